This is an optimization exercise on Yosys and OpenROAD, whose aim is small area, a short achievable clock period and few clock cycles per item, not a production implementation.
At most, simulation tests tie the RTL to the original design; equivalence was not proved.
The runs stand in the order in which they began. Some may have run side by side, so a run need not build on the results above it, and the first need not be the original design.
Not every run is shown, and edits may drop behaviour that the tests do not exercise.
No functional check of the RTL was part of runs 3, 6 and 7.

==> flow/run.sh <==
#!/bin/bash
# synth_recipe.tcl (not shown) runs the flow's synth.tcl, then flattens the netlist and writes it again
# the make line also repeats each setting of config.mk as NAME=value (left out here)
make -C /OpenROAD-flow-scripts/flow DESIGN_CONFIG=/design/flow/config.mk WORK_HOME=/design/flow/orfs CLKGATE_MAP_FILE= SYNTH_SCRIPT=/design/flow/synth_recipe.tcl finish
==> flow/config.mk <==
export PLATFORM = sky130hd
export DESIGN_NAME = tea_cbc_engine
export DESIGN_NICKNAME = tea_cbc_engine
export VERILOG_FILES = /design/flow/design.v
export SDC_FILE = /design/flow/constraint.sdc
export NUM_CORES = 4
export LEC_CHECK = 0
export CAP_MARGIN = 20
export CORE_MARGIN = 2
export CORE_UTILIZATION = 40
export SLEW_MARGIN = 20
==> flow/constraint.sdc <==
create_clock -name core_clock -period 11.0 [get_ports {clk}]
set_input_delay 2.2000 -clock core_clock [delete_from_list [all_inputs] [get_ports {clk}]]
set_output_delay 2.2000 -clock core_clock [all_outputs]
set_load 0.01 [all_outputs]
==> flow/design.v <==
module tea_cbc_engine (
    input  wire         clk,
    input  wire         rst,
    input  wire         in_valid,
    output wire         in_ready,
    input  wire [1:0]   in_op,
    input  wire         in_first,
    input  wire [127:0] in_key,
    input  wire [31:0]  in_a,
    input  wire [31:0]  in_b,
    output wire         out_valid,
    input  wire         out_ready,
    output wire [31:0]  out_a,
    output wire [31:0]  out_b
);
    localparam [31:0] DELTA   = 32'h9E3779B9;
    localparam [31:0] SUM_END = 32'hC6EF3720;    
    localparam [1:0] S_IDLE = 2'd0, S_RUN = 2'd1, S_DONE = 2'd2;
    localparam [1:0] OP_E = 2'd0, OP_D = 2'd1, OP_CBCE = 2'd2, OP_CBCD = 2'd3;
    reg [1:0]   state;
    reg [4:0]   round;
    reg         decrypt;
    reg [127:0] key;
    reg [31:0]  a, b, c;
    reg [31:0]  cv_a, cv_b;        
    reg [31:0]  xo_a, xo_b;        
    reg [31:0]  res_a, res_b;      
    wire [31:0] k0 = key[31:0];
    wire [31:0] k1 = key[63:32];
    wire [31:0] k2 = key[95:64];
    wire [31:0] k3 = key[127:96];
    function [31:0] mix;
        input [31:0] v, sum, ka, kb;
        begin
            mix = ((v << 4) + ka) ^ (v + sum) ^ ((v >> 5) + kb);
        end
    endfunction
    wire [31:0] enc_a = a + mix(b, c, k0, k1);
    wire [31:0] enc_b = b + mix(enc_a, c, k2, k3);
    wire [31:0] dec_b = b - mix(a, c, k2, k3);
    wire [31:0] dec_a = a - mix(dec_b, c, k0, k1);
    wire in_fire  = in_valid && in_ready;
    wire out_fire = out_valid && out_ready;
    wire        in_cbc   = in_op[1];
    wire        in_dec   = in_op[0];
    wire [31:0] chain_a  = (in_cbc && !in_first) ? cv_a : 32'd0;
    wire [31:0] chain_b  = (in_cbc && !in_first) ? cv_b : 32'd0;
    assign in_ready  = (state == S_IDLE);
    assign out_valid = (state == S_DONE);
    assign out_a     = res_a;
    assign out_b     = res_b;
    reg is_cbce;
    always @(posedge clk) begin
        if (rst) begin
            state   <= S_IDLE;
            round   <= 5'd0;
            decrypt <= 1'b0;
            is_cbce <= 1'b0;
            key     <= 128'd0;
            a       <= 32'd0;
            b       <= 32'd0;
            c       <= 32'd0;
            cv_a    <= 32'd0;
            cv_b    <= 32'd0;
            xo_a    <= 32'd0;
            xo_b    <= 32'd0;
            res_a   <= 32'd0;
            res_b   <= 32'd0;
        end else begin
            case (state)
                S_IDLE: begin
                    if (in_fire) begin
                        key     <= in_key;
                        decrypt <= in_dec;
                        is_cbce <= (in_op == OP_CBCE);
                        round   <= 5'd0;
                        state   <= S_RUN;
                        if (in_dec) begin
                            a    <= in_a;
                            b    <= in_b;
                            c    <= SUM_END;
                            xo_a <= chain_a;
                            xo_b <= chain_b;
                            if (in_cbc) begin
                                cv_a <= in_a;
                                cv_b <= in_b;
                            end
                        end else begin
                            a    <= in_a ^ chain_a;
                            b    <= in_b ^ chain_b;
                            c    <= DELTA;
                            xo_a <= 32'd0;
                            xo_b <= 32'd0;
                        end
                    end
                end
                S_RUN: begin
                    if (decrypt) begin
                        a <= dec_a;
                        b <= dec_b;
                        c <= c - DELTA;
                    end else begin
                        a <= enc_a;
                        b <= enc_b;
                        c <= c + DELTA;
                    end
                    round <= round + 5'd1;
                    if (round == 5'd31) begin
                        state <= S_DONE;
                        if (decrypt) begin
                            res_a <= dec_a ^ xo_a;
                            res_b <= dec_b ^ xo_b;
                        end else begin
                            res_a <= enc_a;
                            res_b <= enc_b;
                        end
                        if (is_cbce) begin
                            cv_a <= enc_a;
                            cv_b <= enc_b;
                        end
                    end
                end
                S_DONE: begin
                    if (out_fire)
                        state <= S_IDLE;
                end
                default: state <= S_IDLE;
            endcase
        end
    end
endmodule
==> flow_summary_export.csv, run 1 <==
group,metric,value,unit
cts,cts_hold_buffers,0,
cts,worstSkewPairLatency,0.68,ns
timing,maxSlewHeadroom,0.161,
floorplanning,ios,265,
cts,clk_pin_slew,0.06,ns
logic_synthesis,synth_area,43100,sq um
final_layout,fin_nets,6610,
global_route,gr-usage-all-layers,0.317,
logic_synthesis,synthArstFlopShare,0,
logic_synthesis,synth_warnings,1,
cts,htree_levels,2,
min_path,hold_path.class,"flip-flop to flip-flop",
timing,period_share,0.949,
logic_synthesis,dominantRegCellSynth,"dfxtp_1",
logic_synthesis,ys_types,86,
timing,finalHoldViolations,0,
logic_synthesis,ys_seq_area_frac,0.197,
logic_synthesis,synthCells,5585,
floorplanning,die_w,332,microns
logic_synthesis,synthMostInstantiatedCell,"a21oi_1",
floorplanning,die_y,332,microns
final_layout,layout-drive-gt1-share,0.0576,
place,io_buffers,264,
logic_synthesis,ys_ff_latch,425,
status,status,"finished clean",
floorplanning,core-area,107000,sq um
global_route,antenna_found_initial,6,
logic_synthesis,yosys.area_share.simple,0.159,
job,maxCapViolCount,0,
worst_setup_path,critPathTopFamily,"compound AO/OA/AOI/OAI gates",
logic_synthesis,synth_top_area_share,0.197,
logic_synthesis,synth.largest_area_cell,"dfxtp_1",
cts,cts_tree,"built",
worst_setup_path,crit_type,"flip-flop to flip-flop",
logic_synthesis,synth_edf_count,0,
floorplanning,rows,120,
logic_synthesis,synth_common_cells,"a21oi_1, nand2_1, xnor2_1",
route,routedWlPerCell,24.7,microns
worst_setup_path,slowest_stage,"ha_1",
logic_synthesis,synth_xor_area_frac,0.177,
floorplanning,die_area,110000,sq um
cts,cts_buffer_depth,3,
final_layout,final-instance-count-excl-fill,7322,
global_route,gr-total-overflow,0,
global_route,grt_pass1_wl,264,mm
route,vias,43700,
logic_synthesis,synth.area.mux_share,0.00397,
logic_synthesis,synth_area_leaders,"dfxtp_1, ha_1, xnor2_1",
place,place_area,48200,sq um
worst_setup_path,endpoint_kind,"flip-flop",
route,drc_errors,0,
final_layout,design_area,50100,sq um
worst_setup_path,required,11.55,ns
global_route,grt_pass1_vias,40900,
route,dr.pass1.iters,6,
cts,clkSinkCount,425,
route,drt_iter0_markers,5113,
cts,cts_root_buf,"clkbuf_16",
worst_setup_path,cpPeakStageDelay,0.46,ns
logic_synthesis,synth_adder_area_share,0.158,
global_route,grt_max_degree,146,
place,placedCellCount,7220,
worst_setup_path,cp_num_buf_inv,3,
worst_setup_path,cp_max_fo,7,
worst_setup_path,cp.arrival,10.99,ns
timing,clock_skew,0.0382,ns
final_layout,area_growth,16.1,%
timing,fin_hold_ws,0.451,ns
timing,slew_violations,0,
final_layout,fillers,10800,
timing,finalSetupViolations,0,
logic_synthesis,avgSynthCellArea,7.72,sq um
logic_synthesis,synth_nets,6320,
place,gp_congestion,0.990,
route,post_drt_via_cell_ratio,5.96,
route,ant_nets,0,
place,dpl.hpwl,145,mm
floorplanning,initial_utilization,0.403,
worst_setup_path,start_kind,"flip-flop",
timing,fmax,95.8,MHz
final_layout,seq_area,8510,sq um
logic_synthesis,synth-compound-area-share,0.273,
logic_synthesis,synth_comb_area_leader,"compound AO/OA/AOI/OAI gates",
timing,worst_pin_slew,1.25,ns
final_layout,multi_input_area,33400,sq um
worst_setup_path,cpMostUsedCell,"a21o_1",
route,wirelength,181,mm
final_layout,fin_util,0.468,
cts,numCtsBuffers,54,
timing,layout_min_cycle_time,10.44,ns
cells in the final DEF (no fill, tap or decap), types with 15 or more instances in the layout:
| cell type | n |
|---|---|
| xnor2_1 | 614 |
| o21ai_0 | 241 |
| o31ai_1 | 26 |
| clkbuf_16 | 55 |
| nor3_1 | 96 |
| mux2i_1 | 16 |
| a21oi_1 | 658 |
| dfxtp_1 | 424 |
| ha_1 | 519 |
| or2_2 | 17 |
| nand3_1 | 69 |
| nand2_1 | 638 |
| nor2b_1 | 49 |
| a31oi_1 | 45 |
| o21a_1 | 61 |
| a22oi_1 | 68 |
| o22ai_1 | 15 |
| a211oi_1 | 125 |
| or3_1 | 20 |
| o211ai_1 | 59 |
| nor2_1 | 455 |
| a31o_2 | 17 |
| inv_1 | 151 |
| buf_4 | 173 |
| xor2_1 | 230 |
| and2_1 | 30 |
| nand2b_1 | 56 |
| a311oi_1 | 25 |
| and3_1 | 42 |
| fa_1 | 17 |
| nand4_1 | 32 |
| o21bai_1 | 78 |
| a2111oi_0 | 23 |
| clkdlybuf4s50_1 | 263 |
| a21o_1 | 243 |
| a21boi_0 | 16 |
| a221oi_1 | 25 |
worst paths after layout:
kind,startpoint,endpoint,depth (start not counted),slack (ns)
worst max-delay path,c[0],b[31],45,0.56
worst min-delay path,res_a[22],res_a[22],2,0.45
worst max register to register,c[0],b[31],45,0.56
worst min register to register,res_a[22],res_a[22],2,0.45
through the flow:
stage	worst slack, ns	TNS, ns
final	0.562	0
after global routing	-0.00939	-0.00939
after CTS	0.538	0
after detailed placement	0.580	0
after global placement	0.553	0
after floorplan	1.88	0
final cells by class:
type | count | area share
inverter | 152 | 0.0114
multi-input combinational | 4802 | 0.668
antenna | 1 | 0.0000500
sequential | 425 | 0.170
timing repair buffer | 440 | 0.0794
tap | 1403 | 0.0350
clock buffer | 76 | 0.0311
clock inverter | 23 | 0.00560
registers in the layout, indices dropped and copies added (netlist names):
| name | count |
|---|---|
| key | 128 |
| a | 32 |
| b | 32 |
| c | 32 |
| cv_a | 32 |
| cv_b | 32 |
| res_a | 32 |
| res_b | 32 |
| xo_a | 32 |
| xo_b | 32 |
| round | 5 |
| state | 2 |
| decrypt | 1 |
| is_cbce | 1 |
metal layers:
layer	track usage	part of all wire
met2	0.459	0.40
met3	0.0612	0.11
met4	0.0717	0.020
met1	0.476	0.47
met5	0	0
tightest hold or removal path, stage by stage (launching register included):
cell	delay [ns]
dfxtp_1	0.31
nand2_1	0.05
nand2_1	0.04
repair_timing:
item                                    4_1_cts  5_1_grt
endpoints found under the setup margin        0        7
gates resized for setup                       0       11
setup buffers                                 0        2
cells by family (layout without fill, tap and decap cells):
| family | Yosys count | after routing |
|---|---|---|
| other cells | 0 | 1 |
| fa+ha+maj | 536 | 536 |
| buf+inv | 358 | 691 |
| flops | 425 | 425 |
| compound gates | 1835 | 1835 |
| simple gates | 1555 | 1555 |
| mux | 17 | 17 |
| xor+xnor | 859 | 859 |
Testbench counts, summed over its fixed seeds: cycles 108,800, items 3,200.
Power of run 1 is left out: the tool's default activity adds up to more than one toggle a clock period on the data nets, which glitch-free logic cannot reach.
==> inputs of run 2 (changes only) <==
==> flow/design.v (replaced) <==
module tea_cbc_engine (
    input  wire         clk,
    input  wire         rst,
    input  wire         in_valid,
    output wire         in_ready,
    input  wire [1:0]   in_op,
    input  wire         in_first,
    input  wire [127:0] in_key,
    input  wire [31:0]  in_a,
    input  wire [31:0]  in_b,
    output wire         out_valid,
    input  wire         out_ready,
    output wire [31:0]  out_a,
    output wire [31:0]  out_b
);
    reg [31:0] p, q;           
    reg [63:0] kr;             
    reg [31:0] cv_a, cv_b;     
    reg        cvz;            
    reg [5:0]  n;              
    reg        run, outv, dec;
    reg [31:0] s;              
    function [31:0] s_of;
        input [4:0] j;
        begin
            case (j)
            5'd0: s_of = 32'h9E3779B9;
            5'd1: s_of = 32'h3C6EF372;
            5'd2: s_of = 32'hDAA66D2B;
            5'd3: s_of = 32'h78DDE6E4;
            5'd4: s_of = 32'h1715609D;
            5'd5: s_of = 32'hB54CDA56;
            5'd6: s_of = 32'h5384540F;
            5'd7: s_of = 32'hF1BBCDC8;
            5'd8: s_of = 32'h8FF34781;
            5'd9: s_of = 32'h2E2AC13A;
            5'd10: s_of = 32'hCC623AF3;
            5'd11: s_of = 32'h6A99B4AC;
            5'd12: s_of = 32'h08D12E65;
            5'd13: s_of = 32'hA708A81E;
            5'd14: s_of = 32'h454021D7;
            5'd15: s_of = 32'hE3779B90;
            5'd16: s_of = 32'h81AF1549;
            5'd17: s_of = 32'h1FE68F02;
            5'd18: s_of = 32'hBE1E08BB;
            5'd19: s_of = 32'h5C558274;
            5'd20: s_of = 32'hFA8CFC2D;
            5'd21: s_of = 32'h98C475E6;
            5'd22: s_of = 32'h36FBEF9F;
            5'd23: s_of = 32'hD5336958;
            5'd24: s_of = 32'h736AE311;
            5'd25: s_of = 32'h11A25CCA;
            5'd26: s_of = 32'hAFD9D683;
            5'd27: s_of = 32'h4E11503C;
            5'd28: s_of = 32'hEC48C9F5;
            5'd29: s_of = 32'h8A8043AE;
            5'd30: s_of = 32'h28B7BD67;
            5'd31: s_of = 32'hC6EF3720;
            endcase
        end
    endfunction
    function [31:0] add;
        input [31:0] x, y;
        input        inv, ci;
        reg   [31:0] u, g, p, gn, pn;
        integer      i, j, l;
        begin
            u = x ^ {32{inv}};
            g = u & y;
            p = u ^ y;
            g[0] = g[0] | (p[0] & ci);
            for (l = 0; l < 5; l = l + 1) begin
                gn = g; pn = p;
                for (i = 0; i < 32; i = i + 1)
                    if ((i >> l) & 1) begin
                        j = ((i >> l) << l) - 1;
                        gn[i] = g[i] | (p[i] & g[j]);
                        pn[i] = p[i] & p[j];
                    end
                g = gn; p = pn;
            end
            add = x ^ y ^ {g[30:0], ci};
        end
    endfunction
    wire [5:0]  n1 = n + 6'd1;
    wire [31:0] ka = kr[31:0];
    wire [31:0] kb = kr[63:32];
    wire [31:0] t1 = {add({4'b0, q[27:0]}, {4'b0, ka[31:4]}, 1'b0, 1'b0), ka[3:0]};
    wire [31:0] t2 = add(q, s, 1'b0, 1'b0);
    wire [31:0] t3 = add({5'b0, q[31:5]}, kb, 1'b0, 1'b0);
    wire [31:0] mx = t1 ^ t2 ^ t3;
    wire [31:0] nw = add(p, mx, dec, 1'b0);
    wire in_dec = in_op[0];
    wire use_cv = in_op[1] & ~in_first & ~cvz;
    wire [31:0] ch_a = use_cv ? cv_a : 32'd0;
    wire [31:0] ch_b = use_cv ? cv_b : 32'd0;
    wire last = run & (n == 6'd63);
    wire load = in_valid & ~run & (~outv | out_ready);
    assign in_ready  = last;
    assign out_valid = outv;
    assign out_a     = p;
    assign out_b     = q;
    always @(posedge clk) begin
        if (run ? (~n[0] ^ dec) : in_dec)
            kr <= in_key[127:64];
        else
            kr <= in_key[63:0];
        if (run)
            s <= s_of(n1[5:1] ^ {5{dec}});
        else
            s <= s_of({5{in_dec}});
        if (load) begin
            n   <= 6'd0;
            dec <= in_dec;
            if (in_dec) begin
                p <= in_b;
                q <= in_a;
            end else begin
                p <= in_a ^ ch_a;
                q <= in_b ^ ch_b;
            end
        end else if (run) begin
            n <= n1;
            if (last & dec) begin
                p <= nw ^ ch_a;
                q <= q ^ ch_b;
            end else begin
                p <= q;
                q <= nw;
            end
        end
        if (rst) begin
            run  <= 1'b0;
            outv <= 1'b0;
            cvz  <= 1'b1;
        end else begin
            if (load)
                run <= 1'b1;
            else if (last)
                run <= 1'b0;
            if (last)
                outv <= 1'b1;
            else if (out_ready)
                outv <= 1'b0;
            if (last & in_op[1]) begin
                cvz <= 1'b0;
                if (in_dec) begin
                    cv_a <= in_a;
                    cv_b <= in_b;
                end else begin
                    cv_a <= q;
                    cv_b <= nw;
                end
            end
        end
    end
endmodule
==> run 2 against run 1 <==
- core utilization up 3.1 points
- count of clock-buffer cells in the layout is 33 lower
- first-iteration DRC count shrank 75%
- largest cell class unchanged
- cell count down 61%
- synthesized cell count decreased by 65%
- critical path depth decreased by 21
- area after synthesis down 58%
- design area shrank 55%
- register-to-register slack better by 3.7 ns
- clock skew rose by 0.00058 ns
- flip-flop and latch count is 191 lower
- still clean on timing, DRC and antenna
- via count fell by 64%
==> flow_summary_export.csv, run 2 <==
group,metric,value,unit
floorplanning,die_w,218,microns
logic_synthesis,synth_edf_count,129,
worst_setup_path,cpPeakStageDelay,0.61,ns
timing,finalHoldViolations,0,
route,dr.pass1.iters,5,
final_layout,largest_reg_flops,64,
logic_synthesis,ys_ff_latch,234,
timing,finalSetupViolations,0,
logic_synthesis,ys_seq_area_frac,0.327,
cts,cts_hold_buffers,0,
floorplanning,rows,78,
worst_setup_path,endpoint_kind,"flip-flop",
route,post_drt_via_cell_ratio,5.53,
global_route,gr-usage-all-layers,0.255,
final_layout,mostFrequentLayoutCells,"clkdlybuf4s50_1, nand2_1, xnor2_1",
worst_setup_path,cp_num_buf_inv,1,
floorplanning,core-area,45200,sq um
route,drc_errors,0,
cts,post-cts-setup-buffers,0,
job,maxCapViolCount,0,
logic_synthesis,synth_area_leaders,"edfxtp_1, dfxtp_1, xnor2_1",
cts,clk_pin_slew,0.06,ns
logic_synthesis,synth_top_area_share,0.212,
global_route,grt_pass1_wl,91.9,mm
min_path,hold_path.class,"flip-flop to flip-flop",
worst_setup_path,required,11.42,ns
logic_synthesis,synthArstFlopShare,0,
logic_synthesis,synth_common_cells,"nand2_1, xnor2_1, o21ai_0",
floorplanning,die_y,218,microns
timing,maxSlewHeadroom,0.253,
timing,clock_skew,0.0388,ns
worst_setup_path,cpMostUsedCell,"a21o_1",
global_route,gr-total-overflow,0,
cts,clkSinkCount,234,
floorplanning,initial_utilization,0.404,
worst_setup_path,critPathTopFamily,"compound AO/OA/AOI/OAI gates",
timing,final.setup.tns,0,ns
logic_synthesis,synth_area,18300,sq um
timing,fmax,149,MHz
logic_synthesis,synthCells,1972,
cts,htree_levels,1,
worst_setup_path,slowest_stage,"a311oi_1",
route,ant_nets,0,
route,routedWlPerCell,21.6,microns
floorplanning,ios,265,
final_layout,layout-drive-gt1-share,0.0837,
worst_setup_path,crit_type,"flip-flop to flip-flop",
global_route,grt_pass1_vias,15200,
logic_synthesis,synth_warnings,1,
route,drt_iter0_markers,1297,
status,status,"finished clean",
timing,period_share,0.610,
logic_synthesis,synth_nets,2312,
timing,worst_pin_slew,1.12,ns
cts,cts_tree,"built",
final_layout,fillers,4173,
worst_setup_path,cp.depth,24,
cts,worstSkewPairLatency,0.60,ns
timing,layout_min_cycle_time,6.71,ns
cts,numCtsBuffers,29,
floorplanning,die_area,47400,sq um
cts,cts_root_buf,"clkbuf_16",
worst_setup_path,path_cells,"ha_1, inv_1, fa_1, nor2b_1, o2111ai_1, a311oi_1, a21oi_1, o21ai_0, a21o_1, fa_1, xnor2_1, xor2_1, ha_1, a21o_1, a21o_1, a21o_1, a21oi_1, o21ai_0, a21o_1, a31o_2, a21oi_1, xor3_1, o21ai_0, a21boi_0",
worst_setup_path,r2r_setup_slack,4.29,ns
logic_synthesis,ys_types,74,
place,gp_congestion,0.948,
logic_synthesis,synth.largest_area_cell,"edfxtp_1",
logic_synthesis,synthMostInstantiatedCell,"nand2_1",
global_route,antenna_found_initial,2,
final_layout,largest-register,"kr",
timing,slew_violations,0,
global_route,grt_max_degree,93,
logic_synthesis,avgSynthCellArea,9.26,sq um
worst_setup_path,rr_worst_depth,24,
final_layout,fin_nets,2539,
route,wirelength,61.0,mm
worst_setup_path,cp_max_fo,7,
worst_setup_path,cp.arrival,7.13,ns
final_layout,fin_util,0.499,
min_path,hold_depth,2,
place,dpl.hpwl,45.5,mm
final_layout,final_common_cell,"clkdlybuf4s50_1",
route,vias,15600,
worst_setup_path,start_kind,"flip-flop",
timing,rsz0062_at_grt,"false",
cts,cts_resized,0,
logic_synthesis,dominantRegCellSynth,"edfxtp_1",
final_layout,area_growth,23.4,%
place,io_buffers,264,
cts,cts_buffer_depth,3,
-- run 2: cell count changes after synthesis, sizes merged, moves of 106 or more --
cell,previous run,this run
a211oi,126,15
a21o,244,53
a21oi,662,157
clkbuf,178,72
dfxtp,425,105
edfxtp,0,129
ha,519,126
nand2,641,216
nor2,455,98
xnor2,619,193
-- run 2: worst register-to-register path: stages, from the launching register on --
cell	delay, ns
edfxtp_1	0.46
ha_1	0.19
inv_1	0.05
fa_1	0.40
nor2b_1	0.18
o2111ai_1	0.19
a311oi_1	0.61
a21oi_1	0.25
o21ai_0	0.43
a21o_1	0.21
fa_1	0.43
xnor2_1	0.22
xor2_1	0.14
ha_1	0.24
a21o_1	0.19
a21o_1	0.19
a21o_1	0.20
a21oi_1	0.23
o21ai_0	0.15
a21o_1	0.22
a31o_2	0.31
a21oi_1	0.26
xor3_1	0.44
o21ai_0	0.16
a21boi_0	0.18
-- run 2: through the flow --
stage	cell area (sq um)	hold WS (ns)	std cells	setup slack, ns
finish	22500	0.495	2824	4.29
global route	22500	0.534	2823	3.82
CTS	22500	0.499	2822	4.36
detailed placement	21500	0.488	2768	4.42
global placement	21500	0.473	2768	4.48
floorplan	18300	0.439	1972	3.46
-- run 2: kinds of logic (layout without fill, tap and decap cells) --
logic type / after synthesis / after routing / share of synthesized area
buf+inv: 159 / 409 / 0.0328
fa+ha+maj: 141 / 141 / 0.103
compound gates: 536 / 536 / 0.180
simple gates: 447 / 447 / 0.109
mux: 106 / 106 / 0.0639
other cells: 0 / 2 / 0
xor+xnor: 349 / 349 / 0.185
flops: 234 / 234 / 0.327
-- run 2: final cells by class --
class	instances	area [sq um]	area share
Antenna cell	2	5.00	0.000222
Clock buffer	43	903	0.0401
Clock inverter	11	104	0.00461
Inverter	73	275	0.0122
Multi-Input combinational cell	1579	11700	0.521
Sequential cell	234	5980	0.265
Tap cell	600	751	0.0333
Timing Repair Buffer	282	2780	0.123
-- run 2: final timing paths --
kind	start	end
worst max register to register	q[5]	p[25]
worst min register to register	cvz	cvz
worst min-delay path	cvz	cvz
worst max-delay path	q[5]	p[25]
-- run 2: per-layer routing --
metal  up-vias  wire length [microns]  share of wire  global-route usage
met4         0                   1680          0.027              0.0756
li1       7488                      -              -                   -
met2       552                  28400           0.47               0.415
met5         -                      0              0                   0
met3        87                   4420          0.072              0.0474
met1      7502                  26500           0.43               0.342
Testbench counts for the RTL of run 2, summed over its fixed seeds: cycles 208,008, items 3,200.
Power of run 2 is left out for the same reason.
==> inputs of run 3 (changes only) <==
--- a/flow/design.v
+++ b/flow/design.v
@@ -13,13 +13,13 @@
     output wire [31:0]  out_a,
     output wire [31:0]  out_b
 );
-    reg [31:0] p, q;           
+    reg [31:0] p, q, m;        
     reg [63:0] kr;             
+    reg [31:0] s;              
     reg [31:0] cv_a, cv_b;     
     reg        cvz;            
-    reg [5:0]  n;              
+    reg [6:0]  n;              
     reg        run, outv, dec;
-    reg [31:0] s;              
     function [31:0] s_of;
         input [4:0] j;
         begin
@@ -61,13 +61,12 @@
     endfunction
     function [31:0] add;
         input [31:0] x, y;
-        input        inv, ci;
-        reg   [31:0] u, g, p, gn, pn;
+        input        ci;
+        reg   [31:0] g, p, gn, pn;
         integer      i, j, l;
         begin
-            u = x ^ {32{inv}};
-            g = u & y;
-            p = u ^ y;
+            g = x & y;
+            p = x ^ y;
             g[0] = g[0] | (p[0] & ci);
             for (l = 0; l < 5; l = l + 1) begin
                 gn = g; pn = p;
@@ -82,45 +81,61 @@
             add = x ^ y ^ {g[30:0], ci};
         end
     endfunction
-    wire [5:0]  n1 = n + 6'd1;
+    function [31:0] csc;
+        input [31:0] x, y, z;
+        begin
+            csc = {(x[30:0] & y[30:0]) | (x[30:0] & z[30:0]) | (y[30:0] & z[30:0]), 1'b0};
+        end
+    endfunction
     wire [31:0] ka = kr[31:0];
     wire [31:0] kb = kr[63:32];
-    wire [31:0] t1 = {add({4'b0, q[27:0]}, {4'b0, ka[31:4]}, 1'b0, 1'b0), ka[3:0]};
-    wire [31:0] t2 = add(q, s, 1'b0, 1'b0);
-    wire [31:0] t3 = add({5'b0, q[31:5]}, kb, 1'b0, 1'b0);
-    wire [31:0] mx = t1 ^ t2 ^ t3;
-    wire [31:0] nw = add(p, mx, dec, 1'b0);
+    wire [31:0] nw = add(p, m, dec);
+    wire [31:0] a1 = {p[27:0], 4'b0};
+    wire [31:0] b1 = {m[27:0], 4'b0};
+    wire [31:0] t1 = add(a1 ^ b1 ^ ka, csc(a1, b1, ka) | {27'b0, dec, 4'b0}, 1'b0);
+    wire [31:0] t2 = add(p ^ m ^ s, csc(p, m, s) | {31'b0, dec}, 1'b0);
+    wire [5:0]  lo = {1'b0, p[4:0]} + {1'b0, m[4:0]} + {5'b0, dec};
+    wire [31:0] a3 = {5'b0, p[31:5]};
+    wire [31:0] b3 = {5'b0, m[31:5]};
+    wire [31:0] s3 = a3 ^ b3 ^ kb;
+    wire [31:0] c3 = csc(a3, b3, kb) | {31'b0, lo[5]};
+    wire [31:0] y3 = add({5'b0, s3[26:0]}, {5'b0, c3[26:0]}, 1'b0);
+    wire        ov = (p[31] & m[31]) | ((p[31] ^ m[31]) & ~nw[31]);
+    wire        k3 = (c3[27] & y3[27]) | ((c3[27] ^ y3[27]) & ~ov);
+    wire [31:0] t3 = {kb[31:27] + {4'b0, k3}, y3[26:0]};
+    wire [31:0] mx = t1 ^ t2 ^ t3 ^ {32{dec}};
     wire in_dec = in_op[0];
     wire use_cv = in_op[1] & ~in_first & ~cvz;
     wire [31:0] ch_a = use_cv ? cv_a : 32'd0;
     wire [31:0] ch_b = use_cv ? cv_b : 32'd0;
-    wire last = run & (n == 6'd63);
+    wire last = run & n[6];
     wire load = in_valid & ~run & (~outv | out_ready);
     assign in_ready  = last;
     assign out_valid = outv;
     assign out_a     = p;
     assign out_b     = q;
     always @(posedge clk) begin
-        if (run ? (~n[0] ^ dec) : in_dec)
-            kr <= in_key[127:64];
-        else
-            kr <= in_key[63:0];
-        if (run)
-            s <= s_of(n1[5:1] ^ {5{dec}});
-        else
-            s <= s_of({5{in_dec}});
+        if (run) begin
+            kr <= (~n[0] ^ dec) ? in_key[127:64] : in_key[63:0];
+            s  <= s_of(n[5:1] + {4'b0, n[0]} ^ {5{dec}});
+        end else begin
+            kr <= in_dec ? in_key[127:64] : in_key[63:0];
+            s  <= s_of({5{in_dec}});
+        end
         if (load) begin
-            n   <= 6'd0;
+            n   <= 7'd0;
             dec <= in_dec;
+            m   <= {32{in_dec}};
             if (in_dec) begin
-                p <= in_b;
-                q <= in_a;
+                p <= in_a;
+                q <= in_b;
             end else begin
-                p <= in_a ^ ch_a;
-                q <= in_b ^ ch_b;
+                p <= in_b ^ ch_b;
+                q <= in_a ^ ch_a;
             end
         end else if (run) begin
-            n <= n1;
+            n <= n + 7'd1;
+            m <= mx;
             if (last & dec) begin
                 p <= nw ^ ch_a;
                 q <= q ^ ch_b;
--- a/flow/config.mk
+++ b/flow/config.mk
@@ -8,4 +8,5 @@
 export CAP_MARGIN = 20
 export CORE_MARGIN = 2
 export CORE_UTILIZATION = 40
+export SETUP_SLACK_MARGIN = 5
 export SLEW_MARGIN = 20
==> run 3 against run 2 <==
- sequential share of layout area is 1.2 points higher
- die area is 12% higher
- critical path type unchanged
- register-to-register slack better by 1.0 ns
- non-clock buffer count is 18 higher
- core utilization hardly changed
==> flow_summary_export.csv, run 3 <==
group,metric,value,unit
final_layout,area_growth,22.6,%
cts,cts_buffer_depth,3,
route,post_drt_via_cell_ratio,5.47,
worst_setup_path,endpoint_kind,"flip-flop",
logic_synthesis,synth_top_area_share,0.236,
worst_setup_path,cpPeakStageDelay,0.38,ns
logic_synthesis,avgSynthCellArea,9.75,sq um
global_route,grt_max_degree,100,
cts,htree_levels,2,
global_route,antenna_found_initial,1,
worst_setup_path,cp_max_fo,3,
cts,worstSkewPairLatency,0.56,ns
job,maxCapViolCount,0,
logic_synthesis,synth_warnings,1,
logic_synthesis,synth_area_leaders,"edfxtp_1, dfxtp_1, fa_1",
cts,clk_pin_slew,0.06,ns
global_route,gr-usage-all-layers,0.243,
cts,clkSinkCount,267,
logic_synthesis,synthMostInstantiatedCell,"nand2_1",
logic_synthesis,synth_nets,2538,
worst_setup_path,required,11.27,ns
timing,clock_skew,0.0204,ns
floorplanning,rows,82,
final_layout,fillers,4578,
cts,cts_hold_buffers,0,
route,wirelength,65.2,mm
route,drc_errors,0,
floorplanning,core-area,50400,sq um
timing,layout_min_cycle_time,5.67,ns
route,dr.pass1.iters,6,
cts,cts_root_buf,"clkbuf_16",
global_route,grt_pass1_vias,16600,
floorplanning,ios,265,
place,io_buffers,264,
logic_synthesis,synth_area,20500,sq um
logic_synthesis,ys_types,76,
timing,fmax,176,MHz
logic_synthesis,synth.largest_area_cell,"edfxtp_1",
timing,period_share,0.516,
route,ant_nets,0,
worst_setup_path,cp.arrival,5.94,ns
logic_synthesis,synthCells,2101,
final_layout,fin_nets,2781,
route,vias,16700,
timing,finalSetupViolations,0,
global_route,gr-total-overflow,0,
floorplanning,die_area,53000,sq um
logic_synthesis,ys_seq_area_frac,0.340,
place,dpl.hpwl,48.4,mm
min_path,hold_path.class,"flip-flop to flip-flop",
floorplanning,initial_utilization,0.406,
timing,worst_pin_slew,1.10,ns
route,drt_iter0_markers,1678,
route,routedWlPerCell,21.4,microns
logic_synthesis,synth_edf_count,161,
status,status,"finished clean",
timing,final.setup.tns,0,ns
floorplanning,die_y,230,microns
floorplanning,die_w,230,microns
cts,cts_tree,"built",
timing,rsz0062_at_grt,"false",
place,gp_congestion,0.934,
timing,slew_violations,0,
timing,maxSlewHeadroom,0.265,
logic_synthesis,dominantRegCellSynth,"edfxtp_1",
logic_synthesis,synthArstFlopShare,0,
worst_setup_path,crit_type,"flip-flop to flip-flop",
final_layout,largest_reg_flops,64,
final_layout,final_common_cell,"clkdlybuf4s50_1",
logic_synthesis,ys_ff_latch,267,
logic_synthesis,synth_common_cells,"nand2_1, o21ai_0, xnor2_1",
worst_setup_path,start_kind,"flip-flop",
global_route,grt_pass1_wl,98.9,mm
final_layout,layout-drive-gt1-share,0.0924,
final_layout,mostFrequentLayoutCells,"clkdlybuf4s50_1, nand2_1, o21ai_0",
cts,numCtsBuffers,35,
worst_setup_path,cpMostUsedCell,"xnor2_1",
worst_setup_path,slowest_stage,"fa_2",
final_layout,largest-register,"kr",
timing,finalHoldViolations,0,
[run 3: changes by cell type after synthesis, sizes merged, moves of 17 or more]
cell / before / now
fa: 15 / 106
inv: 73 / 90
xnor2: 193 / 227
xor2: 134 / 105
nand2: 216 / 242
o21ai: 181 / 240
edfxtp: 129 / 161
[run 3: critical path: cells and delay by family (launching register included)]
kind            cells  cell delay, ns
flops               1            0.37
compound gates     13            2.26
buf+inv             3            0.17
simple gates        3            0.36
xor+xnor            5            0.75
fa+ha+maj           6            1.48
[run 3: layer usage]
metal  vias to the layer above  routed length [microns]  global-route usage
met5                         -                        0                   0
met4                         0                     1440              0.0645
met3                        86                     4250              0.0350
met2                       582                    29100               0.373
met1                      8177                    30400               0.357
li1                       7818                        -                   -
[run 3: final timing paths]
kind	startpoint	end	slack, ns	cells after the start
setup / recovery	p[0]	m[29]	5.33	30
hold / removal	cvz	cvz	0.50	2
setup reg to reg	p[0]	m[29]	5.33	30
hold reg to reg	cvz	cvz	0.50	2
[run 3: cells by family (layout without fill, tap and decap cells)]
| family | after synthesis | in the layout | share of synthesized area |
|---|---|---|---|
| AOI/OAI and AO/OA | 541 | 541 | 0.155 |
| xor gates and xnor gates | 335 | 335 | 0.145 |
| adders and majority gates | 238 | 238 | 0.184 |
| buffers and inverters | 186 | 456 | 0.0372 |
| DFF | 267 | 267 | 0.340 |
| muxes | 85 | 85 | 0.0464 |
| other | 0 | 1 | 0 |
| and+or+nand+nor | 449 | 449 | 0.0920 |
[run 3: repair_timing]
item	in CTS	in global routing
pin swaps	6	15
gates resized for setup	4	11
setup buffers	12	7
endpoints found under the setup margin	5	4
[run 3: metrics by stage]
| stage | cell area [sq um] | hold WS [ns] | instances | utilization | setup WS (ns) |
|---|---|---|---|---|---|
| after floorplan | 20500 | 0.439 | 2101 | - | 5.09 |
| after global placement | 23700 | 0.474 | 2959 | 0.471 | 4.65 |
| after detailed placement | 23700 | 0.493 | 2959 | 0.471 | 4.57 |
| after CTS | 25000 | 0.513 | 3035 | 0.496 | 5.02 |
| after global routing | 25100 | 0.539 | 3044 | 0.498 | 4.99 |
| final | 25100 | 0.500 | 3044 | 0.498 | 5.33 |
[run 3: final cells by class]
| type | count | area (sq um) | share of cell area |
|---|---|---|---|
| well taps | 672 | 841 | 0.0335 |
| multi-input cells | 1648 | 12900 | 0.513 |
| diodes | 1 | 2.50 | 0.0000997 |
| flip-flops and latches | 267 | 6960 | 0.277 |
| clock inverters | 21 | 186 | 0.00743 |
| clock buffers | 43 | 947 | 0.0377 |
| repair buffers | 300 | 2930 | 0.117 |
| inverters | 92 | 352 | 0.0140 |
Power of run 3 is not shown: the default activity estimate is doubtful for this run.
==> inputs of run 4 (changes only) <==
==> flow/design.v: back to that of run 2 <==
==> run 4 against run 3 <==
- register-to-register slack got worse by 0.15 ns
- die area fell by 11%
- highest routed layer unchanged
- routed wire length is 5.9% lower
- first-iteration DRC count is 24% lower
- sequential share of layout area decreased by 1.6 points
- count of clock-buffer cells in the layout decreased by 7
- critical endpoint is now p[30]
- fmax is 2.6% lower
- synthesized cell count fell by 6.1%
- worst setup slack got worse by 0.15 ns
- flip-flop and latch count is 33 lower
- design area down 9.0%
==> flow_summary_export.csv, run 4 <==
group,metric,value,unit
status,status,"finished clean",
floorplanning,die_area,47400,sq um
route,drt_iter0_markers,1281,
route,wirelength,61.4,mm
floorplanning,initial_utilization,0.404,
worst_setup_path,cpMostUsedCell,"a21o_1",
worst_setup_path,rr_startpoint,"q[5]",
job,maxCapViolCount,0,
final_layout,fin_nets,2557,
worst_setup_path,path_cells,"ha_1, inv_1, fa_1, nor2b_2, o2111ai_2, a311oi_2, a21oi_2, o21ai_2, a21o_1, fa_1, xnor2_1, xor2_1, ha_1, a21o_1, a21o_1, a21o_1, a21oi_2, o21ai_1, a21o_1, a31o_4, a21o_4, or4_1, nand4_1, o22ai_1",
global_route,grt_pass1_wl,90.7,mm
cts,worstSkewPairLatency,0.61,ns
route,routedWlPerCell,21.6,microns
place,gp_congestion,0.972,
logic_synthesis,synthMostInstantiatedCell,"nand2_1",
final_layout,multi_input_area,11900,sq um
logic_synthesis,synth_common_cells,"nand2_1, xnor2_1, o21ai_0",
worst_setup_path,cp_num_buf_inv,1,
cts,htree_levels,1,
floorplanning,die_w,218,microns
timing,maxSlewHeadroom,0.387,
worst_setup_path,critPathCapture,"p[30]",
worst_setup_path,r2r_end,"p[30]",
final_layout,largest_reg_flops,64,
final_layout,layout-drive-gt1-share,0.107,
place,dpl.hpwl,45.3,mm
cts,cts_hold_buffers,0,
floorplanning,rows,78,
logic_synthesis,ys_seq_area_frac,0.327,
route,ant_nets,0,
global_route,antenna_found_initial,1,
logic_synthesis,synth_area_leaders,"edfxtp_1, dfxtp_1, xnor2_1",
logic_synthesis,synth.largest_area_cell,"edfxtp_1",
worst_setup_path,crit_type,"flip-flop to flip-flop",
route,post_drt_via_cell_ratio,5.54,
timing,slew_violations,0,
worst_setup_path,crit_start,"q[5]",
cts,numCtsBuffers,30,
global_route,gr-total-overflow,0,
floorplanning,core-area,45200,sq um
worst_setup_path,cp.arrival,6.17,ns
worst_setup_path,required,11.34,ns
worst_setup_path,cpPeakStageDelay,0.51,ns
worst_setup_path,endpoint_kind,"flip-flop",
worst_setup_path,r2r_setup_slack,5.17,ns
logic_synthesis,synthCells,1972,
floorplanning,ios,265,
min_path,hold_path.class,"flip-flop to flip-flop",
place,io_buffers,264,
cts,cts_root_buf,"clkbuf_16",
worst_setup_path,critPathTopFamily,"compound AO/OA/AOI/OAI gates",
final_layout,seq_area,5980,sq um
timing,finalHoldViolations,0,
logic_synthesis,ys_types,74,
timing,layout_min_cycle_time,5.83,ns
final_layout,fin_util,0.506,
final_layout,design_area,22800,sq um
cts,clkSinkCount,234,
logic_synthesis,synth_edf_count,129,
final_layout,fillers,4208,
logic_synthesis,ys_ff_latch,234,
worst_setup_path,rr_worst_depth,24,
final_layout,area_growth,25.1,%
timing,final.setup.tns,0,ns
cts,cts_tree,"built",
logic_synthesis,synth_nets,2312,
route,drc_errors,0,
route,dr.pass1.iters,8,
worst_setup_path,cp_max_fo,7,
cts,cts_buffer_depth,3,
timing,worst_pin_slew,0.914,ns
final_layout,largest-register,"kr",
logic_synthesis,synth_warnings,1,
cts,clk_pin_slew,0.07,ns
final_layout,mostFrequentLayoutCells,"clkdlybuf4s50_1, nand2_1, xnor2_1",
logic_synthesis,synthArstFlopShare,0,
logic_synthesis,synth_top_area_share,0.212,
timing,fmax,172,MHz
global_route,grt_pass1_vias,15000,
logic_synthesis,avgSynthCellArea,9.26,sq um
global_route,gr-usage-all-layers,0.252,
route,vias,15700,
timing,clock_skew,0.0308,ns
worst_setup_path,slowest_stage,"or4_1",
floorplanning,die_y,218,microns
worst_setup_path,cp.depth,24,
logic_synthesis,dominantRegCellSynth,"edfxtp_1",
timing,finalSetupViolations,0,
timing,period_share,0.530,
timing,rsz0062_at_grt,"true",
place,place_area,21500,sq um
final_layout,final_common_cell,"clkdlybuf4s50_1",
logic_synthesis,synth_area,18300,sq um
global_route,grt_max_degree,104,
worst_setup_path,start_kind,"flip-flop",
[run 4: logic make-up (layout without fill, tap and decap cells)]
kind of cell	after synthesis	in the layout	share of synthesized area
AO/OA/AOI/OAI	536	536	0.180
XOR/XNOR	349	349	0.185
adder cells (fa/ha/maj)	141	141	0.103
buffers and inverters	159	428	0.0328
flip-flops	234	234	0.327
multiplexers	106	106	0.0639
other	0	1	0
AND/OR/NAND/NOR	447	447	0.109
[run 4: worst min-delay path by stage]
stage,from,to,slack (ns),cells past startpoint
final,n[5],n[5],0.51,2
after global routing,n[5],n[5],0.54,2
after CTS,n[5],n[5],0.51,2
after detailed placement,n[4],n[4],0.51,2
after global placement,cvz,cvz,0.47,2
after floorplan,cvz,cvz,0.44,2
[run 4: layout make-up]
class / count / share of cell area
antenna: 1 / 0.000110
multi-input combinational: 1579 / 0.522
timing repair buffer: 299 / 0.127
sequential: 234 / 0.262
clock inverter: 20 / 0.00783
tap: 600 / 0.0329
clock buffer: 36 / 0.0365
inverter: 73 / 0.0120
[run 4: metrics by stage]
step	hold slack, ns	setup WS (ns)	instances
global route	0.535	4.95	2842
detailed placement	0.506	4.48	2768
global placement	0.473	4.54	2768
finish	0.506	5.17	2842
floorplan	0.439	5.40	1972
CTS	0.511	5.00	2832
[run 4: worst min-delay path, cell delays in order (launching register included)]
cell,delay (ns)
dfxtp_1,0.34
nand2_1,0.06
o21ai_0,0.06
[run 4: repair_timing]
item | CTS | global route
pin swaps | 5 | 21
setup buffers | 8 | 9
hold endpoints to repair | 0 | 0
endpoints found under the setup margin | 26 | 16
gates resized for setup | 7 | 31
[run 4: metal layers]
metal	global-route usage	vias up	share of wire
met4	0.0925	0	0.032
met5	0	-	0
li1	-	7503	-
met2	0.403	595	0.46
met1	0.338	7547	0.43
met3	0.0463	97	0.073
Testbench counts for the RTL of run 4, summed over its fixed seeds: cycles 208,008, items 3,200.
Power of run 4 is not shown: default switching activity piles up to over one toggle a cycle in this logic, so the estimate is an artifact.
==> inputs of run 5 (changes only) <==
==> flow/flow/run.sh (new file) <==
#!/bin/bash
# The standard layout (standard.sh), with Yosys's extraction of full and
# half adders into fa/ha cells turned off, so that ABC maps the adders itself.
set -euo pipefail
export ADDER_MAP_FILE=
bash standard.sh > standard.log 2>&1
==> flow/standard.sh (new file) <==
#!/bin/bash
# synth_recipe.tcl (not shown) runs the flow's synth.tcl, then flattens the netlist and writes it again
# the make line also repeats each setting of config.mk as NAME=value (left out here)
make -C /OpenROAD-flow-scripts/flow DESIGN_CONFIG=/design/flow/config.mk WORK_HOME=/design/flow/orfs CLKGATE_MAP_FILE= SYNTH_SCRIPT=/design/flow/synth_recipe.tcl "${@:-finish}"
removed: flow/run.sh
==> run 5 against run 4 <==
- still clean on timing, DRC and antenna
- via count is 10% higher
- design area grew 2.9%
- non-clock buffer count is 48 higher
- critical path type unchanged
- largest cell class unchanged
==> flow_summary_export.csv, run 5 <==
group,metric,value,unit
timing,layout_min_cycle_time,5.77,ns
worst_setup_path,rr_startpoint,"q[3]",
logic_synthesis,ys_types,92,
logic_synthesis,synth_adder_area_share,0.0318,
global_route,gr-usage-all-layers,0.251,
floorplanning,die_area,49000,sq um
route,wirelength,64.1,mm
status,status,"finished clean",
timing,clock_skew,0.00984,ns
logic_synthesis,synthMostInstantiatedCell,"xnor2_1",
worst_setup_path,r2r_setup_slack,5.23,ns
final_layout,seq_area,5980,sq um
final_layout,fillers,4332,
timing,period_share,0.524,
floorplanning,die_w,221,microns
final_layout,final-instance-count-excl-fill,3067,
worst_setup_path,cp.arrival,6.05,ns
logic_synthesis,synth_top_area_share,0.205,
route,vias,17300,
global_route,gr-total-overflow,0,
logic_synthesis,dominantRegCellSynth,"edfxtp_1",
place,placedCellCount,2961,
worst_setup_path,cp_max_fo,9,
logic_synthesis,synth_xor_area_frac,0.222,
cts,cts_root_buf,"clkbuf_16",
logic_synthesis,synthCells,2189,
route,ant_nets,0,
logic_synthesis,synth_warnings,1,
worst_setup_path,rr_worst_depth,18,
logic_synthesis,synth_nets,2388,
logic_synthesis,synth.largest_area_cell,"edfxtp_1",
final_layout,area_growth,24.5,%
logic_synthesis,synth_common_cells,"xnor2_1, nand2_1, o21ai_0",
cts,htree_levels,1,
floorplanning,initial_utilization,0.406,
floorplanning,ios,265,
worst_setup_path,crit_start,"q[3]",
final_layout,mostFrequentLayoutCells,"xnor2_1, nand2_1, clkdlybuf4s50_1",
global_route,grt_max_degree,96,
timing,fmax,173,MHz
timing,maxSlewHeadroom,0.290,
logic_synthesis,ys_ff_latch,234,
final_layout,multi_input_area,12200,sq um
final_layout,layout-drive-gt1-share,0.116,
floorplanning,die_y,221,microns
final_layout,diodes,0,
worst_setup_path,critPathCapture,"p[25]",
cts,numCtsBuffers,29,
timing,finalHoldViolations,0,
floorplanning,rows,79,
final_layout,fin_nets,2637,
global_route,grt_pass1_vias,16600,
logic_synthesis,synth_area,18900,sq um
worst_setup_path,r2r_end,"p[25]",
final_layout,final_common_cell,"xnor2_1",
final_layout,largest_reg_flops,64,
cts,clk_pin_slew,0.06,ns
worst_setup_path,endpoint_kind,"flip-flop",
global_route,grt_pass1_wl,97.1,mm
timing,slew_violations,0,
route,dr.pass1.iters,6,
min_path,hold_path.class,"flip-flop to flip-flop",
logic_synthesis,ys_seq_area_frac,0.316,
logic_synthesis,synth_area_leaders,"edfxtp_1, xnor2_1, dfxtp_1",
worst_setup_path,crit_type,"flip-flop to flip-flop",
timing,rsz0062_at_grt,"false",
timing,finalSetupViolations,0,
place,gp_congestion,0.925,
global_route,antenna_found_initial,0,
cts,clkSinkCount,234,
worst_setup_path,start_kind,"flip-flop",
route,drc_errors,0,
final_layout,largest-register,"kr",
logic_synthesis,avgSynthCellArea,8.63,sq um
timing,fin_hold_ws,0.497,ns
cts,worstSkewPairLatency,0.56,ns
logic_synthesis,yosys.area_share.simple,0.129,
floorplanning,core-area,46600,sq um
logic_synthesis,synth-compound-area-share,0.198,
job,maxCapViolCount,0,
timing,worst_pin_slew,1.06,ns
logic_synthesis,synthArstFlopShare,0,
route,routedWlPerCell,20.9,microns
cts,cts_buffer_depth,3,
place,io_buffers,264,
place,dpl.hpwl,47.0,mm
logic_synthesis,synth.area.mux_share,0.0597,
min_path,hold_depth,2,
timing,final.setup.tns,0,ns
route,drt_iter0_markers,1363,
cts,cts_tree,"built",
logic_synthesis,synth_comb_area_leader,"XOR/XNOR gates",
route,post_drt_via_cell_ratio,5.65,
logic_synthesis,synth_edf_count,129,
worst_setup_path,required,11.28,ns
-- run 5: changes by cell type in the layout (fill, tap and decap cells not counted), moves of 31 or more --
| cell | delta |
|---|---|
| a21o_1 | -31 |
| buf_4 | +47 |
| maj3_1 | +51 |
| ha_1 | -122 |
| nand2_1 | +53 |
| xnor2_1 | +99 |
-- run 5: per-layer routing --
| layer | part of all wire | GRT usage |
|---|---|---|
| met1 | 0.41 | 0.308 |
| met2 | 0.48 | 0.433 |
| met3 | 0.061 | 0.0368 |
| met4 | 0.048 | 0.115 |
| met5 | 0 | 0 |
-- run 5: stage by stage --
stage / util / cell area, sq um / worst slack (ns)
after floorplan: - / 18900 / 5.79
after global routing: 0.505 / 23500 / 5.01
final: 0.505 / 23500 / 5.23
after detailed placement: 0.473 / 22000 / 4.93
after global placement: 0.473 / 22000 / 4.99
after CTS: 0.496 / 23100 / 5.05
-- run 5: layout make-up --
type,instances,area share
clock buffers,44,0.0394
clock inverters,9,0.00218
inverters,77,0.0124
multi-input cells,1749,0.519
flip-flops and latches,234,0.254
well taps,607,0.0323
repair buffers,347,0.141
-- run 5: worst min-delay path by stage --
stage	from	endpoint	slack, ns
after global routing	n[2]	n[2]	0.53
after global placement	n[2]	n[2]	0.48
after floorplan	cvz	cvz	0.44
after detailed placement	n[2]	n[2]	0.49
final	n[2]	n[2]	0.50
after CTS	n[2]	n[2]	0.49
-- run 5: cell families (layout without fill, tap and decap cells) --
logic type	count (synthesis)	count (layout)
xor gates and xnor gates	446	446
and+or+nand+nor	545	545
DFF	234	234
adders and majority gates	59	59
buffers and inverters	206	477
AOI/OAI and AO/OA	597	597
muxes	102	102
-- run 5: worst max-delay path, stage by stage, from the launching register on --
cell and delay, ns:
edfxtp_1 0.60, xor2_1 0.37, and4_1 0.36, o211ai_1 0.18, nand3_1 0.33, a31oi_1 0.19
maj3_1 0.41, xnor3_1 0.42, xor2_2 0.27, o21ai_0 0.15, a211o_1 0.36, a21oi_1 0.20
o22ai_1 0.18, or3_1 0.49, maj3_1 0.40, xor2_2 0.20, xor2_1 0.20, nand2_1 0.07
o311ai_1 0.09
-- run 5: what timing repair did --
action | 4_1_cts | 5_1_grt
setup buffers | 11 | 42
pin swaps | 0 | 1
hold buffers | 0 | 0
gates resized for setup | 1 | 9
endpoints found under the setup margin | 7 | 18
Power of run 5 is left out for the same reason.
==> inputs of run 6 (changes only) <==
--- a/flow/design.v
+++ b/flow/design.v
@@ -13,13 +13,13 @@
     output wire [31:0]  out_a,
     output wire [31:0]  out_b
 );
-    reg [31:0] p, q;           
+    reg [31:0] p, q, m;        
     reg [63:0] kr;             
+    reg [31:0] s;              
     reg [31:0] cv_a, cv_b;     
     reg        cvz;            
-    reg [5:0]  n;              
+    reg [6:0]  n;              
     reg        run, outv, dec;
-    reg [31:0] s;              
     function [31:0] s_of;
         input [4:0] j;
         begin
@@ -61,13 +61,12 @@
     endfunction
     function [31:0] add;
         input [31:0] x, y;
-        input        inv, ci;
-        reg   [31:0] u, g, p, gn, pn;
+        input        ci;
+        reg   [31:0] g, p, gn, pn;
         integer      i, j, l;
         begin
-            u = x ^ {32{inv}};
-            g = u & y;
-            p = u ^ y;
+            g = x & y;
+            p = x | y;
             g[0] = g[0] | (p[0] & ci);
             for (l = 0; l < 5; l = l + 1) begin
                 gn = g; pn = p;
@@ -79,48 +78,69 @@
                     end
                 g = gn; p = pn;
             end
-            add = x ^ y ^ {g[30:0], ci};
+            add = x ^ (y ^ {g[30:0], ci});
         end
     endfunction
-    wire [5:0]  n1 = n + 6'd1;
+    function [31:0] csc;
+        input [31:0] x, y, z;
+        begin
+            csc = {(x[30:0] & y[30:0]) | (x[30:0] & z[30:0]) | (y[30:0] & z[30:0]), 1'b0};
+        end
+    endfunction
     wire [31:0] ka = kr[31:0];
     wire [31:0] kb = kr[63:32];
-    wire [31:0] t1 = {add({4'b0, q[27:0]}, {4'b0, ka[31:4]}, 1'b0, 1'b0), ka[3:0]};
-    wire [31:0] t2 = add(q, s, 1'b0, 1'b0);
-    wire [31:0] t3 = add({5'b0, q[31:5]}, kb, 1'b0, 1'b0);
-    wire [31:0] mx = t1 ^ t2 ^ t3;
-    wire [31:0] nw = add(p, mx, dec, 1'b0);
+    wire [31:0] nw = add(p, m, dec);
+    wire [31:0] a1 = {p[27:0], 4'b0};
+    wire [31:0] b1 = {m[27:0], 4'b0};
+    wire [31:0] t1 = add(a1 ^ b1 ^ ka, csc(a1, b1, ka) | {27'b0, dec, 4'b0}, 1'b0);
+    wire [31:0] t2 = add(p ^ m ^ s, csc(p, m, s) | {31'b0, dec}, 1'b0);
+    wire [4:0]  g5 = p[4:0] & m[4:0];
+    wire [4:0]  r5 = p[4:0] | m[4:0];
+    wire        c5 = g5[4] | (r5[4] & g5[3]) | (r5[4] & r5[3] & g5[2]) |
+                     (r5[4] & r5[3] & r5[2] & g5[1]) | (r5[4] & r5[3] & r5[2] & r5[1] & g5[0]) |
+                     (&r5 & dec);
+    wire [31:0] a3 = {5'b0, p[31:5]};
+    wire [31:0] b3 = {5'b0, m[31:5]};
+    wire [31:0] s3 = a3 ^ b3 ^ kb;
+    wire [31:0] c3 = csc(a3, b3, kb) | {31'b0, c5};
+    wire [31:0] y3 = add({5'b0, s3[26:0]}, {5'b0, c3[26:0]}, 1'b0);
+    wire        ov = (p[31] & m[31]) | ((p[31] ^ m[31]) & ~nw[31]);
+    wire        k3 = (c3[27] & y3[27]) | ((c3[27] ^ y3[27]) & ~ov);
+    wire [4:0]  kb1 = kb[31:27] + 5'd1;
+    wire [31:0] t3 = {k3 ? kb1 : kb[31:27], y3[26:0]};
+    wire [31:0] mx = t1 ^ t2 ^ t3 ^ {32{dec}};
     wire in_dec = in_op[0];
     wire use_cv = in_op[1] & ~in_first & ~cvz;
     wire [31:0] ch_a = use_cv ? cv_a : 32'd0;
     wire [31:0] ch_b = use_cv ? cv_b : 32'd0;
-    wire last = run & (n == 6'd63);
+    wire last = run & n[6];
     wire load = in_valid & ~run & (~outv | out_ready);
     assign in_ready  = last;
     assign out_valid = outv;
     assign out_a     = p;
     assign out_b     = q;
     always @(posedge clk) begin
-        if (run ? (~n[0] ^ dec) : in_dec)
-            kr <= in_key[127:64];
-        else
-            kr <= in_key[63:0];
-        if (run)
-            s <= s_of(n1[5:1] ^ {5{dec}});
-        else
-            s <= s_of({5{in_dec}});
+        if (run) begin
+            kr <= (~n[0] ^ dec) ? in_key[127:64] : in_key[63:0];
+            s  <= s_of(n[5:1] + {4'b0, n[0]} ^ {5{dec}});
+        end else begin
+            kr <= in_dec ? in_key[127:64] : in_key[63:0];
+            s  <= s_of({5{in_dec}});
+        end
         if (load) begin
-            n   <= 6'd0;
+            n   <= 7'd0;
             dec <= in_dec;
+            m   <= {32{in_dec}};
             if (in_dec) begin
-                p <= in_b;
-                q <= in_a;
+                p <= in_a;
+                q <= in_b;
             end else begin
-                p <= in_a ^ ch_a;
-                q <= in_b ^ ch_b;
+                p <= in_b ^ ch_b;
+                q <= in_a ^ ch_a;
             end
         end else if (run) begin
-            n <= n1;
+            n <= n + 7'd1;
+            m <= mx;
             if (last & dec) begin
                 p <= nw ^ ch_a;
                 q <= q ^ ch_b;
==> run 6 against run 5 <==
- design area is 13% higher
- core utilization is 2.3 points lower
- critical path depth is 5 lower
- first-iteration DRC count is 49% higher
- synthesized cell count is 19% higher
- cell count is 15% higher
- highest routed layer unchanged
==> flow_summary_export.csv, run 6 <==
group,metric,value,unit
final_layout,fillers,5282,
logic_synthesis,synth_top_area_share,0.217,
logic_synthesis,synth_area,22300,sq um
worst_setup_path,rr_worst_depth,13,
global_route,gr-total-overflow,0,
logic_synthesis,avgSynthCellArea,8.57,sq um
floorplanning,die_y,240,microns
final_layout,diodes,0,
timing,final.setup.tns,0,ns
route,drc_errors,0,
route,wirelength,76.4,mm
cts,htree_levels,2,
job,maxCapViolCount,0,
timing,finalHoldViolations,0,
timing,layout_min_cycle_time,5.76,ns
logic_synthesis,synthMostInstantiatedCell,"xnor2_1",
final_layout,largest-register,"kr",
route,post_drt_via_cell_ratio,5.71,
route,vias,20200,
status,status,"finished clean",
logic_synthesis,synthCells,2599,
worst_setup_path,endpoint_kind,"flip-flop",
timing,worst_pin_slew,1.15,ns
global_route,gr-usage-all-layers,0.262,
cts,cts_hold_buffers,0,
logic_synthesis,synth_area_leaders,"edfxtp_1, xnor2_1, dfxtp_1",
floorplanning,initial_utilization,0.404,
timing,period_share,0.524,
timing,rsz0062_at_grt,"false",
min_path,holdPathEnd,"n[4]",
cts,clk_pin_slew,0.06,ns
global_route,grt_max_degree,104,
timing,finalSetupViolations,0,
route,routedWlPerCell,21.6,microns
logic_synthesis,ys_seq_area_frac,0.313,
min_path,hold_path.class,"flip-flop to flip-flop",
timing,maxSlewHeadroom,0.227,
floorplanning,core-area,55100,sq um
timing,clock_skew,0.0233,ns
timing,slew_violations,0,
floorplanning,die_w,240,microns
worst_setup_path,r2r_setup_slack,5.24,ns
logic_synthesis,synth.largest_area_cell,"edfxtp_1",
global_route,grt_pass1_vias,19300,
final_layout,fin_nets,2966,
worst_setup_path,required,11.20,ns
logic_synthesis,dominantRegCellSynth,"edfxtp_1",
logic_synthesis,synth_common_cells,"xnor2_1, o21ai_0, nand2_1",
cts,cts_buffer_depth,3,
final_layout,final_common_cell,"xnor2_1",
worst_setup_path,crit_type,"flip-flop to flip-flop",
route,ant_nets,0,
cts,worstSkewPairLatency,0.57,ns
global_route,grt_pass1_wl,116,mm
worst_setup_path,r2r_end,"p[18]",
cts,post-cts-setup-buffers,0,
logic_synthesis,synth_warnings,1,
floorplanning,rows,86,
cts,clkSinkCount,267,
route,dr.pass1.iters,9,
final_layout,mostFrequentLayoutCells,"xnor2_1, o21ai_0, nand2_1",
logic_synthesis,synthArstFlopShare,0,
logic_synthesis,synth_nets,2798,
place,dpl.hpwl,57.3,mm
place,io_buffers,264,
place,gp_congestion,0.971,
final_layout,layout-drive-gt1-share,0.0706,
final_layout,largest_reg_flops,64,
logic_synthesis,ys_ff_latch,267,
min_path,hold_depth,2,
worst_setup_path,cp_max_fo,12,
floorplanning,ios,265,
worst_setup_path,cp.arrival,5.95,ns
cts,cts_resized,0,
cts,cts_tree,"built",
logic_synthesis,synth_edf_count,161,
logic_synthesis,ys_types,75,
cts,cts_root_buf,"clkbuf_16",
timing,fmax,174,MHz
floorplanning,die_area,57600,sq um
worst_setup_path,rr_startpoint,"dec",
cts,numCtsBuffers,34,
global_route,antenna_found_initial,1,
route,drt_iter0_markers,2025,
final_layout,area_growth,19.5,%
worst_setup_path,start_kind,"flip-flop",
min_path,min_from,"n[4]",
-- run 6: worst max-delay path by stage --
stage	start	to	slack (ns)	depth (start not counted)
3_5_place_dp	dec	p[18]	5.40	13
6_report	dec	p[18]	5.24	13
3_3_place_gp	dec	p[18]	5.47	13
4_1_cts	dec	p[18]	5.36	13
5_1_grt	dec	p[18]	5.10	13
2_1_floorplan	rst	cv_a[0]	5.79	1
-- run 6: critical path, cell delays in order, from the launching register on --
cell      delay [ns]
edfxtp_1        0.60
maj3_2          0.41
maj3_2          0.36
o21ai_0         0.42
a41oi_1         0.28
or2_2           0.38
maj3_1          0.43
maj3_1          0.42
a21o_1          0.25
xor2_1          0.59
xor2_1          0.14
nor2_1          0.12
a21oi_1         0.05
o21ai_0         0.90
-- run 6: kinds of logic after synthesis --
group / share of synthesized area
mux: 0.0424
xor+xnor: 0.245
buf+inv: 0.0409
flops: 0.313
fa+ha+maj: 0.0549
compound gates: 0.190
simple gates: 0.115
-- run 6: cell type report --
class	instances	area (sq um)	share of cell area
clock buffers	47	951	0.0358
clock inverters	14	144	0.00541
inverters	77	294	0.0111
multi-input cells	2092	14400	0.543
flip-flops and latches	267	6960	0.262
well taps	748	936	0.0352
repair buffers	295	2870	0.108
-- run 6: per-layer routing --
| metal | vias up | share of wire | wire length [microns] | track usage |
|---|---|---|---|---|
| met2 | 935 | 0.44 | 33900 | 0.413 |
| met3 | 125 | 0.083 | 6360 | 0.0427 |
| met1 | 9689 | 0.45 | 34200 | 0.370 |
| met5 | - | 0 | 0 | 0 |
| li1 | 9473 | - | - | - |
| met4 | 0 | 0.026 | 2000 | 0.0757 |
-- run 6: stage by stage --
step | std cells | hold slack (ns) | util | instance area (sq um) | setup WS (ns)
finish | 3540 | 0.502 | 0.483 | 26600 | 5.24
global route | 3540 | 0.535 | 0.483 | 26600 | 5.10
CTS | 3540 | 0.499 | 0.483 | 26600 | 5.36
detailed placement | 3479 | 0.490 | 0.463 | 25500 | 5.40
global placement | 3479 | 0.473 | 0.463 | 25500 | 5.47
floorplan | 2599 | 0.439 | - | 22300 | 5.79
Power of run 6 is not shown: the default activity estimate is doubtful for this run.
==> inputs of run 7 (changes only) <==
==> flow/design.v (replaced) <==
module tea_cbc_engine (
    input  wire         clk,
    input  wire         rst,
    input  wire         in_valid,
    output wire         in_ready,
    input  wire [1:0]   in_op,
    input  wire         in_first,
    input  wire [127:0] in_key,
    input  wire [31:0]  in_a,
    input  wire [31:0]  in_b,
    output wire         out_valid,
    input  wire         out_ready,
    output wire [31:0]  out_a,
    output wire [31:0]  out_b
);
    reg [31:0] p, q;           
    reg [63:0] kr;             
    reg [31:0] cv_a, cv_b;     
    reg        cvz;            
    reg [5:0]  n;              
    reg        run, fixe, fixd, outv, dec;
    reg [31:0] s;              
    function [31:0] s_of;
        input [4:0] j;
        begin
            case (j)
            5'd0: s_of = 32'h9E3779B9;
            5'd1: s_of = 32'h3C6EF372;
            5'd2: s_of = 32'hDAA66D2B;
            5'd3: s_of = 32'h78DDE6E4;
            5'd4: s_of = 32'h1715609D;
            5'd5: s_of = 32'hB54CDA56;
            5'd6: s_of = 32'h5384540F;
            5'd7: s_of = 32'hF1BBCDC8;
            5'd8: s_of = 32'h8FF34781;
            5'd9: s_of = 32'h2E2AC13A;
            5'd10: s_of = 32'hCC623AF3;
            5'd11: s_of = 32'h6A99B4AC;
            5'd12: s_of = 32'h08D12E65;
            5'd13: s_of = 32'hA708A81E;
            5'd14: s_of = 32'h454021D7;
            5'd15: s_of = 32'hE3779B90;
            5'd16: s_of = 32'h81AF1549;
            5'd17: s_of = 32'h1FE68F02;
            5'd18: s_of = 32'hBE1E08BB;
            5'd19: s_of = 32'h5C558274;
            5'd20: s_of = 32'hFA8CFC2D;
            5'd21: s_of = 32'h98C475E6;
            5'd22: s_of = 32'h36FBEF9F;
            5'd23: s_of = 32'hD5336958;
            5'd24: s_of = 32'h736AE311;
            5'd25: s_of = 32'h11A25CCA;
            5'd26: s_of = 32'hAFD9D683;
            5'd27: s_of = 32'h4E11503C;
            5'd28: s_of = 32'hEC48C9F5;
            5'd29: s_of = 32'h8A8043AE;
            5'd30: s_of = 32'h28B7BD67;
            5'd31: s_of = 32'hC6EF3720;
            endcase
        end
    endfunction
    function [31:0] add;
        input [31:0] x, y;
        input        inv, ci;
        reg   [31:0] u, g, p, gn, pn;
        integer      i, j, l;
        begin
            u = x ^ {32{inv}};
            g = u & y;
            p = u ^ y;
            g[0] = g[0] | (p[0] & ci);
            for (l = 0; l < 5; l = l + 1) begin
                gn = g; pn = p;
                for (i = 0; i < 32; i = i + 1)
                    if (((i + 1) % (2 << l)) == 0) begin
                        j = i - (1 << l);
                        gn[i] = g[i] | (p[i] & g[j]);
                        pn[i] = p[i] & p[j];
                    end
                g = gn; p = pn;
            end
            for (l = 3; l >= 0; l = l - 1) begin
                gn = g; pn = p;
                for (i = 0; i < 32; i = i + 1)
                    if (((i + 1) % (2 << l)) == (1 << l) && i >= (2 << l)) begin
                        j = i - (1 << l);
                        gn[i] = g[i] | (p[i] & g[j]);
                        pn[i] = p[i] & p[j];
                    end
                g = gn; p = pn;
            end
            add = x ^ y ^ {g[30:0], ci};
        end
    endfunction
    wire [5:0]  n1 = n + 6'd1;
    wire [31:0] ka = kr[31:0];
    wire [31:0] kb = kr[63:32];
    wire [31:0] t1 = {add({4'b0, q[27:0]}, {4'b0, ka[31:4]}, 1'b0, 1'b0), ka[3:0]};
    wire [31:0] t2 = add(q, s, 1'b0, 1'b0);
    wire [31:0] t3 = add({5'b0, q[31:5]}, kb, 1'b0, 1'b0);
    wire [31:0] mx = t1 ^ t2 ^ t3;
    wire [31:0] nw = add(p, mx, dec, 1'b0);
    wire in_dec = in_op[0];
    wire use_cv = in_op[1] & ~in_first & ~cvz;
    wire [31:0] ch_a = use_cv ? cv_a : 32'd0;
    wire [31:0] ch_b = use_cv ? cv_b : 32'd0;
    wire fix  = fixe | fixd;
    wire busy = run | fix;
    wire last = run & (n == 6'd63);
    wire load = in_valid & ~busy & (~outv | out_ready);
    wire acc  = (last & ~dec) | fixd;      
    assign in_ready  = acc;
    assign out_valid = outv;
    assign out_a     = p;
    assign out_b     = q;
    always @(posedge clk) begin
        if (run) begin
            kr <= (~n[0] ^ dec) ? in_key[127:64] : in_key[63:0];
            s  <= s_of(n1[5:1] ^ {5{dec}});
        end else begin
            kr <= in_dec ? in_key[127:64] : in_key[63:0];
            s  <= s_of({5{in_dec}});
        end
        if (load) begin
            n   <= 6'd0;
            dec <= in_dec;
            p   <= in_b;
            q   <= in_a;
        end else if (fix) begin
            p <= q ^ ch_a;
            q <= p ^ ch_b;
        end else if (run) begin
            n <= n1;
            p <= q;
            q <= nw;
        end
        if (rst) begin
            run  <= 1'b0;
            fixe <= 1'b0;
            fixd <= 1'b0;
            outv <= 1'b0;
            cvz  <= 1'b1;
        end else begin
            fixe <= load & ~in_dec;
            fixd <= last & dec;
            if (load & in_dec | fixe)
                run <= 1'b1;
            else if (last)
                run <= 1'b0;
            if (acc)
                outv <= 1'b1;
            else if (out_ready)
                outv <= 1'b0;
            if (acc & in_op[1]) begin
                cvz <= 1'b0;
                if (dec) begin
                    cv_a <= in_a;
                    cv_b <= in_b;
                end else begin
                    cv_a <= q;
                    cv_b <= nw;
                end
            end
        end
    end
endmodule
==> flow/run.sh (new file) <==
#!/bin/bash
# synth_recipe.tcl (not shown) runs the flow's synth.tcl, then flattens the netlist and writes it again
# the make line also repeats each setting of config.mk as NAME=value (left out here)
make -C /OpenROAD-flow-scripts/flow DESIGN_CONFIG=/design/flow/config.mk WORK_HOME=/design/flow/orfs CLKGATE_MAP_FILE= SYNTH_SCRIPT=/design/flow/synth_recipe.tcl finish
removed: flow/flow/run.sh
removed: flow/standard.sh
==> run 7 against run 6 <==
- clock skew fell by 0.011 ns
- flip-flop and latch count fell by 31
- routed wire length fell by 28%
- register-to-register slack got worse by 0.05 ns
- non-clock buffer count rose by 16
- critical endpoint is now q[30]
- largest cell class unchanged
==> flow_summary_export.csv, run 7 <==
group,metric,value,unit
worst_setup_path,cp_max_fo,6,
logic_synthesis,synth_common_cells,"nand2_1, xnor2_1, edfxtp_1",
logic_synthesis,synthArstFlopShare,0,
route,vias,13600,
job,maxCapViolCount,0,
cts,htree_levels,1,
timing,final.setup.tns,0,ns
route,dr.pass1.iters,5,
timing,finalHoldViolations,0,
worst_setup_path,required,11.31,ns
worst_setup_path,rr_worst_depth,24,
timing,layout_min_cycle_time,5.81,ns
timing,fmax,172,MHz
logic_synthesis,synth_warnings,1,
worst_setup_path,endpoint_kind,"flip-flop",
final_layout,area_growth,27.4,%
status,status,"finished clean",
logic_synthesis,avgSynthCellArea,9.73,sq um
place,gp_congestion,0.889,
logic_synthesis,synth_nets,2074,
timing,finalSetupViolations,0,
cts,worstSkewPairLatency,0.56,ns
worst_setup_path,cp.arrival,6.12,ns
timing,worst_pin_slew,1.06,ns
route,ant_nets,0,
route,drc_errors,0,
route,wirelength,54.7,mm
logic_synthesis,synth_area_leaders,"edfxtp_1, dfxtp_1, xnor2_1",
global_route,grt_pass1_vias,13400,
final_layout,fin_nets,2348,
min_path,hold_path.class,"flip-flop to flip-flop",
cts,cts_root_buf,"clkbuf_16",
worst_setup_path,crit_type,"flip-flop to flip-flop",
cts,cts_buffer_depth,3,
final_layout,final_common_cell,"clkdlybuf4s50_1",
floorplanning,ios,265,
worst_setup_path,start_kind,"flip-flop",
floorplanning,die_w,208,microns
route,drt_iter0_markers,1032,
floorplanning,rows,74,
logic_synthesis,synth_area,16600,sq um
final_layout,largest_reg_flops,64,
logic_synthesis,synthMostInstantiatedCell,"nand2_1",
floorplanning,initial_utilization,0.405,
cts,cts_tree,"built",
global_route,antenna_found_initial,5,
timing,rsz0062_at_grt,"false",
final_layout,layout-drive-gt1-share,0.110,
floorplanning,die_area,43100,sq um
final_layout,final-instance-count-excl-fill,2535,
cts,clkSinkCount,236,
logic_synthesis,synth.largest_area_cell,"edfxtp_1",
route,post_drt_via_cell_ratio,5.37,
logic_synthesis,dominantRegCellSynth,"edfxtp_1",
logic_synthesis,synthCells,1705,
logic_synthesis,ys_ff_latch,236,
logic_synthesis,ys_seq_area_frac,0.363,
floorplanning,core-area,40900,sq um
global_route,grt_max_degree,102,
global_route,grt_pass1_wl,82.1,mm
global_route,gr-total-overflow,0,
cts,clk_pin_slew,0.06,ns
timing,clock_skew,0.0123,ns
global_route,gr-usage-all-layers,0.248,
place,io_buffers,264,
logic_synthesis,synth_top_area_share,0.234,
final_layout,fin_util,0.517,
min_path,hold_depth,2,
timing,slew_violations,0,
final_layout,largest-register,"kr",
logic_synthesis,ys_types,64,
timing,period_share,0.528,
cts,numCtsBuffers,29,
place,placedCellCount,2453,
logic_synthesis,synth_edf_count,129,
final_layout,mostFrequentLayoutCells,"clkdlybuf4s50_1, nand2_1, xnor2_1",
place,dpl.hpwl,41.1,mm
floorplanning,die_y,208,microns
route,routedWlPerCell,21.6,microns
timing,maxSlewHeadroom,0.290,
run 7: changes by cell type after synthesis, moves of 32 or more:
cell	change
a21oi_1	-61
clkbuf_1	-81
edfxtp_1	-32
fa_1	+44
ha_1	+126
maj3_1	-113
nand2_1	-76
nor2_1	-92
o21ai_0	-174
xnor2_1	-165
xor2_1	-106
run 7: routing by layer:
metal,up-vias,wire length (microns),global-route usage
met3,49,3690,0.0313
met5,-,0,0
met4,0,698,0.0396
met1,6569,25100,0.359
li1,6524,-,-
met2,464,25300,0.402
run 7: cell families (layout without fill, tap and decap cells):
family	after synthesis	in the layout	synth area share
DFF	236	236	0.363
xor gates and xnor gates	283	283	0.150
and+or+nand+nor	392	392	0.102
buffers and inverters	151	447	0.0342
AOI/OAI and AO/OA	388	388	0.146
other	0	2	0
muxes	85	85	0.0574
adders and majority gates	170	170	0.148
run 7: path summary, 6_finish.rpt:
check	from	end	slack, ns
worst max register to register	q[0]	q[30]	5.19
worst min register to register	n[1]	n[1]	0.48
worst max-delay path	q[0]	q[30]	5.19
worst min-delay path	n[1]	n[1]	0.48
run 7: critical path: stages, from the launching register on:
cell and delay (ns):
edfxtp_1 0.43, ha_2 0.22, fa_2 0.36, a21o_1 0.19, a21oi_4 0.21, o211ai_1 0.13
a21o_1 0.20, a21oi_2 0.15, nor2_1 0.07, a211oi_2 0.27, buf_4 0.17, fa_1 0.16
xnor2_1 0.13, xnor2_1 0.11, xnor2_1 0.26, ha_1 0.31, a21o_1 0.19, a21o_1 0.17
a221o_1 0.37, a221o_1 0.39, a41oi_4 0.27, o21ai_4 0.14, a41oi_4 0.19, xor2_1 0.11
a221o_2 0.36
run 7: area by class of cell:
class	count	area (sq um)
Multi-Input combinational cell	1318	10200
Tap cell	532	666
Inverter	83	315
Antenna cell	2	5.00
Timing Repair Buffer	311	3020
Fill cell	3813	19800
Sequential cell	236	6020
Clock inverter	8	71.3
Clock buffer	45	866
run 7: per-stage QoR:
step                area (sq um)  hold WS, ns  setup WS (ns)
detailed placement         19800        0.471           4.35
CTS                        20900        0.479           5.01
global placement           19800        0.467           4.49
global route               21100        0.505           4.98
floorplan                  16600        0.439           5.20
finish                     21100        0.476           5.19
run 7: what timing repair did:
action                     in CTS  in global routing
resized for setup              10                 20
pin swaps                       1                 18
hold buffers                    0                  0
setup buffers                   5                 20
setup endpoints to repair      26                 24
Power of run 7 is left out: the tool's default activity adds up to more than one toggle a clock period on the data nets, which glitch-free logic cannot reach.
==> inputs of run 8 (changes only) <==
--- a/flow/design.v
+++ b/flow/design.v
@@ -72,18 +72,8 @@
             for (l = 0; l < 5; l = l + 1) begin
                 gn = g; pn = p;
                 for (i = 0; i < 32; i = i + 1)
-                    if (((i + 1) % (2 << l)) == 0) begin
-                        j = i - (1 << l);
-                        gn[i] = g[i] | (p[i] & g[j]);
-                        pn[i] = p[i] & p[j];
-                    end
-                g = gn; p = pn;
-            end
-            for (l = 3; l >= 0; l = l - 1) begin
-                gn = g; pn = p;
-                for (i = 0; i < 32; i = i + 1)
-                    if (((i + 1) % (2 << l)) == (1 << l) && i >= (2 << l)) begin
-                        j = i - (1 << l);
+                    if ((i >> l) & 1) begin
+                        j = ((i >> l) << l) - 1;
                         gn[i] = g[i] | (p[i] & g[j]);
                         pn[i] = p[i] & p[j];
                     end
==> run 8 against run 7 <==
- synthesized cell count decreased by 1.4%
- core utilization fell by 0.80 points
- first-iteration DRC count rose by 25%
- clock skew up 0.0067 ns
- register-to-register slack better by 0.20 ns
- flip-flop and latch count stayed put
- critical path depth shrank 1
- worst setup slack better by 0.20 ns
- via count grew 0.61%
- count of clock-buffer cells in the layout fell by 8
- critical endpoint is now q[19]
==> flow_summary_export.csv, run 8 <==
group,metric,value,unit
cts,cts_root_buf,"clkbuf_16",
global_route,gr-total-overflow,0,
timing,period_share,0.510,
final_layout,layout-drive-gt1-share,0.0983,
place,place_area,19700,sq um
logic_synthesis,synth_area,16500,sq um
worst_setup_path,cpPeakStageDelay,0.43,ns
global_route,use_met1,0.354,
logic_synthesis,synthArstFlopShare,0,
worst_setup_path,start_kind,"flip-flop",
worst_setup_path,cp.arrival,5.93,ns
cts,post-cts-setup-buffers,0,
timing,fin_ws,5.39,ns
logic_synthesis,synthCells,1681,
logic_synthesis,synth_warnings,1,
logic_synthesis,synth_nets,2021,
final_layout,largest_reg_flops,64,
cts,clk_pin_slew,0.06,ns
worst_setup_path,cp_max_fo,5,
logic_synthesis,synth_area_leaders,"edfxtp_1, dfxtp_1, xnor2_1",
global_route,use_met3,0.0349,
timing,finalSetupViolations,0,
floorplanning,die_w,207,microns
worst_setup_path,rr_startpoint,"q[0]",
logic_synthesis,synth.largest_area_cell,"edfxtp_1",
global_route,grt_pass1_vias,13000,
worst_setup_path,slowest_stage,"edfxtp_1",
floorplanning,core-area,40700,sq um
final_layout,seq_area,6020,sq um
cts,worstSkewPairLatency,0.58,ns
worst_setup_path,critPathTopFamily,"compound AO/OA/AOI/OAI gates",
route,vias,13700,
timing,maxSlewHeadroom,0.266,
final_layout,multi_input_area,10100,sq um
timing,clock_skew,0.0191,ns
worst_setup_path,crit_start,"q[0]",
floorplanning,ios,265,
route,dr.pass1.iters,6,
global_route,grt_max_degree,70,
place,preCtsSetupSlack,5.43,ns
cts,cts_hold_buffers,0,
cts,cts_resized,0,
route,drc_errors,0,
timing,slew_violations,0,
logic_synthesis,avgSynthCellArea,9.79,sq um
global_route,grt_pass1_wl,79.2,mm
floorplanning,initial_utilization,0.404,
logic_synthesis,ys_ff_latch,236,
min_path,min_from,"n[1]",
logic_synthesis,synth_common_cells,"nand2_1, xnor2_1, edfxtp_1",
route,routedWlPerCell,21.6,microns
cts,cts_buffer_depth,3,
timing,rsz0062_at_grt,"false",
final_layout,fin_util,0.509,
final_layout,final_common_cell,"clkdlybuf4s50_1",
logic_synthesis,ys_seq_area_frac,0.366,
logic_synthesis,synth_top_area_share,0.235,
global_route,antenna_found_initial,1,
job,maxCapViolCount,0,
route,post_drt_via_cell_ratio,5.51,
timing,finalHoldViolations,0,
timing,fmax,178,MHz
final_layout,mostFrequentLayoutCells,"clkdlybuf4s50_1, nand2_1, xnor2_1",
final_layout,fin_nets,2271,
worst_setup_path,r2r_setup_slack,5.39,ns
logic_synthesis,dominantRegCellSynth,"edfxtp_1",
route,wirelength,53.6,mm
cts,cts_tree,"built",
worst_setup_path,required,11.32,ns
global_route,busiest_layer,"met2",
worst_setup_path,crit_type,"flip-flop to flip-flop",
global_route,globalRouteMet2Util,0.387,
route,drt_iter0_markers,1293,
place,gp_congestion,0.906,
logic_synthesis,synth_edf_count,129,
global_route,gr-usage-all-layers,0.247,
worst_setup_path,cpMostUsedCell,"a21o_1",
cts,numCtsBuffers,29,
place,io_buffers,264,
floorplanning,die_y,207,microns
cts,clkSinkCount,236,
cts,htree_levels,1,
final_layout,diodes,0,
place,dpl.hpwl,40.5,mm
timing,worst_pin_slew,1.10,ns
timing,final.setup.tns,0,ns
floorplanning,rows,74,
final_layout,area_growth,25.9,%
status,status,"finished clean",
worst_setup_path,endpoint_kind,"flip-flop",
logic_synthesis,synthMostInstantiatedCell,"nand2_1",
worst_setup_path,path_cells,"ha_1, inv_1, fa_1, nand2b_1, a21oi_1, nand2b_1, a21o_1, a21oi_1, fa_1, xor2_1, xnor2_1, xnor2_1, xnor2_1, ha_1, a21o_1, a21o_1, a211o_1, nor2_1, o21ai_1, a21o_1, xor2_1, xnor3_1, a221o_1",
floorplanning,die_area,42800,sq um
min_path,hold_path.class,"flip-flop to flip-flop",
timing,layout_min_cycle_time,5.61,ns
final_layout,design_area,20700,sq um
final_layout,fillers,3748,
worst_setup_path,cp_num_buf_inv,1,
logic_synthesis,ys_types,69,
final_layout,largest-register,"kr",
route,ant_nets,0,
## run 8: changes by cell type after synthesis, moves of 6 or more
cell,change
inv_1,-31
xor2_1,+30
fa_1,-29
mux2_2,+17
nor2_1,-14
xnor2_1,-14
o22ai_1,-12
a21o_1,-7
a22oi_1,+7
a21oi_1,+6
o21ai_1,+6
## run 8: worst register-to-register path: stages (launching register included)
cell      delay (ns)
edfxtp_1        0.43
ha_1            0.18
inv_1           0.05
fa_1            0.39
nand2b_1        0.18
a21oi_1         0.21
nand2b_1        0.17
a21o_1          0.16
a21oi_1         0.11
fa_1            0.39
xor2_1          0.16
xnor2_1         0.20
xnor2_1         0.10
xnor2_1         0.29
ha_1            0.34
a21o_1          0.20
a21o_1          0.17
a211o_1         0.34
nor2_1          0.18
o21ai_1         0.15
a21o_1          0.24
xor2_1          0.16
xnor3_1         0.25
a221o_1         0.33
## run 8: logic make-up (layout without fill, tap and decap cells)
kind of cell,count (synthesis),count (layout),share of synthesized area
XOR/XNOR,307,307,0.171
flip-flops,236,236,0.366
buffers and inverters,117,389,0.0268
AND/OR/NAND/NOR,375,375,0.0995
adder cells (fa/ha/maj),141,141,0.114
AO/OA/AOI/OAI,400,400,0.152
multiplexers,105,105,0.0713
## run 8: area by class of cell
cell class | instances | share of cell area
clock inverter | 16 | 0.00839
tap | 532 | 0.0321
timing repair buffer | 282 | 0.134
sequential | 236 | 0.290
clock buffer | 37 | 0.0400
inverter | 54 | 0.00978
multi-input combinational | 1328 | 0.485
## run 8: worst paths after layout
kind                            endpoint  cells past startpoint
worst max-delay path               q[19]                     23
worst min-delay path                n[1]                      2
worst max register to register     q[19]                     23
worst min register to register      n[1]                      2
## run 8: through the flow
step	cells	hold WS (ns)
detailed placement	2432	0.477
global placement	2432	0.468
finish	2485	0.483
floorplan	1681	0.439
global route	2485	0.518
CTS	2485	0.487
## run 8: per-layer routing
layer	vias to the layer above	wire, microns
met2	557	23900
met4	0	1580
met5	-	0
li1	6492	-
met1	6557	24000
met3	83	4140
Testbench counts for the RTL of run 8, summed over its fixed seeds: cycles 211,208, items 3,200.
Power of run 8 is left out for the same reason.
==> inputs of run 9 (changes only) <==
==> flow/flow/run.sh (new file) <==
#!/bin/bash
# The standard layout (standard.sh) with one change: buffer_ports buffers
# every input and output port with sky130_fd_sc_hd__buf_1 rather than the
# cell it picks itself (clkdlybuf4s50_1, 2.7 times the area).
set -euo pipefail
bash standard.sh BUFFER_PORTS_ARGS="-buffer_cell sky130_fd_sc_hd__buf_1" finish > standard.log 2>&1
==> flow/standard.sh (new file) <==
#!/bin/bash
# synth_recipe.tcl (not shown) runs the flow's synth.tcl, then flattens the netlist and writes it again
# the make line also repeats each setting of config.mk as NAME=value (left out here)
make -C /OpenROAD-flow-scripts/flow DESIGN_CONFIG=/design/flow/config.mk WORK_HOME=/design/flow/orfs CLKGATE_MAP_FILE= SYNTH_SCRIPT=/design/flow/synth_recipe.tcl "${@:-finish}"
removed: flow/run.sh
==> run 9 against run 8 <==
- critical path depth down 2
- still clean
- die area unchanged
- critical endpoint is now q[23]
- design area down 7.8%
- first-iteration DRC count down 16%
==> flow_summary_export.csv, run 9 <==
group,metric,value,unit
status,status,"finished clean",
worst_setup_path,start_kind,"flip-flop",
logic_synthesis,avgSynthCellArea,9.79,sq um
logic_synthesis,ys_types,69,
floorplanning,die_y,207,microns
worst_setup_path,rr_worst_depth,21,
logic_synthesis,synthMostInstantiatedCell,"nand2_1",
min_path,hold_depth,2,
timing,clock_skew,0.0144,ns
logic_synthesis,synth_comb_area_leader,"XOR/XNOR gates",
logic_synthesis,yosys.area_share.simple,0.0995,
timing,finalSetupViolations,0,
logic_synthesis,synth_edf_count,129,
worst_setup_path,cp.arrival,5.97,ns
timing,fmax,177,MHz
logic_synthesis,synth_adder_area_share,0.114,
place,dpl.hpwl,39.0,mm
worst_setup_path,r2r_end,"q[23]",
logic_synthesis,synth_xor_area_frac,0.171,
worst_setup_path,path_cells,"ha_1, inv_1, fa_1, nand2b_1, nand2b_1, a21oi_1, fa_1, xor2_1, xnor2_1, xnor2_1, ha_1, and4_1, a221o_1, a31oi_1, a211oi_2, o21ai_0, o21ai_1, a21oi_1, xnor2_1, xnor3_1, a221o_1",
job,maxCapViolCount,0,
final_layout,fillers,3887,
route,ant_nets,0,
min_path,holdPathEnd,"n[1]",
logic_synthesis,ys_ff_latch,236,
floorplanning,rows,74,
cts,htree_levels,1,
logic_synthesis,dominantRegCellSynth,"edfxtp_1",
logic_synthesis,synthArstFlopShare,0,
cts,cts_tree,"built",
timing,slew_violations,0,
logic_synthesis,synth_area,16500,sq um
worst_setup_path,cp_max_fo,6,
worst_setup_path,required,11.31,ns
logic_synthesis,synth_nets,2021,
route,vias,13500,
global_route,gr-total-overflow,0,
cts,cts_buffer_depth,3,
cts,cts_hold_buffers,0,
floorplanning,core-area,40700,sq um
place,gp_congestion,0.919,
place,preCtsSetupSlack,5.40,ns
floorplanning,initial_utilization,0.404,
timing,maxSlewHeadroom,0.313,
floorplanning,die_w,207,microns
worst_setup_path,cpPeakStageDelay,0.52,ns
worst_setup_path,crit_type,"flip-flop to flip-flop",
floorplanning,die_area,42800,sq um
route,drc_errors,0,
route,post_drt_via_cell_ratio,5.43,
cts,clk_pin_slew,0.06,ns
logic_synthesis,synth_warnings,1,
min_path,hold_path.class,"flip-flop to flip-flop",
final_layout,layout-drive-gt1-share,0.0984,
worst_setup_path,endpoint_kind,"flip-flop",
final_layout,fin_util,0.469,
min_path,min_from,"n[1]",
final_layout,mostFrequentLayoutCells,"buf_1, nand2_1, xnor2_1",
cts,worstSkewPairLatency,0.57,ns
global_route,antenna_found_initial,1,
logic_synthesis,synth.area.mux_share,0.0713,
global_route,grt_max_degree,81,
worst_setup_path,r2r_setup_slack,5.35,ns
worst_setup_path,cpMostUsedCell,"xnor2_1",
final_layout,largest-register,"kr",
logic_synthesis,synth_area_leaders,"edfxtp_1, dfxtp_1, xnor2_1",
timing,fin_ws,5.35,ns
timing,rsz0062_at_grt,"false",
final_layout,fin_nets,2270,
route,wirelength,51.6,mm
cts,post-cts-setup-buffers,0,
logic_synthesis,synth_common_cells,"nand2_1, xnor2_1, edfxtp_1",
global_route,grt_pass1_vias,13000,
logic_synthesis,synth_top_area_share,0.235,
final_layout,final_common_cell,"buf_1",
logic_synthesis,synth-compound-area-share,0.152,
timing,period_share,0.514,
route,routedWlPerCell,20.8,microns
logic_synthesis,synth.largest_area_cell,"edfxtp_1",
timing,layout_min_cycle_time,5.65,ns
cts,numCtsBuffers,29,
worst_setup_path,slowest_stage,"edfxtp_1",
logic_synthesis,ys_seq_area_frac,0.366,
timing,finalHoldViolations,0,
final_layout,area_growth,16.1,%
timing,fin_hold_ws,0.479,ns
final_layout,largest_reg_flops,64,
floorplanning,ios,265,
global_route,gr-usage-all-layers,0.237,
route,dr.pass1.iters,5,
timing,final.setup.tns,0,ns
place,io_buffers,264,
timing,worst_pin_slew,1.03,ns
worst_setup_path,rr_startpoint,"q[5]",
route,drt_iter0_markers,1091,
cts,clkSinkCount,236,
cts,cts_root_buf,"clkbuf_16",
global_route,grt_pass1_wl,76.7,mm
logic_synthesis,synthCells,1681,
-- run 9: cell families after synthesis --
logic type               count (synthesis)
XOR/XNOR                               307
adder cells (fa/ha/maj)                141
AND/OR/NAND/NOR                        375
AO/OA/AOI/OAI                          400
buffers and inverters                  117
flip-flops                             236
multiplexers                           105
-- run 9: repair_timing --
action,in CTS,in global routing
endpoints found under the setup margin,0,2
resized for setup,0,1
hold endpoints to repair,0,0
-- run 9: through the flow --
step / cells / area (sq um)
finish: 2485 / 19100
global route: 2485 / 19100
floorplan: 1681 / 16500
CTS: 2483 / 19000
detailed placement: 2430 / 18100
global placement: 2430 / 18100
-- run 9: layout make-up --
class / instances / area, sq um / area share
Multi-Input combinational cell: 1328 / 10100 / 0.528
Sequential cell: 236 / 6020 / 0.315
Timing Repair Buffer: 281 / 1140 / 0.0596
Clock buffer: 40 / 860 / 0.0450
Tap cell: 532 / 666 / 0.0349
Inverter: 54 / 203 / 0.0106
Clock inverter: 13 / 138 / 0.00721
Antenna cell: 1 / 2.50 / 0.000131
-- run 9: critical path: cells and delay by family (launching register included) --
kind	cells	cell delay [ns]
and+or+nand+nor	3	0.55
buffers and inverters	1	0.05
xor gates and xnor gates	5	1.13
DFF	1	0.52
AOI/OAI and AO/OA	8	1.80
adders and majority gates	4	1.35
-- run 9: worst max path at each step --
stage	from	end	slack, ns	cells after the start
CTS	q[0]	q[23]	5.38	23
global placement	q[0]	q[23]	5.47	23
finish	q[5]	q[23]	5.35	21
detailed placement	q[0]	q[23]	5.40	23
floorplan	rst	cv_a[0]	5.79	1
global route	q[0]	q[23]	5.00	23
-- run 9: routing by layer --
layer  part of all wire  GRT usage  wire length [microns]  vias up
met5                  0          0                      0        -
met4              0.026     0.0737                   1360        0
met3              0.069     0.0314                   3570       70
met2               0.45      0.377                  23400      466
met1               0.45      0.336                  23300     6450
li1                   -          -                      -     6496
Power of run 9 is left out for the same reason.
==> inputs of run 10 (changes only) <==
==> flow/flow/run.sh (replaced) <==
#!/bin/bash
# The standard layout (standard.sh) with one change: buffer_ports buffers
# every input and output port with sky130_fd_sc_hd__buf_1 rather than the
# cell it picks itself (clkdlybuf4s50_1, 2.7 times the area).
# Timing repair aims 6.5 ns below the clock period.
set -euo pipefail
bash standard.sh BUFFER_PORTS_ARGS="-buffer_cell sky130_fd_sc_hd__buf_1" SETUP_SLACK_MARGIN=6.5 finish > standard.log 2>&1
--- a/flow/config.mk
+++ b/flow/config.mk
@@ -8,5 +8,4 @@
 export CAP_MARGIN = 20
 export CORE_MARGIN = 2
 export CORE_UTILIZATION = 40
-export SETUP_SLACK_MARGIN = 5
 export SLEW_MARGIN = 20
==> run 10 against run 9 <==
- routed wire length is 4.3% higher
- fmax increased by 9.8%
- worst setup slack better by 0.50 ns
- area after synthesis unchanged
- largest cell class unchanged
- flip-flop and latch count unchanged
- non-clock buffer count increased by 60
- hold slack improved by 0.014 ns
- core utilization rose by 2.8 points
- sequential share of layout area shrank 1.7 points
==> flow_summary_export.csv, run 10 <==
group,metric,value,unit
worst_setup_path,cp_max_fo,3,
logic_synthesis,synth_edf_count,129,
logic_synthesis,synth_nets,2021,
place,placedCellCount,2431,
logic_synthesis,ys_ff_latch,236,
timing,clock_skew,0.0147,ns
worst_setup_path,cp.arrival,5.47,ns
final_layout,final_common_cell,"buf_1",
timing,layout_min_cycle_time,5.15,ns
timing,final.setup.tns,0,ns
final_layout,layout-drive-gt1-share,0.170,
floorplanning,die_w,207,microns
logic_synthesis,synth_area_leaders,"edfxtp_1, dfxtp_1, xnor2_1",
route,ant_nets,0,
logic_synthesis,synth_common_cells,"nand2_1, xnor2_1, edfxtp_1",
worst_setup_path,endpoint_kind,"flip-flop",
global_route,gr-total-overflow,0,
global_route,grt_max_degree,86,
timing,rsz0062_at_grt,"true",
logic_synthesis,synthMostInstantiatedCell,"nand2_1",
min_path,min_from,"n[1]",
timing,finalHoldViolations,0,
floorplanning,die_area,42800,sq um
final_layout,largest-register,"kr",
logic_synthesis,avgSynthCellArea,9.79,sq um
final_layout,mostFrequentLayoutCells,"buf_1, nand2_1, xnor2_1",
worst_setup_path,start_kind,"flip-flop",
worst_setup_path,rr_worst_depth,21,
worst_setup_path,rr_startpoint,"q[3]",
logic_synthesis,synth_area,16500,sq um
global_route,antenna_found_initial,2,
timing,maxSlewHeadroom,0.327,
cts,clkSinkCount,236,
min_path,hold_path.class,"flip-flop to flip-flop",
worst_setup_path,required,11.32,ns
logic_synthesis,dominantRegCellSynth,"edfxtp_1",
cts,numCtsBuffers,29,
floorplanning,ios,265,
logic_synthesis,ys_types,69,
place,io_buffers,264,
logic_synthesis,synthCells,1681,
timing,slew_violations,0,
worst_setup_path,crit_type,"flip-flop to flip-flop",
route,routedWlPerCell,21.2,microns
logic_synthesis,ys_seq_area_frac,0.366,
min_path,holdPathEnd,"n[1]",
job,maxCapViolCount,0,
cts,cts_root_buf,"clkbuf_16",
final_layout,largest_reg_flops,64,
floorplanning,initial_utilization,0.404,
floorplanning,core-area,40700,sq um
route,drt_iter0_markers,1133,
final_layout,final-instance-count-excl-fill,2545,
place,dpl.hpwl,39.7,mm
route,dr.pass1.iters,5,
final_layout,fin_nets,2330,
cts,worstSkewPairLatency,0.57,ns
floorplanning,die_y,207,microns
global_route,grt_pass1_vias,13400,
logic_synthesis,synth_top_area_share,0.235,
timing,worst_pin_slew,1.01,ns
timing,period_share,0.468,
cts,cts_buffer_depth,3,
cts,clk_pin_slew,0.06,ns
cts,htree_levels,1,
worst_setup_path,r2r_end,"q[23]",
cts,cts_hold_buffers,0,
logic_synthesis,synth.largest_area_cell,"edfxtp_1",
place,gp_congestion,0.901,
final_layout,area_growth,22.9,%
logic_synthesis,synthArstFlopShare,0,
global_route,gr-usage-all-layers,0.245,
floorplanning,rows,74,
worst_setup_path,r2r_setup_slack,5.85,ns
route,vias,14000,
route,post_drt_via_cell_ratio,5.52,
global_route,grt_pass1_wl,79.1,mm
cts,cts_tree,"built",
timing,finalSetupViolations,0,
logic_synthesis,synth_warnings,1,
route,drc_errors,0,
status,status,"finished clean",
min_path,hold_depth,2,
route,wirelength,53.8,mm
timing,fmax,194,MHz
run 10: changes by cell type in the layout (fill, tap and decap cells not counted), sizes merged:
cell      delta
clkinv       -3
inv          -1
buf         +60
clkinvlp     -3
bufinv       +3
clkbuf       +4
run 10: cell type report:
class / count / area, sq um
Multi-Input combinational cell: 1328 / 10700
Fill cell: 3819 / 20500
Inverter: 54 / 203
Tap cell: 532 / 666
Clock buffer: 44 / 841
Timing Repair Buffer: 341 / 1600
Antenna cell: 1 / 2.50
Sequential cell: 236 / 6020
Clock inverter: 9 / 169
run 10: worst max-delay path, cell delays in order (launching register included):
cell and delay (ns):
edfxtp_1 0.54, ha_4 0.29, o211ai_1 0.29, a21oi_4 0.05, nand2b_4 0.15, a21o_1 0.18
a21oi_2 0.16, fa_2 0.47, xor2_2 0.16, xnor2_1 0.13, xnor2_1 0.26, xnor2_2 0.16
ha_4 0.30, nand4_1 0.16, a211oi_4 0.35, buf_4 0.17, o21ai_2 0.06, o21ai_2 0.17
a21oi_2 0.07, xnor2_1 0.19, xnor3_1 0.26, a221o_1 0.33
run 10: timing repair:
action                                  4_1_cts  5_1_grt
gates resized for setup                      58       52
setup buffers                                38       22
cloned                                        0        0
endpoints found under the setup margin       49       67
endpoints found under the hold margin         0        0
pin swaps                                    48       50
run 10: metrics by stage:
| stage | worst slack (ns) | hold WS, ns | instance area [sq um] | utilization |
|---|---|---|---|---|
| 2_1_floorplan | 6.07 | 0.439 | 16600 | - |
| 3_5_place_dp | 5.54 | 0.475 | 18200 | 0.446 |
| 6_report | 5.85 | 0.493 | 20200 | 0.496 |
| 5_1_grt | 5.61 | 0.519 | 20200 | 0.496 |
| 4_1_cts | 5.90 | 0.484 | 19800 | 0.485 |
| 3_3_place_gp | 5.69 | 0.466 | 18200 | 0.446 |
run 10: cells by family after synthesis:
logic type / after synthesis / synth area share
xor+xnor: 307 / 0.171
buf+inv: 117 / 0.0268
fa+ha+maj: 141 / 0.114
mux: 105 / 0.0713
compound gates: 400 / 0.152
simple gates: 375 / 0.0995
flops: 236 / 0.366
run 10: worst max path at each step:
stage	from	end	slack (ns)	depth (start not counted)
2_1_floorplan	q[0]	q[23]	6.07	23
3_3_place_gp	q[0]	cv_b[29]	5.69	22
3_5_place_dp	q[0]	q[31]	5.54	22
4_1_cts	q[0]	cv_b[29]	5.90	22
5_1_grt	q[3]	q[23]	5.61	21
6_report	q[3]	q[23]	5.85	21
run 10: layer usage:
| metal | track usage | vias up | share of wire |
|---|---|---|---|
| met5 | 0 | - | 0 |
| met4 | 0.0833 | 0 | 0.032 |
| met3 | 0.0303 | 86 | 0.076 |
| met2 | 0.388 | 552 | 0.45 |
| met1 | 0.347 | 6803 | 0.44 |
| li1 | - | 6596 | - |
Power of run 10 is left out for the same reason.
==> inputs of run 11 (changes only) <==
==> flow/flow/run.sh (replaced) <==
#!/bin/bash
# The standard layout (standard.sh) with one change: buffer_ports buffers
# every input and output port with sky130_fd_sc_hd__buf_1 rather than the
# cell it picks itself (clkdlybuf4s50_1, 2.7 times the area).
set -euo pipefail
bash standard.sh BUFFER_PORTS_ARGS="-buffer_cell sky130_fd_sc_hd__buf_1" finish > standard.log 2>&1
--- a/flow/config.mk
+++ b/flow/config.mk
@@ -8,4 +8,6 @@
 export CAP_MARGIN = 20
 export CORE_MARGIN = 2
 export CORE_UTILIZATION = 40
+export CTS_BUF_LIST = sky130_fd_sc_hd__clkbuf_4
+export SETUP_SLACK_MARGIN = 5
 export SLEW_MARGIN = 20
==> run 11 against run 10 <==
- fmax shrank 8.4%
- sequential share of layout area grew 1.9 points
- flip-flop and latch count did not move
- critical endpoint unchanged
- count of clock-buffer cells in the layout rose by 60
- area after synthesis did not move
- core utilization down 3.0 points
- hold slack worse by 0.013 ns
- register-to-register slack got worse by 0.47 ns
- design area down 6.0%
- critical path type unchanged
- critical path depth did not move
- clock skew rose by 0.062 ns
==> flow_summary_export.csv, run 11 <==
group,metric,value,unit
floorplanning,ios,265,
cts,worstSkewPairLatency,0.78,ns
route,routedWlPerCell,20.4,microns
final_layout,largest_reg_flops,64,
timing,finalHoldViolations,0,
final_layout,fin_nets,2312,
logic_synthesis,avgSynthCellArea,9.79,sq um
cts,htree_levels,3,
logic_synthesis,synth_common_cells,"nand2_1, xnor2_1, edfxtp_1",
timing,maxSlewHeadroom,0.305,
logic_synthesis,synth_warnings,1,
logic_synthesis,dominantRegCellSynth,"edfxtp_1",
place,gp_congestion,0.919,
route,ant_nets,0,
cts,clkSinkCount,236,
final_layout,layout-drive-gt1-share,0.125,
route,dr.pass1.iters,5,
status,status,"finished clean",
worst_setup_path,start_kind,"flip-flop",
floorplanning,die_w,207,microns
route,drt_iter0_markers,1208,
cts,numCtsBuffers,71,
timing,final.setup.tns,0,ns
cts,clk_pin_slew,0.07,ns
global_route,gr-usage-all-layers,0.243,
worst_setup_path,cpPeakStageDelay,0.52,ns
worst_setup_path,crit_type,"flip-flop to flip-flop",
place,dpl.hpwl,39.0,mm
timing,fmax,178,MHz
final_layout,mostFrequentLayoutCells,"buf_1, nand2_1, xnor2_1",
floorplanning,core-area,40700,sq um
place,io_buffers,264,
cts,cts_buffer_depth,3,
logic_synthesis,synth_area_leaders,"edfxtp_1, dfxtp_1, xnor2_1",
final_layout,largest-register,"kr",
logic_synthesis,ys_types,69,
timing,rsz0062_at_grt,"false",
worst_setup_path,slowest_stage,"edfxtp_1",
logic_synthesis,synth_top_area_share,0.235,
cts,cts_hold_buffers,0,
worst_setup_path,cp_num_buf_inv,1,
worst_setup_path,path_cells,"ha_1, inv_1, fa_1, nand2b_1, nand2b_1, a21oi_1, fa_1, xor2_1, xnor2_1, xnor2_1, ha_1, and4_1, a221o_1, a31oi_1, a211oi_2, o21ai_0, o21ai_1, a21oi_1, xnor2_1, xnor3_1, a221o_1",
floorplanning,die_area,42800,sq um
timing,period_share,0.511,
timing,slew_violations,0,
cts,cts_root_buf,"clkbuf_4",
logic_synthesis,synthArstFlopShare,0,
job,maxCapViolCount,0,
timing,clock_skew,0.0763,ns
global_route,gr-total-overflow,0,
logic_synthesis,synth_edf_count,129,
timing,layout_min_cycle_time,5.62,ns
final_layout,final_common_cell,"buf_1",
worst_setup_path,cpMostUsedCell,"xnor2_1",
worst_setup_path,r2r_setup_slack,5.38,ns
logic_synthesis,ys_seq_area_frac,0.366,
timing,worst_pin_slew,1.04,ns
floorplanning,initial_utilization,0.404,
logic_synthesis,synth.largest_area_cell,"edfxtp_1",
floorplanning,rows,74,
logic_synthesis,ys_ff_latch,236,
global_route,grt_pass1_vias,13500,
worst_setup_path,endpoint_kind,"flip-flop",
min_path,hold_path.class,"flip-flop to flip-flop",
route,wirelength,52.3,mm
final_layout,area_growth,15.5,%
global_route,grt_pass1_wl,78.0,mm
worst_setup_path,cp_max_fo,6,
global_route,antenna_found_initial,2,
route,drc_errors,0,
floorplanning,die_y,207,microns
global_route,grt_max_degree,81,
logic_synthesis,synth_area,16500,sq um
route,vias,13900,
cts,cts_tree,"built",
timing,finalSetupViolations,0,
worst_setup_path,required,11.53,ns
route,post_drt_via_cell_ratio,5.42,
worst_setup_path,cp.arrival,6.15,ns
logic_synthesis,synthCells,1681,
worst_setup_path,critPathTopFamily,"compound AO/OA/AOI/OAI gates",
logic_synthesis,synth_nets,2021,
logic_synthesis,synthMostInstantiatedCell,"nand2_1",
-- run 11: cell counts after synthesis --
No cell type changed its count.
-- run 11: routing by layer --
layer	share of wire	routed length, microns	global-route usage
met4	0.029	1530	0.0960
met3	0.070	3650	0.0443
met5	0	0	0
met1	0.45	23700	0.332
met2	0.45	23500	0.381
-- run 11: layout make-up --
class                      instances  area (sq um)
fill                            3957         21700
antenna                            2          5.00
multi-input combinational       1328         10100
timing repair buffer             281          1140
inverter                          54           203
sequential                       236          6020
clock inverter                    25           130
clock buffer                     104           781
tap                              532           666
-- run 11: through the flow --
stage	hold slack (ns)	instances	utilization	setup WS, ns	cell area (sq um)
after global placement	0.466	2430	0.443	5.47	18100
after floorplan	0.439	1681	-	5.79	16500
after detailed placement	0.473	2430	0.443	5.40	18100
after global routing	0.501	2562	0.467	5.02	19000
final	0.480	2562	0.467	5.38	19000
after CTS	0.482	2559	0.465	5.43	19000
-- run 11: path summary, 6_finish.rpt --
kind	startpoint	endpoint	cells after the start
min reg2reg	n[1]	n[1]	2
max reg2reg	q[5]	q[23]	21
min	n[1]	n[1]	2
max	q[5]	q[23]	21
-- run 11: timing repair --
| item | CTS | global route |
|---|---|---|
| hold endpoints to repair | 0 | 0 |
| endpoints found under the setup margin | 0 | 3 |
| setup buffers | 0 | 0 |
| gates resized for setup | 0 | 1 |
-- run 11: logic make-up (layout without fill, tap and decap cells) --
logic type | after synthesis | count (layout) | synth area share
AND/OR/NAND/NOR | 375 | 375 | 0.0995
buffers and inverters | 117 | 464 | 0.0268
flip-flops | 236 | 236 | 0.366
multiplexers | 105 | 105 | 0.0713
AO/OA/AOI/OAI | 400 | 400 | 0.152
adder cells (fa/ha/maj) | 141 | 141 | 0.114
XOR/XNOR | 307 | 307 | 0.171
other | 0 | 2 | 0
-- run 11: worst register-to-register path, stage by stage (launching register included) --
cell and delay, ns:
edfxtp_1 0.52, ha_1 0.21, inv_1 0.05, fa_1 0.39
nand2b_1 0.20, nand2b_1 0.09, a21oi_1 0.08, fa_1 0.39
xor2_1 0.16, xnor2_1 0.14, xnor2_1 0.40, ha_1 0.36
and4_1 0.26, a221o_1 0.30, a31oi_1 0.32, a211oi_2 0.17
o21ai_0 0.28, o21ai_1 0.14, a21oi_1 0.19, xnor2_1 0.16
xnor3_1 0.26, a221o_1 0.32
Power of run 11 is left out for the same reason.
==> inputs of run 12 (changes only) <==
==> flow/flow/run.sh (replaced) <==
#!/bin/bash
# The standard layout (standard.sh) with two changes:
# - Yosys's extraction of full and half adders into fa/ha cells is off
#   (ADDER_MAP_FILE empty), so that ABC maps and times the adders itself;
# - buffer_ports buffers every input and output port with
#   sky130_fd_sc_hd__buf_1 rather than the cell it picks itself
#   (clkdlybuf4s50_1, 2.7 times the area).
set -euo pipefail
bash standard.sh ADDER_MAP_FILE= BUFFER_PORTS_ARGS="-buffer_cell sky130_fd_sc_hd__buf_1" finish > standard.log 2>&1
==> run 12 against run 11 <==
- critical path type unchanged
- flip-flop and latch count stayed put
- area after synthesis is 5.8% higher
- via count rose by 13%
- clock skew is 0.023 ns lower
- routed wire length rose by 11%
==> flow_summary_export.csv, run 12 <==
group,metric,value,unit
logic_synthesis,synth_nets,2133,
worst_setup_path,endpoint_kind,"flip-flop",
cts,cts_tree,"built",
logic_synthesis,dominantRegCellSynth,"edfxtp_1",
floorplanning,die_y,213,microns
logic_synthesis,ys_seq_area_frac,0.345,
logic_synthesis,synth_common_cells,"xnor2_1, nand2_1, o21ai_0",
logic_synthesis,synth_xor_area_frac,0.220,
route,routedWlPerCell,20.4,microns
floorplanning,ios,265,
route,wirelength,58.2,mm
logic_synthesis,ys_ff_latch,236,
logic_synthesis,synthCells,1934,
floorplanning,core-area,43000,sq um
cts,worstSkewPairLatency,0.78,ns
logic_synthesis,synth_top_area_share,0.222,
timing,layout_min_cycle_time,5.82,ns
logic_synthesis,avgSynthCellArea,9.00,sq um
cts,cts_buffer_depth,3,
logic_synthesis,synth_area,17400,sq um
final_layout,final_common_cell,"buf_1",
floorplanning,rows,76,
global_route,antenna_found_initial,1,
timing,finalHoldViolations,0,
logic_synthesis,synth_comb_area_leader,"XOR/XNOR gates",
timing,clock_skew,0.0532,ns
timing,finalSetupViolations,0,
final_layout,fin_nets,2424,
place,dpl.hpwl,41.5,mm
final_layout,mostFrequentLayoutCells,"buf_1, xnor2_1, nand2_1",
cts,clk_pin_slew,0.08,ns
global_route,grt_pass1_wl,86.2,mm
min_path,hold_path.class,"flip-flop to flip-flop",
timing,worst_pin_slew,1.00,ns
timing,fmax,172,MHz
logic_synthesis,synth.largest_area_cell,"edfxtp_1",
logic_synthesis,synth-compound-area-share,0.168,
worst_setup_path,cp_max_fo,5,
route,drc_errors,0,
status,status,"finished clean",
logic_synthesis,synthArstFlopShare,0,
floorplanning,die_area,45200,sq um
place,io_buffers,264,
worst_setup_path,cp.arrival,6.30,ns
final_layout,fin_util,0.475,
floorplanning,die_w,213,microns
global_route,grt_max_degree,88,
cts,clkSinkCount,236,
logic_synthesis,synth_adder_area_share,0.0386,
route,dr.pass1.iters,6,
logic_synthesis,synthMostInstantiatedCell,"xnor2_1",
route,drt_iter0_markers,1562,
global_route,gr-usage-all-layers,0.252,
timing,slew_violations,0,
global_route,gr-total-overflow,0,
final_layout,area_growth,17.2,%
route,vias,15700,
place,gp_congestion,0.902,
final_layout,largest_reg_flops,64,
logic_synthesis,synth_edf_count,129,
floorplanning,initial_utilization,0.405,
worst_setup_path,start_kind,"flip-flop",
cts,numCtsBuffers,69,
timing,maxSlewHeadroom,0.333,
cts,cts_hold_buffers,0,
timing,period_share,0.529,
logic_synthesis,synth.area.mux_share,0.0637,
logic_synthesis,synth_area_leaders,"edfxtp_1, xnor2_1, dfxtp_1",
final_layout,layout-drive-gt1-share,0.164,
route,ant_nets,0,
worst_setup_path,required,11.48,ns
cts,htree_levels,3,
logic_synthesis,yosys.area_share.simple,0.126,
timing,final.setup.tns,0,ns
worst_setup_path,crit_type,"flip-flop to flip-flop",
global_route,grt_pass1_vias,14500,
final_layout,fillers,4340,
job,maxCapViolCount,0,
logic_synthesis,ys_types,88,
logic_synthesis,synth_warnings,1,
timing,rsz0062_at_grt,"false",
final_layout,largest-register,"kr",
cts,cts_root_buf,"clkbuf_4",
route,post_drt_via_cell_ratio,5.50,
run 12: cell count changes after synthesis, moves of 15 or more:
cell	previous run	this run
fa_1	15	0
clkbuf_1	52	87
xnor2_1	181	269
ha_1	126	0
maj3_1	0	50
o21ai_0	124	161
nand2_1	209	243
a21o_1	35	11
nor2_1	75	109
buf_2	1	19
run 12: cells by family (layout without fill, tap and decap cells):
group,Yosys count,count (layout)
and+or+nand+nor,495,495
AOI/OAI and AO/OA,470,470
xor gates and xnor gates,407,407
DFF,236,236
buffers and inverters,162,502
muxes,99,99
adders and majority gates,65,65
other,0,1
run 12: per-stage QoR:
| step | setup slack, ns | instances | instance area (sq um) | hold WS (ns) |
|---|---|---|---|---|
| global route | 4.97 | 2860 | 20400 | 0.519 |
| global placement | 4.70 | 2685 | 18800 | 0.473 |
| floorplan | 5.44 | 1934 | 17400 | 0.439 |
| finish | 5.18 | 2860 | 20400 | 0.499 |
| CTS | 5.02 | 2841 | 20100 | 0.502 |
| detailed placement | 4.74 | 2685 | 18800 | 0.488 |
run 12: metal layers:
metal / share of wire / vias to the layer above / GRT usage
met3: 0.084 / 88 / 0.0470
met5: 0 / - / 0
li1: - / 7444 / -
met4: 0.021 / 0 / 0.0757
met2: 0.43 / 712 / 0.365
met1: 0.46 / 7487 / 0.378
run 12: final cells by class:
| class | instances | area (sq um) | area share |
|---|---|---|---|
| diodes | 1 | 2.50 | 0.000123 |
| clock buffers | 106 | 796 | 0.0390 |
| clock inverters | 14 | 81.3 | 0.00398 |
| inverters | 42 | 159 | 0.00778 |
| multi-input cells | 1536 | 11000 | 0.539 |
| flip-flops and latches | 236 | 6020 | 0.295 |
| well taps | 585 | 732 | 0.0359 |
| repair buffers | 340 | 1640 | 0.0801 |
run 12: worst max-delay path: stages (launching register included):
cell and delay [ns]:
edfxtp_1 0.55, buf_12 0.21, buf_4 0.15, xor2_1 0.22, and4_1 0.36, o2111a_1 0.22, a21oi_2 0.08, maj3_4 0.37
o41ai_2 0.44, xnor3_2 0.55, xnor2_4 0.20, and3_1 0.20, maj3_1 0.33, nand3b_1 0.22, a2111oi_0 0.39, or3_1 0.22
o21ai_1 0.11, o22ai_1 0.32, nor2_1 0.10, xnor2_1 0.20, o21ai_0 0.10
run 12: final timing paths:
kind,cells past startpoint,to,startpoint,slack (ns)
hold reg to reg,2,cvz,cvz,0.50
setup / recovery,20,q[30],q[10],5.18
setup reg to reg,20,q[30],q[10],5.18
hold / removal,2,cvz,cvz,0.50
run 12: repair_timing:
item                                    4_1_cts  5_1_grt
pin swaps                                     0        4
setup buffers                                35       18
cloned                                        1        0
endpoints found under the setup margin        7       14
gates resized for setup                       4       36
Power of run 12 is left out for the same reason.
==> inputs of run 13 (changes only) <==
==> flow/flow/run.sh (replaced) <==
#!/bin/bash
# The standard layout (standard.sh) with one change: buffer_ports buffers
# every input and output port with sky130_fd_sc_hd__buf_1 rather than the
# cell it picks itself (clkdlybuf4s50_1, 2.7 times the area).
# Timing repair aims 6.5 ns below the clock period.
set -euo pipefail
bash standard.sh BUFFER_PORTS_ARGS="-buffer_cell sky130_fd_sc_hd__buf_1" SETUP_SLACK_MARGIN=6.5 finish > standard.log 2>&1
--- a/flow/config.mk
+++ b/flow/config.mk
@@ -9,5 +9,4 @@
 export CORE_MARGIN = 2
 export CORE_UTILIZATION = 40
 export CTS_BUF_LIST = sky130_fd_sc_hd__clkbuf_4
-export SETUP_SLACK_MARGIN = 5
 export SLEW_MARGIN = 20
==> run 13 against run 12 <==
- cell count decreased by 8.0%
- area after synthesis decreased by 5.5%
- count of clock-buffer cells in the layout decreased by 5
- global-route usage decreased by 0.25 points
- hold slack got worse by 0.0070 ns
- via count decreased by 9.3%
- routed wire length decreased by 6.5%
- register-to-register slack improved by 0.59 ns
- die area decreased by 5.4%
- critical path depth increased by 5
- synthesized cell count decreased by 13%
- critical path type unchanged
- critical endpoint is now q[20]
- largest cell class unchanged
==> flow_summary_export.csv, run 13 <==
group,metric,value,unit
status,status,"finished clean",
logic_synthesis,synth_area_leaders,"edfxtp_1, dfxtp_1, xnor2_1",
route,dr_wl_met2,25.0,mm
cts,cts_tree,"built",
floorplanning,initial_utilization,0.404,
logic_synthesis,synth_area,16500,sq um
route,wirelength,54.4,mm
place,dpl.hpwl,39.7,mm
timing,finalSetupViolations,0,
final_layout,final_common_cell,"buf_1",
final_layout,multi_input_area,10700,sq um
global_route,grt_max_degree,86,
logic_synthesis,synth_edf_count,129,
logic_synthesis,synthArstFlopShare,0,
worst_setup_path,rr_startpoint,"q[5]",
logic_synthesis,synthMostInstantiatedCell,"nand2_1",
global_route,gr-total-overflow,0,
route,post_drt_via_cell_ratio,5.42,
final_layout,largest-register,"kr",
route,wl_met1,23.8,mm
worst_setup_path,endpoint_kind,"flip-flop",
global_route,gr-usage-all-layers,0.250,
worst_setup_path,r2r_end,"q[20]",
cts,worstSkewPairLatency,0.78,ns
worst_setup_path,crit_type,"flip-flop to flip-flop",
cts,numCtsBuffers,70,
logic_synthesis,synth_warnings,1,
route,maxUsedRoutingLayer,"met4",
final_layout,layout-drive-gt1-share,0.202,
floorplanning,die_w,207,microns
route,dr_wl_met3,4.24,mm
timing,final.setup.tns,0,ns
logic_synthesis,synth_nets,2021,
logic_synthesis,ys_seq_area_frac,0.366,
timing,fin_ws,5.77,ns
timing,fmax,191,MHz
global_route,grt_pass1_vias,13900,
final_layout,fin_util,0.498,
logic_synthesis,synth_common_cells,"nand2_1, xnor2_1, edfxtp_1",
global_route,antenna_found_initial,4,
floorplanning,core-area,40700,sq um
min_path,holdPathEnd,"n[1]",
final_layout,fin_nets,2385,
logic_synthesis,ys_types,69,
cts,clkSinkCount,236,
timing,worst_pin_slew,1.03,ns
timing,period_share,0.475,
logic_synthesis,synthCells,1681,
route,drc_errors,0,
place,io_buffers,264,
worst_setup_path,r2r_setup_slack,5.77,ns
place,gp_congestion,0.901,
floorplanning,rows,74,
route,ant_nets,0,
timing,layout_min_cycle_time,5.23,ns
logic_synthesis,synth.largest_area_cell,"edfxtp_1",
global_route,grt_pass1_wl,80.1,mm
floorplanning,die_y,207,microns
cts,clk_pin_slew,0.06,ns
job,maxCapViolCount,0,
route,routedWlPerCell,20.7,microns
timing,rsz0062_at_grt,"true",
floorplanning,die_area,42800,sq um
final_layout,mostFrequentLayoutCells,"buf_1, nand2_1, xnor2_1",
place,preCtsSetupSlack,5.54,ns
worst_setup_path,required,11.43,ns
cts,cts_buffer_depth,3,
timing,clock_skew,0.0722,ns
min_path,min_from,"n[1]",
worst_setup_path,cp_max_fo,4,
final_layout,seq_area,6020,sq um
final_layout,largest_reg_flops,64,
cts,htree_levels,3,
logic_synthesis,synth_top_area_share,0.235,
final_layout,fillers,3880,
logic_synthesis,ys_ff_latch,236,
timing,fin_hold_ws,0.492,ns
logic_synthesis,avgSynthCellArea,9.79,sq um
worst_setup_path,cp.arrival,5.66,ns
route,drt_iter0_markers,1159,
cts,cts_hold_buffers,0,
timing,maxSlewHeadroom,0.313,
worst_setup_path,rr_worst_depth,25,
route,vias,14300,
route,dr.pass1.iters,5,
final_layout,area_growth,23.4,%
timing,slew_violations,0,
timing,finalHoldViolations,0,
min_path,hold_depth,2,
worst_setup_path,start_kind,"flip-flop",
cts,cts_root_buf,"clkbuf_4",
logic_synthesis,dominantRegCellSynth,"edfxtp_1",
min_path,hold_path.class,"flip-flop to flip-flop",
floorplanning,ios,265,
==> run 13: cell count changes after synthesis, moves of 35 or more <==
cell / delta
clkbuf_1: -35
ha_1: +126
maj3_1: -50
o21ai_0: -37
xnor2_1: -88
==> run 13: worst max-delay path: stages, from the launching register on <==
cell and delay [ns]:
edfxtp_1 0.44, buf_6 0.17, buf_6 0.11, ha_4 0.26, o211ai_1 0.13, a21oi_4 0.15, nand2b_4 0.14, a21o_1 0.14
a21oi_2 0.07, fa_2 0.33, xor2_1 0.15, xnor2_1 0.18, xnor2_1 0.12, xnor2_1 0.29, ha_1 0.34, a21o_1 0.20
a21o_1 0.18, a211o_4 0.36, nor2_4 0.16, o21ai_4 0.08, a21o_1 0.21, buf_4 0.14, buf_6 0.11, a21oi_4 0.15
xnor2_2 0.16, a21oi_2 0.10
==> run 13: final cells by class <==
| class | count | area share |
|---|---|---|
| clock inverters | 21 | 0.00930 |
| inverters | 54 | 0.00998 |
| well taps | 532 | 0.0328 |
| diodes | 5 | 0.000616 |
| flip-flops and latches | 236 | 0.296 |
| multi-input cells | 1328 | 0.529 |
| repair buffers | 355 | 0.0847 |
| clock buffers | 101 | 0.0373 |
==> run 13: layer usage <==
| layer | GRT usage | up-vias |
|---|---|---|
| li1 | - | 6766 |
| met1 | 0.345 | 6824 |
| met2 | 0.396 | 597 |
| met3 | 0.0430 | 78 |
| met4 | 0.0859 | 0 |
| met5 | 0 | - |
==> run 13: timing repair <==
item                                    4_1_cts  5_1_grt
gates cloned                                  0        0
setup buffers                                50       24
hold endpoints to repair                      0        0
pin swaps                                    82       64
endpoints found under the setup margin       49       51
gates resized for setup                      77       46
==> run 13: through the flow <==
stage | area (sq um) | cells
2_1_floorplan | 16600 | 1681
3_3_place_gp | 18200 | 2431
3_5_place_dp | 18200 | 2431
4_1_cts | 19900 | 2603
5_1_grt | 20300 | 2632
6_report | 20300 | 2632
==> run 13: cells by family after synthesis <==
family / share of synthesized area
AND/OR/NAND/NOR: 0.0995
adder cells (fa/ha/maj): 0.114
multiplexers: 0.0713
AO/OA/AOI/OAI: 0.152
buffers and inverters: 0.0268
XOR/XNOR: 0.171
flip-flops: 0.366
==> run 13: worst max path at each step <==
stage | slack, ns | to | start
floorplan | 6.07 | q[23] | q[0]
global placement | 5.69 | cv_b[29] | q[0]
detailed placement | 5.54 | q[31] | q[0]
CTS | 5.88 | q[19] | q[0]
global route | 5.60 | q[19] | q[5]
finish | 5.77 | q[20] | q[5]
Power of run 13 is left out for the same reason.
==> inputs of run 14 (changes only) <==
==> flow/flow/run.sh (replaced) <==
#!/bin/bash
# The standard layout (standard.sh) with one change: buffer_ports buffers
# every input and output port with sky130_fd_sc_hd__buf_1 rather than the
# cell it picks itself (clkdlybuf4s50_1, 2.7 times the area).
set -euo pipefail
bash standard.sh BUFFER_PORTS_ARGS="-buffer_cell sky130_fd_sc_hd__buf_1" finish > standard.log 2>&1
--- a/flow/config.mk
+++ b/flow/config.mk
@@ -8,5 +8,8 @@
 export CAP_MARGIN = 20
 export CORE_MARGIN = 2
 export CORE_UTILIZATION = 40
-export CTS_BUF_LIST = sky130_fd_sc_hd__clkbuf_4
+export CTS_BUF_LIST = sky130_fd_sc_hd__clkbuf_8
+export CTS_CLUSTER_DIAMETER = 60
+export CTS_CLUSTER_SIZE = 14
+export SETUP_SLACK_MARGIN = 5
 export SLEW_MARGIN = 20
==> run 14 against run 13 <==
- still clean on timing, DRC and antenna
- flip-flop and latch count unchanged
- core utilization down 3.9 points
- cell count down 5.7%
- via count down 5.4%
- synthesized cell count unchanged
- count of clock-buffer cells in the layout down 71
- sequential share of layout area up 2.5 points
- first-iteration DRC count down 2.5%
- routed wire length down 5.3%
- die area unchanged
- critical path depth down 4
- clock skew down 0.026 ns
- highest routed layer unchanged
==> flow_summary_export.csv, run 14 <==
group,metric,value,unit
status,status,"finished clean",
global_route,grt_max_degree,81,
job,maxCapViolCount,0,
cts,htree_levels,1,
timing,period_share,0.518,
worst_setup_path,crit_type,"flip-flop to flip-flop",
final_layout,largest_reg_flops,64,
floorplanning,core-area,40700,sq um
route,drt_iter0_markers,1130,
timing,slew_violations,0,
timing,fmax,176,MHz
logic_synthesis,synth_warnings,1,
cts,cts_buffer_depth,3,
worst_setup_path,r2r_end,"q[23]",
final_layout,largest-register,"kr",
worst_setup_path,rr_startpoint,"q[5]",
global_route,antenna_found_initial,1,
floorplanning,die_y,207,microns
worst_setup_path,endpoint_kind,"flip-flop",
logic_synthesis,synthArstFlopShare,0,
logic_synthesis,synth_area,16500,sq um
global_route,grt_pass1_wl,76.4,mm
global_route,globalRouteMet2Util,0.378,
timing,worst_pin_slew,1.04,ns
worst_setup_path,rr_worst_depth,21,
logic_synthesis,ys_types,69,
worst_setup_path,cp_max_fo,6,
min_path,holdPathEnd,"n[1]",
cts,post-cts-setup-buffers,0,
logic_synthesis,synth_nets,2021,
global_route,grt_pass1_vias,13000,
timing,layout_min_cycle_time,5.70,ns
cts,cts_root_buf,"clkbuf_8",
route,dr.pass1.iters,5,
min_path,hold_depth,2,
final_layout,area_growth,13.7,%
logic_synthesis,ys_seq_area_frac,0.366,
route,post_drt_via_cell_ratio,5.44,
timing,finalSetupViolations,0,
worst_setup_path,cp.arrival,6.09,ns
logic_synthesis,dominantRegCellSynth,"edfxtp_1",
route,ant_nets,0,
worst_setup_path,r2r_setup_slack,5.30,ns
floorplanning,die_w,207,microns
cts,numCtsBuffers,27,
timing,clock_skew,0.0466,ns
final_layout,final_common_cell,"buf_1",
logic_synthesis,avgSynthCellArea,9.79,sq um
cts,clkSinkCount,236,
global_route,gr-usage-all-layers,0.237,
global_route,gr-total-overflow,0,
final_layout,mostFrequentLayoutCells,"buf_1, nand2_1, xnor2_1",
place,dpl.hpwl,39.0,mm
global_route,use_met3,0.0342,
cts,cts_tree,"built",
timing,finalHoldViolations,0,
logic_synthesis,synthCells,1681,
worst_setup_path,start_kind,"flip-flop",
route,drc_errors,0,
cts,worstSkewPairLatency,0.66,ns
global_route,busiest_layer,"met2",
worst_setup_path,required,11.39,ns
logic_synthesis,synth_common_cells,"nand2_1, xnor2_1, edfxtp_1",
route,wirelength,51.5,mm
floorplanning,ios,265,
timing,rsz0062_at_grt,"false",
timing,final.setup.tns,0,ns
route,routedWlPerCell,20.8,microns
logic_synthesis,synth_area_leaders,"edfxtp_1, dfxtp_1, xnor2_1",
floorplanning,initial_utilization,0.404,
place,gp_congestion,0.919,
cts,clk_pin_slew,0.10,ns
final_layout,fillers,3922,
logic_synthesis,ys_ff_latch,236,
min_path,min_from,"n[1]",
final_layout,fin_nets,2268,
floorplanning,die_area,42800,sq um
floorplanning,rows,74,
logic_synthesis,synthMostInstantiatedCell,"nand2_1",
route,vias,13500,
final_layout,layout-drive-gt1-share,0.0965,
min_path,hold_path.class,"flip-flop to flip-flop",
logic_synthesis,synth_top_area_share,0.235,
logic_synthesis,synth_edf_count,129,
global_route,use_met1,0.334,
worst_setup_path,crit_start,"q[5]",
place,io_buffers,264,
timing,maxSlewHeadroom,0.309,
logic_synthesis,synth.largest_area_cell,"edfxtp_1",
-- run 14: cell counts after synthesis --
No cell type changed its count.
-- run 14: worst max-delay path, stage by stage (launching register included) --
cell and delay (ns):
edfxtp_1 0.54, ha_1 0.21, inv_1 0.05, fa_1 0.39
nand2b_1 0.20, nand2b_1 0.09, a21oi_1 0.08, fa_1 0.40
xor2_1 0.16, xnor2_1 0.14, xnor2_1 0.42, ha_1 0.36
and4_1 0.26, a221o_1 0.30, a31oi_1 0.32, a211oi_2 0.17
o21ai_0 0.27, o21ai_1 0.14, a21oi_1 0.19, xnor2_1 0.16
xnor3_1 0.26, a221o_1 0.33
-- run 14: worst max path at each step --
stage                     depth (start not counted)       to
after global placement                           23    q[23]
after detailed placement                         23    q[23]
after CTS                                        21    q[23]
after global routing                             23    q[23]
after floorplan                                   1  cv_a[0]
final                                            21    q[23]
-- run 14: through the flow --
| stage | hold slack (ns) | area, sq um | cells | utilization | setup WS [ns] |
|---|---|---|---|---|---|
| finish | 0.482 | 18700 | 2482 | 0.459 | 5.30 |
| global route | 0.503 | 18700 | 2482 | 0.459 | 5.00 |
| CTS | 0.485 | 18700 | 2480 | 0.458 | 5.38 |
| detailed placement | 0.473 | 18100 | 2430 | 0.443 | 5.40 |
| global placement | 0.466 | 18100 | 2430 | 0.443 | 5.47 |
| floorplan | 0.439 | 16500 | 1681 | - | 5.79 |
-- run 14: area by class of cell --
type	instances	area, sq um	area share
diodes	1	2.50	0.000134
clock buffers	30	413	0.0221
clock inverters	20	196	0.0105
inverters	54	203	0.0108
multi-input cells	1328	10100	0.538
flip-flops and latches	236	6020	0.322
well taps	532	666	0.0356
repair buffers	281	1140	0.0609
-- run 14: cell families after synthesis --
family,Yosys count,share of synthesized area
AOI/OAI and AO/OA,400,0.152
xor gates and xnor gates,307,0.171
adders and majority gates,141,0.114
buffers and inverters,117,0.0268
DFF,236,0.366
muxes,105,0.0713
and+or+nand+nor,375,0.0995
-- run 14: repair_timing --
| action | 4_1_cts | 5_1_grt |
|---|---|---|
| hold buffers | 0 | 0 |
| gates resized for setup | 0 | 1 |
| endpoints found under the setup margin | 0 | 1 |
-- run 14: layer usage --
| metal | up-vias | wire, microns |
|---|---|---|
| li1 | 6480 | - |
| met1 | 6471 | 23600 |
| met2 | 470 | 23100 |
| met3 | 72 | 3350 |
| met4 | 0 | 1480 |
| met5 | - | 0 |
Power of run 14 is left out for the same reason.
==> inputs of run 15 (changes only) <==
--- a/flow/config.mk
+++ b/flow/config.mk
@@ -8,8 +8,8 @@
 export CAP_MARGIN = 20
 export CORE_MARGIN = 2
 export CORE_UTILIZATION = 40
-export CTS_BUF_LIST = sky130_fd_sc_hd__clkbuf_8
-export CTS_CLUSTER_DIAMETER = 60
-export CTS_CLUSTER_SIZE = 14
+export CTS_BUF_LIST = sky130_fd_sc_hd__clkbuf_16
+export CTS_CLUSTER_DIAMETER = 80
+export CTS_CLUSTER_SIZE = 24
 export SETUP_SLACK_MARGIN = 5
 export SLEW_MARGIN = 20
==> run 15 against run 14 <==
- routed wire length is essentially flat
- design area is 1.1% higher
- non-clock buffer count did not move
- worst setup slack better by 0.039 ns
- fmax rose by 0.69%
- critical path depth did not move
- core utilization up 0.49 points
- die area is the same
- cell count shrank 0.40%
- global-route usage is essentially flat
- count of clock-buffer cells in the layout shrank 7
- via count grew 0.21%
- critical path type unchanged
- largest cell class unchanged
==> flow_summary_export.csv, run 15 <==
group,metric,value,unit
logic_synthesis,synth_top_area_share,0.235,
final_layout,mostFrequentLayoutCells,"buf_1, nand2_1, xnor2_1",
cts,cts_root_buf,"clkbuf_16",
place,dpl.hpwl,39.0,mm
global_route,grt_max_degree,81,
final_layout,area_growth,14.9,%
timing,clock_skew,0.0253,ns
floorplanning,rows,74,
global_route,grt_pass1_wl,76.6,mm
route,ant_nets,0,
final_layout,seq_area,6020,sq um
cts,numCtsBuffers,22,
final_layout,final_common_cell,"buf_1",
place,io_buffers,264,
timing,period_share,0.514,
floorplanning,die_y,207,microns
route,routedWlPerCell,20.9,microns
final_layout,fillers,3906,
final_layout,largest_reg_flops,64,
min_path,hold_depth,2,
cts,clk_pin_slew,0.08,ns
timing,fmax,177,MHz
floorplanning,die_area,42800,sq um
logic_synthesis,synth_warnings,1,
timing,layout_min_cycle_time,5.66,ns
logic_synthesis,synth.largest_area_cell,"edfxtp_1",
worst_setup_path,start_kind,"flip-flop",
worst_setup_path,cp_max_fo,6,
logic_synthesis,synthCells,1681,
worst_setup_path,cp.arrival,5.95,ns
floorplanning,ios,265,
final_layout,fin_nets,2263,
final_layout,largest-register,"kr",
final_layout,multi_input_area,10100,sq um
timing,final.setup.tns,0,ns
logic_synthesis,ys_seq_area_frac,0.366,
cts,cts_buffer_depth,3,
global_route,gr-total-overflow,0,
route,vias,13500,
timing,fin_ws,5.34,ns
global_route,gr-usage-all-layers,0.237,
route,drc_errors,0,
worst_setup_path,crit_type,"flip-flop to flip-flop",
timing,slew_violations,0,
final_layout,fin_util,0.464,
route,wirelength,51.6,mm
global_route,grt_pass1_vias,13000,
route,post_drt_via_cell_ratio,5.47,
min_path,hold_path.class,"flip-flop to flip-flop",
timing,maxSlewHeadroom,0.313,
logic_synthesis,synthArstFlopShare,0,
route,dr.pass1.iters,5,
logic_synthesis,avgSynthCellArea,9.79,sq um
timing,rsz0062_at_grt,"false",
worst_setup_path,endpoint_kind,"flip-flop",
logic_synthesis,synth_area_leaders,"edfxtp_1, dfxtp_1, xnor2_1",
timing,worst_pin_slew,1.03,ns
logic_synthesis,synthMostInstantiatedCell,"nand2_1",
cts,post-cts-setup-buffers,0,
cts,htree_levels,1,
timing,finalHoldViolations,0,
logic_synthesis,synth_common_cells,"nand2_1, xnor2_1, edfxtp_1",
logic_synthesis,ys_types,69,
global_route,antenna_found_initial,1,
worst_setup_path,required,11.30,ns
worst_setup_path,rr_worst_depth,21,
floorplanning,initial_utilization,0.404,
place,preCtsSetupSlack,5.40,ns
logic_synthesis,synth_area,16500,sq um
final_layout,layout-drive-gt1-share,0.0939,
logic_synthesis,synth_edf_count,129,
route,drt_iter0_markers,1092,
floorplanning,core-area,40700,sq um
status,status,"finished clean",
timing,finalSetupViolations,0,
place,gp_congestion,0.919,
logic_synthesis,dominantRegCellSynth,"edfxtp_1",
logic_synthesis,ys_ff_latch,236,
floorplanning,die_w,207,microns
cts,worstSkewPairLatency,0.55,ns
final_layout,design_area,18900,sq um
place,place_area,18100,sq um
job,maxCapViolCount,0,
cts,cts_tree,"built",
cts,clkSinkCount,236,
logic_synthesis,synth_nets,2021,
## run 15: metal layers
metal	global-route usage	up-vias	wire, microns
li1	-	6474	-
met1	0.332	6496	23300
met2	0.378	480	23200
met3	0.0320	72	3590
met4	0.0760	0	1550
met5	0	-	0
## run 15: worst paths after layout
check / end / start / slack [ns]
hold / removal: n[1] / n[1] / 0.48
hold reg to reg: n[1] / n[1] / 0.48
setup reg to reg: q[23] / q[5] / 5.34
setup / recovery: q[23] / q[5] / 5.34
## run 15: worst max-delay path: stages (launching register included)
cell,delay [ns]
edfxtp_1,0.52
ha_1,0.20
inv_1,0.05
fa_1,0.39
nand2b_1,0.20
nand2b_1,0.09
a21oi_1,0.08
fa_1,0.39
xor2_1,0.16
xnor2_1,0.14
xnor2_1,0.41
ha_1,0.36
and4_1,0.26
a221o_1,0.30
a31oi_1,0.33
a211oi_2,0.17
o21ai_0,0.28
o21ai_1,0.14
a21oi_1,0.19
xnor2_1,0.16
xnor3_1,0.25
a221o_1,0.33
## run 15: cell type report
class	count	area share
Timing Repair Buffer	281	0.0602
Antenna cell	1	0.000132
Clock inverter	17	0.0123
Inverter	54	0.0107
Tap cell	532	0.0352
Sequential cell	236	0.318
Multi-Input combinational cell	1328	0.533
Clock buffer	23	0.0304
## run 15: per-stage QoR
step | hold WS [ns] | cells
after floorplan | 0.439 | 1681
after global placement | 0.466 | 2430
after detailed placement | 0.473 | 2430
after CTS | 0.484 | 2470
after global routing | 0.502 | 2472
final | 0.481 | 2472
## run 15: logic make-up after synthesis
group | after synthesis | synth area share
AO/OA/AOI/OAI | 400 | 0.152
XOR/XNOR | 307 | 0.171
adder cells (fa/ha/maj) | 141 | 0.114
buffers and inverters | 117 | 0.0268
flip-flops | 236 | 0.366
multiplexers | 105 | 0.0713
AND/OR/NAND/NOR | 375 | 0.0995
## run 15: what timing repair did
action,CTS,global route
setup endpoints to repair,0,1
resized for setup,0,1
hold buffers,0,0
Power of run 15 is left out for the same reason.
==> inputs of run 16 (changes only) <==
--- a/flow/config.mk
+++ b/flow/config.mk
@@ -7,9 +7,8 @@
 export LEC_CHECK = 0
 export CAP_MARGIN = 20
 export CORE_MARGIN = 2
-export CORE_UTILIZATION = 40
-export CTS_BUF_LIST = sky130_fd_sc_hd__clkbuf_16
-export CTS_CLUSTER_DIAMETER = 80
-export CTS_CLUSTER_SIZE = 24
+export CORE_UTILIZATION = 60
+export CTS_BUF_LIST = sky130_fd_sc_hd__clkbuf_4
+export PLACE_DENSITY = 0.7
 export SETUP_SLACK_MARGIN = 5
 export SLEW_MARGIN = 20
==> run 16 against run 15 <==
- cell count shrank 4.9%
- area after synthesis unchanged
- register-to-register slack gained 0.02 ns
- critical path depth is 2 higher
- design area down 1.3%
- via count rose by 2.0%
- global-route usage is 9.6 points higher
- core utilization rose by 23 points
- sequential share of layout area grew 0.43 points
- hold slack got worse by 0.010 ns
- non-clock buffer count down 1
==> flow_summary_export.csv, run 16 <==
group,metric,value,unit
route,drc_errors,0,
logic_synthesis,dominantRegCellSynth,"edfxtp_1",
logic_synthesis,synthArstFlopShare,0,
final_layout,fin_nets,2307,
timing,final.setup.tns,0,ns
timing,fin_hold_ws,0.471,ns
logic_synthesis,synth_common_cells,"nand2_1, xnor2_1, edfxtp_1",
route,drt_iter0_markers,1297,
cts,cts_tree,"built",
worst_setup_path,r2r_setup_slack,5.36,ns
worst_setup_path,critPathTopFamily,"compound AO/OA/AOI/OAI gates",
floorplanning,rows,60,
logic_synthesis,synth_area,16500,sq um
floorplanning,initial_utilization,0.611,
worst_setup_path,cpPeakStageDelay,0.44,ns
worst_setup_path,start_kind,"flip-flop",
logic_synthesis,ys_types,69,
worst_setup_path,cp.depth,23,
global_route,busiest_layer,"met2",
floorplanning,die_y,170,microns
timing,maxSlewHeadroom,0.280,
place,place_area,17800,sq um
timing,slew_violations,0,
final_layout,largest_reg_flops,64,
cts,cts_buffer_depth,3,
cts,post-cts-setup-buffers,0,
timing,fmax,177,MHz
worst_setup_path,rr_startpoint,"q[0]",
global_route,use_met3,0.0784,
timing,layout_min_cycle_time,5.64,ns
timing,period_share,0.513,
final_layout,layout-drive-gt1-share,0.123,
logic_synthesis,synth_edf_count,129,
timing,clock_skew,0.0347,ns
worst_setup_path,cp.arrival,5.99,ns
worst_setup_path,path_cells,"ha_1, inv_1, fa_1, nand2b_1, a21oi_1, nand2b_1, a21o_1, a21oi_1, fa_1, xor2_1, xnor2_1, xnor2_1, xnor2_1, ha_1, a21o_1, a21o_1, a211o_1, o21ai_1, a21oi_1, a31o_2, a31o_2, xnor2_1, o21ai_0",
cts,htree_levels,3,
logic_synthesis,synth_area_leaders,"edfxtp_1, dfxtp_1, xnor2_1",
global_route,use_met1,0.448,
route,wirelength,48.3,mm
cts,numCtsBuffers,67,
min_path,hold_path.class,"flip-flop to flip-flop",
final_layout,design_area,18700,sq um
final_layout,final_common_cell,"buf_1",
logic_synthesis,synth_nets,2021,
worst_setup_path,required,11.35,ns
job,maxCapViolCount,0,
worst_setup_path,slowest_stage,"edfxtp_1",
final_layout,fillers,2204,
cts,cts_hold_buffers,0,
place,io_buffers,264,
route,post_drt_via_cell_ratio,5.87,
route,ant_nets,0,
worst_setup_path,cp_num_buf_inv,1,
cts,clk_pin_slew,0.06,ns
logic_synthesis,synth_top_area_share,0.235,
worst_setup_path,endpoint_kind,"flip-flop",
final_layout,mostFrequentLayoutCells,"buf_1, nand2_1, xnor2_1",
place,dpl.hpwl,36.0,mm
cts,cts_root_buf,"clkbuf_4",
global_route,grt_max_degree,66,
global_route,globalRouteMet2Util,0.521,
place,gp_congestion,0.924,
floorplanning,die_w,170,microns
worst_setup_path,r2r_end,"cv_b[31]",
worst_setup_path,rr_worst_depth,23,
floorplanning,core-area,27000,sq um
route,vias,13800,
logic_synthesis,ys_seq_area_frac,0.366,
timing,worst_pin_slew,1.08,ns
cts,cts_resized,0,
status,status,"finished clean",
logic_synthesis,synth_warnings,1,
logic_synthesis,synthMostInstantiatedCell,"nand2_1",
min_path,hold_depth,2,
timing,rsz0062_at_grt,"false",
global_route,gr-usage-all-layers,0.333,
min_path,holdPathEnd,"n[1]",
min_path,min_from,"n[1]",
global_route,grt_pass1_wl,72.9,mm
final_layout,area_growth,13.4,%
logic_synthesis,synthCells,1681,
worst_setup_path,crit_type,"flip-flop to flip-flop",
timing,finalSetupViolations,0,
global_route,antenna_found_initial,4,
global_route,grt_pass1_vias,13200,
logic_synthesis,synth.largest_area_cell,"edfxtp_1",
route,routedWlPerCell,20.6,microns
logic_synthesis,ys_ff_latch,236,
worst_setup_path,cp_max_fo,5,
global_route,gr-total-overflow,0,
logic_synthesis,avgSynthCellArea,9.79,sq um
floorplanning,ios,265,
final_layout,largest-register,"kr",
cts,clkSinkCount,236,
cts,worstSkewPairLatency,0.67,ns
worst_setup_path,cpMostUsedCell,"xnor2_1",
timing,finalHoldViolations,0,
route,dr.pass1.iters,6,
floorplanning,die_area,28800,sq um
-- run 16: metal layers --
layer / part of all wire / vias up
li1: - / 6591
met1: 0.43 / 6456
met2: 0.45 / 652
met3: 0.089 / 96
met4: 0.034 / 0
met5: 0 / -
-- run 16: per-stage QoR --
stage                     cells   util  setup WS [ns]
after floorplan            1681      -           5.79
after global placement     2239  0.661           5.56
after detailed placement   2239  0.661           5.42
after CTS                  2349  0.692           5.38
after global routing       2351  0.692           5.02
final                      2351  0.692           5.36
-- run 16: logic make-up after synthesis --
logic type,after synthesis,share of synthesized area
AO/OA/AOI/OAI,400,0.152
flip-flops,236,0.366
AND/OR/NAND/NOR,375,0.0995
XOR/XNOR,307,0.171
adder cells (fa/ha/maj),141,0.114
multiplexers,105,0.0713
buffers and inverters,117,0.0268
-- run 16: layout make-up --
class | instances | area, sq um | area share
clock inverters | 11 | 95.1 | 0.00510
well taps | 341 | 427 | 0.0229
inverters | 54 | 203 | 0.0109
flip-flops and latches | 236 | 6020 | 0.322
clock buffers | 99 | 743 | 0.0398
diodes | 2 | 5.00 | 0.000268
multi-input cells | 1328 | 10100 | 0.539
repair buffers | 280 | 1110 | 0.0596
-- run 16: how the worst max path moves through the flow --
stage / from / to / slack, ns
floorplan: rst / cv_a[0] / 5.79
global placement: q[0] / q[23] / 5.56
detailed placement: q[0] / q[23] / 5.42
CTS: q[0] / cv_b[31] / 5.38
global route: q[0] / cv_b[31] / 5.02
finish: q[0] / cv_b[31] / 5.36
-- run 16: worst min-delay path, cell delays in order (launching register included) --
cell and delay (ns):
dfxtp_1 0.32, nand2_1 0.05, a21oi_1 0.05
Power of run 16 is left out for the same reason.

## static timing again, ports no longer ideal
The flow's constraints put no driver on any port. The routed layouts listed below were extracted and timed again, unchanged, in two steps.
Step 1 (the two cells are an assumption about what drives the block):
set clk [get_ports {clk}]
set_driving_cell -lib_cell sky130_fd_sc_hd__clkbuf_16 $clk
set_driving_cell -lib_cell sky130_fd_sc_hd__buf_2 [delete_from_list [all_inputs] $clk]
Step 2 times the ports against the registers' clock, not the clock port: input delays grow and output delays shrink by t, the midpoint of the rising clock arrivals with the driver on.
Three values: ideal, step 1, step 2; two values: the first two.
| run | t (ns) | slack for setup (ns) | latest minus earliest clock arrival (ns) | worst slew at a driven data input, ns | pins driven straight from the clock port |
|---|---|---|---|---|---|
| run 1 | 0.738 | 0.562 / 0.562 / 0.562 | 0.038 / 0.038 | 0.09 | 1 |
| run 2 | 0.635 | 4.290 / 4.290 / 4.290 | 0.039 / 0.039 | 0.09 | 1 |
| run 3 | 0.609 | 5.327 / 5.327 / 5.309 | 0.021 / 0.021 | 0.09 | 1 |
| run 4 | 0.652 | 5.173 / 5.173 / 5.173 | 0.032 / 0.032 | 0.09 | 1 |
| run 5 | 0.621 | 5.231 / 5.231 / 5.231 | 0.011 / 0.011 | 0.10 | 1 |
| run 6 | 0.615 | 5.241 / 5.241 / 5.241 | 0.023 / 0.023 | 0.13 | 1 |
| run 7 | 0.611 | 5.190 / 5.190 / 5.190 | 0.013 / 0.013 | 0.09 | 1 |
| run 8 | 0.621 | 5.388 / 5.388 / 5.388 | 0.019 / 0.019 | 0.05 | 1 |
| run 9 | 0.619 | 5.346 / 5.346 / 5.346 | 0.015 / 0.015 | 0.08 | 1 |
| run 10 | 0.615 | 5.849 / 5.849 / 5.849 | 0.014 / 0.015 | 0.08 | 1 |
| run 11 | 0.791 | 5.379 / 5.379 / 5.379 | 0.076 / 0.076 | 0.09 | 1 |
| run 12 | 0.797 | 5.178 / 5.178 / 5.178 | 0.053 / 0.053 | 0.07 | 1 |
| run 13 | 0.800 | 5.772 / 5.772 / 5.772 | 0.072 / 0.072 | 0.08 | 1 |
| run 14 | 0.679 | 5.304 / 5.304 / 5.304 | 0.047 / 0.047 | 0.09 | 1 |
| run 15 | 0.593 | 5.343 / 5.343 / 5.343 | 0.026 / 0.025 | 0.08 | 1 |
| run 16 | 0.693 | 5.360 / 5.360 / 5.360 | 0.035 / 0.034 | 0.10 | 1 |
After both steps every run listed still meets setup and hold. The setup slack of run 3, which loses most, moves by 0.000 ns with the drivers and by -0.018 ns with both steps.
